This is an optimization exercise on Yosys and OpenROAD, whose aim is small area, a short achievable clock period and few clock cycles, not a production implementation.
Where RTL was checked, it was by simulation tests only, not by an equivalence proof against the original.
Order is by start time. A run may have started before the one above it ended, and the first run may already hold edits.
Not every run is shown, and edits may drop behaviour that the tests do not exercise.
The RTL of run 2 was laid out without a check of its function.

## design.v

```verilog
module wsprer_incdiv #(
    parameter integer L = 2,
    parameter integer K = 4
) (
    input             clk,
    input             rst,
    input             start,
    input      [31:0] clk_hz,
    input      [63:0] target,
    output reg        done,
    output reg        valid,
    output reg [63:0] inc
);
    localparam [1:0] S_IDLE = 2'd0, S_PREP = 2'd1, S_RUN = 2'd2, S_DONE = 2'd3;
    reg  [1:0]  state;
    reg  [31:0] op_clk;
    reg  [63:0] op_t;
    reg  [95:0] num;        
    reg  [65:0] den;        
    reg  [66:0] rem;        
    reg  [63:0] quo;        
    reg  [6:0]  steps;      
    reg         bad;        
    wire [95:0] clk_scaled  = {1'b0, op_clk, 63'd0};
    wire [95:0] tk_scaled   = ({32'd0, op_t} * K) << 32;
    wire [95:0] num_init    = clk_scaled - tk_scaled;
    wire [65:0] den_init    = {2'b00, op_t} * L;
    wire [66:0] max_lhs     = {4'd0, op_clk, 31'd0};
    wire [66:0] max_rhs     = {3'd0, op_t} * K;
    wire        pre_invalid = (op_clk == 32'd0) || (op_t == 64'd0) || (max_lhs < max_rhs);
    wire        ovf         = ({34'd0, num_init[95:64]} >= den_init);
    wire [66:0] rem_sh  = {rem[65:0], num[95]};
    wire        take    = (rem_sh >= {1'b0, den});
    wire [66:0] rem_nx  = take ? (rem_sh - {1'b0, den}) : rem_sh;
    always @(posedge clk) begin
        if (rst) begin
            state <= S_IDLE;
            done  <= 1'b0;
            valid <= 1'b0;
            inc   <= 64'd0;
            steps <= 7'd0;
            bad   <= 1'b0;
        end else begin
            done <= 1'b0;
            case (state)
                S_IDLE: begin
                    if (start) begin
                        op_clk <= clk_hz;
                        op_t   <= target;
                        state  <= S_PREP;
                    end
                end
                S_PREP: begin
                    bad   <= pre_invalid || ovf;
                    num   <= {num_init[63:0], 32'd0};
                    den   <= den_init;
                    rem   <= {35'd0, num_init[95:64]};
                    quo   <= 64'd0;
                    steps <= 7'd64;
                    state <= S_RUN;
                end
                S_RUN: begin
                    rem   <= rem_nx;
                    num   <= {num[94:0], 1'b0};
                    quo   <= {quo[62:0], take};
                    steps <= steps - 7'd1;
                    if (steps == 7'd1)
                        state <= S_DONE;
                end
                S_DONE: begin
                    done  <= 1'b1;
                    valid <= !bad && (quo < 64'hFFFFFFFF_00000000);
                    inc   <= quo;
                    state <= S_IDLE;
                end
            endcase
        end
    end
endmodule
module wsprer_ddfs (
    input             clk,
    input             rst,
    input             bus_we,
    input             bus_re,
    input      [5:0]  bus_addr,
    input      [31:0] bus_wdata,
    output reg [31:0] bus_rdata,
    output            busy,
    input      [31:0] lines_avail,
    input             sched_ready,
    input             lines_lost,
    output     [31:0] line_out,
    output     [31:0] line_oe
);
    localparam integer L          = 2;
    localparam integer S          = 2;
    localparam integer K          = S + 2;
    localparam integer FIFO_DEPTH = 4;
    localparam integer N_LINES    = 32;
    localparam [31:0] CONFIG_VAL = {4'd0, 4'd0, 8'd2, 8'd2, 8'd4};
    localparam [31:0] LINES_HI   = (N_LINES - 1) << 16;
    localparam [1:0] ST_STOPPED = 2'd0, ST_INIT = 2'd1, ST_RUN = 2'd2, ST_FATAL = 2'd3;
    localparam [2:0] R_OK = 3'd0, R_CONFIG = 3'd1, R_CONFLICT = 3'd2, R_ILLEGAL = 3'd3;
    localparam [2:0] E_IDLE = 3'd0, E_LOAD = 3'd1, E_DRIVE = 3'd2, E_DELAY = 3'd3, E_SLACK = 3'd4;
    reg [31:0] clk_hz, target_lo, target_hi, underrun_cnt, acc, clk_act, x_reg;
    reg [63:0] inc;
    reg [1:0]  state;
    reg        stop_pending, stalled, ph, own;
    reg [2:0]  result, e_phase;
    reg [3:0]  out, pat_a;
    reg [4:0]  pin_base;
    reg [39:0] dcnt;
    reg [7:0]  scnt;
    reg [31:0] fifo [0:FIFO_DEPTH-1];
    reg [1:0]  rd_ptr, wr_ptr;
    reg [2:0]  level;
    reg        pend;
    reg        pend_is_start;
    reg [4:0]  pend_pb;
    reg [3:0]  pend_pat;
    reg        pend_pr;
    reg [31:0] pend_clk;
    assign busy = pend;
    assign line_oe  = own ? (32'h0000_000F << pin_base) : 32'd0;
    assign line_out = own ? ({28'd0, out} << pin_base) : 32'd0;
    wire        wr_ok   = bus_we && (bus_addr[1:0] == 2'b00);
    wire        rd_ok   = bus_re && (bus_addr[1:0] == 2'b00);
    wire [3:0]  wr_reg  = bus_addr[5:2];
    wire        cmd_wr  = wr_ok && (wr_reg == 4'h0);
    wire [31:0] w       = bus_wdata;
    wire dec_nop   = (w == 32'h0000_0000);
    wire dec_start = (w[3:0] == 4'h1) && ((w & 32'hFFFF_0E00) == 32'd0);
    wire dec_setf  = (w[3:0] == 4'h2) && ((w & 32'hFFFF_FFE0) == 32'd0);
    wire dec_stop  = (w[3:0] == 4'h3) && ((w & 32'hFFFF_FFE0) == 32'd0);
    wire dec_clr   = (w == 32'h0000_0004);
    wire div_start = cmd_wr && !pend && (dec_start || dec_setf);
    wire        div_done;
    wire        div_valid;
    wire [63:0] div_inc;
    wsprer_incdiv #(.L(L), .K(K)) u_incdiv (
        .clk    (clk),
        .rst    (rst),
        .start  (div_start),
        .clk_hz (dec_start ? clk_hz : clk_act),
        .target ({target_hi, target_lo}),
        .done   (div_done),
        .valid  (div_valid),
        .inc    (div_inc)
    );
    wire [31:0] status = {7'd0, e_phase, out, own, ph, 5'd0, level, 1'b0, result,
                          stalled, stop_pending, state};
    reg [31:0] rd_val;
    always @* begin
        case (bus_addr[5:2])
            4'h1:    rd_val = status;
            4'h2:    rd_val = clk_hz;
            4'h3:    rd_val = target_lo;
            4'h4:    rd_val = target_hi;
            4'h5:    rd_val = underrun_cnt;
            4'h6:    rd_val = inc[31:0];
            4'h7:    rd_val = inc[63:32];
            4'h8:    rd_val = acc;
            4'h9:    rd_val = CONFIG_VAL;
            4'hA:    rd_val = 32'd0;                        
            4'hB:    rd_val = LINES_HI | {20'd0, pat_a, 3'd0, pin_base};
            4'hC:    rd_val = clk_act;
            4'hD:    rd_val = x_reg;
            default: rd_val = 32'd0;                        
        endcase
    end
    reg [31:0] n_clk_hz, n_target_lo, n_target_hi, n_underrun_cnt, n_acc, n_clk_act, n_x;
    reg [63:0] n_inc;
    reg [1:0]  n_state;
    reg        n_stop_pending, n_stalled, n_ph, n_own;
    reg [2:0]  n_result, n_e_phase;
    reg [3:0]  n_out, n_pat_a;
    reg [4:0]  n_pin_base;
    reg [39:0] n_dcnt;
    reg [7:0]  n_scnt;
    reg [1:0]  n_rd_ptr, n_wr_ptr;
    reg [2:0]  n_level;
    reg        n_pend;
    reg        flush, do_pop, do_push, torn;
    reg [2:0]  n0;
    reg [63:0] sum;
    reg [31:0] push_val;
    reg [1:0]  push_idx;
    reg [3:0]  avail4;
    always @* begin
        n_clk_hz       = clk_hz;
        n_target_lo    = target_lo;
        n_target_hi    = target_hi;
        n_underrun_cnt = underrun_cnt;
        n_acc          = acc;
        n_clk_act      = clk_act;
        n_x            = x_reg;
        n_inc          = inc;
        n_state        = state;
        n_stop_pending = stop_pending;
        n_stalled      = stalled;
        n_ph           = ph;
        n_own          = own;
        n_result       = result;
        n_e_phase      = e_phase;
        n_out          = out;
        n_pat_a        = pat_a;
        n_pin_base     = pin_base;
        n_dcnt         = dcnt;
        n_scnt         = scnt;
        n_rd_ptr       = rd_ptr;
        n_wr_ptr       = wr_ptr;
        n_level        = level;
        n_pend         = pend;
        flush          = 1'b0;
        do_pop         = 1'b0;
        do_push        = 1'b0;
        torn           = 1'b0;
        sum            = 64'd0;
        push_val       = 32'd0;
        push_idx       = 2'd0;
        avail4         = 4'd0;
        if (wr_ok) begin
            case (wr_reg)
                4'h2: n_clk_hz    = bus_wdata;
                4'h3: n_target_lo = bus_wdata;
                4'h4: n_target_hi = bus_wdata;
                default: ;
            endcase
        end
        if (cmd_wr && !pend) begin
            if (dec_start || dec_setf) begin
                n_pend = 1'b1;                  
            end else if (dec_nop) begin
                n_result = R_OK;
            end else if (dec_stop) begin
                n_result = R_OK;
                if (state == ST_INIT || (state == ST_RUN && w[4])) begin
                    n_state        = ST_STOPPED;
                    n_stop_pending = 1'b0;
                    n_stalled      = 1'b0;
                    flush          = 1'b1;
                    n_e_phase      = E_IDLE;
                    n_out          = 4'd0;
                    n_own          = 1'b0;
                    n_ph           = 1'b0;
                    n_dcnt         = 40'd0;
                    n_scnt         = 8'd0;
                end else if (state == ST_RUN) begin
                    n_stop_pending = 1'b1;
                end
            end else if (dec_clr) begin
                n_result       = R_OK;
                n_underrun_cnt = 32'd0;
            end else begin
                n_result = R_ILLEGAL;
            end
        end
        if (pend && div_done) begin
            n_pend = 1'b0;
            if (pend_is_start) begin
                avail4 = lines_avail[pend_pb +: 4];
                if (state == ST_FATAL)
                    n_result = R_CONFIG;
                else if (state != ST_STOPPED)
                    n_result = R_CONFLICT;
                else if (pend_pb > 5'd28 || avail4 != 4'hF)
                    n_result = R_CONFIG;
                else if (!div_valid)
                    n_result = R_CONFIG;
                else begin
                    n_state        = ST_INIT;
                    n_clk_act      = pend_clk;
                    n_inc          = div_inc;
                    n_acc          = 32'd0;
                    n_pin_base     = pend_pb;
                    n_pat_a        = pend_pat;
                    n_out          = ~pend_pat;
                    n_own          = 1'b1;
                    n_ph           = 1'b0;
                    n_underrun_cnt = 32'd0;
                    n_stalled      = 1'b0;
                    n_stop_pending = 1'b0;
                    flush          = 1'b1;
                    n_e_phase      = E_IDLE;
                    n_result       = R_OK;
                end
            end else begin
                if (state != ST_INIT && state != ST_RUN)
                    n_result = R_CONFIG;
                else if (!div_valid)
                    n_result = R_CONFIG;
                else begin
                    n_inc = div_inc;
                    if (pend_pr)
                        n_acc = 32'd0;
                    n_result = R_OK;
                end
            end
        end
        if (flush) begin
            n_rd_ptr = 2'd0;
            n_wr_ptr = 2'd0;
            n_level  = 3'd0;
        end
        if (lines_lost && n_own) begin
            n_state        = ST_FATAL;
            n_stop_pending = 1'b0;
            n_stalled      = 1'b0;
            n_rd_ptr       = 2'd0;
            n_wr_ptr       = 2'd0;
            n_level        = 3'd0;
            n_e_phase      = E_IDLE;
            n_out          = 4'd0;
            n_own          = 1'b0;
            n_ph           = 1'b0;
            n_dcnt         = 40'd0;
            n_scnt         = 8'd0;
        end
        n0 = n_level;
        case (n_e_phase)
            E_LOAD: begin
                if (n_stop_pending) begin
                    n_stalled = 1'b0;
                    n_e_phase = E_DRIVE;
                end else if (n0 != 3'd0) begin
                    n_x       = fifo[n_rd_ptr];
                    do_pop    = 1'b1;
                    n_stalled = 1'b0;
                    n_e_phase = E_DRIVE;
                end else if (!n_stalled) begin
                    if (n_underrun_cnt != 32'hFFFF_FFFF)
                        n_underrun_cnt = n_underrun_cnt + 32'd1;
                    n_stalled = 1'b1;
                end
            end
            E_DRIVE: begin
                if (n_stop_pending) begin
                    torn           = 1'b1;
                    n_state        = ST_STOPPED;
                    n_stop_pending = 1'b0;
                    n_stalled      = 1'b0;
                    n_rd_ptr       = 2'd0;
                    n_wr_ptr       = 2'd0;
                    n_level        = 3'd0;
                    n_e_phase      = E_IDLE;
                    n_out          = 4'd0;
                    n_own          = 1'b0;
                    n_ph           = 1'b0;
                    n_dcnt         = 40'd0;
                    n_scnt         = 8'd0;
                end else begin
                    n_out  = n_ph ? ~n_pat_a : n_pat_a;
                    n_ph   = ~n_ph;
                    n_dcnt = {8'd0, n_x} * L;
                    if (n_x != 32'd0)
                        n_e_phase = E_DELAY;
                    else if (S > 0) begin
                        n_scnt    = S[7:0];
                        n_e_phase = E_SLACK;
                    end else
                        n_e_phase = E_LOAD;
                end
            end
            E_DELAY: begin
                if (n_dcnt == 40'd1) begin
                    if (S > 0) begin
                        n_scnt    = S[7:0];
                        n_e_phase = E_SLACK;
                    end else
                        n_e_phase = E_LOAD;
                end
                n_dcnt = n_dcnt - 40'd1;
            end
            E_SLACK: begin
                if (n_scnt == 8'd1)
                    n_e_phase = E_LOAD;
                n_scnt = n_scnt - 8'd1;
            end
            default: ;
        endcase
        if (!torn && (n_state == ST_INIT || n_state == ST_RUN) && sched_ready &&
            n0 < 3'd4) begin
            sum      = {32'd0, n_acc} + n_inc;
            push_val = sum[63:32];
            n_acc    = sum[31:0];
            do_push  = 1'b1;
        end
        if (do_pop) begin
            n_rd_ptr = n_rd_ptr + 2'd1;
            n_level  = n_level - 3'd1;
        end
        if (do_push) begin
            push_idx = n_wr_ptr;
            n_wr_ptr = n_wr_ptr + 2'd1;
            n_level  = n_level + 3'd1;
        end
        if (n_state == ST_INIT && n_level == 3'd4) begin
            n_state   = ST_RUN;
            n_e_phase = E_LOAD;
        end
    end
    always @(posedge clk) begin
        if (rst) begin
            clk_hz        <= 32'd0;
            target_lo     <= 32'd0;
            target_hi     <= 32'd0;
            underrun_cnt  <= 32'd0;
            acc           <= 32'd0;
            clk_act       <= 32'd0;
            x_reg         <= 32'd0;
            inc           <= 64'd0;
            state         <= ST_STOPPED;
            stop_pending  <= 1'b0;
            stalled       <= 1'b0;
            ph            <= 1'b0;
            own           <= 1'b0;
            result        <= R_OK;
            e_phase       <= E_IDLE;
            out           <= 4'd0;
            pat_a         <= 4'd0;
            pin_base      <= 5'd0;
            dcnt          <= 40'd0;
            scnt          <= 8'd0;
            rd_ptr        <= 2'd0;
            wr_ptr        <= 2'd0;
            level         <= 3'd0;
            pend          <= 1'b0;
            bus_rdata     <= 32'd0;
        end else begin
            clk_hz        <= n_clk_hz;
            target_lo     <= n_target_lo;
            target_hi     <= n_target_hi;
            underrun_cnt  <= n_underrun_cnt;
            acc           <= n_acc;
            clk_act       <= n_clk_act;
            x_reg         <= n_x;
            inc           <= n_inc;
            state         <= n_state;
            stop_pending  <= n_stop_pending;
            stalled       <= n_stalled;
            ph            <= n_ph;
            own           <= n_own;
            result        <= n_result;
            e_phase       <= n_e_phase;
            out           <= n_out;
            pat_a         <= n_pat_a;
            pin_base      <= n_pin_base;
            dcnt          <= n_dcnt;
            scnt          <= n_scnt;
            rd_ptr        <= n_rd_ptr;
            wr_ptr        <= n_wr_ptr;
            level         <= n_level;
            pend          <= n_pend;
            bus_rdata     <= rd_ok ? rd_val : 32'd0;
        end
        if (do_push)
            fifo[push_idx] <= push_val;
        if (div_start) begin
            pend_is_start <= dec_start;
            pend_pb       <= w[8:4];
            pend_pat      <= w[15:12];
            pend_pr       <= w[4];
            pend_clk      <= clk_hz;
        end
    end
endmodule
```

## config.mk

```make
export PLATFORM = sky130hd
export DESIGN_NAME = wsprer_ddfs
export DESIGN_NICKNAME = wsprer_ddfs
export VERILOG_FILES = /design/flow/design.v
export SDC_FILE = /design/flow/constraint.sdc
export NUM_CORES = 4
export LEC_CHECK = 0
export CAP_MARGIN = 20
export CORE_MARGIN = 2
export CORE_UTILIZATION = 40
export PLACE_DENSITY = 0.6
export SLEW_MARGIN = 20
```

## run.sh

```bash
#!/bin/bash
# synth_recipe.tcl (not shown) runs the flow's synth.tcl, then flattens the netlist and writes it again
# the make line also repeats each setting of config.mk as NAME=value (left out here)
make -C /OpenROAD-flow-scripts/flow DESIGN_CONFIG=/design/flow/config.mk WORK_HOME=/design/flow/orfs CLKGATE_MAP_FILE= SYNTH_SCRIPT=/design/flow/synth_recipe.tcl finish
```

## constraint.sdc

```tcl
create_clock -name core_clock -period 10.0 [get_ports {clk}]
set_input_delay 2.0000 -clock core_clock [delete_from_list [all_inputs] [get_ports {clk}]]
set_output_delay 2.0000 -clock core_clock [all_outputs]
set_load 0.01 [all_outputs]
```

==> results of run 1 <==
## path summary, 6_finish.rpt
path	start	end	slack [ns]	depth (start not counted)
max	lines_avail[9]	fifo[3][22]	2.12	21
min	u_incdiv.inc[28]	inc[28]	0.47	2
min reg2reg	u_incdiv.inc[28]	inc[28]	0.47	2
max reg2reg	pend_pb[0]	fifo[3][22]	2.97	20
## critical path, stage by stage
cell             delay (ns)
clkdlybuf4s50_1        0.53
mux2i_1                0.09
mux4_2                 0.47
a2111o_1               0.34
and4_4                 0.24
a2111oi_4              0.67
nor2_4                 0.32
nand2_1                0.18
nand2_1                0.07
ha_1                   0.23
fa_1                   0.43
a211oi_1               0.46
o211ai_1               0.24
nand4_1                0.22
nor2_1                 0.07
or4b_2                 0.72
a21oi_1                0.16
buf_4                  0.22
a221oi_2               0.08
nand4_1                0.22
nor3b_1                0.40
## cell usage after synthesis (26+ instances only)
cell type and instances:
ha_1 184, mux2i_1 221, o21a_1 32, and2_1 89, and3_1 67, a22oi_1 87
nand2_1 712, a222oi_1 27, a31oi_1 56, or3_1 26, edfxtp_1 490, xnor2_1 140
a22o_1 35, nor2_1 459, nor3_1 91, xor2_1 74, mux2_2 57, o211ai_1 30
a32o_1 35, clkbuf_1 236, nand4_1 81, dfxtp_1 476, a21o_1 97, inv_1 184
a21oi_1 419, o21ai_0 161, nand2b_1 37, a221oi_1 39, nand3_1 95, nor4_1 57
a211oi_1 43, nor2b_1 75
## logic make-up after synthesis
kind of cell / share of synthesized area [%]
muxes: 5.89
xor gates and xnor gates: 3.72
and+or+nand+nor: 17.3
buffers and inverters: 3.69
DFF: 48.2
adders and majority gates: 4.65
AOI/OAI and AO/OA: 16.6
## cell type report
type,instances,area (sq um),share of cell area [%]
multi-input combinational,3808,24500,42.4
sequential,966,24200,42.0
clock buffer,142,2920,5.06
timing repair buffer,245,2340,4.05
tap,1650,2060,3.58
clock inverter,58,950,1.65
inverter,186,698,1.21
antenna,6,15.0,0.0260
## layer usage
metal / global-route usage (%) / part of all wire [%]
met5: 0 / 0.015
met4: 10.7 / 4.3
met3: 5.42 / 8.6
met2: 42.6 / 45
met1: 37.0 / 42
## through the flow
stage	util, %	worst slack, ns	instance area (sq um)
3_3_place_gp	42.9	1.53	53800
6_report	46.1	2.12	57700
4_1_cts	46.0	2.26	57700
3_5_place_dp	43.0	1.48	53800
5_1_grt	46.0	1.74	57700
2_1_floorplan	-	0.103	50400
==> impl_metrics.csv, run 1 <==
group,metric,value,unit
die,start_util,40.2,%
finish,nNetsFinal,5575,
synthesis,synth_top_area_share,29.2,%
setup_path,start_kind,"input port",
detailed_routing,ant_nets,0,
sta,fin_skew,0.0410,ns
flow_run,maxCapViolations,0,
die,die_h,359,microns
finish,largest_reg_flops,128,
die,core,0.125,sq mm
detailed_routing,vias,42200,
setup_path,critical_path.endpoint_type,"flip-flop",
global_routing,grt_overflow,0,
cts,cts_hold_buf,0,
synthesis,synthCells,5247,
synthesis,synth_ff_type,"edfxtp_1",
synthesis,syn-num-nets,5509,
synthesis,synth_top_area_cell,"edfxtp_1",
place,io_buffers,172,
setup_path,worst_ep_required_time,10.50,ns
finish,final_common_cell,"nand2_1",
global_routing,first_global_vias,39200,
setup_path,crit_fanout,23,
die,die-area,0.129,sq mm
finish,final_layout_size_suffix_gt1_share,7.03,%
sta,fin_crit,7.88,ns
cts,cts_root_buffer,"clkbuf_16",
sta,timing.final.crit_share,78.8,%
cts,cts.repair.resized,0,
cts,clk_latency,0.75,ns
sta,fin_setup_tns,0,ns
synthesis,ys_warn_count,2,
detailed_routing,drc,0,
die,die_w,359,microns
detailed_routing,dr.pass1.iters,8,
cts,cts_buffer_depth,3,
sta,tightest_slew,1.28,ns
finish,mostFrequentLayoutCells,"nand2_1, edfxtp_1, dfxtp_1",
synthesis,ys_top_cells_by_area,"edfxtp_1, dfxtp_1, nand2_1",
sta,setup_viol,0,
synthesis,synth_area,0.0503,sq mm
global_routing,grt_use_total,27.2,%
cts,postCtsSetupBuffers,0,
detailed_routing,routed_via_density,5.97,
detailed_routing,drt-initial-drc-count,4739,
place,globalplace.congestion,0.954,
worst_hold_path,hold_class,"reg2reg",
global_routing,antenna_found_initial,11,
sta,max_slew_margin,14.5,%
run_status,status,"complete, no violations",
sta,rsz0062_at_grt,"false",
synthesis,synth.avg_cell_area,9.60,sq um
synthesis,synth-edff-count,490,
detailed_routing,routed_wl,179000,microns
sta,final_hold_viol_count,0,
cts,h-tree-depth,3,
sta,finalMaxSlewViolations,0,
finish,syn_to_final_growth,14.6,%
cts,cts_sinks,966,
setup_path,crit_type,"in2reg",
global_routing,grt_max_degree,150,
finish,reg_top3,"fifo: 128 flops, u_incdiv.rem: 66 flops",
synthesis,synth_cell_types,100,
setup_path,cp_data_arrival_time,8.39,ns
synthesis,yosysSeqAreaShare,48.2,%
place,dpl.hpwl,130000,microns
cts,path_clk_slew,0.06,ns
place,placed_cells,6855,
cts,cts_inserted_buffers,106,
finish,layout.cells.non_filler,7061,
die,io_pins,173,
sta,fmax,127,MHz
synthesis,ys_ff_latch,966,
sta,hold_ws,0.467,ns
finish,top_register,"fifo",
global_routing,grt_pass1_wl,262000,microns
die,fp-row-count,130,
synthesis,async_flop_share,0,%
cts,cts_tree,"done",
finish,fillers,11900,
detailed_routing,wire_per_inst,25.4,microns
Testbench counts, summed over its fixed seeds: cycles 26,232.
Power of run 1 is not shown: the default activity estimate is doubtful for this run.
==> run 2: changes to the inputs <==
--- a/design.v
+++ b/design.v
@@ -1,79 +1,124 @@
 module wsprer_incdiv #(
-    parameter integer L = 2,
-    parameter integer K = 4
+    parameter integer NSTEP = 2
 ) (
     input             clk,
     input             rst,
-    input             start,
-    input      [31:0] clk_hz,
+    input             load,
+    input             sel,
+    input      [31:0] clk_a,
+    input      [5:0]  blen_a,      
+    input      [31:0] clk_b,
+    input      [5:0]  blen_b,      
     input      [63:0] target,
-    output reg        done,
-    output reg        valid,
-    output reg [63:0] inc
+    input      [6:0]  blen_t,      
+    output            running,
+    output     [31:0] op_clk,
+    output     [5:0]  op_blen,
+    output     [63:0] inc,
+    output reg        valid
 );
-    localparam [1:0] S_IDLE = 2'd0, S_PREP = 2'd1, S_RUN = 2'd2, S_DONE = 2'd3;
-    reg  [1:0]  state;
-    reg  [31:0] op_clk;
-    reg  [63:0] op_t;
-    reg  [95:0] num;        
-    reg  [65:0] den;        
-    reg  [66:0] rem;        
-    reg  [63:0] quo;        
-    reg  [6:0]  steps;      
-    reg         bad;        
-    wire [95:0] clk_scaled  = {1'b0, op_clk, 63'd0};
-    wire [95:0] tk_scaled   = ({32'd0, op_t} * K) << 32;
-    wire [95:0] num_init    = clk_scaled - tk_scaled;
-    wire [65:0] den_init    = {2'b00, op_t} * L;
-    wire [66:0] max_lhs     = {4'd0, op_clk, 31'd0};
-    wire [66:0] max_rhs     = {3'd0, op_t} * K;
-    wire        pre_invalid = (op_clk == 32'd0) || (op_t == 64'd0) || (max_lhs < max_rhs);
-    wire        ovf         = ({34'd0, num_init[95:64]} >= den_init);
-    wire [66:0] rem_sh  = {rem[65:0], num[95]};
-    wire        take    = (rem_sh >= {1'b0, den});
-    wire [66:0] rem_nx  = take ? (rem_sh - {1'b0, den}) : rem_sh;
+    localparam integer M_MAX   = (65 + NSTEP - 1) / NSTEP;
+    localparam integer M_MIN   = (34 + NSTEP - 1) / NSTEP;
+    localparam integer N_MAX   = NSTEP * M_MAX;
+    localparam integer J_MAX   = M_MAX - M_MIN;
+    localparam integer FB      = N_MAX - 62;         
+    localparam integer SW      = 32 + NSTEP * J_MAX;
+    localparam integer DEC_CNT = 33 / NSTEP;         
+    localparam integer DEC_IDX = 33 % NSTEP;
+    reg  [31:0]   c_r;
+    reg  [5:0]    cb_r;
+    reg  [60:0]   t_r;        
+    reg           bad;        
+    reg  [60:0]   r_r;        
+    reg  [FB-1:0] f_r;        
+    reg  [63:0]   q_r;        
+    reg  [5:0]    cnt;
+    assign running = (cnt != 6'd0);
+    assign op_clk  = c_r;
+    assign op_blen = cb_r;
+    assign inc     = q_r;
+    function [5:0] jshift(input [5:0] bc, input [6:0] bt);
+        reg signed [8:0] d;
+        begin
+            d = $signed({2'b0, bt}) - $signed({3'b0, bc}) + (N_MAX - 63);
+            if (d < 0)
+                jshift = 6'd0;
+            else if (d >= NSTEP * J_MAX)
+                jshift = J_MAX;
+            else
+                jshift = d / NSTEP;
+        end
+    endfunction
+    function toobig(input [5:0] bc, input [6:0] bt);
+        toobig = ({2'b0, bt} + (N_MAX - 63)) < {3'b0, bc};
+    endfunction
+    wire [5:0] jsh_a = jshift(blen_a, blen_t);
+    wire [5:0] jsh_b = jshift(blen_b, blen_t);
+    wire [5:0] jsh   = sel ? jsh_a : jsh_b;
+    wire [31:0] c_in = sel ? clk_a : clk_b;
+    wire [5:0]  cb_in = sel ? blen_a : blen_b;
+    wire        bad_in = (cb_in == 6'd0) || (blen_t == 7'd0) ||
+                         (sel ? toobig(blen_a, blen_t) : toobig(blen_b, blen_t));
+    reg [SW-1:0] s_sh;
+    integer b;
+    always @* begin
+        s_sh = {{(SW-32){1'b0}}, c_in};
+        for (b = 0; b < 6; b = b + 1)
+            if (jsh[b] && ((1 << b) <= J_MAX)) s_sh = s_sh << (NSTEP * (1 << b));
+    end
+    reg [60:0]    r_n;
+    reg [FB-1:0]  f_n;
+    reg [63:0]    q_n;
+    reg           ovf_n;
+    reg [61:0]    r2, d2;
+    reg [32:0]    qd;
+    reg           brw;
+    integer s;
+    always @* begin
+        r_n   = r_r;
+        f_n   = f_r;
+        q_n   = q_r;
+        ovf_n = 1'b0;
+        qd    = {1'b0, q_r[31+DEC_IDX:DEC_IDX]} - 33'd1;
+        brw   = 1'b0;
+        if (cnt == DEC_CNT) begin
+            q_n[31+DEC_IDX:DEC_IDX] = qd[31:0];
+            brw = qd[32];                       
+        end
+        for (s = 0; s < NSTEP; s = s + 1) begin
+            r2    = {r_n, f_n[FB-1]};
+            f_n   = {f_n[FB-2:0], 1'b0};
+            d2    = r2 - {1'b0, t_r};
+            ovf_n = ovf_n | q_n[63];
+            q_n   = {q_n[62:0], ~d2[61]};
+            r_n   = d2[61] ? r2[60:0] : d2[60:0];
+        end
+    end
     always @(posedge clk) begin
         if (rst) begin
-            state <= S_IDLE;
-            done  <= 1'b0;
+            cnt   <= 6'd0;
             valid <= 1'b0;
-            inc   <= 64'd0;
-            steps <= 7'd0;
-            bad   <= 1'b0;
-        end else begin
-            done <= 1'b0;
-            case (state)
-                S_IDLE: begin
-                    if (start) begin
-                        op_clk <= clk_hz;
-                        op_t   <= target;
-                        state  <= S_PREP;
-                    end
-                end
-                S_PREP: begin
-                    bad   <= pre_invalid || ovf;
-                    num   <= {num_init[63:0], 32'd0};
-                    den   <= den_init;
-                    rem   <= {35'd0, num_init[95:64]};
-                    quo   <= 64'd0;
-                    steps <= 7'd64;
-                    state <= S_RUN;
-                end
-                S_RUN: begin
-                    rem   <= rem_nx;
-                    num   <= {num[94:0], 1'b0};
-                    quo   <= {quo[62:0], take};
-                    steps <= steps - 7'd1;
-                    if (steps == 7'd1)
-                        state <= S_DONE;
-                end
-                S_DONE: begin
-                    done  <= 1'b1;
-                    valid <= !bad && (quo < 64'hFFFFFFFF_00000000);
-                    inc   <= quo;
-                    state <= S_IDLE;
-                end
-            endcase
+        end else if (load) begin
+            cnt   <= M_MAX - jsh;
+        end else if (cnt != 6'd0) begin
+            cnt   <= cnt - 6'd1;
+            if (cnt == 6'd1)
+                valid <= !bad && !ovf_n && !brw && (q_n[63:32] != 32'hFFFF_FFFF);
+        end
+        if (load) begin
+            c_r  <= c_in;
+            cb_r <= cb_in;
+            t_r  <= target[60:0];
+            bad  <= bad_in || (target[63:61] != 3'd0);
+            r_r  <= s_sh[SW-1:FB];
+            f_r  <= s_sh[FB-1:0];
+            q_r  <= 64'd0;
+        end else if (cnt != 6'd0) begin
+            r_r  <= r_n;
+            f_r  <= f_n;
+            q_r  <= q_n;
+            if (ovf_n || brw)
+                bad <= 1'b1;
         end
     end
 endmodule
@@ -92,11 +137,7 @@
     output     [31:0] line_out,
     output     [31:0] line_oe
 );
-    localparam integer L          = 2;
-    localparam integer S          = 2;
-    localparam integer K          = S + 2;
-    localparam integer FIFO_DEPTH = 4;
-    localparam integer N_LINES    = 32;
+    localparam integer N_LINES = 32;
     localparam [31:0] CONFIG_VAL = {4'd0, 4'd0, 8'd2, 8'd2, 8'd4};
     localparam [31:0] LINES_HI   = (N_LINES - 1) << 16;
     localparam [1:0] ST_STOPPED = 2'd0, ST_INIT = 2'd1, ST_RUN = 2'd2, ST_FATAL = 2'd3;
@@ -109,9 +150,8 @@
     reg [2:0]  result, e_phase;
     reg [3:0]  out, pat_a;
     reg [4:0]  pin_base;
-    reg [39:0] dcnt;
-    reg [7:0]  scnt;
-    reg [31:0] fifo [0:FIFO_DEPTH-1];
+    reg [32:0] dcnt;           
+    reg [31:0] fifo [0:3];
     reg [1:0]  rd_ptr, wr_ptr;
     reg [2:0]  level;
     reg        pend;
@@ -119,34 +159,54 @@
     reg [4:0]  pend_pb;
     reg [3:0]  pend_pat;
     reg        pend_pr;
-    reg [31:0] pend_clk;
     assign busy = pend;
     assign line_oe  = own ? (32'h0000_000F << pin_base) : 32'd0;
     assign line_out = own ? ({28'd0, out} << pin_base) : 32'd0;
     wire        wr_ok   = bus_we && (bus_addr[1:0] == 2'b00);
     wire        rd_ok   = bus_re && (bus_addr[1:0] == 2'b00);
     wire [3:0]  wr_reg  = bus_addr[5:2];
-    wire        cmd_wr  = wr_ok && (wr_reg == 4'h0);
+    wire        cmd_wr  = wr_ok && (wr_reg == 4'h0) && !pend;
     wire [31:0] w       = bus_wdata;
     wire dec_nop   = (w == 32'h0000_0000);
     wire dec_start = (w[3:0] == 4'h1) && ((w & 32'hFFFF_0E00) == 32'd0);
     wire dec_setf  = (w[3:0] == 4'h2) && ((w & 32'hFFFF_FFE0) == 32'd0);
     wire dec_stop  = (w[3:0] == 4'h3) && ((w & 32'hFFFF_FFE0) == 32'd0);
     wire dec_clr   = (w == 32'h0000_0004);
-    wire div_start = cmd_wr && !pend && (dec_start || dec_setf);
-    wire        div_done;
+    wire div_start = cmd_wr && (dec_start || dec_setf);
+    function [5:0] bitlen32(input [31:0] v);
+        integer i;
+        begin
+            bitlen32 = 6'd0;
+            for (i = 0; i < 32; i = i + 1)
+                if (v[i]) bitlen32 = i + 1;
+        end
+    endfunction
+    reg  [5:0] bl_hz, bl_act, bl_lo, bl_hi;
+    wire [5:0] bl_w   = bitlen32(bus_wdata);
+    wire [6:0] blen_t = (bl_hi != 6'd0) ? {1'b0, bl_hi} + 7'd32 : {1'b0, bl_lo};
+    wire        div_run;
     wire        div_valid;
     wire [63:0] div_inc;
-    wsprer_incdiv #(.L(L), .K(K)) u_incdiv (
-        .clk    (clk),
-        .rst    (rst),
-        .start  (div_start),
-        .clk_hz (dec_start ? clk_hz : clk_act),
-        .target ({target_hi, target_lo}),
-        .done   (div_done),
-        .valid  (div_valid),
-        .inc    (div_inc)
+    wire [31:0] div_clk;
+    wire [5:0]  div_blen;
+    wsprer_incdiv #(.NSTEP(2)) u_incdiv (
+        .clk     (clk),
+        .rst     (rst),
+        .load    (!pend),
+        .sel     (w[0]),                   
+        .clk_a   (clk_hz),
+        .blen_a  (bl_hz),
+        .clk_b   (clk_act),
+        .blen_b  (bl_act),
+        .target  ({target_hi, target_lo}),
+        .blen_t  (blen_t),
+        .running (div_run),
+        .op_clk  (div_clk),
+        .op_blen (div_blen),
+        .inc     (div_inc),
+        .valid   (div_valid)
     );
+    wire exec = pend && !div_run;
     wire [31:0] status = {7'd0, e_phase, out, own, ph, 5'd0, level, 1'b0, result,
                           stalled, stop_pending, state};
     reg [31:0] rd_val;
@@ -175,16 +235,20 @@
     reg [2:0]  n_result, n_e_phase;
     reg [3:0]  n_out, n_pat_a;
     reg [4:0]  n_pin_base;
-    reg [39:0] n_dcnt;
-    reg [7:0]  n_scnt;
+    reg [32:0] n_dcnt;
     reg [1:0]  n_rd_ptr, n_wr_ptr;
     reg [2:0]  n_level;
     reg        n_pend;
+    reg [5:0]  n_bl_act;
     reg        flush, do_pop, do_push, torn;
+    wire        new_ops = exec && div_valid &&
+                          (pend_is_start ? (state == ST_STOPPED && pend_pb <= 5'd28)
+                                         : (state == ST_INIT || state == ST_RUN));
+    wire [31:0] sch_a   = (new_ops && (pend_is_start || pend_pr)) ? 32'd0 : acc;
+    wire [63:0] sch_i   = new_ops ? div_inc : inc;
+    wire [63:0] sch_sum = {32'd0, sch_a} + sch_i;
     reg [2:0]  n0;
     reg [63:0] sum;
-    reg [31:0] push_val;
-    reg [1:0]  push_idx;
     reg [3:0]  avail4;
     always @* begin
         n_clk_hz       = clk_hz;
@@ -193,6 +257,7 @@
         n_underrun_cnt = underrun_cnt;
         n_acc          = acc;
         n_clk_act      = clk_act;
+        n_bl_act       = bl_act;
         n_x            = x_reg;
         n_inc          = inc;
         n_state        = state;
@@ -206,7 +271,6 @@
         n_pat_a        = pat_a;
         n_pin_base     = pin_base;
         n_dcnt         = dcnt;
-        n_scnt         = scnt;
         n_rd_ptr       = rd_ptr;
         n_wr_ptr       = wr_ptr;
         n_level        = level;
@@ -216,8 +280,6 @@
         do_push        = 1'b0;
         torn           = 1'b0;
         sum            = 64'd0;
-        push_val       = 32'd0;
-        push_idx       = 2'd0;
         avail4         = 4'd0;
         if (wr_ok) begin
             case (wr_reg)
@@ -227,7 +289,7 @@
                 default: ;
             endcase
         end
-        if (cmd_wr && !pend) begin
+        if (cmd_wr) begin
             if (dec_start || dec_setf) begin
                 n_pend = 1'b1;                  
             end else if (dec_nop) begin
@@ -243,8 +305,6 @@
                     n_out          = 4'd0;
                     n_own          = 1'b0;
                     n_ph           = 1'b0;
-                    n_dcnt         = 40'd0;
-                    n_scnt         = 8'd0;
                 end else if (state == ST_RUN) begin
                     n_stop_pending = 1'b1;
                 end
@@ -255,7 +315,7 @@
                 n_result = R_ILLEGAL;
             end
         end
-        if (pend && div_done) begin
+        if (exec) begin
             n_pend = 1'b0;
             if (pend_is_start) begin
                 avail4 = lines_avail[pend_pb +: 4];
@@ -269,7 +329,8 @@
                     n_result = R_CONFIG;
                 else begin
                     n_state        = ST_INIT;
-                    n_clk_act      = pend_clk;
+                    n_clk_act      = div_clk;
+                    n_bl_act       = div_blen;
                     n_inc          = div_inc;
                     n_acc          = 32'd0;
                     n_pin_base     = pend_pb;
@@ -313,8 +374,6 @@
             n_out          = 4'd0;
             n_own          = 1'b0;
             n_ph           = 1'b0;
-            n_dcnt         = 40'd0;
-            n_scnt         = 8'd0;
         end
         n0 = n_level;
         case (n_e_phase)
@@ -323,7 +382,7 @@
                     n_stalled = 1'b0;
                     n_e_phase = E_DRIVE;
                 end else if (n0 != 3'd0) begin
-                    n_x       = fifo[n_rd_ptr];
+                    n_x       = fifo[rd_ptr];
                     do_pop    = 1'b1;
                     n_stalled = 1'b0;
                     n_e_phase = E_DRIVE;
@@ -346,42 +405,35 @@
                     n_out          = 4'd0;
                     n_own          = 1'b0;
                     n_ph           = 1'b0;
-                    n_dcnt         = 40'd0;
-                    n_scnt         = 8'd0;
                 end else begin
                     n_out  = n_ph ? ~n_pat_a : n_pat_a;
                     n_ph   = ~n_ph;
-                    n_dcnt = {8'd0, n_x} * L;
-                    if (n_x != 32'd0)
+                    if (n_x != 32'd0) begin
+                        n_dcnt    = {n_x, 1'b0};
                         n_e_phase = E_DELAY;
-                    else if (S > 0) begin
-                        n_scnt    = S[7:0];
+                    end else begin
+                        n_dcnt    = 33'd2;
                         n_e_phase = E_SLACK;
-                    end else
-                        n_e_phase = E_LOAD;
+                    end
                 end
             end
             E_DELAY: begin
-                if (n_dcnt == 40'd1) begin
-                    if (S > 0) begin
-                        n_scnt    = S[7:0];
-                        n_e_phase = E_SLACK;
-                    end else
-                        n_e_phase = E_LOAD;
-                end
-                n_dcnt = n_dcnt - 40'd1;
+                if (n_dcnt == 33'd1) begin
+                    n_dcnt    = 33'd2;
+                    n_e_phase = E_SLACK;
+                end else
+                    n_dcnt = n_dcnt - 33'd1;
             end
             E_SLACK: begin
-                if (n_scnt == 8'd1)
+                if (n_dcnt[0])
                     n_e_phase = E_LOAD;
-                n_scnt = n_scnt - 8'd1;
+                n_dcnt = n_dcnt - 33'd1;
             end
             default: ;
         endcase
         if (!torn && (n_state == ST_INIT || n_state == ST_RUN) && sched_ready &&
             n0 < 3'd4) begin
-            sum      = {32'd0, n_acc} + n_inc;
-            push_val = sum[63:32];
+            sum      = sch_sum;
             n_acc    = sum[31:0];
             do_push  = 1'b1;
         end
@@ -390,7 +442,6 @@
             n_level  = n_level - 3'd1;
         end
         if (do_push) begin
-            push_idx = n_wr_ptr;
             n_wr_ptr = n_wr_ptr + 2'd1;
             n_level  = n_level + 3'd1;
         end
@@ -399,6 +450,7 @@
             n_e_phase = E_LOAD;
         end
     end
+    wire [1:0] push_idx = (flush || (lines_lost && n_own) || torn) ? 2'd0 : wr_ptr;
     always @(posedge clk) begin
         if (rst) begin
             clk_hz        <= 32'd0;
@@ -419,14 +471,20 @@
             out           <= 4'd0;
             pat_a         <= 4'd0;
             pin_base      <= 5'd0;
-            dcnt          <= 40'd0;
-            scnt          <= 8'd0;
             rd_ptr        <= 2'd0;
             wr_ptr        <= 2'd0;
             level         <= 3'd0;
             pend          <= 1'b0;
             bus_rdata     <= 32'd0;
+            bl_hz         <= 6'd0;
+            bl_act        <= 6'd0;
+            bl_lo         <= 6'd0;
+            bl_hi         <= 6'd0;
         end else begin
+            bl_act        <= n_bl_act;
+            if (wr_ok && wr_reg == 4'h2) bl_hz <= bl_w;
+            if (wr_ok && wr_reg == 4'h3) bl_lo <= bl_w;
+            if (wr_ok && wr_reg == 4'h4) bl_hi <= bl_w;
             clk_hz        <= n_clk_hz;
             target_lo     <= n_target_lo;
             target_hi     <= n_target_hi;
@@ -445,22 +503,20 @@
             out           <= n_out;
             pat_a         <= n_pat_a;
             pin_base      <= n_pin_base;
-            dcnt          <= n_dcnt;
-            scnt          <= n_scnt;
             rd_ptr        <= n_rd_ptr;
             wr_ptr        <= n_wr_ptr;
             level         <= n_level;
             pend          <= n_pend;
             bus_rdata     <= rd_ok ? rd_val : 32'd0;
         end
+        dcnt <= n_dcnt;
         if (do_push)
-            fifo[push_idx] <= push_val;
+            fifo[push_idx] <= sum[63:32];
         if (div_start) begin
             pend_is_start <= dec_start;
             pend_pb       <= w[8:4];
             pend_pat      <= w[15:12];
             pend_pr       <= w[4];
-            pend_clk      <= clk_hz;
         end
     end
 endmodule
--- a/config.mk
+++ b/config.mk
@@ -5,8 +5,10 @@
 export SDC_FILE = /design/flow/constraint.sdc
 export NUM_CORES = 4
 export LEC_CHECK = 0
+export ABC_CLOCK_PERIOD_IN_PS = 4500
 export CAP_MARGIN = 20
 export CORE_MARGIN = 2
 export CORE_UTILIZATION = 40
 export PLACE_DENSITY = 0.6
+export SETUP_SLACK_MARGIN = 5
 export SLEW_MARGIN = 20
==> run 2 against run 1 <==
  * Sequential share of layout area decreased by 11 points
  * Fmax rose by 18%
  * First-iteration DRC count rose by 20%
  * Wire length grew 17%
  * Hold slack gained 0.0054 ns
  * Worst setup slack improved by 1.2 ns
  * Largest cell class unchanged
  * Cell area rose by 7.0%
  * Critical endpoint is now u_incdiv.r_r[39]
  * Register-to-register slack improved by 0.33 ns
==> impl_metrics.csv, run 2 <==
group,metric,value,unit
finish,largest_reg_flops,128,
global_routing,first_global_vias,44000,
die,core,0.122,sq mm
setup_path,rr_worst_depth,29,
setup_path,worst_ep_required_time,10.42,ns
sta,setup_viol,0,
sta,timing.final.crit_share,67.0,%
place,dpl.hpwl,146000,microns
cts,h-tree-depth,3,
finish,syn_to_final_growth,26.2,%
synthesis,yosys.area_share.simple,19.6,%
setup_path,reg2reg_to,"u_incdiv.r_r[39]",
sta,fin_skew,0.0442,ns
cts,clk_latency,0.71,ns
synthesis,synth.avg_cell_area,8.63,sq um
setup_path,reg2reg_from,"u_incdiv.r_r[5]",
synthesis,synth_most_common_cell,"nand2_1",
global_routing,grt_pass1_wl,302000,microns
detailed_routing,routed_via_density,6.14,
cts,cts_buffer_depth,3,
detailed_routing,routed_wl,210000,microns
synthesis,ys_ff_latch,780,
detailed_routing,dr.pass1.iters,8,
sta,fmax,149,MHz
finish,final_common_cell,"nand2_1",
detailed_routing,wire_per_inst,27.3,microns
die,fp-row-count,128,
sta,fin_setup_tns,0,ns
synthesis,synth_compound_area_share,19.9,%
synthesis,yosysSeqAreaShare,38.8,%
setup_path,max_stage_delay,0.53,ns
synthesis,syn-num-nets,5952,
detailed_routing,vias,47200,
place,globalplace.congestion,1.01,
synthesis,synth.area.mux_share,7.18,%
sta,fin_crit,6.70,ns
finish,mostFrequentLayoutCells,"nand2_1, a21oi_1, nor2_1",
finish,final_layout_size_suffix_gt1_share,19.4,%
synthesis,synth-edff-count,335,
die,die_h,354,microns
cts,path_clk_slew,0.06,ns
detailed_routing,ant_nets,0,
setup_path,cp_slowest_cell,"or4_4",
worst_hold_path,hp-start,"clk_hz[29]",
synthesis,synthTopCellsByCount,"nand2_1, nor2_1, a21oi_1",
sta,max_slew_margin,18.7,%
synthesis,synth_comb_area_leader,"compound AO/OA/AOI/OAI gates",
finish,top_register,"fifo",
global_routing,antenna_found_initial,24,
synthesis,synth_ff_type,"dfxtp_1",
global_routing,grt_max_degree,163,
sta,finalMaxSlewViolations,0,
finish,multi_input_area,0.0311,sq mm
setup_path,crit_type,"reg2reg",
synthesis,synth_cell_types,110,
cts,cts_tree,"done",
die,die_w,354,microns
run_status,status,"complete, no violations",
worst_hold_path,min_path_cells,2,
synthesis,synthXorXnorAreaFrac,5.01,%
die,start_util,40.2,%
finish,reg_top3,"fifo: 128 flops, inc: 64 flops, u_incdiv.q_r: 64 flops",
detailed_routing,drc,0,
worst_hold_path,hold_class,"reg2reg",
worst_hold_path,holdPathEnd,"clk_hz[29]",
finish,nNetsFinal,6255,
synthesis,synthAdderAreaFrac,5.37,%
synthesis,synth_top_area_share,20.6,%
synthesis,ys_top_cells_by_area,"edfxtp_1, dfxtp_1, nand2_1",
synthesis,synth_area,0.0489,sq mm
setup_path,crit_fanout,18,
sta,final_hold_viol_count,0,
cts,cts_inserted_buffers,88,
sta,rsz0062_at_grt,"true",
finish,seq_area,0.0190,sq mm
synthesis,async_flop_share,0,%
synthesis,synth_top_area_cell,"edfxtp_1",
detailed_routing,drt-initial-drc-count,5695,
synthesis,ys_warn_count,2,
setup_path,start_kind,"flip-flop",
setup_path,critical_path.endpoint_type,"flip-flop",
synthesis,synthCells,5669,
setup_path,path_common_cell,"buf_12",
die,io_pins,173,
global_routing,grt_overflow,0,
sta,tightest_slew,1.22,ns
cts,cts_sinks,780,
place,io_buffers,172,
die,die-area,0.125,sq mm
setup_path,cp_data_arrival_time,7.12,ns
flow_run,maxCapViolations,0,
finish,fillers,11300,
setup_path,rrSetupSlack,3.30,ns
cts,cts_root_buffer,"clkbuf_16",
setup_path,crit_start,"u_incdiv.r_r[5]",
global_routing,grt_use_total,32.2,%
## run 2: changes by cell type in the layout (fill, tap and decap cells not counted), sizes merged, moves of 44 or more
cell / previous run / this run
a21oi: 419 / 523
and2: 90 / 25
buf: 74 / 386
clkdlybuf4s50: 171 / 106
edfxtp: 490 / 335
mux2i: 221 / 177
nand2: 712 / 835
nor2: 460 / 530
## run 2: worst max-delay path: cells and delay by family, from the launching register on
family	cells	cell delay, ns
adders and majority gates	2	0.44
and+or+nand+nor	4	1.29
DFF	1	0.46
AOI/OAI and AO/OA	14	2.96
buffers and inverters	8	1.16
xor gates and xnor gates	1	0.08
## run 2: per-stage QoR
| stage | setup slack, ns | std cells | instance area [sq um] | hold slack (ns) | util [%] |
|---|---|---|---|---|---|
| floorplan | 3.61 | 5669 | 49800 | 0.429 | - |
| global placement | 1.91 | 7196 | 52800 | 0.446 | 43.4 |
| detailed placement | 1.71 | 7197 | 52800 | 0.454 | 43.4 |
| CTS | 3.42 | 7626 | 60800 | 0.468 | 50.0 |
| global route | 3.14 | 7672 | 61700 | 0.495 | 50.8 |
| finish | 3.30 | 7683 | 61700 | 0.473 | 50.8 |
## run 2: worst max path at each step
stage / endpoint / slack [ns] / cells after the start
2_1_floorplan: fifo[2][0] / 3.61 / 16
6_report: u_incdiv.r_r[39] / 3.30 / 29
5_1_grt: u_incdiv.r_r[17] / 3.14 / 29
3_3_place_gp: u_incdiv.r_r[4] / 1.91 / 22
3_5_place_dp: u_incdiv.r_r[4] / 1.71 / 22
4_1_cts: u_incdiv.r_r[39] / 3.42 / 28
## run 2: area by class of cell
| cell class | instances | share of cell area (%) |
|---|---|---|
| Antenna cell | 12 | 0.0486 |
| Clock buffer | 124 | 4.15 |
| Clock inverter | 40 | 0.748 |
| Inverter | 177 | 1.17 |
| Multi-Input combinational cell | 4385 | 50.3 |
| Sequential cell | 780 | 30.8 |
| Tap cell | 1625 | 3.29 |
| Timing Repair Buffer | 540 | 9.48 |
## run 2: per-layer routing
layer  vias to the layer above  GRT usage (%)  wire length, microns
li1                      21400              -                     -
met3                       547           6.16                 18900
met2                      2327           49.4                 91300
met4                        18           19.1                 14600
met5                         -              0                   118
met1                     22900           42.2                 85000
## run 2: logic make-up (layout without fill, tap and decap cells)
| group | count (synthesis) | after routing |
|---|---|---|
| flops | 780 | 780 |
| compound gates | 1493 | 1493 |
| xor+xnor | 280 | 281 |
| mux | 295 | 295 |
| simple gates | 2098 | 2109 |
| fa+ha+maj | 207 | 207 |
| other cells | 0 | 12 |
| buf+inv | 516 | 881 |
## run 2: timing repair
item	in CTS	in global routing
pin swaps	203	64
cloned	38	1
hold endpoints to repair	0	0
setup buffers	227	42
gates resized for setup	692	115
hold buffers	0	0
setup endpoints to repair	532	485
Power of run 2 is not shown: the default activity estimate is doubtful for this run.
==> run 3: changes to the inputs <==
--- a/design.v
+++ b/design.v
@@ -38,15 +38,15 @@
     assign op_blen = cb_r;
     assign inc     = q_r;
     function [5:0] jshift(input [5:0] bc, input [6:0] bt);
-        reg signed [8:0] d;
+        reg [8:0] d;      
         begin
-            d = $signed({2'b0, bt}) - $signed({3'b0, bc}) + (N_MAX - 63);
-            if (d < 0)
+            d = {2'b0, bt} + (N_MAX - 63 + 64) - {3'b0, bc};
+            if (d < 9'd64)
                 jshift = 6'd0;
-            else if (d >= NSTEP * J_MAX)
+            else if (d >= 9'd64 + NSTEP * J_MAX)
                 jshift = J_MAX;
             else
-                jshift = d / NSTEP;
+                jshift = (d - 9'd64) / NSTEP;
         end
     endfunction
     function toobig(input [5:0] bc, input [6:0] bt);
==> run 3 against run 2 <==
  * Synthesized area decreased by 1.5%
  * Largest cell class unchanged
  * Critical endpoint is now u_incdiv.r_r[3]
  * Worst setup slack improved by 0.22 ns
  * Fmax is 3.5% higher
  * Still clean
  * Global-route usage decreased by 0.59 points
  * Sequential cell count stayed put
  * Clock skew rose by 0.042 ns
  * Sequential share of layout area down 0.70 points
  * Non-clock buffer count is 96 higher
==> impl_metrics.csv, run 3 <==
group,metric,value,unit
sta,fmax,154,MHz
global_routing,grt_overflow,0,
setup_path,crit_fanout,5,
detailed_routing,vias,47200,
die,die_h,351,microns
global_routing,grt_use_total,31.6,%
setup_path,start_kind,"flip-flop",
synthesis,synthTopCellsByCount,"nand2_1, nor2_1, a21oi_1",
setup_path,cp_slowest_cell,"edfxtp_1",
cts,cts_sinks,780,
setup_path,path_common_cell,"buf_4",
global_routing,grt_max_degree,101,
place,dpl.hpwl,139000,microns
setup_path,cp_data_arrival_time,6.91,ns
synthesis,ys_warn_count,2,
synthesis,yosysSeqAreaShare,39.4,%
synthesis,synth_ff_type,"dfxtp_1",
synthesis,synth_top_area_share,20.9,%
detailed_routing,dr.pass1.iters,8,
cts,h-tree-depth,3,
die,start_util,40.3,%
synthesis,ys_ff_latch,780,
finish,largest_reg_flops,128,
cts,cts_hold_buf,0,
sta,fin_skew,0.0861,ns
detailed_routing,wire_per_inst,27.2,microns
synthesis,synth_top_area_cell,"edfxtp_1",
sta,final_hold_viol_count,0,
finish,syn_to_final_growth,31.2,%
global_routing,grt_pass1_wl,291000,microns
finish,final_common_cell,"nand2_1",
global_routing,first_global_vias,43000,
setup_path,worst_ep_required_time,10.43,ns
synthesis,synth-edff-count,335,
synthesis,synth.avg_cell_area,8.68,sq um
cts,cts_tree,"done",
synthesis,synthCells,5552,
setup_path,critical_path.endpoint_type,"flip-flop",
die,die_w,351,microns
synthesis,synth_area,0.0482,sq mm
die,io_pins,173,
detailed_routing,routed_via_density,6.17,
detailed_routing,ant_nets,0,
sta,tightest_slew,1.09,ns
synthesis,ys_top_cells_by_area,"edfxtp_1, dfxtp_1, nand2_1",
die,core,0.120,sq mm
finish,top_register,"fifo",
synthesis,synth_cell_types,114,
place,io_buffers,172,
place,globalplace.congestion,0.994,
die,die-area,0.123,sq mm
sta,fin_crit,6.48,ns
detailed_routing,drt-initial-drc-count,6119,
sta,max_slew_margin,26.8,%
synthesis,synth_most_common_cell,"nand2_1",
sta,rsz0062_at_grt,"true",
cts,cts_buffer_depth,3,
cts,cts_root_buffer,"clkbuf_16",
run_status,status,"complete, no violations",
synthesis,syn-num-nets,5817,
sta,timing.final.crit_share,64.8,%
cts,clk_latency,0.74,ns
finish,mostFrequentLayoutCells,"nand2_1, nor2_1, dfxtp_1",
worst_hold_path,hold_class,"reg2reg",
detailed_routing,drc,0,
setup_path,crit_type,"reg2reg",
finish,final_layout_size_suffix_gt1_share,22.4,%
sta,fin_setup_tns,0,ns
setup_path,max_stage_delay,0.50,ns
global_routing,antenna_found_initial,11,
sta,finalMaxSlewViolations,0,
sta,setup_viol,0,
detailed_routing,routed_wl,208000,microns
finish,reg_top3,"fifo: 128 flops, inc: 64 flops, u_incdiv.q_r: 64 flops",
cts,cts_inserted_buffers,88,
finish,nNetsFinal,6222,
flow_run,maxCapViolations,0,
cts,path_clk_slew,0.06,ns
synthesis,async_flop_share,0,%
die,fp-row-count,127,
-- run 3: logic make-up (layout without fill, tap and decap cells) --
family          Yosys count  after routing  share of synthesized area [%]
other cells               0              3                              0
xor+xnor                277            278                           5.11
fa+ha+maj               189            189                           4.99
mux                     310            310                           7.68
simple gates           2057           2061                           19.3
compound gates         1440           1441                           19.5
flops                   780            780                           39.4
buf+inv                 499            974                           4.08
-- run 3: layout make-up --
class                      count  area (sq um)
inverter                     172           663
multi-input combinational   4279         31300
clock buffer                 120          2540
tap                         1612          2020
clock inverter                46           692
fill                       10700         56500
sequential                   780         19000
antenna                        3          7.51
timing repair buffer         636          6940
-- run 3: timing repair --
action | in CTS | in global routing
endpoints found under the setup margin | 529 | 479
resized for setup | 623 | 341
pin swaps | 140 | 165
setup buffers | 224 | 126
cloned | 32 | 21
-- run 3: worst paths after layout --
kind                                        from          endpoint  slack (ns)  depth (start not counted)
worst max-delay path            u_incdiv.t_r[37]   u_incdiv.r_r[3]        3.52                         44
worst min-delay path            u_incdiv.q_r[53]  u_incdiv.q_r[55]        0.43                          2
worst max register to register  u_incdiv.t_r[37]   u_incdiv.r_r[3]        3.52                         44
worst min register to register  u_incdiv.q_r[53]  u_incdiv.q_r[55]        0.43                          2
-- run 3: per-stage QoR --
step | worst slack, ns | hold WS [ns] | cells | cell area [sq um] | util (%)
floorplan | 4.00 | 0.429 | 5552 | 49100 | -
global placement | 2.55 | 0.449 | 7075 | 51900 | 43.4
detailed placement | 2.50 | 0.463 | 7075 | 51900 | 43.4
CTS | 3.69 | 0.433 | 7497 | 60300 | 50.4
global route | 3.37 | 0.452 | 7645 | 63200 | 52.8
finish | 3.52 | 0.426 | 7648 | 63200 | 52.8
-- run 3: worst max-delay path, delay by kind of cell (launching register included) --
| family | cells | cell delay, ns |
|---|---|---|
| buf+inv | 31 | 3.75 |
| compound gates | 9 | 1.34 |
| flops | 1 | 0.50 |
| xor+xnor | 1 | 0.20 |
| fa+ha+maj | 1 | 0.15 |
| mux | 1 | 0.13 |
| simple gates | 1 | 0.06 |
-- run 3: routing by layer --
| metal | GRT usage (%) | vias to the layer above | part of all wire [%] |
|---|---|---|---|
| met5 | 0 | - | 0.019 |
| met4 | 17.7 | 6 | 7.0 |
| met3 | 7.15 | 606 | 11 |
| met2 | 48.3 | 2670 | 43 |
| met1 | 41.2 | 22900 | 39 |
| li1 | - | 21000 | - |
Testbench counts for the RTL of run 3, summed over its fixed seeds: cycles 7,704.
Power of run 3 is not shown: the default activity estimate is doubtful for this run.
==> run 4: changes to the inputs <==
==> design.v (replaced) <==
module wsprer_incdiv #(
    parameter integer NDIG = 5
) (
    input             clk,
    input             rst,
    input             load,
    input             sel,
    input      [31:0] clk_a,
    input      [5:0]  blen_a,      
    input      [31:0] clk_b,
    input      [5:0]  blen_b,      
    input      [63:0] target,
    input      [6:0]  blen_t,      
    output            running,
    output     [31:0] op_clk,
    output     [5:0]  op_blen,
    output     [63:0] inc,
    output reg        valid
);
    localparam integer M_MAX = (65 + NDIG - 1) / NDIG;
    localparam integer N_MAX = NDIG * M_MAX;         
    localparam integer QW    = N_MAX;
    reg  [31:0]   c_r;
    reg  [5:0]    cb_r;
    reg  [60:0]   d_r;        
    reg           bad;        
    reg  [63:0]   s_r, k_r;   
    reg  [QW-1:0] q_r, qm_r;  
    reg  [4:0]    cnt;
    reg           qp_r, qm_r1;         
    reg  [NDIG-1:0] dp_r, dm_r;        
    assign running = (cnt != 5'd0);
    assign op_clk  = c_r;
    assign op_blen = cb_r;
    assign inc     = q_r[63:0];
    wire [31:0] c_in  = sel ? clk_a : clk_b;
    wire [5:0]  cb_in = sel ? blen_a : blen_b;
    function [7:0] nraw(input [5:0] bc, input [6:0] bt);
        nraw = {2'b0, bc} + 8'd63 - {1'b0, bt};
    endfunction
    function [4:0] mcyc(input [7:0] nr);      
        reg [7:0] v;
        begin
            v = (nr < 8'd34) ? 8'd34 : (nr > N_MAX) ? N_MAX : nr;
            mcyc = (v + NDIG - 1) / NDIG;
        end
    endfunction
    function [2:0] rpad(input [7:0] nr);       
        reg [7:0] v;
        begin
            v = (nr < 8'd34) ? 8'd34 : (nr > N_MAX) ? N_MAX : nr;
            rpad = ((v + NDIG - 1) / NDIG) * NDIG - v;
        end
    endfunction
    function badops(input [5:0] bc, input [6:0] bt, input [7:0] nr);
        badops = (bc == 6'd0) || (bt == 7'd0) || (bt > 7'd61) ||
                 (nr < 8'd34) || (nr > N_MAX);
    endfunction
    wire [7:0] nr_a = nraw(blen_a, blen_t);
    wire [7:0] nr_b = nraw(blen_b, blen_t);
    wire [4:0] m_in = sel ? mcyc(nr_a) : mcyc(nr_b);
    wire [2:0] r_in = sel ? rpad(nr_a) : rpad(nr_b);
    wire       bad_in = sel ? badops(blen_a, blen_t, nr_a) : badops(blen_b, blen_t, nr_b);
    wire [5:0]  lz_c = 6'd32 - cb_in;
    wire [31:0] cn   = c_in << lz_c[4:0];
    wire [63:0] w0   = {4'd0, cn, 28'd0} >> r_in;
    wire [6:0]  sh_t = 7'd61 - blen_t;
    wire [60:0] dn   = target[60:0] << sh_t[5:0];
    function [63:0] xsel(input p, input m, input [60:0] d);
        xsel = p ? {3'b111, ~d} : m ? {3'b000, d} : 64'd0;
    endfunction
    function [3:0] est_after(input [63:0] s, input [63:0] k, input p, input m, input [60:0] d);
        reg [63:0] a, b, x, sn, kn;
        begin
            a  = {s[62:0], 1'b0};
            b  = {k[62:0], 1'b0};
            x  = xsel(p, m, d);
            sn = a ^ b ^ x;
            kn = {((a & b) | (a & x) | (b & x)), 1'b0};
            est_after = sn[62:59] + kn[62:59];
        end
    endfunction
    reg [63:0]     s_n, k_n, x, a2, b2;
    reg            qp, qm, np_p, nm_p, np_z, nm_z, np_m, nm_m, nxt_p, nxt_m;
    reg [3:0]      e_p, e_z, e_m;
    reg [NDIG-1:0] dp, dm;       
    integer i;
    always @* begin
        s_n = s_r;
        k_n = k_r;
        qp  = qp_r;
        qm  = qm_r1;
        for (i = NDIG - 1; i >= 0; i = i - 1) begin
            e_p  = est_after(s_n, k_n, 1'b1, 1'b0, d_r);
            e_z  = est_after(s_n, k_n, 1'b0, 1'b0, d_r);
            e_m  = est_after(s_n, k_n, 1'b0, 1'b1, d_r);
            np_p = !e_p[3];  nm_p = e_p[3] && (e_p != 4'hF);
            np_z = !e_z[3];  nm_z = e_z[3] && (e_z != 4'hF);
            np_m = !e_m[3];  nm_m = e_m[3] && (e_m != 4'hF);
            nxt_p = qp ? np_p : qm ? np_m : np_z;
            nxt_m = qp ? nm_p : qm ? nm_m : nm_z;
            dp[i] = qp;
            dm[i] = qm;
            a2    = {s_n[62:0], 1'b0};
            b2    = {k_n[62:0], 1'b0};
            x     = xsel(qp, qm, d_r);
            s_n   = a2 ^ b2 ^ x;
            k_n   = {((a2 & b2) | (a2 & x) | (b2 & x)), 1'b0} | {63'd0, qp};
            qp    = nxt_p;
            qm    = nxt_m;
        end
    end
    wire [NDIG:0]   v    = {1'b0, dp_r} - {1'b0, dm_r};
    wire [NDIG-1:0] vm1  = dp_r + ~dm_r;          
    wire            vge0 = (dp_r >= dm_r);
    wire            vge1 = (dp_r > dm_r);
    wire [QW-1:0]   q_n  = {(vge0 ? q_r[QW-1-NDIG:0] : qm_r[QW-1-NDIG:0]), v[NDIG-1:0]};
    wire [QW-1:0]   qm_n = {(vge1 ? q_r[QW-1-NDIG:0] : qm_r[QW-1-NDIG:0]), vm1};
    wire [63:0]   wsum  = s_r + k_r;
    wire [QW-1:0] qf    = wsum[63] ? qm_n : q_n;
    wire [QW-1:0] incf  = qf - {{(QW-34){1'b0}}, 1'b1, 33'd0};
    wire          ok_f  = !bad && (qf[QW-1:33] != 0) &&
                          (qf[QW-1:64] == 0 || (qf[QW-1:65] == 0 && qf[63:32] == 32'd0));
    always @(posedge clk) begin
        if (rst) begin
            cnt   <= 5'd0;
            valid <= 1'b0;
        end else if (load) begin
            cnt   <= m_in + 5'd1;
        end else if (cnt != 5'd0) begin
            cnt   <= cnt - 5'd1;
            if (cnt == 5'd1)
                valid <= ok_f;
        end
        if (load) begin
            c_r  <= c_in;
            cb_r <= cb_in;
            d_r  <= dn;
            bad  <= bad_in;
            s_r  <= w0;
            k_r  <= 64'd0;
            q_r  <= {QW{1'b0}};
            qm_r <= {QW{1'b1}};
            qp_r  <= 1'b1;            
            qm_r1 <= 1'b0;
            dp_r  <= {NDIG{1'b0}};
            dm_r  <= {NDIG{1'b0}};
        end else if (cnt > 5'd1) begin
            s_r  <= s_n;
            k_r  <= k_n;
            q_r  <= q_n;
            qm_r <= qm_n;
            qp_r  <= qp;
            qm_r1 <= qm;
            dp_r  <= dp;
            dm_r  <= dm;
        end else if (cnt == 5'd1) begin
            q_r  <= incf;
        end
    end
endmodule
module wsprer_ddfs (
    input             clk,
    input             rst,
    input             bus_we,
    input             bus_re,
    input      [5:0]  bus_addr,
    input      [31:0] bus_wdata,
    output reg [31:0] bus_rdata,
    output            busy,
    input      [31:0] lines_avail,
    input             sched_ready,
    input             lines_lost,
    output     [31:0] line_out,
    output     [31:0] line_oe
);
    localparam [31:0] CONFIG_VAL = 32'h0002_0204;
    localparam [31:0] LINES_HI   = 32'h001F_0000;
    localparam [1:0] ST_STOPPED = 2'd0, ST_INIT = 2'd1, ST_RUN = 2'd2, ST_FATAL = 2'd3;
    localparam [2:0] R_OK = 3'd0, R_CONFIG = 3'd1, R_CONFLICT = 3'd2, R_ILLEGAL = 3'd3;
    localparam [2:0] E_IDLE = 3'd0, E_LOAD = 3'd1, E_DRIVE = 3'd2, E_DELAY = 3'd3, E_SLACK = 3'd4;
    reg [31:0] clk_hz, target_lo, target_hi, underrun_cnt, acc, clk_act, x_reg;
    reg [63:0] inc;
    reg [1:0]  state;
    reg        stop_pending, stalled, ph, own;
    reg [2:0]  result, e_phase;
    reg [3:0]  out, pat_a;
    reg [4:0]  pin_base;
    reg [32:0] dcnt;           
    reg [31:0] fifo [0:3];
    reg [1:0]  rd_ptr, wr_ptr;
    reg [2:0]  level;
    reg        pend;
    reg        pend_is_start;
    reg [4:0]  pend_pb;
    reg [3:0]  pend_pat;
    reg        pend_pr;
    assign busy = pend;
    assign line_oe  = own ? (32'h0000_000F << pin_base) : 32'd0;
    assign line_out = own ? ({28'd0, out} << pin_base) : 32'd0;
    wire        wr_ok  = bus_we && (bus_addr[1:0] == 2'b00);
    wire        rd_ok  = bus_re && (bus_addr[1:0] == 2'b00);
    wire [3:0]  wr_reg = bus_addr[5:2];
    wire        cmd_wr = wr_ok && (wr_reg == 4'h0) && !pend;
    wire [31:0] w      = bus_wdata;
    wire dec_nop   = (w == 32'h0000_0000);
    wire dec_start = (w[3:0] == 4'h1) && ((w & 32'hFFFF_0E00) == 32'd0);
    wire dec_setf  = (w[3:0] == 4'h2) && ((w & 32'hFFFF_FFE0) == 32'd0);
    wire dec_stop  = (w[3:0] == 4'h3) && ((w & 32'hFFFF_FFE0) == 32'd0);
    wire dec_clr   = (w == 32'h0000_0004);
    wire dec_ill   = !(dec_nop || dec_start || dec_setf || dec_stop || dec_clr);
    wire div_start = cmd_wr && (dec_start || dec_setf);
    wire st_stopped = (state == ST_STOPPED);
    wire st_init    = (state == ST_INIT);
    wire st_run     = (state == ST_RUN);
    wire st_fatal   = (state == ST_FATAL);
    function [5:0] bitlen32(input [31:0] v);
        integer i;
        begin
            bitlen32 = 6'd0;
            for (i = 0; i < 32; i = i + 1)
                if (v[i]) bitlen32 = i + 1;
        end
    endfunction
    reg  [5:0] bl_hz, bl_act, bl_lo, bl_hi;
    wire [5:0] bl_w   = bitlen32(bus_wdata);
    wire [6:0] blen_t = (bl_hi != 6'd0) ? {1'b0, bl_hi} + 7'd32 : {1'b0, bl_lo};
    wire        div_run;
    wire        div_valid;
    wire [63:0] div_inc;
    wire [31:0] div_clk;
    wire [5:0]  div_blen;
    wsprer_incdiv #(.NDIG(4)) u_incdiv (
        .clk     (clk),
        .rst     (rst),
        .load    (!pend),
        .sel     (w[0]),                   
        .clk_a   (clk_hz),
        .blen_a  (bl_hz),
        .clk_b   (clk_act),
        .blen_b  (bl_act),
        .target  ({target_hi, target_lo}),
        .blen_t  (blen_t),
        .running (div_run),
        .op_clk  (div_clk),
        .op_blen (div_blen),
        .inc     (div_inc),
        .valid   (div_valid)
    );
    wire c_ok    = cmd_wr && (dec_nop || dec_stop || dec_clr);
    wire c_ill   = cmd_wr && dec_ill;
    wire c_clr   = cmd_wr && dec_clr;
    wire td_host = cmd_wr && dec_stop && (st_init || (st_run && w[4]));
    wire sp_set  = cmd_wr && dec_stop && st_run && !w[4];
    wire exec  = pend && !div_run;
    wire ex_st = exec && pend_is_start;
    wire ex_sf = exec && !pend_is_start;
    wire [28:0] avail4;
    genvar gp;
    generate
        for (gp = 0; gp < 29; gp = gp + 1) begin : g_av
            assign avail4[gp] = &lines_avail[gp+3:gp];
        end
    endgenerate
    wire [31:0] pb_oh    = 32'd1 << pend_pb;
    wire        avail_ok = |(avail4 & pb_oh[28:0]);
    wire st_can = ex_st && st_stopped && div_valid;        
    wire st_ok  = st_can && avail_ok;
    wire sf_ok  = ex_sf && (st_init || st_run) && div_valid;
    wire own_h  = st_ok || (own && !td_host);
    wire loss   = lines_lost && own_h;
    wire clear  = loss || td_host;               
    wire [1:0] state_h = loss ? ST_FATAL : st_ok ? ST_INIT : td_host ? ST_STOPPED : state;
    wire       sp_h    = !clear && (stop_pending || sp_set);
    wire       stall_h = !clear && stalled;      
    wire [2:0] eph_h   = clear ? E_IDLE : e_phase;
    wire       empty_h = clear || st_ok || (level == 3'd0);
    wire       full_h  = !clear && !st_ok && (level == 3'd4);
    wire e_load  = (eph_h == E_LOAD);
    wire e_drive = (eph_h == E_DRIVE);
    wire e_delay = (eph_h == E_DELAY);
    wire e_slack = (eph_h == E_SLACK);
    wire pop     = e_load && !sp_h && !empty_h;
    wire stall1  = e_load && !sp_h && empty_h && !stall_h;    
    wire torn    = e_drive && sp_h;
    wire drive   = e_drive && !sp_h;
    reg [2:0] eph_e;
    always @* begin
        eph_e = eph_h;
        if (e_load && (sp_h || !empty_h))
            eph_e = E_DRIVE;
        if (e_drive)
            eph_e = sp_h ? E_IDLE : (x_reg != 32'd0) ? E_DELAY : E_SLACK;
        if (e_delay && dcnt == 33'd1)
            eph_e = E_SLACK;
        if (e_slack && dcnt[0])
            eph_e = E_LOAD;
    end
    wire push = !torn && (state_h == ST_INIT || state_h == ST_RUN) && sched_ready && !full_h;
    wire        new_ops = (ex_st && st_stopped && div_valid) || sf_ok;
    wire [31:0] sch_a   = (new_ops && (pend_is_start || pend_pr)) ? 32'd0 : acc;
    wire [63:0] sch_i   = new_ops ? div_inc : inc;
    wire [63:0] sch_sum = {32'd0, sch_a} + sch_i;
    wire       flush    = clear || st_ok || torn;
    wire [2:0] lvl_base = flush ? 3'd0 : level;
    wire [2:0] level_n  = lvl_base - {2'd0, pop} + {2'd0, push};
    wire       teardown = clear || torn;
    wire [1:0] state_s  = torn ? ST_STOPPED : state_h;
    wire       promote  = (state_s == ST_INIT) && (level_n == 3'd4);
    reg [2:0] result_n;
    always @* begin
        result_n = result;
        if (c_ok)  result_n = R_OK;
        if (c_ill) result_n = R_ILLEGAL;
        if (ex_st)
            result_n = st_fatal ? R_CONFIG : !st_stopped ? R_CONFLICT :
                       (!avail_ok || !div_valid) ? R_CONFIG : R_OK;
        if (ex_sf)
            result_n = (!(st_init || st_run) || !div_valid) ? R_CONFIG : R_OK;
    end
    wire [31:0] ucnt_h   = (c_clr || st_ok) ? 32'd0 : underrun_cnt;
    wire [31:0] ucnt_n   = (stall1 && ucnt_h != 32'hFFFF_FFFF) ? ucnt_h + 32'd1 : ucnt_h;
    wire [31:0] status = {7'd0, e_phase, out, own, ph, 5'd0, level, 1'b0, result,
                          stalled, stop_pending, state};
    reg [31:0] rd_val;
    always @* begin
        case (bus_addr[5:2])
            4'h1:    rd_val = status;
            4'h2:    rd_val = clk_hz;
            4'h3:    rd_val = target_lo;
            4'h4:    rd_val = target_hi;
            4'h5:    rd_val = underrun_cnt;
            4'h6:    rd_val = inc[31:0];
            4'h7:    rd_val = inc[63:32];
            4'h8:    rd_val = acc;
            4'h9:    rd_val = CONFIG_VAL;
            4'hA:    rd_val = 32'd0;                        
            4'hB:    rd_val = LINES_HI | {20'd0, pat_a, 3'd0, pin_base};
            4'hC:    rd_val = clk_act;
            4'hD:    rd_val = x_reg;
            default: rd_val = 32'd0;                        
        endcase
    end
    always @(posedge clk) begin
        if (rst) begin
            clk_hz        <= 32'd0;
            target_lo     <= 32'd0;
            target_hi     <= 32'd0;
            bl_hz         <= 6'd0;
            bl_lo         <= 6'd0;
            bl_hi         <= 6'd0;
            bl_act        <= 6'd0;
            underrun_cnt  <= 32'd0;
            acc           <= 32'd0;
            clk_act       <= 32'd0;
            x_reg         <= 32'd0;
            inc           <= 64'd0;
            state         <= ST_STOPPED;
            stop_pending  <= 1'b0;
            stalled       <= 1'b0;
            ph            <= 1'b0;
            own           <= 1'b0;
            result        <= R_OK;
            e_phase       <= E_IDLE;
            out           <= 4'd0;
            pat_a         <= 4'd0;
            pin_base      <= 5'd0;
            rd_ptr        <= 2'd0;
            wr_ptr        <= 2'd0;
            level         <= 3'd0;
            pend          <= 1'b0;
            bus_rdata     <= 32'd0;
        end else begin
            if (wr_ok && wr_reg == 4'h2) begin clk_hz    <= bus_wdata; bl_hz <= bl_w; end
            if (wr_ok && wr_reg == 4'h3) begin target_lo <= bus_wdata; bl_lo <= bl_w; end
            if (wr_ok && wr_reg == 4'h4) begin target_hi <= bus_wdata; bl_hi <= bl_w; end
            if (st_ok) begin
                clk_act  <= div_clk;
                bl_act   <= div_blen;
                pin_base <= pend_pb;
                pat_a    <= pend_pat;
            end
            if (st_ok || sf_ok)
                inc <= div_inc;
            if (push)
                acc <= sch_sum[31:0];
            else if (st_ok || (sf_ok && pend_pr))
                acc <= 32'd0;
            if (pop)
                x_reg <= fifo[rd_ptr];
            underrun_cnt  <= ucnt_n;
            result        <= result_n;
            state         <= promote ? ST_RUN : state_s;
            e_phase       <= teardown ? E_IDLE : promote ? E_LOAD : eph_e;
            stop_pending  <= !torn && sp_h;
            stalled       <= !torn && (e_load ? (!sp_h && empty_h) : stall_h);
            own           <= !teardown && own_h;
            ph            <= !teardown && !st_ok && (drive ? !ph : ph);
            out           <= teardown ? 4'd0 : st_ok ? ~pend_pat :
                             drive ? (ph ? ~pat_a : pat_a) : out;
            rd_ptr        <= flush ? wr_ptr : rd_ptr + {1'b0, pop};
            wr_ptr        <= wr_ptr + {1'b0, push};
            level         <= level_n;
            pend          <= div_start || (pend && !exec);
            bus_rdata     <= rd_ok ? rd_val : 32'd0;
        end
        case (e_phase)
            E_DRIVE: dcnt <= (x_reg != 32'd0) ? {x_reg, 1'b0} : 33'd2;
            E_DELAY: dcnt <= (dcnt == 33'd1) ? 33'd2 : dcnt - 33'd1;
            E_SLACK: dcnt <= dcnt - 33'd1;
            default: ;
        endcase
        if (level != 3'd4)
            fifo[wr_ptr] <= sch_sum[63:32];
        if (div_start) begin
            pend_is_start <= dec_start;
            pend_pb       <= w[8:4];
            pend_pat      <= w[15:12];
            pend_pr       <= w[4];
        end
    end
endmodule
==> run 4 against run 3 <==
  * Die area up 29%
  * Still clean
  * Sequential cell count up 134
  * Synthesized area up 30%
  * Non-clock buffer count down 117
  * Critical endpoint is now u_incdiv.s_r[30]
  * Sequential share of layout area down 1.3 points
==> impl_metrics.csv, run 4 <==
group,metric,value,unit
synthesis,synth_area,0.0625,sq mm
finish,final_layout_size_suffix_gt1_share,16.6,%
place,globalplace.congestion,1.04,
die,core,0.156,sq mm
sta,final_hold_viol_count,0,
detailed_routing,drc,0,
finish,layout.cells.non_filler,9505,
global_routing,grt_max_degree,127,
cts,cts_tree,"done",
finish,top_register,"fifo",
synthesis,synth_top_area_cell,"dfxtp_1",
synthesis,async_flop_share,0,%
synthesis,ys_warn_count,2,
setup_path,cp_data_arrival_time,7.17,ns
synthesis,synth_cell_types,93,
cts,h-tree-depth,3,
setup_path,critical_path.endpoint_type,"flip-flop",
global_routing,grt_use_total,29.1,%
finish,fillers,14600,
setup_path,cp_slowest_cell,"fa_2",
worst_hold_path,hold_class,"reg2reg",
synthesis,ys_ff_latch,914,
sta,fin_setup_tns,0,ns
synthesis,synthCells,7248,
die,die-area,0.159,sq mm
synthesis,ys_top_cells_by_area,"dfxtp_1, edfxtp_1, fa_1",
synthesis,synth.avg_cell_area,8.62,sq um
setup_path,crit_type,"reg2reg",
sta,timing.final.crit_share,66.7,%
sta,fin_skew,0.102,ns
place,placed_cells,9053,
finish,final_common_cell,"nand2_1",
finish,nNetsFinal,7893,
finish,fin_area,0.0755,sq mm
setup_path,path_common_cell,"fa_2",
sta,setup_viol,0,
cts,cts_root_buffer,"clkbuf_16",
cts,cts_sinks,914,
setup_path,start_kind,"flip-flop",
finish,largest_reg_flops,128,
global_routing,first_global_vias,53400,
cts,clk_latency,0.82,ns
synthesis,syn-num-nets,7789,
detailed_routing,routed_wl,241000,microns
detailed_routing,vias,56800,
global_routing,grt_pass1_wl,351000,microns
detailed_routing,dr.pass1.iters,12,
synthesis,synth_ff_type,"dfxtp_1",
global_routing,antenna_found_initial,19,
global_routing,grt_overflow,0,
die,start_util,40.1,%
die,die_h,399,microns
synthesis,synthTopCellsByCount,"nand2_1, nor2_1, a21oi_1",
synthesis,synth_most_common_cell,"nand2_1",
flow_run,maxCapViolations,0,
place,io_buffers,172,
die,io_pins,173,
die,fp-row-count,145,
sta,fmax,150,MHz
cts,cts_hold_buf,0,
synthesis,yosysSeqAreaShare,34.7,%
cts,path_clk_slew,0.06,ns
detailed_routing,wire_per_inst,25.3,microns
finish,syn_to_final_growth,20.8,%
place,post_dp_cell_area,0.0663,sq mm
sta,fin_crit,6.67,ns
setup_path,worst_ep_required_time,10.50,ns
setup_path,crit_fanout,8,
setup_path,max_stage_delay,0.60,ns
finish,mostFrequentLayoutCells,"nand2_1, nor2_1, dfxtp_1",
run_status,status,"complete, no violations",
place,dpl.hpwl,164000,microns
detailed_routing,drt-initial-drc-count,6806,
sta,finalMaxSlewViolations,0,
synthesis,synth_top_area_share,18.6,%
sta,tightest_slew,1.16,ns
sta,rsz0062_at_grt,"true",
detailed_routing,ant_nets,0,
synthesis,synth-edff-count,335,
detailed_routing,routed_via_density,5.98,
sta,max_slew_margin,22.3,%
cts,cts_buffer_depth,3,
cts,cts_inserted_buffers,102,
die,die_w,399,microns
run 4: worst max-delay path: cells and delay by family, from the launching register on:
| family | cells | cell delay [ns] |
|---|---|---|
| fa+ha+maj | 7 | 2.82 |
| buf+inv | 7 | 0.90 |
| compound gates | 6 | 0.86 |
| simple gates | 5 | 0.68 |
| xor+xnor | 3 | 0.47 |
| flops | 1 | 0.39 |
| mux | 2 | 0.30 |
run 4: layer usage:
layer / wire (microns) / vias up / global-route usage, %
met3: 27000 / 554 / 8.35
met4: 11500 / 20 / 12.0
met1: 96200 / 28000 / 38.6
met2: 106000 / 2796 / 44.2
li1: - / 25500 / -
met5: 367 / - / 1.03
run 4: timing repair:
item | in CTS | in global routing
setup buffers | 143 | 80
setup endpoints to repair | 420 | 380
resized for setup | 447 | 406
cloned | 20 | 9
pin swaps | 110 | 164
run 4: logic make-up (layout without fill, tap and decap cells):
group / after synthesis / count (layout) / synth area share (%)
xor+xnor: 229 / 229 / 3.22
compound gates: 1580 / 1582 / 15.6
flops: 914 / 914 / 34.7
mux: 627 / 628 / 11.0
simple gates: 2513 / 2515 / 17.4
fa+ha+maj: 465 / 465 / 12.6
buf+inv: 920 / 1109 / 5.58
other cells: 0 / 5 / 0
run 4: area by class of cell:
type	instances	area (sq um)	area share, %
multi-input cells	5419	40700	53.9
flip-flops and latches	914	21700	28.7
repair buffers	519	5300	7.02
clock buffers	134	2770	3.68
well taps	2058	2570	3.41
inverters	394	1550	2.05
clock inverters	60	872	1.16
repair inverters	2	38.8	0.0514
diodes	5	12.5	0.0166
run 4: final timing paths:
kind,start,end,slack [ns],cells past startpoint
setup / recovery,u_incdiv.d_r[59],u_incdiv.s_r[30],3.33,30
hold / removal,u_incdiv.q_r[63],inc[63],0.46,2
setup reg to reg,u_incdiv.d_r[59],u_incdiv.s_r[30],3.33,30
hold reg to reg,u_incdiv.q_r[63],inc[63],0.46,2
run 4: metrics by stage:
step / utilization (%) / hold slack (ns) / worst slack [ns]
2_1_floorplan: - / 0.436 / 3.31
3_3_place_gp: 42.6 / 0.445 / 1.84
3_5_place_dp: 42.6 / 0.452 / 1.70
4_1_cts: 47.0 / 0.444 / 3.49
5_1_grt: 48.5 / 0.463 / 3.12
6_report: 48.5 / 0.457 / 3.33
Testbench counts for the RTL of run 4, summed over its fixed seeds: cycles 4,728.
Power of run 4 is not shown: the default activity estimate is doubtful for this run.
==> run 5: changes to the inputs <==
--- a/design.v
+++ b/design.v
@@ -17,19 +17,20 @@
     output     [63:0] inc,
     output reg        valid
 );
-    localparam integer M_MAX = (65 + NDIG - 1) / NDIG;
-    localparam integer N_MAX = NDIG * M_MAX;         
-    localparam integer QW    = N_MAX;
+    localparam integer NR_MAX = 66;
+    localparam integer M_MAX  = (NR_MAX + NDIG - 1) / NDIG;
+    localparam integer QW     = NR_MAX;             
     reg  [31:0]   c_r;
     reg  [5:0]    cb_r;
-    reg  [60:0]   d_r;        
+    reg  [59:0]   d_r;        
     reg           bad;        
     reg  [63:0]   s_r, k_r;   
     reg  [QW-1:0] q_r, qm_r;  
     reg  [4:0]    cnt;
     reg           qp_r, qm_r1;         
     reg  [NDIG-1:0] dp_r, dm_r;        
-    assign running = (cnt != 5'd0);
+    reg           done_r;     
+    assign running = !done_r;
     assign op_clk  = c_r;
     assign op_blen = cb_r;
     assign inc     = q_r[63:0];
@@ -41,20 +42,20 @@
     function [4:0] mcyc(input [7:0] nr);      
         reg [7:0] v;
         begin
-            v = (nr < 8'd34) ? 8'd34 : (nr > N_MAX) ? N_MAX : nr;
+            v = (nr < 8'd34) ? 8'd34 : (nr > NR_MAX) ? NR_MAX : nr;
             mcyc = (v + NDIG - 1) / NDIG;
         end
     endfunction
     function [2:0] rpad(input [7:0] nr);       
         reg [7:0] v;
         begin
-            v = (nr < 8'd34) ? 8'd34 : (nr > N_MAX) ? N_MAX : nr;
+            v = (nr < 8'd34) ? 8'd34 : (nr > NR_MAX) ? NR_MAX : nr;
             rpad = ((v + NDIG - 1) / NDIG) * NDIG - v;
         end
     endfunction
     function badops(input [5:0] bc, input [6:0] bt, input [7:0] nr);
         badops = (bc == 6'd0) || (bt == 7'd0) || (bt > 7'd61) ||
-                 (nr < 8'd34) || (nr > N_MAX);
+                 (nr < 8'd34) || (nr > NR_MAX);
     endfunction
     wire [7:0] nr_a = nraw(blen_a, blen_t);
     wire [7:0] nr_b = nraw(blen_b, blen_t);
@@ -66,10 +67,10 @@
     wire [63:0] w0   = {4'd0, cn, 28'd0} >> r_in;
     wire [6:0]  sh_t = 7'd61 - blen_t;
     wire [60:0] dn   = target[60:0] << sh_t[5:0];
-    function [63:0] xsel(input p, input m, input [60:0] d);
-        xsel = p ? {3'b111, ~d} : m ? {3'b000, d} : 64'd0;
+    function [63:0] xsel(input p, input m, input [59:0] d);
+        xsel = p ? {4'b1110, ~d} : m ? {4'b0001, d} : 64'd0;
     endfunction
-    function [3:0] est_after(input [63:0] s, input [63:0] k, input p, input m, input [60:0] d);
+    function [3:0] est_after(input [63:0] s, input [63:0] k, input p, input m, input [59:0] d);
         reg [63:0] a, b, x, sn, kn;
         begin
             a  = {s[62:0], 1'b0};
@@ -122,6 +123,7 @@
     wire          ok_f  = !bad && (qf[QW-1:33] != 0) &&
                           (qf[QW-1:64] == 0 || (qf[QW-1:65] == 0 && qf[63:32] == 32'd0));
     always @(posedge clk) begin
+        done_r <= rst || (cnt == 5'd1) || (done_r && !load);
         if (rst) begin
             cnt   <= 5'd0;
             valid <= 1'b0;
@@ -135,28 +137,17 @@
         if (load) begin
             c_r  <= c_in;
             cb_r <= cb_in;
-            d_r  <= dn;
+            d_r  <= dn[59:0];
             bad  <= bad_in;
-            s_r  <= w0;
-            k_r  <= 64'd0;
-            q_r  <= {QW{1'b0}};
-            qm_r <= {QW{1'b1}};
-            qp_r  <= 1'b1;            
-            qm_r1 <= 1'b0;
-            dp_r  <= {NDIG{1'b0}};
-            dm_r  <= {NDIG{1'b0}};
-        end else if (cnt > 5'd1) begin
-            s_r  <= s_n;
-            k_r  <= k_n;
-            q_r  <= q_n;
-            qm_r <= qm_n;
-            qp_r  <= qp;
-            qm_r1 <= qm;
-            dp_r  <= dp;
-            dm_r  <= dm;
-        end else if (cnt == 5'd1) begin
-            q_r  <= incf;
         end
+        s_r   <= load ? w0 : s_n;
+        k_r   <= load ? 64'd0 : k_n;
+        q_r   <= load ? {QW{1'b0}} : (cnt == 5'd1) ? incf : q_n;
+        qm_r  <= load ? {QW{1'b1}} : qm_n;
+        qp_r  <= load || qp;          
+        qm_r1 <= !load && qm;
+        dp_r  <= load ? {NDIG{1'b0}} : dp;
+        dm_r  <= load ? {NDIG{1'b0}} : dm;
     end
 endmodule
 module wsprer_ddfs (
@@ -404,12 +395,12 @@
             pend          <= div_start || (pend && !exec);
             bus_rdata     <= rd_ok ? rd_val : 32'd0;
         end
-        case (e_phase)
-            E_DRIVE: dcnt <= (x_reg != 32'd0) ? {x_reg, 1'b0} : 33'd2;
-            E_DELAY: dcnt <= (dcnt == 33'd1) ? 33'd2 : dcnt - 33'd1;
-            E_SLACK: dcnt <= dcnt - 33'd1;
-            default: ;
-        endcase
+        if (e_phase == E_DRIVE)
+            dcnt <= (x_reg != 32'd0) ? {x_reg, 1'b0} : 33'd2;
+        else if (e_phase == E_DELAY && dcnt == 33'd1)
+            dcnt <= 33'd2;
+        else
+            dcnt <= dcnt - 33'd1;
         if (level != 3'd4)
             fifo[wr_ptr] <= sch_sum[63:32];
         if (div_start) begin
--- a/config.mk
+++ b/config.mk
@@ -12,3 +12,4 @@
 export PLACE_DENSITY = 0.6
 export SETUP_SLACK_MARGIN = 5
 export SLEW_MARGIN = 20
+export TNS_END_PERCENT = 0
==> run 5 against run 4 <==
  * Global-route usage down 1.0 points
  * Cell area down 10%
  * Final cell count down 5.9%
  * Still clean
  * Largest cell class unchanged
  * Synthesized cell count down 4.6%
  * Register-to-register slack better by 0.23 ns
==> impl_metrics.csv, run 5 <==
group,metric,value,unit
synthesis,synth_cell_types,107,
cts,h-tree-depth,3,
synthesis,synth_area,0.0594,sq mm
global_routing,grt_max_degree,174,
sta,fin_setup_tns,0,ns
detailed_routing,drc,0,
setup_path,cp_top_family,"adder cells",
place,io_buffers,172,
global_routing,busiest_layer,"met2",
sta,tightest_slew,1.09,ns
finish,fillers,14100,
global_routing,grt_pass1_wl,322000,microns
sta,max_slew_margin,26.5,%
sta,fin_skew,0.0564,ns
global_routing,first_global_vias,48700,
die,die-area,0.152,sq mm
cts,cts_sinks,912,
worst_hold_path,hp-start,"u_incdiv.qm_r[21]",
detailed_routing,routed_via_density,5.84,
setup_path,crit_start,"u_incdiv.d_r[59]",
cts,path_clk_slew,0.06,ns
setup_path,crit_type,"reg2reg",
place,globalplace.congestion,1.02,
finish,final_common_cell,"nand2_1",
die,fp-row-count,141,
die,die_h,389,microns
synthesis,synth_ff_type,"dfxtp_1",
finish,syn_to_final_growth,14.0,%
die,io_pins,173,
cts,cts_buffer_depth,3,
detailed_routing,wire_per_inst,24.5,microns
synthesis,synthTopCellsByCount,"nand2_1, dfxtp_1, a21oi_1",
finish,nNetsFinal,7462,
global_routing,grt_overflow,0,
synthesis,synthCells,6915,
cts,clk_latency,0.76,ns
global_routing,use_met3,5.32,%
synthesis,synth_top_area_share,22.7,%
setup_path,max_stage_delay,0.55,ns
setup_path,cp_slowest_cell,"fa_1",
sta,fin_crit,6.44,ns
setup_path,reg2reg_from,"u_incdiv.d_r[59]",
setup_path,start_kind,"flip-flop",
finish,largest_reg_flops,128,
setup_path,cp_data_arrival_time,7.00,ns
die,core,0.148,sq mm
cts,cts_root_buffer,"clkbuf_16",
synthesis,synth.avg_cell_area,8.59,sq um
cts,cts_tree,"done",
synthesis,ys_top_cells_by_area,"dfxtp_1, edfxtp_1, fa_1",
die,die_w,389,microns
cts,cts_inserted_buffers,100,
detailed_routing,drt-initial-drc-count,5925,
setup_path,crit_buf_inv,7,
detailed_routing,vias,52200,
synthesis,ys_ff_latch,912,
setup_path,critical_path.endpoint_type,"flip-flop",
synthesis,yosysSeqAreaShare,34.7,%
run_status,status,"complete, no violations",
global_routing,grt.met2_usage,42.9,%
global_routing,use_met1,38.2,%
global_routing,antenna_found_initial,9,
finish,final_layout_size_suffix_gt1_share,8.66,%
die,start_util,40.2,%
setup_path,worst_ep_required_time,10.56,ns
setup_path,crit_fanout,8,
detailed_routing,routed_wl,219000,microns
synthesis,synth_top_area_cell,"dfxtp_1",
flow_run,maxCapViolations,0,
synthesis,synth_most_common_cell,"nand2_1",
sta,timing.final.crit_share,64.4,%
worst_hold_path,hold_class,"reg2reg",
synthesis,async_flop_share,0,%
detailed_routing,dr.pass1.iters,8,
finish,top_register,"fifo",
sta,fmax,155,MHz
setup_path,path_common_cell,"fa_1",
finish,mostFrequentLayoutCells,"nand2_1, dfxtp_1, a21oi_1",
sta,final_hold_viol_count,0,
synthesis,synth-edff-count,237,
synthesis,ys_warn_count,2,
sta,rsz0062_at_grt,"true",
sta,setup_viol,0,
global_routing,grt_use_total,28.1,%
synthesis,syn-num-nets,7452,
sta,finalMaxSlewViolations,0,
place,dpl.hpwl,158000,microns
detailed_routing,ant_nets,0,
## run 5: worst register-to-register path, delay by kind of cell, from the launching register on
family / cells / cell delay (ns)
adders and majority gates: 7 / 2.54
DFF: 1 / 0.47
and+or+nand+nor: 5 / 0.65
buffers and inverters: 7 / 0.89
xor gates and xnor gates: 2 / 0.30
AOI/OAI and AO/OA: 7 / 1.44
## run 5: worst paths after layout
check	depth (start not counted)	slack [ns]	end
max	28	3.56	u_incdiv.s_r[55]
min	2	0.46	u_incdiv.q_r[25]
max reg2reg	28	3.56	u_incdiv.s_r[55]
min reg2reg	2	0.46	u_incdiv.q_r[25]
## run 5: layer usage
layer | vias to the layer above | wire length (microns)
li1 | 24000 | -
met1 | 25500 | 91400
met2 | 2284 | 96400
met3 | 471 | 19300
met4 | 6 | 12200
met5 | - | 46
## run 5: cells by family after synthesis
logic type / Yosys count / share of synthesized area [%]
AOI/OAI and AO/OA: 1443 / 15.0
xor gates and xnor gates: 218 / 3.30
adders and majority gates: 461 / 13.0
buffers and inverters: 830 / 5.40
DFF: 912 / 34.7
muxes: 506 / 9.62
and+or+nand+nor: 2545 / 18.9
## run 5: what timing repair did
action / in CTS / in global routing
gates cloned: 14 / 3
endpoints found under the setup margin: 441 / 464
setup buffers: 38 / 17
pin swaps: 25 / 30
hold endpoints to repair: 0 / 0
resized for setup: 113 / 54
hold buffers: 0 / 0
## run 5: metrics by stage
step	cell area [sq um]	utilization [%]	hold slack (ns)	std cells	worst slack, ns
finish	67700	45.9	0.456	8944	3.56
global route	67700	45.9	0.469	8940	3.35
global placement	62900	42.6	0.441	8680	1.92
CTS	67200	45.5	0.458	8919	3.67
detailed placement	62900	42.6	0.446	8680	1.88
floorplan	59500	-	0.436	6915	3.49
## run 5: final cells by class
| cell class | count | area (sq um) | share of cell area (%) |
|---|---|---|---|
| antenna | 4 | 10.0 | 0.0148 |
| clock buffer | 122 | 2710 | 4.00 |
| clock inverter | 65 | 671 | 0.990 |
| inverter | 405 | 1530 | 2.26 |
| multi-input combinational | 5185 | 36500 | 53.9 |
| sequential | 912 | 20700 | 30.5 |
| tap | 1930 | 2410 | 3.57 |
| timing repair buffer | 321 | 3230 | 4.77 |
Testbench counts for the RTL of run 5, summed over its fixed seeds: cycles 4,728.
Power of run 5 is not shown: the default activity estimate is doubtful for this run.
==> run 6: changes to the inputs <==
--- a/design.v
+++ b/design.v
@@ -15,7 +15,7 @@
     output     [31:0] op_clk,
     output     [5:0]  op_blen,
     output     [63:0] inc,
-    output reg        valid
+    output            valid
 );
     localparam integer NR_MAX = 66;
     localparam integer M_MAX  = (NR_MAX + NDIG - 1) / NDIG;
@@ -33,7 +33,6 @@
     assign running = !done_r;
     assign op_clk  = c_r;
     assign op_blen = cb_r;
-    assign inc     = q_r[63:0];
     wire [31:0] c_in  = sel ? clk_a : clk_b;
     wire [5:0]  cb_in = sel ? blen_a : blen_b;
     function [7:0] nraw(input [5:0] bc, input [6:0] bt);
@@ -117,23 +116,27 @@
     wire            vge1 = (dp_r > dm_r);
     wire [QW-1:0]   q_n  = {(vge0 ? q_r[QW-1-NDIG:0] : qm_r[QW-1-NDIG:0]), v[NDIG-1:0]};
     wire [QW-1:0]   qm_n = {(vge1 ? q_r[QW-1-NDIG:0] : qm_r[QW-1-NDIG:0]), vm1};
+    localparam integer J33 = 33 / NDIG;
+    localparam integer O33 = 33 % NDIG;
+    localparam integer LW  = 33 + O33;
+    wire            dec33 = (cnt == J33);
+    wire [LW:0]     q_lo  = {1'b0, q_n[LW-1:0]}  - (1 << O33);
+    wire [LW:0]     qm_lo = {1'b0, qm_n[LW-1:0]} - (1 << O33);
+    wire [QW-1:0]   q_d   = dec33 ? {{(QW-LW){q_lo[LW]}} | q_n[QW-1:LW], q_lo[LW-1:0]} : q_n;
+    wire [QW-1:0]   qm_d  = dec33 ? {{(QW-LW){qm_lo[LW]}} | qm_n[QW-1:LW], qm_lo[LW-1:0]} : qm_n;
     wire [63:0]   wsum  = s_r + k_r;
-    wire [QW-1:0] qf    = wsum[63] ? qm_n : q_n;
-    wire [QW-1:0] incf  = qf - {{(QW-34){1'b0}}, 1'b1, 33'd0};
-    wire          ok_f  = !bad && (qf[QW-1:33] != 0) &&
-                          (qf[QW-1:64] == 0 || (qf[QW-1:65] == 0 && qf[63:32] == 32'd0));
+    wire          ok_q  = !bad && (q_n[QW-1:64] == 0)  && (q_n[63:32] != 32'hFFFF_FFFF);
+    wire          ok_qm = !bad && (qm_n[QW-1:64] == 0) && (qm_n[63:32] != 32'hFFFF_FFFF);
+    assign inc   = wsum[63] ? qm_n[63:0] : q_n[63:0];
+    assign valid = wsum[63] ? ok_qm : ok_q;
     always @(posedge clk) begin
         done_r <= rst || (cnt == 5'd1) || (done_r && !load);
-        if (rst) begin
-            cnt   <= 5'd0;
-            valid <= 1'b0;
-        end else if (load) begin
-            cnt   <= m_in + 5'd1;
-        end else if (cnt != 5'd0) begin
-            cnt   <= cnt - 5'd1;
-            if (cnt == 5'd1)
-                valid <= ok_f;
-        end
+        if (rst)
+            cnt <= 5'd0;
+        else if (load)
+            cnt <= m_in;
+        else if (cnt != 5'd0)
+            cnt <= cnt - 5'd1;
         if (load) begin
             c_r  <= c_in;
             cb_r <= cb_in;
@@ -142,8 +145,8 @@
         end
         s_r   <= load ? w0 : s_n;
         k_r   <= load ? 64'd0 : k_n;
-        q_r   <= load ? {QW{1'b0}} : (cnt == 5'd1) ? incf : q_n;
-        qm_r  <= load ? {QW{1'b1}} : qm_n;
+        q_r   <= load ? {QW{1'b0}} : q_d;
+        qm_r  <= load ? {QW{1'b1}} : qm_d;
         qp_r  <= load || qp;          
         qm_r1 <= !load && qm;
         dp_r  <= load ? {NDIG{1'b0}} : dp;
@@ -265,8 +268,8 @@
     wire       sp_h    = !clear && (stop_pending || sp_set);
     wire       stall_h = !clear && stalled;      
     wire [2:0] eph_h   = clear ? E_IDLE : e_phase;
-    wire       empty_h = clear || st_ok || (level == 3'd0);
-    wire       full_h  = !clear && !st_ok && (level == 3'd4);
+    wire       empty_h = clear || (level == 3'd0);
+    wire       full_h  = !clear && (level == 3'd4);
     wire e_load  = (eph_h == E_LOAD);
     wire e_drive = (eph_h == E_DRIVE);
     wire e_delay = (eph_h == E_DELAY);
@@ -289,15 +292,16 @@
     end
     wire push = !torn && (state_h == ST_INIT || state_h == ST_RUN) && sched_ready && !full_h;
     wire        new_ops = (ex_st && st_stopped && div_valid) || sf_ok;
-    wire [31:0] sch_a   = (new_ops && (pend_is_start || pend_pr)) ? 32'd0 : acc;
-    wire [63:0] sch_i   = new_ops ? div_inc : inc;
-    wire [63:0] sch_sum = {32'd0, sch_a} + sch_i;
+    wire [31:0] acc_new = (pend_is_start || pend_pr) ? 32'd0 : acc;
+    wire [63:0] sum_old = {32'd0, acc} + inc;
+    wire [63:0] sum_new = {32'd0, acc_new} + div_inc;
+    wire [63:0] sch_sum = new_ops ? sum_new : sum_old;
     wire       flush    = clear || st_ok || torn;
     wire [2:0] lvl_base = flush ? 3'd0 : level;
     wire [2:0] level_n  = lvl_base - {2'd0, pop} + {2'd0, push};
     wire       teardown = clear || torn;
     wire [1:0] state_s  = torn ? ST_STOPPED : state_h;
-    wire       promote  = (state_s == ST_INIT) && (level_n == 3'd4);
+    wire       promote  = st_init && !clear && (level == 3'd3) && push;
     reg [2:0] result_n;
     always @* begin
         result_n = result;
==> run 6 against run 5 <==
  * Still clean on timing, DRC and antenna
  * Synthesized cell count up 4.1%
  * Non-clock buffer count up 1
  * Register-to-register slack worse by 0.09 ns
  * Count of clock-buffer cells in the layout up 10
  * Sequential share of layout area down 1.5 points
  * Fmax down 2.4%
  * Utilization up 0.18 points
  * Critical endpoint is now level[1]
==> impl_metrics.csv, run 6 <==
group,metric,value,unit
synthesis,syn-num-nets,7770,
setup_path,critical_path.endpoint_type,"flip-flop",
worst_hold_path,min_path_cells,2,
detailed_routing,ant_nets,0,
finish,mostFrequentLayoutCells,"nand2_1, dfxtp_1, nor2_1",
die,die_w,399,microns
setup_path,reg2reg_from,"u_incdiv.d_r[59]",
sta,fin_setup_tns,0,ns
worst_hold_path,hp-start,"bl_lo[4]",
die,core,0.154,sq mm
global_routing,grt_use_total,28.8,%
setup_path,crit_fanout,33,
setup_path,cp_data_arrival_time,7.29,ns
global_routing,first_global_vias,52600,
setup_path,cp_slowest_cell,"clkdlybuf4s50_1",
detailed_routing,routed_via_density,5.93,
global_routing,use_met3,6.51,%
finish,layout.cells.non_filler,9339,
cts,cts_root_buffer,"clkbuf_16",
sta,fmax,152,MHz
synthesis,synthXorXnorAreaFrac,4.17,%
sta,finalMaxSlewViolations,0,
synthesis,synth.avg_cell_area,8.66,sq um
cts,cts_buffer_depth,3,
setup_path,reg2reg_to,"u_incdiv.s_r[47]",
sta,fin_crit,6.59,ns
setup_path,cp_top_family,"simple AND/OR/NAND/NOR gates",
synthesis,synth_top_area_share,21.6,%
detailed_routing,drc,0,
finish,nNetsFinal,7770,
global_routing,antenna_found_initial,19,
global_routing,busiest_layer,"met2",
die,die_h,399,microns
finish,multi_input_area,0.0395,sq mm
die,io_pins,173,
synthesis,synth_top_area_cell,"dfxtp_1",
detailed_routing,drt-initial-drc-count,5781,
finish,fillers,14900,
global_routing,grt_pass1_wl,345000,microns
detailed_routing,vias,55400,
synthesis,synth_comb_area_leader,"simple AND/OR/NAND/NOR gates",
global_routing,grt_overflow,0,
setup_path,start_kind,"input port",
setup_path,crit_buf_inv,5,
setup_path,rr_worst_depth,27,
sta,setup_viol,0,
synthesis,synth.area.mux_share,10.1,%
synthesis,ys_ff_latch,909,
finish,seq_area,0.0206,sq mm
synthesis,synthAdderAreaFrac,13.1,%
die,die-area,0.159,sq mm
sta,fin_skew,0.0899,ns
cts,h-tree-depth,3,
synthesis,async_flop_share,0,%
synthesis,synth_area,0.0624,sq mm
synthesis,synth_most_common_cell,"nand2_1",
worst_hold_path,holdPathEnd,"bl_lo[4]",
place,placed_cells,9088,
finish,top_register,"fifo",
flow_run,maxCapViolations,0,
detailed_routing,wire_per_inst,25.2,microns
finish,final_common_cell,"nand2_1",
synthesis,synthCells,7201,
synthesis,synthTopCellsByCount,"nand2_1, dfxtp_1, nor2_1",
synthesis,ys_warn_count,2,
cts,cts_inserted_buffers,104,
detailed_routing,routed_wl,235000,microns
global_routing,use_met1,37.5,%
cts,clk_latency,0.78,ns
cts,cts_tree,"done",
synthesis,ys_top_cells_by_area,"dfxtp_1, edfxtp_1, fa_1",
synthesis,synth_compound_area_share,15.8,%
setup_path,cp_cell_sequence,"clkdlybuf4s50_1, nor4_2, nand4_1, nor4_2, nand2_1, o41ai_4, nand2_1, a21oi_2, buf_4, or2_1, buf_4, inv_1, ha_1, inv_1, fa_1, nor2_1",
finish,final_layout_size_suffix_gt1_share,9.60,%
sta,final_hold_viol_count,0,
sta,timing.final.crit_share,65.9,%
finish,syn_to_final_growth,14.0,%
die,start_util,40.4,%
place,io_buffers,172,
cts,cts_sinks,909,
synthesis,synth_cell_types,106,
place,dpl.hpwl,174000,microns
cts,path_clk_slew,0.07,ns
global_routing,grt_max_degree,113,
synthesis,yosys.area_share.simple,18.6,%
run_status,status,"complete, no violations",
sta,max_slew_margin,11.9,%
finish,largest_reg_flops,128,
synthesis,synth-edff-count,237,
sta,tightest_slew,1.32,ns
setup_path,crit_type,"in2reg",
die,fp-row-count,144,
sta,rsz0062_at_grt,"true",
setup_path,rrSetupSlack,3.47,ns
synthesis,synth_ff_type,"dfxtp_1",
cts,cts_hold_buf,0,
worst_hold_path,hold_class,"reg2reg",
detailed_routing,dr.pass1.iters,7,
synthesis,yosysSeqAreaShare,33.0,%
global_routing,grt.met2_usage,45.9,%
setup_path,max_stage_delay,0.74,ns
place,globalplace.congestion,0.986,
finish,reg_top3,"fifo: 128 flops, inc: 64 flops, u_incdiv.s_r: 64 flops",
setup_path,worst_ep_required_time,10.70,ns
-- run 6: changes by cell type after synthesis, sizes merged, moves of 43 or more --
cell	delta
mux2	+58
nor2	+51
a21oi	-61
xor2	+49
nand2	-178
and3	+43
o21ai	-49
nand3	-43
-- run 6: cell type report --
| class | count | area share, % |
|---|---|---|
| Tap cell | 2044 | 3.60 |
| Multi-Input combinational cell | 5426 | 55.6 |
| Timing Repair Buffer | 322 | 4.29 |
| Clock buffer | 132 | 3.99 |
| Sequential cell | 909 | 29.0 |
| Antenna cell | 2 | 0.00704 |
| Clock inverter | 66 | 1.23 |
| Inverter | 438 | 2.33 |
-- run 6: kinds of logic after synthesis --
| family | count (synthesis) |
|---|---|
| compound gates | 1528 |
| xor+xnor | 295 |
| fa+ha+maj | 493 |
| buf+inv | 867 |
| flops | 909 |
| mux | 572 |
| simple gates | 2537 |
-- run 6: how the worst max path moves through the flow --
stage	start	endpoint	slack, ns	depth (start not counted)
after floorplan	u_incdiv.d_r[59]	u_incdiv.s_r[30]	3.55	26
after global placement	u_incdiv.d_r[59]	u_incdiv.s_r[48]	2.18	24
after detailed placement	u_incdiv.d_r[59]	u_incdiv.s_r[49]	2.15	25
after CTS	u_incdiv.k_r[58]	u_incdiv.s_r[43]	3.54	28
after global routing	u_incdiv.d_r[59]	u_incdiv.s_r[45]	3.15	27
final	bus_wdata[23]	level[1]	3.41	16
-- run 6: per-layer routing --
metal	vias up	part of all wire, %	wire length, microns
met4	20	4.6	10800
met5	-	0.059	139
met2	2384	45	107000
li1	25300	-	-
met1	27300	41	95900
met3	499	9.1	21400
-- run 6: through the flow --
step / utilization [%] / cell area, sq um / setup WS [ns] / hold slack [ns]
final: 46.0 / 71100 / 3.41 / 0.460
after detailed placement: 42.9 / 66300 / 2.15 / 0.451
after global routing: 46.0 / 71100 / 3.15 / 0.468
after floorplan: - / 62700 / 3.55 / 0.422
after CTS: 45.8 / 70800 / 3.54 / 0.460
after global placement: 42.9 / 66300 / 2.18 / 0.446
-- run 6: worst register-to-register path, cell delays in order (launching register included) --
cell and delay, ns:
edfxtp_1 0.43, clkinv_4 0.12, fa_1 0.54, inv_2 0.05
ha_4 0.16, fa_2 0.40, xor2_2 0.15, a31oi_1 0.16
a21oi_1 0.10, o22a_4 0.25, buf_8 0.23, fa_1 0.62
inv_1 0.08, ha_1 0.32, ha_2 0.40, nor2_1 0.07
nor2_1 0.15, xnor2_1 0.12, or3_4 0.36, o21ai_4 0.09
xor2_4 0.19, buf_12 0.15, clkbuf_16 0.19, nor2_1 0.08
a21oi_4 0.13, fa_1 0.42, a222oi_1 0.33, inv_1 0.13
-- run 6: timing repair --
| item | in CTS | in global routing |
|---|---|---|
| cloned | 2 | 3 |
| resized for setup | 103 | 22 |
| endpoints found under the setup margin | 527 | 515 |
| setup buffers | 31 | 14 |
| pin swaps | 17 | 17 |
Testbench counts for the RTL of run 6, summed over its fixed seeds: cycles 4,344.
Power of run 6 is not shown: the default activity estimate is doubtful for this run.
==> run 7: changes to the inputs <==
--- a/config.mk
+++ b/config.mk
@@ -8,8 +8,8 @@
 export ABC_CLOCK_PERIOD_IN_PS = 4500
 export CAP_MARGIN = 20
 export CORE_MARGIN = 2
-export CORE_UTILIZATION = 40
-export PLACE_DENSITY = 0.6
+export CORE_UTILIZATION = 50
+export PLACE_DENSITY = 0.65
 export SETUP_SLACK_MARGIN = 5
 export SLEW_MARGIN = 20
 export TNS_END_PERCENT = 0
==> run 7 against run 6 <==
  * Still clean on timing, DRC and antenna
  * Global-route usage increased by 6.2 points
  * Count of clock-buffer cells in the layout is 2 higher
  * Sequential share of layout area grew 0.24 points
  * Cell area shrank 0.78%
  * Wire length fell by 3.2%
  * Largest cell class unchanged
==> impl_metrics.csv, run 7 <==
group,metric,value,unit
detailed_routing,drc,0,
cts,clk_latency,0.77,ns
finish,nNetsFinal,7765,
sta,rsz0062_at_grt,"true",
sta,tightest_slew,1.26,ns
finish,reg_top3,"fifo: 128 flops, inc: 64 flops, u_incdiv.s_r: 64 flops",
detailed_routing,routed_via_density,6.23,
setup_path,start_kind,"input port",
setup_path,crit_type,"in2reg",
place,globalplace.congestion,1.01,
synthesis,synth_ff_type,"dfxtp_1",
die,fp-row-count,129,
synthesis,synth_top_area_share,21.6,%
cts,cts_tree,"done",
finish,fillers,11100,
cts,path_clk_slew,0.06,ns
detailed_routing,routed_wl,228000,microns
cts,cts_root_buffer,"clkbuf_16",
sta,hold_ws,0.459,ns
sta,fin_setup_tns,0,ns
sta,final_hold_viol_count,0,
sta,fmax,154,MHz
sta,fin_skew,0.0532,ns
place,io_buffers,172,
sta,timing.final.crit_share,64.8,%
finish,fin_util,57.0,%
setup_path,cp_data_arrival_time,7.16,ns
synthesis,synth_area,0.0624,sq mm
global_routing,grt_use_total,35.0,%
synthesis,ys_ff_latch,909,
synthesis,syn-num-nets,7770,
synthesis,ys_warn_count,2,
synthesis,synthCells,7201,
die,io_pins,173,
finish,final_layout_size_suffix_gt1_share,9.77,%
synthesis,synth-edff-count,237,
setup_path,worst_ep_required_time,10.68,ns
worst_hold_path,hold_class,"reg2reg",
global_routing,grt_pass1_wl,339000,microns
synthesis,synth_cell_types,106,
detailed_routing,vias,55600,
sta,finalMaxSlewViolations,0,
finish,fin_area,0.0705,sq mm
global_routing,grt_overflow,0,
run_status,status,"complete, no violations",
die,start_util,50.4,%
cts,h-tree-depth,3,
synthesis,synthTopCellsByCount,"nand2_1, dfxtp_1, nor2_1",
detailed_routing,dr.pass1.iters,9,
place,dpl.hpwl,165000,microns
synthesis,synth.avg_cell_area,8.66,sq um
die,die_w,357,microns
cts,cts_buffer_depth,3,
global_routing,first_global_vias,53000,
die,die_h,357,microns
setup_path,crit_fanout,21,
finish,mostFrequentLayoutCells,"nand2_1, dfxtp_1, nor2_1",
synthesis,synth_top_area_cell,"dfxtp_1",
finish,syn_to_final_growth,13.1,%
cts,cts_inserted_buffers,102,
synthesis,synth_most_common_cell,"nand2_1",
setup_path,critical_path.endpoint_type,"flip-flop",
cts,cts_hold_buf,0,
global_routing,grt_max_degree,152,
global_routing,antenna_found_initial,13,
synthesis,async_flop_share,0,%
die,core,0.124,sq mm
finish,final_common_cell,"nand2_1",
finish,largest_reg_flops,128,
synthesis,yosysSeqAreaShare,33.0,%
cts,cts_sinks,909,
synthesis,ys_top_cells_by_area,"dfxtp_1, edfxtp_1, fa_1",
detailed_routing,drt-initial-drc-count,6412,
sta,fin_crit,6.48,ns
die,die-area,0.128,sq mm
detailed_routing,ant_nets,0,
flow_run,maxCapViolations,0,
sta,setup_viol,0,
place,post_dp_cell_area,0.0657,sq mm
finish,top_register,"fifo",
sta,max_slew_margin,15.2,%
detailed_routing,wire_per_inst,25.5,microns
## run 7: final timing paths
check / start / end / slack, ns / depth (start not counted)
hold / removal: bl_lo[2] / bl_lo[2] / 0.46 / 2
setup / recovery: lines_avail[17] / underrun_cnt[31] / 3.52 / 17
hold reg to reg: bl_lo[2] / bl_lo[2] / 0.46 / 2
setup reg to reg: u_incdiv.d_r[59] / u_incdiv.s_r[28] / 3.54 / 29
## run 7: metrics by stage
stage / setup WS (ns) / cells
5_1_grt: 3.28 / 8923
3_5_place_dp: 1.90 / 8671
3_3_place_gp: 2.07 / 8669
2_1_floorplan: 3.55 / 7201
6_report: 3.52 / 8930
4_1_cts: 3.52 / 8907
## run 7: repair_timing
action | in CTS | in global routing
setup endpoints to repair | 522 | 495
pin swaps | 34 | 27
resized for setup | 128 | 39
gates cloned | 7 | 0
setup buffers | 35 | 15
## run 7: worst max-delay path, stage by stage
cell and delay (ns):
clkdlybuf4s50_1 0.54, and3b_1 0.18, a31oi_1 0.04, o311a_1 0.40, a22oi_1 0.16, o221ai_1 0.33, or2_4 0.41, or4_4 0.64
and3_1 0.24, ha_1 0.38, nand3_1 0.26, nor2_1 0.08, nand3_1 0.13, nand2_1 0.10, or4_4 0.67, or4_1 0.43
a21oi_1 0.14
## run 7: kinds of logic (layout without fill, tap and decap cells)
logic type | Yosys count | after routing | share of synthesized area, %
muxes | 572 | 572 | 10.1
xor gates and xnor gates | 295 | 295 | 4.17
buffers and inverters | 867 | 948 | 5.35
adders and majority gates | 493 | 493 | 13.1
AOI/OAI and AO/OA | 1528 | 1530 | 15.8
and+or+nand+nor | 2537 | 2539 | 18.6
other | 0 | 7 | 0
DFF | 909 | 909 | 33.0
## run 7: layout make-up
type	count	area (sq um)	area share, %
repair buffers	316	3060	4.33
diodes	7	17.5	0.0248
multi-input cells	5429	39700	56.2
inverters	438	1660	2.35
clock inverters	60	643	0.912
clock buffers	134	2860	4.05
well taps	1637	2050	2.90
flip-flops and latches	909	20600	29.2
## run 7: per-layer routing
metal	wire [microns]	track usage [%]	vias up
li1	-	-	25200
met1	90500	45.2	27100
met2	101000	54.2	2688
met3	22400	8.87	592
met4	13700	18.2	10
met5	60	0	-
Power of run 7 is not shown: the default activity estimate is doubtful for this run.
==> run 8: changes to the inputs <==
--- a/config.mk
+++ b/config.mk
@@ -8,8 +8,11 @@
 export ABC_CLOCK_PERIOD_IN_PS = 4500
 export CAP_MARGIN = 20
 export CORE_MARGIN = 2
-export CORE_UTILIZATION = 50
-export PLACE_DENSITY = 0.65
+export CORE_UTILIZATION = 40
+export CTS_BUF_LIST = sky130_fd_sc_hd__clkbuf_8
+export CTS_CLUSTER_DIAMETER = 40
+export CTS_CLUSTER_SIZE = 12
+export PLACE_DENSITY = 0.6
 export SETUP_SLACK_MARGIN = 5
 export SLEW_MARGIN = 20
 export TNS_END_PERCENT = 0
==> run 8 against run 7 <==
  * Clock skew grew 0.0022 ns
  * Die area increased by 25%
  * Critical path depth decreased by 1
  * Cell area is 0.38% higher
  * Largest cell class unchanged
==> impl_metrics.csv, run 8 <==
group,metric,value,unit
finish,mostFrequentLayoutCells,"nand2_1, dfxtp_1, nor2_1",
synthesis,synth.avg_cell_area,8.66,sq um
finish,fillers,15000,
setup_path,crit_fanout,33,
synthesis,async_flop_share,0,%
die,fp-row-count,144,
setup_path,crit_type,"in2reg",
cts,cts_buffer_depth,3,
finish,nNetsFinal,7820,
global_routing,grt_pass1_wl,347000,microns
global_routing,busiest_layer,"met2",
die,die_h,399,microns
run_status,status,"complete, no violations",
detailed_routing,drc,0,
sta,hold_ws,0.461,ns
synthesis,yosysSeqAreaShare,33.0,%
detailed_routing,ant_nets,0,
finish,final_layout_size_suffix_gt1_share,10.6,%
global_routing,grt_use_total,29.0,%
sta,max_slew_margin,18.9,%
sta,rsz0062_at_grt,"true",
global_routing,antenna_found_initial,20,
synthesis,ys_warn_count,2,
sta,fin_crit,6.56,ns
synthesis,syn-num-nets,7770,
sta,fin_skew,0.0554,ns
cts,h-tree-depth,4,
worst_hold_path,min_path_cells,2,
cts,cts_tree,"done",
detailed_routing,vias,55400,
die,die-area,0.159,sq mm
flow_run,maxCapViolations,0,
finish,reg_top3,"fifo: 128 flops, inc: 64 flops, u_incdiv.s_r: 64 flops",
global_routing,grt_max_degree,113,
synthesis,ys_top_cells_by_area,"dfxtp_1, edfxtp_1, fa_1",
sta,timing.final.crit_share,65.6,%
die,die_w,399,microns
synthesis,synthCells,7201,
place,dpl.hpwl,174000,microns
place,io_buffers,172,
synthesis,synth_most_common_cell,"nand2_1",
cts,cts_sinks,909,
place,globalplace.congestion,0.986,
synthesis,synth_top_area_cell,"dfxtp_1",
worst_hold_path,hold_class,"reg2reg",
finish,top_register,"fifo",
sta,tightest_slew,1.22,ns
cts,clk_latency,0.94,ns
sta,fmax,152,MHz
place,post_dp_cell_area,0.0663,sq mm
detailed_routing,routed_wl,236000,microns
cts,path_clk_slew,0.07,ns
synthesis,synth_ff_type,"dfxtp_1",
setup_path,cp_data_arrival_time,7.43,ns
sta,setup_ws,3.44,ns
finish,final_common_cell,"nand2_1",
detailed_routing,routed_via_density,5.88,
setup_path,start_kind,"input port",
detailed_routing,wire_per_inst,25.0,microns
setup_path,critical_path.endpoint_type,"flip-flop",
finish,largest_reg_flops,128,
sta,final_hold_viol_count,0,
die,io_pins,173,
sta,finalMaxSlewViolations,0,
synthesis,synthTopCellsByCount,"nand2_1, dfxtp_1, nor2_1",
detailed_routing,dr.pass1.iters,7,
synthesis,synth_cell_types,106,
global_routing,first_global_vias,52900,
setup_path,rr_worst_depth,23,
die,start_util,40.4,%
cts,cts_inserted_buffers,146,
synthesis,synth-edff-count,237,
detailed_routing,drt-initial-drc-count,5756,
global_routing,grt_overflow,0,
synthesis,synth_area,0.0624,sq mm
sta,fin_setup_tns,0,ns
finish,syn_to_final_growth,13.6,%
place,preCtsSetupSlack,2.15,ns
die,core,0.154,sq mm
global_routing,use_met1,37.8,%
global_routing,grt.met2_usage,46.0,%
synthesis,synth_top_area_share,21.6,%
finish,fin_area,0.0708,sq mm
global_routing,use_met3,6.82,%
synthesis,ys_ff_latch,909,
sta,setup_viol,0,
setup_path,worst_ep_required_time,10.87,ns
cts,cts_root_buffer,"clkbuf_8",
run 8: changes by cell type in the layout (fill, tap and decap cells not counted), sizes merged:
| cell | previous run | this run |
|---|---|---|
| clkinv | 43 | 41 |
| a21oi | 501 | 500 |
| bufbuf | 2 | 0 |
| buf | 143 | 156 |
| or4 | 21 | 20 |
| diode | 7 | 12 |
| inv | 442 | 488 |
| clkinvlp | 5 | 12 |
| clkbuf | 135 | 158 |
| bufinv | 8 | 15 |
run 8: cell type report:
class	instances	area [sq um]	share of cell area, %
multi-input cells	5427	39500	55.8
flip-flops and latches	909	20600	29.1
repair buffers	329	3110	4.39
well taps	2044	2560	3.61
clock buffers	155	2130	3.01
inverters	438	1650	2.34
clock inverters	118	1220	1.72
diodes	12	30.0	0.0424
run 8: per-layer routing:
| metal | vias up | share of wire (%) |
|---|---|---|
| met4 | 8 | 4.3 |
| li1 | 25400 | - |
| met1 | 27200 | 41 |
| met3 | 464 | 9.2 |
| met2 | 2389 | 46 |
| met5 | - | 0.017 |
run 8: final timing paths:
| kind | startpoint | end | slack [ns] |
|---|---|---|---|
| setup reg to reg | u_incdiv.k_r[51] | fifo[3][5] | 3.49 |
| hold / removal | bl_lo[4] | bl_lo[4] | 0.46 |
| hold reg to reg | bl_lo[4] | bl_lo[4] | 0.46 |
| setup / recovery | bus_wdata[25] | level[1] | 3.44 |
run 8: worst max-delay path, stage by stage:
cell	delay [ns]
clkdlybuf4s50_1	0.75
nor4_1	0.61
nand4_1	0.27
nor4_2	0.55
nand2_1	0.22
o41ai_4	0.65
nand2_1	0.24
a21oi_2	0.18
buf_4	0.40
or2_1	0.17
buf_4	0.42
inv_1	0.17
ha_1	0.21
inv_1	0.06
fa_1	0.41
nor2_1	0.09
run 8: cells by family (layout without fill, tap and decap cells):
kind of cell	after synthesis	count (layout)	share of synthesized area, %
xor gates and xnor gates	295	295	4.17
other	0	12	0
muxes	572	572	10.1
and+or+nand+nor	2537	2538	18.6
adders and majority gates	493	493	13.1
buffers and inverters	867	1040	5.35
AOI/OAI and AO/OA	1528	1529	15.8
DFF	909	909	33.0
run 8: through the flow:
| stage | instances | utilization [%] |
|---|---|---|
| floorplan | 7201 | - |
| global placement | 9087 | 42.9 |
| detailed placement | 9088 | 42.9 |
| CTS | 9411 | 45.7 |
| global route | 9425 | 45.8 |
| finish | 9432 | 45.9 |
run 8: repair_timing:
item,4_1_cts,5_1_grt
setup buffers,46,6
hold endpoints to repair,0,0
pin swaps,34,22
cloned,4,1
endpoints found under the setup margin,564,528
gates resized for setup,116,19
hold buffers,0,0
Power of run 8 is not shown: the default activity estimate is doubtful for this run.
==> run 9: changes to the inputs <==
--- a/design.v
+++ b/design.v
@@ -297,8 +297,10 @@
     wire [63:0] sum_new = {32'd0, acc_new} + div_inc;
     wire [63:0] sch_sum = new_ops ? sum_new : sum_old;
     wire       flush    = clear || st_ok || torn;
-    wire [2:0] lvl_base = flush ? 3'd0 : level;
-    wire [2:0] level_n  = lvl_base - {2'd0, pop} + {2'd0, push};
+    wire [2:0] lvl_up   = level + 3'd1;
+    wire [2:0] lvl_dn   = level - 3'd1;
+    wire [2:0] level_n  = flush ? {2'd0, push} :
+                          (push && !pop) ? lvl_up : (pop && !push) ? lvl_dn : level;
     wire       teardown = clear || torn;
     wire [1:0] state_s  = torn ? ST_STOPPED : state_h;
     wire       promote  = st_init && !clear && (level == 3'd3) && push;
@@ -313,8 +315,10 @@
         if (ex_sf)
             result_n = (!(st_init || st_run) || !div_valid) ? R_CONFIG : R_OK;
     end
-    wire [31:0] ucnt_h   = (c_clr || st_ok) ? 32'd0 : underrun_cnt;
-    wire [31:0] ucnt_n   = (stall1 && ucnt_h != 32'hFFFF_FFFF) ? ucnt_h + 32'd1 : ucnt_h;
+    wire [31:0] ucnt_up  = (underrun_cnt != 32'hFFFF_FFFF) ? underrun_cnt + 32'd1 : underrun_cnt;
+    wire [31:0] ucnt_n   = st_ok ? 32'd0 :
+                           c_clr ? {31'd0, stall1} :
+                           stall1 ? ucnt_up : underrun_cnt;
     wire [31:0] status = {7'd0, e_phase, out, own, ph, 5'd0, level, 1'b0, result,
                           stalled, stop_pending, state};
     reg [31:0] rd_val;
@@ -393,8 +397,8 @@
             ph            <= !teardown && !st_ok && (drive ? !ph : ph);
             out           <= teardown ? 4'd0 : st_ok ? ~pend_pat :
                              drive ? (ph ? ~pat_a : pat_a) : out;
-            rd_ptr        <= flush ? wr_ptr : rd_ptr + {1'b0, pop};
-            wr_ptr        <= wr_ptr + {1'b0, push};
+            rd_ptr        <= flush ? wr_ptr : pop ? rd_ptr + 2'd1 : rd_ptr;
+            wr_ptr        <= push ? wr_ptr + 2'd1 : wr_ptr;
             level         <= level_n;
             pend          <= div_start || (pend && !exec);
             bus_rdata     <= rd_ok ? rd_val : 32'd0;
--- a/config.mk
+++ b/config.mk
@@ -9,9 +9,6 @@
 export CAP_MARGIN = 20
 export CORE_MARGIN = 2
 export CORE_UTILIZATION = 40
-export CTS_BUF_LIST = sky130_fd_sc_hd__clkbuf_8
-export CTS_CLUSTER_DIAMETER = 40
-export CTS_CLUSTER_SIZE = 12
 export PLACE_DENSITY = 0.6
 export SETUP_SLACK_MARGIN = 5
 export SLEW_MARGIN = 20
==> run 9 against run 8 <==
  * Still clean
  * Die area fell by 0.56%
  * Wire length shrank 1.5%
  * Global-route usage is 0.32 points lower
  * Via count is 0.23% lower
  * Utilization down 0.20 points
  * Sequential share of layout area is 0.21 points higher
  * Synthesized cell count grew 1.9%
  * Sequential cell count unchanged
  * Critical endpoint is now u_incdiv.s_r[37]
  * Highest routed layer unchanged
==> impl_metrics.csv, run 9 <==
group,metric,value,unit
detailed_routing,dr.pass1.iters,6,
setup_path,crit_fanout,50,
worst_hold_path,hold_class,"reg2reg",
worst_hold_path,holdPathEnd,"bl_lo[3]",
place,io_buffers,172,
synthesis,synth_cell_types,100,
sta,max_slew_margin,23.5,%
cts,path_clk_slew,0.06,ns
global_routing,first_global_vias,52300,
setup_path,rrSetupSlack,3.53,ns
cts,cts_hold_buf,0,
cts,cts_buffer_depth,3,
global_routing,grt_max_degree,124,
finish,fin_util,45.7,%
detailed_routing,drt-initial-drc-count,5896,
detailed_routing,vias,55300,
finish,reg_top3,"fifo: 128 flops, inc: 64 flops, u_incdiv.s_r: 64 flops",
detailed_routing,routed_wl,232000,microns
sta,fmax,155,MHz
synthesis,synth.avg_cell_area,8.45,sq um
worst_hold_path,min_path_cells,2,
die,die_h,398,microns
synthesis,synthCells,7341,
sta,timing.final.crit_share,64.7,%
setup_path,cp_data_arrival_time,7.10,ns
sta,setup_viol,0,
synthesis,synth_top_area_share,21.7,%
sta,final_hold_viol_count,0,
synthesis,synthTopCellsByCount,"nand2_1, dfxtp_1, nor2_1",
place,globalplace.congestion,1.03,
synthesis,syn-num-nets,7912,
setup_path,cp_slowest_cell,"fa_1",
detailed_routing,routed_via_density,5.87,
setup_path,critical_path.endpoint_type,"flip-flop",
global_routing,antenna_found_initial,8,
finish,nNetsFinal,7858,
finish,layout.cells.non_filler,9422,
synthesis,ys_warn_count,2,
global_routing,grt_use_total,28.7,%
synthesis,ys_ff_latch,909,
finish,largest_reg_flops,128,
die,die_w,398,microns
sta,finalMaxSlewViolations,0,
sta,rsz0062_at_grt,"true",
setup_path,crit_buf_inv,5,
sta,tightest_slew,1.14,ns
die,io_pins,173,
setup_path,max_stage_delay,0.65,ns
synthesis,synth_area,0.0620,sq mm
synthesis,async_flop_share,0,%
detailed_routing,wire_per_inst,24.6,microns
cts,clk_latency,0.75,ns
setup_path,crit_type,"reg2reg",
synthesis,ys_top_cells_by_area,"dfxtp_1, edfxtp_1, fa_1",
finish,fin_area,0.0703,sq mm
setup_path,start_kind,"flip-flop",
cts,cts_tree,"done",
place,dpl.hpwl,168000,microns
cts,cts_inserted_buffers,103,
synthesis,synth_most_common_cell,"nand2_1",
synthesis,synth_top_area_cell,"dfxtp_1",
detailed_routing,ant_nets,0,
synthesis,yosysSeqAreaShare,33.2,%
flow_run,maxCapViolations,0,
finish,syn_to_final_growth,13.4,%
detailed_routing,drc,0,
finish,final_layout_size_suffix_gt1_share,8.41,%
die,fp-row-count,144,
finish,fillers,15000,
cts,cts_root_buffer,"clkbuf_16",
finish,multi_input_area,0.0389,sq mm
finish,mostFrequentLayoutCells,"nand2_1, dfxtp_1, nor2_1",
finish,final_common_cell,"nand2_1",
worst_hold_path,hp-start,"bl_lo[3]",
place,post_dp_cell_area,0.0655,sq mm
setup_path,reg2reg_from,"u_incdiv.k_r[60]",
global_routing,grt_pass1_wl,344000,microns
setup_path,rr_worst_depth,25,
setup_path,worst_ep_required_time,10.64,ns
setup_path,reg2reg_to,"u_incdiv.s_r[37]",
die,core,0.154,sq mm
sta,fin_setup_tns,0,ns
sta,fin_skew,0.0318,ns
place,placed_cells,9163,
cts,h-tree-depth,3,
global_routing,grt_overflow,0,
finish,seq_area,0.0206,sq mm
finish,top_register,"fifo",
setup_path,cp_top_family,"adder cells",
die,start_util,40.2,%
synthesis,synth-edff-count,237,
die,die-area,0.158,sq mm
run_status,status,"complete, no violations",
sta,fin_crit,6.47,ns
synthesis,synth_ff_type,"dfxtp_1",
cts,cts_sinks,909,
setup_path,path_common_cell,"ha_1",
[run 9: cell types whose count changed after synthesis, sizes merged, moves of 16 or more]
cell	delta
a21oi	+116
nand2	+99
mux2i	-71
mux2	-62
clkbuf	+48
nand3	+43
nor2	+34
o31ai	-28
inv	-24
xor2	+22
nor3	+21
o211ai	-16
[run 9: how the worst max path moves through the flow]
stage                     cells after the start  slack (ns)              from                to
after floorplan                              28        3.34  u_incdiv.d_r[59]  u_incdiv.s_r[42]
after global placement                       24        2.16  u_incdiv.d_r[59]  u_incdiv.s_r[25]
after detailed placement                     24        2.09  u_incdiv.d_r[59]  u_incdiv.s_r[25]
after CTS                                    25        3.64  u_incdiv.d_r[59]  u_incdiv.s_r[37]
after global routing                         26        3.30  u_incdiv.k_r[58]  u_incdiv.s_r[54]
final                                        25        3.53  u_incdiv.k_r[60]  u_incdiv.s_r[37]
[run 9: kinds of logic (layout without fill, tap and decap cells)]
logic type	count (synthesis)	after routing	synth area share [%]
AOI/OAI and AO/OA	1594	1595	16.0
other	0	4	0
xor gates and xnor gates	321	321	4.64
adders and majority gates	495	495	13.2
DFF	909	909	33.2
and+or+nand+nor	2673	2677	19.3
buffers and inverters	905	933	5.65
muxes	444	444	8.03
[run 9: per-stage QoR]
step | hold WS, ns | worst slack, ns
2_1_floorplan | 0.436 | 3.34
3_3_place_gp | 0.444 | 2.16
3_5_place_dp | 0.463 | 2.09
4_1_cts | 0.471 | 3.64
5_1_grt | 0.495 | 3.30
6_report | 0.468 | 3.53
[run 9: worst reg2reg max path: cells and delay by family, from the launching register on]
kind                       cells  cell delay [ns]
DFF                            1             0.35
AOI/OAI and AO/OA              7             1.34
xor gates and xnor gates       3             0.68
and+or+nand+nor                4             0.61
buffers and inverters          5             0.64
adders and majority gates      6             2.75
[run 9: timing repair]
item                       in CTS  in global routing
setup endpoints to repair     594                613
gates resized for setup       111                 22
setup buffers                  41                  9
cloned                         10                  0
pin swaps                      28                 12
[run 9: layer usage]
metal,GRT usage [%],routed length [microns],up-vias
li1,-,-,25400
met1,39.3,97800,27100
met2,44.8,104000,2334
met3,5.77,21400,422
met4,10.1,9290,10
met5,0,63,-
[run 9: final cells by class]
type                    instances  area share [%]
inverters                     415            2.23
multi-input cells            5532            55.2
clock inverters                56           0.982
clock buffers                 136            4.05
diodes                          4          0.0142
flip-flops and latches        909            29.3
repair buffers                326            4.56
well taps                    2044            3.64
Testbench counts for the RTL of run 9, summed over its fixed seeds: cycles 4,344.
Power of run 9 is not shown: the default activity estimate is doubtful for this run.
==> run 10: changes to the inputs <==
--- a/config.mk
+++ b/config.mk
@@ -8,8 +8,8 @@
 export ABC_CLOCK_PERIOD_IN_PS = 4500
 export CAP_MARGIN = 20
 export CORE_MARGIN = 2
-export CORE_UTILIZATION = 40
-export PLACE_DENSITY = 0.6
+export CORE_UTILIZATION = 50
+export PLACE_DENSITY = 0.65
 export SETUP_SLACK_MARGIN = 5
 export SLEW_MARGIN = 20
 export TNS_END_PERCENT = 0
==> run 10 against run 9 <==
  * Still clean on timing, DRC and antenna
  * Synthesized cell count unchanged
  * Die area decreased by 20%
  * Clock skew increased by 0.0092 ns
  * Cell area decreased by 1.1%
  * Count of clock-buffer cells in the layout decreased by 7
  * Critical path type unchanged
  * Largest cell class unchanged
==> impl_metrics.csv, run 10 <==
group,metric,value,unit
run_status,status,"complete, no violations",
synthesis,async_flop_share,0,%
sta,fin_crit,6.56,ns
finish,nNetsFinal,7834,
setup_path,crit_start,"u_incdiv.k_r[59]",
cts,path_clk_slew,0.06,ns
synthesis,yosysSeqAreaShare,33.2,%
synthesis,synth_cell_types,100,
setup_path,cp-endpoint,"fifo[0][29]",
synthesis,synth-edff-count,237,
detailed_routing,routed_via_density,6.15,
finish,reg_top3,"fifo: 128 flops, inc: 64 flops, u_incdiv.s_r: 64 flops",
place,io_buffers,172,
detailed_routing,dr.pass1.iters,10,
global_routing,grt_max_degree,163,
setup_path,rr_worst_depth,24,
global_routing,antenna_found_initial,10,
sta,final_hold_viol_count,0,
die,die-area,0.127,sq mm
synthesis,ys_warn_count,2,
setup_path,reg2reg_from,"u_incdiv.k_r[59]",
global_routing,grt_pass1_wl,334000,microns
cts,cts_buffer_depth,3,
setup_path,cp_data_arrival_time,7.00,ns
global_routing,first_global_vias,52800,
worst_hold_path,hold_class,"reg2reg",
setup_path,max_stage_delay,0.49,ns
sta,timing.final.crit_share,65.6,%
synthesis,synth_most_common_cell,"nand2_1",
synthesis,synth.avg_cell_area,8.45,sq um
sta,max_slew_margin,25.1,%
cts,clk_latency,0.74,ns
global_routing,grt_overflow,0,
setup_path,worst_ep_required_time,10.45,ns
cts,cts_sinks,909,
setup_path,cp_slowest_cell,"or4_1",
synthesis,synth_area,0.0620,sq mm
setup_path,cp_cell_sequence,"ha_1, inv_1, fa_1, nor2b_1, o21ai_2, nor3b_1, nand3_1, a21o_2, o21ai_4, nand3_4, nand2_1, nand2_1, ha_1, o21ai_0, a21o_1, o311ai_0, buf_4, a21bo_2, a41o_1, a211o_4, o2111ai_2, or4_1, xor2_1, mux2_2",
sta,rsz0062_at_grt,"true",
sta,tightest_slew,1.12,ns
setup_path,rrSetupSlack,3.44,ns
sta,fin_skew,0.0411,ns
cts,cts_root_buffer,"clkbuf_16",
cts,h-tree-depth,3,
setup_path,cp.depth,24,
sta,setup_viol,0,
detailed_routing,routed_wl,224000,microns
cts,cts_inserted_buffers,102,
setup_path,crit_fanout,14,
flow_run,maxCapViolations,0,
finish,largest_reg_flops,128,
die,fp-row-count,129,
synthesis,syn-num-nets,7912,
setup_path,start_kind,"flip-flop",
die,die_h,356,microns
cts,cts_tree,"done",
place,preCtsSetupSlack,2.10,ns
synthesis,synthCells,7341,
sta,fin_setup_tns,0,ns
synthesis,synth_ff_type,"dfxtp_1",
place,globalplace.congestion,1.02,
synthesis,ys_top_cells_by_area,"dfxtp_1, edfxtp_1, fa_1",
sta,setup_ws,3.44,ns
sta,finalMaxSlewViolations,0,
setup_path,critical_path.endpoint_type,"flip-flop",
finish,mostFrequentLayoutCells,"nand2_1, dfxtp_1, nor2_1",
setup_path,cp_top_family,"compound AO/OA/AOI/OAI gates",
die,start_util,50.3,%
finish,top_register,"fifo",
detailed_routing,ant_nets,0,
cts,cts_hold_buf,0,
synthesis,ys_ff_latch,909,
detailed_routing,drt-initial-drc-count,6049,
place,dpl.hpwl,163000,microns
detailed_routing,drc,0,
finish,final_common_cell,"nand2_1",
setup_path,crit_type,"reg2reg",
synthesis,synth_top_area_share,21.7,%
synthesis,synthTopCellsByCount,"nand2_1, dfxtp_1, nor2_1",
setup_path,crit_buf_inv,2,
die,die_w,356,microns
synthesis,synth_top_area_cell,"dfxtp_1",
finish,final_layout_size_suffix_gt1_share,7.83,%
sta,fmax,153,MHz
detailed_routing,wire_per_inst,24.9,microns
global_routing,grt_use_total,34.5,%
die,core,0.123,sq mm
detailed_routing,vias,55300,
die,io_pins,173,
finish,syn_to_final_growth,12.2,%
setup_path,reg2reg_to,"fifo[0][29]",
finish,fillers,11300,
## run 10: changes by cell type in the layout (fill, tap and decap cells not counted), sizes merged
| cell | before | now |
|---|---|---|
| or2 | 19 | 18 |
| inv | 424 | 417 |
| buf | 154 | 129 |
| clkbuf | 136 | 129 |
| bufbuf | 2 | 5 |
| bufinv | 10 | 18 |
| clkinv | 31 | 32 |
| clkinvlp | 6 | 13 |
| diode | 4 | 3 |
## run 10: worst reg2reg max path, delay by kind of cell (launching register included)
kind	cells	cell delay [ns]
AOI/OAI and AO/OA	10	2.76
xor gates and xnor gates	1	0.15
adders and majority gates	3	0.79
buffers and inverters	2	0.29
DFF	1	0.34
muxes	1	0.32
and+or+nand+nor	7	1.66
## run 10: layout make-up
class / count / area (sq um) / area share, %
Multi-Input combinational cell: 5531 / 38700 / 55.7
Sequential cell: 909 / 20600 / 29.6
Timing Repair Buffer: 304 / 2970 / 4.28
Clock buffer: 129 / 2760 / 3.96
Tap cell: 1637 / 2050 / 2.95
Inverter: 415 / 1570 / 2.26
Clock inverter: 65 / 882 / 1.27
Antenna cell: 3 / 7.51 / 0.0108
## run 10: through the flow
stage	instance area (sq um)	hold WS, ns	instances	utilization, %
after floorplan	62300	0.436	7341	-
after global placement	65000	0.446	8755	52.7
after detailed placement	65000	0.452	8755	52.7
after CTS	69400	0.460	8985	56.3
after global routing	69500	0.485	8990	56.4
final	69500	0.458	8993	56.4
## run 10: repair_timing
item | in CTS | in global routing
setup buffers | 27 | 5
setup endpoints to repair | 547 | 595
cloned | 9 | 0
pin swaps | 18 | 10
gates resized for setup | 77 | 19
## run 10: how the worst min path moves through the flow
stage / from / endpoint / slack [ns] / cells past startpoint
floorplan: target_hi[29] / target_hi[29] / 0.44 / 2
global placement: bl_lo[2] / bl_lo[2] / 0.45 / 2
detailed placement: bl_lo[4] / bl_lo[4] / 0.45 / 2
CTS: bl_lo[4] / bl_lo[4] / 0.46 / 2
global route: clk_act[27] / clk_act[27] / 0.49 / 2
finish: bl_lo[4] / bl_lo[4] / 0.46 / 2
## run 10: kinds of logic after synthesis
| family | share of synthesized area (%) |
|---|---|
| compound gates | 16.0 |
| xor+xnor | 4.64 |
| fa+ha+maj | 13.2 |
| buf+inv | 5.65 |
| flops | 33.2 |
| mux | 8.03 |
| simple gates | 19.3 |
## run 10: layer usage
metal	vias to the layer above	global-route usage (%)	part of all wire [%]
met1	26800	45.4	40
met2	2631	53.7	45
met4	10	16.4	5.2
met3	556	8.02	9.8
met5	-	0	0.030
li1	25400	-	-
Power of run 10 is not shown: the default activity estimate is doubtful for this run.
==> run 11: changes to the inputs <==
--- a/config.mk
+++ b/config.mk
@@ -8,8 +8,8 @@
 export ABC_CLOCK_PERIOD_IN_PS = 4500
 export CAP_MARGIN = 20
 export CORE_MARGIN = 2
-export CORE_UTILIZATION = 50
-export PLACE_DENSITY = 0.65
+export CORE_UTILIZATION = 60
+export PLACE_DENSITY = 0.72
 export SETUP_SLACK_MARGIN = 5
 export SLEW_MARGIN = 20
 export TNS_END_PERCENT = 0
==> run 11 against run 10 <==
  * Die area fell by 16%
  * Highest routed layer unchanged
  * Critical path type unchanged
  * Via count rose by 1.6%
  * Critical path depth rose by 2
  * Sequential cell count did not move
  * Fmax rose by 2.2%
  * Cell area barely moved
  * Hold slack improved by 0.012 ns
==> impl_metrics.csv, run 11 <==
group,metric,value,unit
sta,timing.final.crit_share,64.1,%
synthesis,synthCells,7341,
setup_path,crit_fanout,7,
worst_hold_path,holdPathEnd,"bl_lo[2]",
flow_run,maxCapViolations,0,
cts,clk_latency,0.73,ns
worst_hold_path,min_path_cells,2,
setup_path,reg2reg_from,"u_incdiv.k_r[58]",
global_routing,grt_overflow,0,
place,globalplace.congestion,1.03,
finish,final_layout_size_suffix_gt1_share,8.55,%
global_routing,use_met3,9.59,%
setup_path,rr_worst_depth,26,
finish,final_common_cell,"nand2_1",
detailed_routing,ant_nets,0,
worst_hold_path,hp-start,"bl_lo[2]",
sta,setup_viol,0,
die,io_pins,173,
synthesis,synth_comb_area_leader,"simple AND/OR/NAND/NOR gates",
setup_path,critical_path.endpoint_type,"flip-flop",
sta,fin_setup_tns,0,ns
sta,fmax,156,MHz
detailed_routing,drt-initial-drc-count,6959,
synthesis,synth_compound_area_share,16.0,%
die,die_w,325,microns
detailed_routing,routed_via_density,6.42,
synthesis,synth_cell_types,100,
setup_path,reg2reg_to,"u_incdiv.s_r[54]",
cts,path_clk_slew,0.06,ns
global_routing,first_global_vias,53800,
synthesis,ys_top_cells_by_area,"dfxtp_1, edfxtp_1, fa_1",
cts,cts_inserted_buffers,100,
die,fp-row-count,117,
finish,syn_to_final_growth,12.1,%
synthesis,synth.area.mux_share,8.03,%
global_routing,grt_use_total,40.6,%
synthesis,yosysSeqAreaShare,33.2,%
synthesis,async_flop_share,0,%
sta,max_slew_margin,25.4,%
setup_path,worst_ep_required_time,10.54,ns
synthesis,synthXorXnorAreaFrac,4.64,%
finish,reg_top3,"fifo: 128 flops, inc: 64 flops, u_incdiv.s_r: 64 flops",
synthesis,synth_most_common_cell,"nand2_1",
place,dpl.hpwl,159000,microns
detailed_routing,drc,0,
setup_path,cp_slowest_cell,"fa_1",
place,io_buffers,172,
detailed_routing,routed_wl,220000,microns
synthesis,synth_area,0.0620,sq mm
global_routing,use_met1,52.2,%
setup_path,rrSetupSlack,3.59,ns
detailed_routing,dr.pass1.iters,9,
detailed_routing,wire_per_inst,25.1,microns
synthesis,synth_ff_type,"dfxtp_1",
setup_path,cp_data_arrival_time,6.95,ns
sta,tightest_slew,1.12,ns
synthesis,synth_top_area_share,21.7,%
synthesis,synth-edff-count,237,
setup_path,start_kind,"flip-flop",
sta,rsz0062_at_grt,"true",
synthesis,ys_warn_count,2,
cts,cts_root_buffer,"clkbuf_16",
cts,cts_sinks,909,
global_routing,grt.met2_usage,63.2,%
die,die_h,325,microns
die,start_util,60.7,%
worst_hold_path,hold_class,"reg2reg",
finish,largest_reg_flops,128,
global_routing,grt_pass1_wl,331000,microns
global_routing,busiest_layer,"met2",
synthesis,ys_ff_latch,909,
synthesis,synth.avg_cell_area,8.45,sq um
setup_path,crit_type,"reg2reg",
sta,fin_crit,6.41,ns
die,core,0.102,sq mm
sta,finalMaxSlewViolations,0,
sta,fin_skew,0.0530,ns
global_routing,grt_max_degree,93,
detailed_routing,vias,56200,
cts,cts_tree,"done",
finish,mostFrequentLayoutCells,"nand2_1, dfxtp_1, nor2_1",
die,die-area,0.106,sq mm
cts,h-tree-depth,3,
synthesis,syn-num-nets,7912,
cts,cts_buffer_depth,3,
finish,nNetsFinal,7865,
run_status,status,"complete, no violations",
synthesis,synth_top_area_cell,"dfxtp_1",
synthesis,synthAdderAreaFrac,13.2,%
setup_path,max_stage_delay,0.59,ns
global_routing,antenna_found_initial,10,
finish,top_register,"fifo",
synthesis,yosys.area_share.simple,19.3,%
synthesis,synthTopCellsByCount,"nand2_1, dfxtp_1, nor2_1",
sta,final_hold_viol_count,0,
[run 11: layout make-up]
| type | instances | area [sq um] |
|---|---|---|
| multi-input cells | 5533 | 38800 |
| fillers | 8559 | 32700 |
| flip-flops and latches | 909 | 20600 |
| repair buffers | 335 | 3270 |
| clock buffers | 127 | 2790 |
| well taps | 1368 | 1710 |
| inverters | 415 | 1580 |
| clock inverters | 60 | 679 |
| diodes | 11 | 27.5 |
[run 11: worst max-delay path: cells and delay by family (launching register included)]
family          cells  cell delay, ns
fa+ha+maj           7            2.96
compound gates     11            2.10
buf+inv             5            0.50
flops               1            0.36
xor+xnor            1            0.22
simple gates        2            0.10
[run 11: worst max-delay path by stage]
stage	from	endpoint	slack [ns]	cells after the start
4_1_cts	u_incdiv.d_r[59]	u_incdiv.s_r[54]	3.66	26
5_1_grt	u_incdiv.k_r[58]	u_incdiv.s_r[44]	3.33	25
6_report	u_incdiv.k_r[58]	u_incdiv.s_r[54]	3.59	26
3_3_place_gp	u_incdiv.k_r[30]	fifo[0][22]	2.19	24
2_1_floorplan	u_incdiv.d_r[59]	u_incdiv.s_r[42]	3.34	28
3_5_place_dp	u_incdiv.k_r[59]	fifo[3][30]	2.02	25
[run 11: stage by stage]
stage / util [%] / cell area [sq um] / hold WS, ns / setup WS [ns] / std cells
after global routing: 68.0 / 69500 / 0.485 / 3.33 / 8748
after floorplan: - / 62300 / 0.436 / 3.34 / 7341
after global placement: 63.3 / 64700 / 0.446 / 2.19 / 8486
after CTS: 67.8 / 69300 / 0.466 / 3.66 / 8739
after detailed placement: 63.3 / 64700 / 0.458 / 2.02 / 8486
final: 68.0 / 69500 / 0.470 / 3.59 / 8758
[run 11: cells by family after synthesis]
logic type | Yosys count
flops | 909
mux | 444
compound gates | 1594
buf+inv | 905
fa+ha+maj | 495
simple gates | 2673
xor+xnor | 321
[run 11: layer usage]
layer	vias up	wire length (microns)
li1	25400	-
met1	27000	83500
met2	3126	98300
met3	674	23800
met4	8	14400
met5	-	56
[run 11: what timing repair did]
action                                  CTS  global route
resized for setup                       112            19
hold endpoints to repair                  0             0
endpoints found under the setup margin  605           549
setup buffers                            54             6
hold buffers                              0             0
cloned                                   12             2
pin swaps                                33            12
Power of run 11 is not shown: the default activity estimate is doubtful for this run.
==> run 12: changes to the inputs <==
--- a/config.mk
+++ b/config.mk
@@ -8,8 +8,8 @@
 export ABC_CLOCK_PERIOD_IN_PS = 4500
 export CAP_MARGIN = 20
 export CORE_MARGIN = 2
-export CORE_UTILIZATION = 60
-export PLACE_DENSITY = 0.72
+export CORE_UTILIZATION = 70
+export PLACE_DENSITY = 0.8
 export SETUP_SLACK_MARGIN = 5
 export SLEW_MARGIN = 20
 export TNS_END_PERCENT = 0
==> run 12 against run 11 <==
  * Still clean on timing, DRC and antenna
  * Final cell count decreased by 2.6%
  * Wire length fell by 0.51%
  * Hold slack lost 0.0059 ns
  * Via count rose by 2.6%
  * Non-clock buffer count shrank 17
  * Fmax down 1.1%
==> impl_metrics.csv, run 12 <==
group,metric,value,unit
synthesis,synth_cell_types,100,
global_routing,grt_max_degree,87,
sta,rsz0062_at_grt,"true",
synthesis,synth_ff_type,"dfxtp_1",
sta,fin_setup_tns,0,ns
finish,nNetsFinal,7844,
die,die_w,302,microns
die,io_pins,173,
detailed_routing,routed_via_density,6.76,
synthesis,synth_top_area_share,21.7,%
sta,setup_viol,0,
synthesis,synth_most_common_cell,"nand2_1",
sta,tightest_slew,1.15,ns
sta,fin_skew,0.0364,ns
synthesis,synth.avg_cell_area,8.45,sq um
synthesis,ys_warn_count,2,
detailed_routing,ant_nets,0,
setup_path,crit_type,"reg2reg",
finish,mostFrequentLayoutCells,"nand2_1, dfxtp_1, nor2_1",
synthesis,syn-num-nets,7912,
run_status,status,"complete, no violations",
finish,final_layout_size_suffix_gt1_share,8.17,%
global_routing,first_global_vias,54900,
sta,finalMaxSlewViolations,0,
global_routing,antenna_found_initial,7,
setup_path,worst_ep_required_time,10.65,ns
setup_path,start_kind,"flip-flop",
die,start_util,70.4,%
place,io_buffers,172,
synthesis,synthCells,7341,
synthesis,async_flop_share,0,%
detailed_routing,drt-initial-drc-count,7385,
detailed_routing,dr.pass1.iters,10,
detailed_routing,routed_wl,219000,microns
cts,cts_sinks,909,
finish,largest_reg_flops,128,
worst_hold_path,hold_class,"reg2reg",
cts,h-tree-depth,3,
finish,syn_to_final_growth,11.4,%
synthesis,synth_area,0.0620,sq mm
global_routing,grt_use_total,46.8,%
die,die-area,0.0910,sq mm
sta,final_hold_viol_count,0,
synthesis,synthTopCellsByCount,"nand2_1, dfxtp_1, nor2_1",
finish,reg_top3,"fifo: 128 flops, inc: 64 flops, u_incdiv.s_r: 64 flops",
cts,cts_tree,"done",
finish,multi_input_area,0.0389,sq mm
flow_run,maxCapViolations,0,
sta,fin_crit,6.48,ns
cts,cts_root_buffer,"clkbuf_16",
cts,cts_inserted_buffers,97,
die,fp-row-count,109,
cts,cts_hold_buf,0,
die,core,0.0881,sq mm
cts,cts_buffer_depth,3,
detailed_routing,wire_per_inst,25.7,microns
finish,fillers,6169,
setup_path,critical_path.endpoint_type,"flip-flop",
synthesis,ys_top_cells_by_area,"dfxtp_1, edfxtp_1, fa_1",
finish,final_common_cell,"nand2_1",
cts,clk_latency,0.73,ns
global_routing,grt_overflow,0,
sta,fmax,154,MHz
finish,top_register,"fifo",
synthesis,ys_ff_latch,909,
place,globalplace.congestion,1.03,
sta,timing.final.crit_share,64.8,%
setup_path,cp_data_arrival_time,7.14,ns
place,dpl.hpwl,153000,microns
synthesis,synth_top_area_cell,"dfxtp_1",
setup_path,crit_fanout,7,
finish,seq_area,0.0206,sq mm
cts,path_clk_slew,0.07,ns
synthesis,yosysSeqAreaShare,33.2,%
detailed_routing,drc,0,
detailed_routing,vias,57700,
synthesis,synth-edff-count,237,
die,die_h,302,microns
sta,max_slew_margin,22.4,%
global_routing,grt_pass1_wl,325000,microns
-- run 12: worst paths after layout --
path	start	cells after the start	endpoint	slack (ns)
min reg2reg	bl_lo[3]	2	bl_lo[3]	0.46
max	u_incdiv.d_r[58]	27	u_incdiv.qm_r1	3.52
min	bl_lo[3]	2	bl_lo[3]	0.46
max reg2reg	u_incdiv.d_r[58]	27	u_incdiv.qm_r1	3.52
-- run 12: what timing repair did --
item,in CTS,in global routing
pin swaps,22,20
endpoints found under the setup margin,593,555
setup buffers,34,12
gates resized for setup,98,42
gates cloned,12,2
-- run 12: cell families after synthesis --
| family | share of synthesized area (%) |
|---|---|
| simple gates | 19.3 |
| mux | 8.03 |
| fa+ha+maj | 13.2 |
| buf+inv | 5.65 |
| compound gates | 16.0 |
| flops | 33.2 |
| xor+xnor | 4.64 |
-- run 12: metal layers --
metal	track usage, %	share of wire (%)	vias to the layer above
met1	57.0	35	27200
met5	0	0.012	-
li1	-	-	25400
met2	70.9	43	3984
met4	33.8	9.0	4
met3	13.6	13	1068
-- run 12: final cells by class --
class,count,area share (%)
diodes,5,0.0181
clock inverters,62,0.989
repair buffers,318,4.67
multi-input cells,5532,56.3
inverters,415,2.28
well taps,1165,2.11
flip-flops and latches,909,29.8
clock buffers,121,3.87
-- run 12: through the flow --
stage | worst slack [ns] | hold slack [ns] | instance area, sq um | util, % | instances
6_report | 3.52 | 0.464 | 69100 | 78.4 | 8527
2_1_floorplan | 3.34 | 0.436 | 62300 | - | 7341
3_5_place_dp | 2.07 | 0.448 | 64400 | 73.1 | 8279
4_1_cts | 3.65 | 0.457 | 68700 | 78.0 | 8508
3_3_place_gp | 2.42 | 0.446 | 64400 | 73.1 | 8279
5_1_grt | 3.30 | 0.480 | 69100 | 78.4 | 8522
-- run 12: critical path, cell delays in order, from the launching register on --
cell and delay, ns:
edfxtp_1 0.42, buf_4 0.18, mux2i_4 0.19, fa_2 0.64, inv_1 0.07, ha_1 0.28, ha_1 0.16, inv_1 0.06
fa_1 0.43, xor2_1 0.14, nor3b_1 0.07, or4b_1 0.46, o311a_1 0.16, o31a_4 0.40, inv_6 0.11, a21oi_1 0.11
fa_2 0.63, inv_1 0.08, ha_4 0.29, inv_2 0.08, ha_1 0.31, a21o_1 0.19, a21oi_2 0.18, mux2i_4 0.09
xor2_1 0.15, mux2i_1 0.19, xnor2_1 0.16, and3_1 0.17
Power of run 12 is not shown: the default activity estimate is doubtful for this run.

## afterwards: timing with drivers on the ports
The flow's constraints put no driver on any port. The routed layouts listed below were extracted and timed again, unchanged, in two steps. Step 1 (the two cells are an assumption about what drives the block):
set clk [get_ports {clk}]
set_driving_cell -lib_cell sky130_fd_sc_hd__clkbuf_16 $clk
set_driving_cell -lib_cell sky130_fd_sc_hd__buf_2 [delete_from_list [all_inputs] $clk]
Step 2 adds t to the input delays and takes it off the output delays; t is the mean of the earliest and latest rising clock arrival at the registers after step 1. Input paths then give back, and output paths get back, about the clock's delay inside the block. Three values: no drivers, after step 1, after step 2; two values: the first two.
| run | t (ns) | setup slack, ns | clock arrival spread, ns |
|---|---|---|---|
| run 1 | 0.809 | 2.116 / 2.165 / 1.356 | 0.041 / 0.041 |
| run 2 | 0.758 | 3.295 / 3.295 / 3.295 | 0.045 / 0.045 |
| run 3 | 0.770 | 3.519 / 3.519 / 3.519 | 0.086 / 0.086 |
| run 4 | 0.846 | 3.328 / 3.328 / 2.745 | 0.104 / 0.104 |
| run 5 | 0.811 | 3.562 / 3.562 / 2.886 | 0.057 / 0.056 |
| run 6 | 0.815 | 3.407 / 3.460 / 2.645 | 0.091 / 0.090 |
| run 7 | 0.816 | 3.517 / 3.540 / 2.747 | 0.054 / 0.054 |
| run 8 | 0.994 | 3.437 / 3.486 / 2.494 | 0.056 / 0.055 |
| run 9 | 0.816 | 3.535 / 3.535 / 2.894 | 0.033 / 0.032 |
| run 10 | 0.792 | 3.443 / 3.443 / 2.963 | 0.042 / 0.042 |
| run 11 | 0.774 | 3.585 / 3.585 / 2.869 | 0.054 / 0.054 |
| run 12 | 0.782 | 3.515 / 3.515 / 2.903 | 0.036 / 0.037 |
After both steps every run listed still meets setup and hold. For run 8, which loses most, drivers alone change the setup slack by +0.049 ns; drivers and shift together by -0.943 ns.
